This design comes from an exercise in tuning for small area on the open sky130 flow, not from production work. At most, simulation tests tie the RTL to the original design; equivalence was not proved. Order is by start time. A run may have started before the one above it ended, and the first run may already hold edits. Some runs may be left out. An edit can pass the tests and still lose a function that they never use. Function not checked in run 3: the RTL went through the layout flow alone. Power is estimated from default activity; no workload was simulated.

`design/flow/config.mk`:
```
export PLATFORM = sky130hd
export DESIGN_NAME = spinor_cmd
export DESIGN_NICKNAME = spinor_cmd
export VERILOG_FILES = /design/flow/design.v
export SDC_FILE = /design/flow/constraint.sdc
export NUM_CORES = 4
export LEC_CHECK = 0
export CAP_MARGIN = 20
export CORE_MARGIN = 2
export CORE_UTILIZATION = 40
export SLEW_MARGIN = 20
```
`design/flow/constraint.sdc`:
```
create_clock -name core_clock -period 10.0 [get_ports {clk}]
set_input_delay 2.0000 -clock core_clock [delete_from_list [all_inputs] [get_ports {clk}]]
set_output_delay 2.0000 -clock core_clock [all_outputs]
set_load 0.01 [all_outputs]
```
`design/flow/design.v`:
```
module spinor_cmd (
    input  wire        clk,
    input  wire        rst_n,
    input  wire [1:0]  ev_kind,     
    input  wire [1:0]  ev_wcode,    
    input  wire [7:0]  ev_data,     
    output reg         rx_valid,
    output reg  [7:0]  rx_data,
    output reg  [3:0]  warn,        
    output reg         sink_valid,
    output reg  [24:0] sink_off,
    output reg  [25:0] sink_len,
    output reg  [2:0]  width_hint,
    output wire [24:0] mem_addr,
    input  wire [7:0]  mem_rdata,
    output reg         mem_we,
    output reg  [7:0]  mem_wdata,
    output reg         ers_valid,
    output reg  [24:0] ers_base,
    output reg  [25:0] ers_len
);
    localparam [7:0]  VENDOR_ID  = 8'h20;
    localparam [7:0]  DEVICE_ID  = 8'h18;
    localparam [23:0] JEDEC_ID   = 24'h20BA19;
    localparam [15:0] EXT_JEDEC  = 16'h1044;
    localparam        CAP_LG     = 25;               
    localparam        PAGE_LG    = 8;                
    localparam        SECTOR_LG  = 16;
    localparam        CUR_W      = CAP_LG + 3;       
    localparam        PMAX       = 16;
    localparam        RMAX       = 16;
    localparam [15:0] NVCFG_INIT = 16'h8FFF;
    localparam [7:0]  BANK_MASK  = 8'h7F;
    localparam [7:0]  EAR_HIGH   = 8'd1;             
    localparam        DIO_EXTRA  = 2;                
    localparam        QIO_EXTRA  = 5;
    localparam [2:0] S_IDLE    = 3'd0,
                     S_COLLECT = 3'd1,
                     S_PROGRAM = 3'd2,
                     S_READ    = 3'd3,
                     S_DUMMY   = 3'd4,
                     S_STREAM  = 3'd5;
    localparam [1:0] EV_NONE = 2'd0, EV_XFER = 2'd1, EV_SEL = 2'd2, EV_BW = 2'd3;
    reg [2:0]        state;
    reg [7:0]        cmd;
    reg [7:0]        pbuf [0:PMAX-1];
    reg [4:0]        plen;
    reg [4:0]        need;
    reg              alen4;           
    reg [7:0]        rbuf [0:RMAX-1];
    reg [4:0]        rlen;
    reg [4:0]        rpos;
    reg              rcyclic;
    reg [CUR_W-1:0]  cur;
    reg [1:0]        lines_lg;        
    reg [31:0]       dcount;
    reg [31:0]       dtarget;
    reg              wel, rst_en, a4b, aai;
    reg [7:0]        ear;
    reg [15:0]       nvcfg;
    reg [7:0]        vcfg, evcfg;
    reg              dirty_v;
    reg [CAP_LG-PAGE_LG-1:0] dirty_pg;
    function automatic is_known(input [7:0] op);
        case (op)
            8'h01, 8'h02, 8'h03, 8'h04, 8'h05, 8'h06, 8'h0B, 8'h0C, 8'h12, 8'h13,
            8'h16, 8'h17, 8'h20, 8'h21, 8'h32, 8'h3B, 8'h3C, 8'h3E, 8'h52, 8'h5C,
            8'h60, 8'h61, 8'h65, 8'h66, 8'h6B, 8'h6C, 8'h70, 8'h81, 8'h85, 8'h90,
            8'h99, 8'h9F, 8'hA2, 8'hAD, 8'hB1, 8'hB5, 8'hB7, 8'hBB, 8'hBC, 8'hC5,
            8'hC7, 8'hC8, 8'hD8, 8'hDC, 8'hE9, 8'hEB, 8'hEC: is_known = 1'b1;
            default: is_known = 1'b0;
        endcase
    endfunction
    function automatic [2:0] hint_of(input [7:0] op);
        case (op)
            8'h3B, 8'h3C, 8'hBB, 8'hBC, 8'hA2:                 hint_of = 3'd2;
            8'h6B, 8'h6C, 8'hEB, 8'hEC, 8'h32, 8'h3E:          hint_of = 3'd4;
            default:                                           hint_of = 3'd1;
        endcase
    endfunction
    function automatic is_addr_cmd(input [7:0] op);
        case (op)
            8'h02, 8'h03, 8'h0B, 8'h0C, 8'h12, 8'h13, 8'h20, 8'h21, 8'h32, 8'h3B,
            8'h3C, 8'h3E, 8'h52, 8'h5C, 8'h6B, 8'h6C, 8'hA2, 8'hBB, 8'hBC, 8'hD8,
            8'hDC, 8'hEB, 8'hEC: is_addr_cmd = 1'b1;
            default: is_addr_cmd = 1'b0;
        endcase
    endfunction
    function automatic is_4b_variant(input [7:0] op);
        case (op)
            8'h0C, 8'h12, 8'h13, 8'h21, 8'h3C, 8'h3E, 8'h5C, 8'h6C, 8'hBC, 8'hDC,
            8'hEC: is_4b_variant = 1'b1;
            default: is_4b_variant = 1'b0;
        endcase
    endfunction
    function automatic [3:0] extra_of(input [7:0] op);
        case (op)
            8'hBB, 8'hBC: extra_of = DIO_EXTRA;
            8'hEB, 8'hEC: extra_of = QIO_EXTRA;
            default:      extra_of = 4'd0;
        endcase
    endfunction
    function automatic is_read_cmd(input [7:0] op);
        case (op)
            8'h03, 8'h13, 8'h0B, 8'h0C, 8'h3B, 8'h3C, 8'h6B, 8'h6C, 8'hBB, 8'hBC,
            8'hEB, 8'hEC: is_read_cmd = 1'b1;
            default: is_read_cmd = 1'b0;
        endcase
    endfunction
    function automatic is_dummy_read(input [7:0] op);
        case (op)
            8'h0B, 8'h0C, 8'h3B, 8'h3C, 8'h6B, 8'h6C: is_dummy_read = 1'b1;
            default: is_dummy_read = 1'b0;
        endcase
    endfunction
    wire       is_xfer = rst_n && (ev_kind == EV_XFER);
    wire       is_sel  = rst_n && (ev_kind == EV_SEL);
    wire       is_bw   = rst_n && (ev_kind == EV_BW) && (ev_data[1:0] != 2'd3);
    wire [3:0] w      = 4'd1 << ev_wcode;
    wire [8:0] umask9 = (9'd1 << w) - 9'd1;
    wire [7:0] umask  = umask9[7:0];
    wire [2:0] o_al   = cur[2:0] & ~(w[2:0] - 3'd1);    
    wire [3:0] sh     = 4'd8 - {1'b0, o_al} - w;
    wire [7:0] tx_u   = ev_data & umask;
    wire [7:0] fold   = (mem_rdata >> sh) & umask;
    wire [CUR_W-1:0] cur_al   = {cur[CUR_W-1:3], o_al};
    wire [CUR_W-1:0] cur_next = cur_al + {{(CUR_W-4){1'b0}}, w};
    wire [CAP_LG-PAGE_LG-1:0] cur_pg = cur[CUR_W-1:PAGE_LG+3];
    assign mem_addr = cur[CUR_W-1:3];
    reg [7:0] pb [0:PMAX-1];
    integer k;
    always @(*) begin
        for (k = 0; k < PMAX; k = k + 1)
            pb[k] = (k == plen) ? ev_data : pbuf[k];
    end
    wire [31:0] addr_a4 = {pb[0], pb[1], pb[2], pb[3]};
    wire [31:0] addr_a3 = {8'd0, pb[0], pb[1], pb[2]} + ({24'd0, ear & BANK_MASK} << 24);
    wire [CAP_LG-1:0] target = alen4 ? addr_a4[CAP_LG-1:0] : addr_a3[CAP_LG-1:0];
    reg [2:0]        n_state;
    reg [7:0]        n_cmd;
    reg [4:0]        n_plen, n_need;
    reg              n_alen4;
    reg              load_rbuf;
    reg [7:0]        n_rb [0:RMAX-1];
    reg [4:0]        n_rlen, n_rpos;
    reg              n_rcyclic;
    reg [CUR_W-1:0]  n_cur;
    reg [1:0]        n_lines_lg;
    reg [31:0]       n_dcount, n_dtarget;
    reg              n_wel, n_rst_en, n_a4b, n_aai;
    reg [7:0]        n_ear, n_vcfg, n_evcfg;
    reg [15:0]       n_nvcfg;
    reg              n_dirty_v;
    reg [CAP_LG-PAGE_LG-1:0] n_dirty_pg;
    reg [2:0]        n_hint;
    reg              n_rx_valid;
    reg [7:0]        n_rx_data;
    reg [3:0]        n_warn;
    reg              n_sink_valid;
    reg [24:0]       n_sink_off;
    reg [25:0]       n_sink_len;
    reg [7:0]        fnew;
    reg [25:0]       elen;
    reg              e_unsup;
    reg [3:0]        nd;
    reg [34:0]       rem_scaled;
    reg [31:0]       rem;
    reg [1:0]        l_lg;
    integer          i;
    always @(*) begin
        n_state    = state;
        n_cmd      = cmd;
        n_plen     = plen;
        n_need     = need;
        n_alen4    = alen4;
        load_rbuf  = 1'b0;
        for (i = 0; i < RMAX; i = i + 1) n_rb[i] = 8'h00;
        n_rlen     = rlen;
        n_rpos     = rpos;
        n_rcyclic  = rcyclic;
        n_cur      = cur;
        n_lines_lg = lines_lg;
        n_dcount   = dcount;
        n_dtarget  = dtarget;
        n_wel      = wel;
        n_rst_en   = rst_en;
        n_a4b      = a4b;
        n_aai      = aai;
        n_ear      = ear;
        n_nvcfg    = nvcfg;
        n_vcfg     = vcfg;
        n_evcfg    = evcfg;
        n_dirty_v  = dirty_v;
        n_dirty_pg = dirty_pg;
        n_hint     = width_hint;
        n_rx_valid = 1'b0;
        n_rx_data  = rx_data;
        n_warn     = 4'd0;
        n_sink_valid = 1'b0;
        n_sink_off = sink_off;
        n_sink_len = sink_len;
        mem_we     = 1'b0;
        mem_wdata  = 8'h00;
        ers_valid  = 1'b0;
        ers_base   = 25'd0;
        ers_len    = 26'd0;
        fnew       = 8'h00;
        elen       = 26'd0;
        e_unsup    = 1'b0;
        nd         = 4'd0;
        rem        = 32'd0;
        rem_scaled = 35'd0;
        l_lg       = 2'd0;
        if (is_xfer) begin
            case (state)
            S_IDLE: begin
                if (ev_data != 8'h99) n_rst_en = 1'b0;
                if (!is_known(ev_data)) begin
                    n_warn[0] = 1'b1;
                end else begin
                    n_cmd  = ev_data;
                    n_hint = hint_of(ev_data);
                    case (ev_data)
                    8'h06: n_wel = 1'b1;                                   
                    8'h04: begin n_wel = 1'b0; n_aai = 1'b0; end           
                    8'h66: n_rst_en = 1'b1;                                
                    8'h99: begin                                           
                        if (rst_en) begin
                            n_cmd     = 8'h00;
                            n_cur     = {CUR_W{1'b0}};
                            n_hint    = 3'd1;
                            n_wel     = 1'b0;
                            n_rst_en  = 1'b0;
                            n_aai     = 1'b0;
                            n_vcfg    = {nvcfg[15:12], (nvcfg[11:9] == 3'b111), 1'b0, 2'b11};
                            n_evcfg   = {nvcfg[3], nvcfg[2], 1'b0, 1'b1, 1'b1, 3'b111};
                            n_a4b     = ~nvcfg[0];
                            n_ear     = nvcfg[1] ? 8'h00 : EAR_HIGH;
                        end
                    end
                    8'hB7: n_a4b = 1'b1;                                   
                    8'hE9: n_a4b = 1'b0;                                   
                    8'hC7, 8'h60: begin                                    
                        if (!wel) begin
                            n_warn[1] = 1'b1;
                        end else begin
                            ers_valid    = 1'b1;
                            ers_base     = 25'd0;
                            ers_len      = 26'd1 << CAP_LG;
                            n_sink_valid = 1'b1;
                            n_sink_off   = 25'd0;
                            n_sink_len   = 26'd1 << CAP_LG;
                        end
                    end
                    8'h05: begin load_rbuf = 1'b1; n_rb[0] = {6'd0, wel, 1'b0}; n_rlen = 5'd1; n_rcyclic = 1'b1; end
                    8'h70: begin load_rbuf = 1'b1; n_rb[0] = {7'h40, a4b}; n_rlen = 5'd1; n_rcyclic = 1'b1; end
                    8'h16, 8'hC8: begin load_rbuf = 1'b1; n_rb[0] = ear; n_rlen = 5'd1; end
                    8'h9F: begin
                        load_rbuf = 1'b1;
                        n_rb[0] = JEDEC_ID[23:16]; n_rb[1] = JEDEC_ID[15:8]; n_rb[2] = JEDEC_ID[7:0];
                        if (EXT_JEDEC != 16'd0) begin
                            n_rb[3] = EXT_JEDEC[15:8]; n_rb[4] = EXT_JEDEC[7:0]; n_rlen = 5'd5;
                        end else begin
                            n_rlen = 5'd3;
                        end
                    end
                    8'h90: begin load_rbuf = 1'b1; n_rb[0] = VENDOR_ID; n_rb[1] = DEVICE_ID; n_rlen = 5'd2; end
                    8'hB5: begin load_rbuf = 1'b1; n_rb[0] = nvcfg[7:0]; n_rb[1] = nvcfg[15:8]; n_rlen = 5'd2; end
                    8'h85: begin load_rbuf = 1'b1; n_rb[0] = vcfg;  n_rlen = 5'd1; end
                    8'h65: begin load_rbuf = 1'b1; n_rb[0] = evcfg; n_rlen = 5'd1; end
                    8'h01, 8'h61, 8'h81, 8'hC5, 8'h17: begin n_need = 5'd1; n_plen = 5'd0; n_state = S_COLLECT; end
                    8'hB1: begin n_need = 5'd2; n_plen = 5'd0; n_state = S_COLLECT; end
                    8'hAD: begin
                        if (aai) begin
                            n_state = S_PROGRAM;
                        end else begin
                            n_need  = 5'd3;
                            n_plen  = 5'd0;
                            n_alen4 = 1'b0;
                            n_state = S_COLLECT;
                        end
                    end
                    default: begin
                        n_alen4 = is_4b_variant(ev_data) || a4b;
                        n_need  = (n_alen4 ? 5'd4 : 5'd3) + {1'b0, extra_of(ev_data)};
                        n_plen  = 5'd0;
                        n_state = S_COLLECT;
                    end
                    endcase
                    if (load_rbuf) begin
                        n_rpos  = 5'd0;
                        n_state = S_STREAM;
                    end
                end
            end
            S_COLLECT: begin
                n_plen = plen + 5'd1;
                if (plen + 5'd1 == need) begin
                    n_plen  = 5'd0;
                    n_need  = 5'd0;
                    n_state = S_IDLE;
                    case (cmd)
                    8'h01: n_wel = 1'b0;                                    
                    8'h61: if (wel) n_evcfg = pb[0];                        
                    8'h81: if (wel) n_vcfg  = pb[0];                        
                    8'hC5, 8'h17: if (wel) n_ear = pb[0];                   
                    8'hB1: if (wel) n_nvcfg = {pb[1], pb[0]};               
                    default: begin
                        n_cur = {target, 3'b000};
                        if (cmd == 8'hAD) begin
                            n_aai   = 1'b1;
                            n_state = S_PROGRAM;
                        end else if (is_read_cmd(cmd)) begin
                            nd = is_dummy_read(cmd) ? vcfg[7:4] : 4'd0;
                            if (nd != 4'd0) begin
                                n_dtarget = {28'd0, nd};
                                n_dcount  = 32'd0;
                                n_state   = S_DUMMY;
                            end else begin
                                n_state   = S_READ;
                            end
                        end else if (cmd == 8'h02 || cmd == 8'h12 || cmd == 8'h32 ||
                                     cmd == 8'h3E || cmd == 8'hA2) begin
                            n_state = S_PROGRAM;
                        end else begin
                            case (cmd)
                            8'h20, 8'h21: begin elen = 26'd1 << 12;        e_unsup = 1'b0; end
                            8'h52, 8'h5C: begin elen = 26'd1 << 15;        e_unsup = 1'b1; end
                            default:      begin elen = 26'd1 << SECTOR_LG; e_unsup = 1'b0; end
                            endcase
                            if (!wel) begin
                                n_warn[1] = 1'b1;
                            end else begin
                                n_warn[2]    = e_unsup;
                                ers_valid    = 1'b1;
                                ers_base     = target & ~(elen[CAP_LG-1:0] - 25'd1);
                                ers_len      = elen;
                                n_sink_valid = 1'b1;
                                n_sink_off   = target & ~(elen[CAP_LG-1:0] - 25'd1);
                                n_sink_len   = elen;
                            end
                        end
                    end
                    endcase
                end
            end
            S_STREAM: begin
                n_rx_valid = 1'b1;
                n_rx_data  = rbuf[rpos];
                n_rpos     = rpos + 5'd1;
                if (rpos + 5'd1 == rlen) begin
                    n_rpos = 5'd0;
                    if (!rcyclic) begin
                        n_rlen  = 5'd0;
                        n_state = S_IDLE;
                    end
                end
            end
            S_READ: begin
                n_rx_valid = 1'b1;
                n_rx_data  = fold;
                n_cur      = cur_next;
            end
            S_PROGRAM: begin
                if (!wel) begin
                    n_warn[1] = 1'b1;
                end else begin
                    n_warn[3] = |(~fold & tx_u);
                    fnew      = fold & tx_u;
                    mem_we    = 1'b1;
                    mem_wdata = (mem_rdata & ~(umask << sh)) | (fnew << sh);
                    if (dirty_v && dirty_pg != cur_pg) begin
                        n_sink_valid = 1'b1;
                        n_sink_off   = {dirty_pg, {PAGE_LG{1'b0}}};
                        n_sink_len   = 26'd1 << PAGE_LG;
                    end
                    n_dirty_v  = 1'b1;
                    n_dirty_pg = cur_pg;
                end
                n_cur = cur_next;
            end
            S_DUMMY: begin
                n_dcount = dcount + 32'd1;
                if (dcount + 32'd1 >= dtarget) begin
                    n_dcount  = 32'd0;
                    n_dtarget = 32'd0;
                    n_state   = S_READ;
                end
            end
            default: n_state = S_IDLE;
            endcase
        end else if (is_sel) begin
            n_state   = S_IDLE;
            n_plen    = 5'd0;
            n_need    = 5'd0;
            n_rlen    = 5'd0;
            n_rpos    = 5'd0;
            n_rcyclic = 1'b0;
            n_dcount  = 32'd0;
            n_dtarget = 32'd0;
            n_hint    = 3'd1;
            if (!ev_data[0] && dirty_v) begin
                n_sink_valid = 1'b1;
                n_sink_off   = {dirty_pg, {PAGE_LG{1'b0}}};
                n_sink_len   = 26'd1 << PAGE_LG;
                n_dirty_v    = 1'b0;
            end
        end else if (is_bw) begin
            l_lg = ev_data[1:0];
            if (state == S_DUMMY && l_lg != lines_lg) begin
                rem        = dtarget - dcount;
                rem_scaled = {3'd0, rem} << lines_lg;
                rem_scaled = (rem_scaled + ((35'd1 << l_lg) - 35'd1)) >> l_lg;
                n_dtarget  = rem_scaled[31:0];
                n_dcount   = 32'd0;
            end
            n_lines_lg = l_lg;
        end
    end
    always @(posedge clk) begin
        if (!rst_n) begin
            state      <= S_IDLE;
            cmd        <= 8'h00;
            plen       <= 5'd0;
            need       <= 5'd0;
            alen4      <= 1'b0;
            rlen       <= 5'd0;
            rpos       <= 5'd0;
            rcyclic    <= 1'b0;
            cur        <= {CUR_W{1'b0}};
            lines_lg   <= 2'd0;
            dcount     <= 32'd0;
            dtarget    <= 32'd0;
            wel        <= 1'b0;
            rst_en     <= 1'b0;
            aai        <= 1'b0;
            nvcfg      <= NVCFG_INIT;
            vcfg       <= {NVCFG_INIT[15:12], (NVCFG_INIT[11:9] == 3'b111), 1'b0, 2'b11};
            evcfg      <= {NVCFG_INIT[3], NVCFG_INIT[2], 1'b0, 1'b1, 1'b1, 3'b111};
            a4b        <= ~NVCFG_INIT[0];
            ear        <= NVCFG_INIT[1] ? 8'h00 : EAR_HIGH;
            dirty_v    <= 1'b0;
            dirty_pg   <= {(CAP_LG-PAGE_LG){1'b0}};
            width_hint <= 3'd1;
            rx_valid   <= 1'b0;
            rx_data    <= 8'h00;
            warn       <= 4'd0;
            sink_valid <= 1'b0;
            sink_off   <= 25'd0;
            sink_len   <= 26'd0;
        end else begin
            state      <= n_state;
            cmd        <= n_cmd;
            plen       <= n_plen;
            need       <= n_need;
            alen4      <= n_alen4;
            rlen       <= n_rlen;
            rpos       <= n_rpos;
            rcyclic    <= n_rcyclic;
            cur        <= n_cur;
            lines_lg   <= n_lines_lg;
            dcount     <= n_dcount;
            dtarget    <= n_dtarget;
            wel        <= n_wel;
            rst_en     <= n_rst_en;
            a4b        <= n_a4b;
            aai        <= n_aai;
            ear        <= n_ear;
            nvcfg      <= n_nvcfg;
            vcfg       <= n_vcfg;
            evcfg      <= n_evcfg;
            dirty_v    <= n_dirty_v;
            dirty_pg   <= n_dirty_pg;
            width_hint <= n_hint;
            rx_valid   <= n_rx_valid;
            rx_data    <= n_rx_data;
            warn       <= n_warn;
            sink_valid <= n_sink_valid;
            sink_off   <= n_sink_off;
            sink_len   <= n_sink_len;
        end
    end
    always @(posedge clk) begin
        if (rst_n && is_xfer && state == S_COLLECT)
            pbuf[plen[3:0]] <= ev_data;
        if (rst_n && load_rbuf) begin
            for (i = 0; i < RMAX; i = i + 1)
                rbuf[i] <= n_rb[i];
        end
    end
endmodule
```
`design/flow/run.sh`:
```
#!/bin/bash
# synth_recipe.tcl (not shown) runs the flow's synth.tcl, then flattens the netlist and writes it again
# the make line also repeats each setting of config.mk as NAME=value (left out here)
make -C /OpenROAD-flow-scripts/flow DESIGN_CONFIG=/design/flow/config.mk WORK_HOME=/design/flow/orfs CLKGATE_MAP_FILE= SYNTH_SCRIPT=/design/flow/synth_recipe.tcl finish
```
==> results of run 1 <==
-- where the power goes --
part | leakage (nW) | total, mW | internal, mW | switching (mW)
combinational | 6.18 | 2.03 | 0.827 | 1.21
clock | 0.503 | 1.19 | 0.688 | 0.504
sequential | 2.26 | 1.13 | 1.12 | 0.00450
-- cell usage in the layout, fill, tap and decap left out, types with 37 or more instances in the layout --
cell type	instances
conb_1	63
a211oi_1	37
nand3_1	84
o21ai_0	158
edfxtp_1	49
a21oi_1	247
a21o_1	41
nor2_1	314
mux2i_1	107
ha_1	111
nor3_1	66
xnor2_1	90
nand2_1	332
clkdlybuf4s50_1	110
inv_1	132
dfxtp_1	223
-- synth_stat cells, drive strengths merged, types with 30 or more instances --
cell      n  area share, %
buf     119            3.8
a21o     42            1.5
nor2b    30           0.87
o21ai   164            3.8
dfxtp   225             21
nand2   333            5.8
nand4    32           0.95
a211oi   37            1.3
nor2    316            5.5
xor2     31            1.3
nor3     70            1.7
clkbuf  140            2.9
xnor2    91            3.7
a21oi   250            5.8
ha      111            6.4
nand2b   36            1.0
mux2i   107            4.9
nand3    84            1.9
inv     133            2.3
a31oi    30           0.87
o211ai   31            1.1
a22oi    35            1.2
edfxtp   49            6.8
-- metrics by stage --
stage | power [mW] | instances | hold slack [ps]
after floorplan | 2.742 | 2902 | 431.2
after CTS | 4.346 | 3544 | 453.5
after detailed placement | 3.150 | 3486 | 446.1
after global routing | 4.628 | 3544 | 469.9
final | 4.356 | 3544 | 452.1
after global placement | 3.130 | 3486 | 442.1
-- cell type report --
class / count / area, µm² / share of cell area (%)
well taps: 696 / 870.8 / 3.665
repair buffers: 148 / 1381 / 5.813
clock buffers: 37 / 818.3 / 3.444
inverters: 136 / 513.0 / 2.159
clock inverters: 21 / 227.7 / 0.9583
multi-input cells: 2232 / 13970 / 58.80
flip-flops and latches: 274 / 5978 / 25.16
-- worst min path at each step --
stage	start	endpoint	slack (ps)
floorplan	dcount[5]	dcount[5]	430
global placement	dcount[6]	dcount[6]	440
detailed placement	dcount[5]	dcount[5]	450
CTS	dcount[5]	dcount[5]	450
global route	sink_len[16]	sink_len[16]	470
finish	dcount[5]	dcount[5]	450
-- metal layers --
layer	vias to the layer above	wire [µm]	global-route usage (%)
li1	9946	-	-
met1	10016	33060	34.80
met2	743	33550	41.33
met3	121	4118	2.063
met4	0	2339	8.324
met5	-	0	0
-- worst reg2reg max path: stages, from the launching register on --
cell       delay [ps]
dfxtp_1           460
ha_1              230
inv_1              60
fa_1              400
a21o_1            200
a221oi_2          620
o31a_1            410
o21bai_1          140
xnor2_1           160
mux2_2            290
a211oi_1          680
inv_1             100
ha_1              370
a21oi_1           250
nand2b_1           90
o31a_1            290
maj3_2            370
a2111oi_4         440
nor3b_2           150
o311a_1           350
a221o_1           290
mux2_4            270
o22ai_2           100
-- cells by family after synthesis --
logic type / count (synthesis)
and+or+nand+nor: 1042
buffers and inverters: 396
AOI/OAI and AO/OA: 752
muxes: 136
DFF: 274
other: 1
adders and majority gates: 117
xor gates and xnor gates: 122
-- state kept, by name, summed over array words and instances, names as in the netlist, 16 cells and up --
name,flops
nvcfg,16
sink_off,17
cur,28
dtarget,32
rbuf,17
pbuf,32
dirty_pg,17
dcount,32
==> summary.txt, run 1 <==
* RD Place Congestion at 0.9173
* Post-synthesis cell area at 21660 µm²
* Setup repair after global routing missed its margin: no
* Worst supply voltage drop on vdd at 0.1411 mV
* Starting density of the core at 40.34%
* Count of distinct cell types in the synthesized netlist at 111
* Minimum clock period after layout at 8691 ps
* Crit path kind: in -> out
* Diodes inserted at 0
* Global-route wire length before repair at 112.9 mm
* Cell at the slowest stage of the critical path: fa_1
* Arrival @ worst endpoint at 6690 ps
* Total Nets Final at 2960
* Post-Layout Inst Area at 23760 µm²
* Share of the cycle needed by the critical path after routing at 86.91%
* Post-CTS clock slew at the launch and capture registers of the worst setup and hold paths at 60 ps
* CTS buffer count at 31
* Area grow syn2layout at 9.686%
* Simple-gate share of the synthesized area at 22.38%
* Hold Path Class: reg -> reg
* Max FO, Critical Path at 15
* Final Util at 44.24%
* Register-to-register path setup slack at 3170 ps
* Combinational family with the most area after synthesis: simple AND/OR/NAND/NOR gates
* Cells traversed along the worst timing path: clkdlybuf4s50_1 -> and2_1 -> nor2b_1 -> ha_1 -> fa_1 -> inv_1 -> mux2i_1 -> nor3_1 -> a31oi_1 -> or3_1 -> a41oi_1 -> clkdlybuf4s50_1
* Total setup violations reported at the end of the flow at 0
* Critical path's largest stage delay at 870 ps
* Placed wire-length estimate at 54.98 mm
* Hold Violations, Final at 0
* Gr ovfl total at 0
* Initial antenna violation count at 0
* Result of the run: no timing/DRC/antenna violations
* Gates resized, CTS repair at 0
* P per Cell Area at 183.3 nW/µm²
* Ys Warns at 4
* Detailed-route DRC error count at 0
* Per-instance average area after synthesis at 7.628 µm²
* Die X at 236.7 µm
* Number of pins exceeding their max-slew limit in the final report at 0
* Source of the worst register-to-register timing path: dcount[0]
* End point of the critical path: mem_wdata[6]
* Clock tree from TritonCTS: built
* Pre-CTS setup slack at 1411 ps
* Number of primary I/O pins at 176
* Number of gates on the worst path with buffers counted at 12
* Count of cells along the worst register-to-register path at 22
* Clock latency on the worst-skew pair at 610 ps
* Routed wire length per instance at 20.62 µm
* GRT Util Overall at 25.14%
* Synth async-reset ratio at 0%
* Post-CTS setup buffer count at 0
* Final WS setup at 1309 ps
* Setup TNS at 0 ps
* Number of enable flip-flop cells after synthesis at 49
* Proportion of synthesized area in mux cells at 6.850%
* Remaining antenna violation count at 0
* H-Tree Depth at 1
* Worst setup path startpoint: ev_wcode[1]
* Routed vias at 20826
* Clock root buffer: clkbuf_16
* Gate family responsible for the most delay along the worst path: buffers and inverters
* Area fraction in compound gates after synthesis at 22.16%
* Drt pass-1 iters at 6
* CP dominant cell by count: clkdlybuf4s50_1
* Die Outline Area at 56040 µm²
* Number of rows created at floorplan at 85
* Adder-Cell Fraction of Synth Area at 6.879%
* Hold-fix buffer count after cts at 0
* Fmax at 115.1 MHz
* Height of the chip at 236.7 µm
* Post-synthesis xor/xnor area fraction at 4.967%
* Number of global-route vias before repair at 19533
* Count of input and output buffers at 112
* Largest net degree at the start of global routing at 90
* Crit path capture type: primary output
* Total wire length after detailed routing at 73.06 mm
* Number of cells produced by synthesis at 2840
* Clk sinks at 274
* Buffer levels on the longest clock path at 3
* Core Footprint at 53710 µm²
* Critical path required time at 8000 ps
* Buffers & Inverters on Critical Path at 3
* Drt initial violations at 1817
* Worst reg2reg path endpoint: dtarget[27]
* Post-synth top flop: dfxtp_1
* Sequential fraction of the synthesis area at 27.58%
* Via density per instance at 5.876
* Yosys reg bits at 274
* Worst setup SP type: input pin
* Post-Place Cell Area at 22710 µm²
* Max Clock Skew at 31.86 ps
* Number of cells on the worst hold path at 2
* Leakage dissipation at 8.941 nW
* Max-Slew Margin vs Limit at 20.41%
* Layout fillers at 5417
* Max-Cap Viols at 0
* Worst Tran Pin Value at 1185 ps
* Share of final-layout standard cells stronger than drive strength 1 at 5.934%
==> run 2, diff against run 1 <==
==> design/flow/design.v (replaced) <==
module spinor_cmd (
    input  wire        clk,
    input  wire        rst_n,
    input  wire [1:0]  ev_kind,
    input  wire [1:0]  ev_wcode,
    input  wire [7:0]  ev_data,
    output reg         rx_valid,
    output reg  [7:0]  rx_data,
    output reg  [3:0]  warn,
    output wire        sink_valid,
    output wire [24:0] sink_off,
    output wire [25:0] sink_len,
    output wire [2:0]  width_hint,
    output wire [24:0] mem_addr,
    input  wire [7:0]  mem_rdata,
    output reg         mem_we,
    output reg  [7:0]  mem_wdata,
    output reg         ers_valid,
    output wire [24:0] ers_base,
    output wire [25:0] ers_len
);
    localparam [2:0] S_IDLE = 3'd0, S_COLL = 3'd1, S_STRM = 3'd2,
                     S_DUMY = 3'd3, S_READ = 3'd4, S_PROG = 3'd5;
    localparam [3:0] C_WRSR = 4'd0, C_WEVCR = 4'd1, C_WVCR = 4'd2, C_WEAR = 4'd3,
                     C_WNVCR = 4'd4, C_AAI = 4'd5, C_RD = 4'd6, C_RDX2 = 4'd7,
                     C_RDX5 = 4'd8, C_DRD = 4'd9, C_PROG = 4'd10, C_E4 = 4'd11,
                     C_E32 = 4'd12, C_E64 = 4'd13;
    reg [2:0]  st;
    reg [24:0] pbuf;           
    reg [27:0] cur;            
    reg [16:0] dirty_pg;
    reg        dirty_v;
    reg        wel, rst_en, a4b, aai;
    reg [7:0]  ear, vcfg, evcfg;
    reg [15:0] nvcfg;
    reg [1:0]  lines_lg;
    reg        h2, h4;
    reg        s8, s12, s15, s16, s25;    
    assign width_hint = {h4, h2, ~(h4 | h2)};
    assign sink_valid = s8 | s12 | s15 | s16 | s25;
    assign sink_len   = {s25, 8'd0, s16, s15, 2'd0, s12, 3'd0, s8, 8'd0};
    assign sink_off   = {pbuf[24:16], pbuf[15] & ~s16, pbuf[14:12] & ~{3{s15 | s16}},
                         pbuf[11:8] & {4{s8}}, 8'd0};
    assign mem_addr   = cur[27:3];
    wire xfer = rst_n & (ev_kind == 2'd1);
    wire sel  = rst_n & (ev_kind == 2'd2);
    wire bw   = rst_n & (ev_kind == 2'd3) & (ev_data[1:0] != 2'd3);
    wire [7:0] op = ev_data;
    wire [3:0] w      = 4'd1 << ev_wcode;
    wire [7:0] umask  = ~(8'hFF << w);
    wire [2:0] o_al   = cur[2:0] & ~(w[2:0] - 3'd1);
    wire [2:0] sh     = 3'd0 - o_al - w[2:0];         
    wire [7:0] fold   = (mem_rdata >> sh) & umask;
    wire [7:0] txs    = (ev_data & umask) << sh;
    wire [7:0] msk    = umask << sh;
    wire [27:0] cur_next = {cur[27:3], o_al} + {24'd0, w};
    wire [16:0] cur_pg = cur[27:11];
    reg        k_known;
    always @(*) begin
        case (op)
            8'h01, 8'h02, 8'h03, 8'h04, 8'h05, 8'h06, 8'h0B, 8'h0C, 8'h12, 8'h13,
            8'h16, 8'h17, 8'h20, 8'h21, 8'h32, 8'h3B, 8'h3C, 8'h3E, 8'h52, 8'h5C,
            8'h60, 8'h61, 8'h65, 8'h66, 8'h6B, 8'h6C, 8'h70, 8'h81, 8'h85, 8'h90,
            8'h99, 8'h9F, 8'hA2, 8'hAD, 8'hB1, 8'hB5, 8'hB7, 8'hBB, 8'hBC, 8'hC5,
            8'hC7, 8'hC8, 8'hD8, 8'hDC, 8'hE9, 8'hEB, 8'hEC: k_known = 1'b1;
            default: k_known = 1'b0;
        endcase
    end
    reg        k_h2, k_h4, k_v4;
    reg [3:0]  k_cls;
    always @(*) begin
        k_h2 = 1'b0; k_h4 = 1'b0;
        case (op)
            8'h3B, 8'h3C, 8'hBB, 8'hBC, 8'hA2:        k_h2 = 1'b1;
            8'h6B, 8'h6C, 8'hEB, 8'hEC, 8'h32, 8'h3E: k_h4 = 1'b1;
            default: ;
        endcase
        case (op)
            8'h0C, 8'h12, 8'h13, 8'h21, 8'h3C, 8'h3E, 8'h5C, 8'h6C, 8'hBC, 8'hDC,
            8'hEC: k_v4 = 1'b1;
            default: k_v4 = 1'b0;
        endcase
        case (op)
            8'h01:                      k_cls = C_WRSR;
            8'h61:                      k_cls = C_WEVCR;
            8'h81:                      k_cls = C_WVCR;
            8'hC5, 8'h17:               k_cls = C_WEAR;
            8'hB1:                      k_cls = C_WNVCR;
            8'hAD:                      k_cls = C_AAI;
            8'h03, 8'h13:               k_cls = C_RD;
            8'hBB, 8'hBC:               k_cls = C_RDX2;
            8'hEB, 8'hEC:               k_cls = C_RDX5;
            8'h0B, 8'h0C, 8'h3B, 8'h3C, 8'h6B, 8'h6C: k_cls = C_DRD;
            8'h02, 8'h12, 8'h32, 8'h3E, 8'hA2: k_cls = C_PROG;
            8'h20, 8'h21:               k_cls = C_E4;
            8'h52, 8'h5C:               k_cls = C_E32;
            default:                    k_cls = C_E64;
        endcase
    end
    reg [7:0] resp;
    reg [3:0] r_next;
    reg       r_end;
    always @(*) begin
        r_next = pbuf[3:0] + 4'd1;
        r_end  = 1'b0;
        case (pbuf[3:0])
            4'd0:  begin resp = {6'd0, wel, 1'b0}; r_next = 4'd0; end
            4'd1:  begin resp = {7'h40, a4b};      r_next = 4'd1; end
            4'd2:  begin resp = ear;       r_end = 1'b1; end
            4'd3:  resp = 8'h20;
            4'd4:  resp = 8'hBA;
            4'd5:  resp = 8'h19;
            4'd6:  resp = 8'h10;
            4'd7:  begin resp = 8'h44;     r_end = 1'b1; end
            4'd8:  resp = 8'h20;
            4'd9:  begin resp = 8'h18;     r_end = 1'b1; end
            4'd10: resp = nvcfg[7:0];
            4'd11: begin resp = nvcfg[15:8]; r_end = 1'b1; end
            4'd12: begin resp = vcfg;      r_end = 1'b1; end
            default: begin resp = evcfg;   r_end = 1'b1; end
        endcase
    end
    wire [3:0] cls = rx_data[7:4];
    wire [3:0] cnt = rx_data[3:0];
    wire       shift_en = (cls == C_RDX2) ? (cnt > 4'd2) :
                          (cls == C_RDX5) ? (cnt > 4'd5) : 1'b1;
    wire [24:0] tgt = shift_en ? {pbuf[16:0], ev_data} : pbuf;
    wire       last = (cnt == 4'd1);
    reg [2:0]  n_st;
    reg [24:0] n_pbuf;
    reg [27:0] n_cur;
    reg [16:0] n_dirty_pg;
    reg        n_dirty_v, n_wel, n_rst_en, n_a4b, n_aai;
    reg [7:0]  n_ear, n_vcfg, n_evcfg;
    reg [15:0] n_nvcfg;
    reg [1:0]  n_lines;
    reg        n_h2, n_h4;
    reg        n_rxv;
    reg [7:0]  n_rxd;
    reg [3:0]  n_warn;
    reg        n_s8, n_s12, n_s15, n_s16, n_s25;
    reg        e_bulk;
    reg [7:0]  sc;
    always @(*) begin
        n_st = st; n_pbuf = pbuf; n_cur = cur; n_dirty_pg = dirty_pg; n_dirty_v = dirty_v;
        n_wel = wel; n_rst_en = rst_en; n_a4b = a4b; n_aai = aai;
        n_ear = ear; n_vcfg = vcfg; n_evcfg = evcfg; n_nvcfg = nvcfg;
        n_lines = lines_lg; n_h2 = h2; n_h4 = h4;
        n_rxv = 1'b0; n_rxd = rx_data; n_warn = 4'd0;
        n_s8 = 1'b0; n_s12 = 1'b0; n_s15 = 1'b0; n_s16 = 1'b0; n_s25 = 1'b0;
        mem_we = 1'b0; mem_wdata = mem_rdata & (txs | ~msk);
        ers_valid = 1'b0; e_bulk = 1'b0;
        sc = 8'd0;
        if (xfer) begin
            case (st)
            S_IDLE: begin
                n_rst_en = (op == 8'h66);
                n_pbuf = {24'd0, ear[0]};
                if (!k_known) begin
                    n_warn[0] = 1'b1;
                end else begin
                    n_h2 = k_h2; n_h4 = k_h4;
                    case (op)
                    8'h06: n_wel = 1'b1;
                    8'h04: begin n_wel = 1'b0; n_aai = 1'b0; end
                    8'h66: ;
                    8'h99: if (rst_en) begin
                        n_wel   = 1'b0;
                        n_aai   = 1'b0;
                        n_vcfg  = {nvcfg[15:12], (nvcfg[11:9] == 3'b111), 1'b0, 2'b11};
                        n_evcfg = {nvcfg[3], nvcfg[2], 1'b0, 1'b1, 1'b1, 3'b111};
                        n_a4b   = ~nvcfg[0];
                        n_ear   = {7'd0, ~nvcfg[1]};
                    end
                    8'hB7: n_a4b = 1'b1;
                    8'hE9: n_a4b = 1'b0;
                    8'hC7, 8'h60: begin
                        if (!wel) n_warn[1] = 1'b1;
                        else begin ers_valid = 1'b1; e_bulk = 1'b1; n_s25 = 1'b1; end
                    end
                    8'h05: begin n_st = S_STRM; n_pbuf[3:0] = 4'd0; end
                    8'h70: begin n_st = S_STRM; n_pbuf[3:0] = 4'd1; end
                    8'h16, 8'hC8: begin n_st = S_STRM; n_pbuf[3:0] = 4'd2; end
                    8'h9F: begin n_st = S_STRM; n_pbuf[3:0] = 4'd3; end
                    8'h90: begin n_st = S_STRM; n_pbuf[3:0] = 4'd8; end
                    8'hB5: begin n_st = S_STRM; n_pbuf[3:0] = 4'd10; end
                    8'h85: begin n_st = S_STRM; n_pbuf[3:0] = 4'd12; end
                    8'h65: begin n_st = S_STRM; n_pbuf[3:0] = 4'd13; end
                    8'h01, 8'h61, 8'h81, 8'hC5, 8'h17: begin
                        n_st = S_COLL; n_rxd = {k_cls, 4'd1};
                    end
                    8'hB1: begin n_st = S_COLL; n_rxd = {k_cls, 4'd2}; end
                    8'hAD: begin
                        if (aai) n_st = S_PROG;
                        else begin n_st = S_COLL; n_rxd = {k_cls, 4'd3}; end
                    end
                    default: begin
                        n_st = S_COLL;
                        n_rxd = {k_cls, ((k_v4 | a4b) ? 4'd4 : 4'd3) +
                                        ((k_cls == C_RDX2) ? 4'd2 : (k_cls == C_RDX5) ? 4'd5 : 4'd0)};
                    end
                    endcase
                end
            end
            S_COLL: begin
                n_pbuf = tgt;
                n_rxd[3:0] = cnt - 4'd1;
                if (last) begin
                    n_st = S_IDLE;
                    case (cls)
                    C_WRSR:  n_wel = 1'b0;
                    C_WEVCR: if (wel) n_evcfg = ev_data;
                    C_WVCR:  if (wel) n_vcfg = ev_data;
                    C_WEAR:  if (wel) n_ear = ev_data;
                    C_WNVCR: if (wel) n_nvcfg = {ev_data, pbuf[7:0]};
                    default: begin
                        n_cur = {tgt, 3'b000};
                        case (cls)
                        C_AAI: begin n_aai = 1'b1; n_st = S_PROG; end
                        C_RD, C_RDX2, C_RDX5: n_st = S_READ;
                        C_DRD: begin
                            if (vcfg[7:4] != 4'd0) begin
                                n_st = S_DUMY; n_rxd = {4'd0, vcfg[7:4]};
                            end else n_st = S_READ;
                        end
                        C_PROG: n_st = S_PROG;
                        default: begin
                            if (!wel) n_warn[1] = 1'b1;
                            else begin
                                ers_valid = 1'b1;
                                n_s12 = (cls == C_E4);
                                n_s15 = (cls == C_E32);
                                n_s16 = (cls == C_E64);
                                n_warn[2] = (cls == C_E32);
                            end
                        end
                        endcase
                    end
                    endcase
                end
            end
            S_STRM: begin
                n_rxv = 1'b1;
                n_rxd = resp;
                n_pbuf[3:0] = r_next;
                if (r_end) n_st = S_IDLE;
            end
            S_READ: begin
                n_rxv = 1'b1;
                n_rxd = fold;
                n_cur = cur_next;
            end
            S_PROG: begin
                if (!wel) n_warn[1] = 1'b1;
                else begin
                    n_warn[3] = |(txs & ~mem_rdata);
                    mem_we = 1'b1;
                    if (dirty_v && dirty_pg != cur_pg) begin
                        n_s8 = 1'b1;
                        n_pbuf[24:8] = dirty_pg;
                    end
                    n_dirty_v = 1'b1;
                    n_dirty_pg = cur_pg;
                end
                n_cur = cur_next;
            end
            default: begin  
                n_rxd[5:0] = rx_data[5:0] - 6'd1;
                if (rx_data[5:0] == 6'd1) n_st = S_READ;
            end
            endcase
        end else if (sel) begin
            n_st = S_IDLE;
            n_h2 = 1'b0; n_h4 = 1'b0;
            if (!ev_data[0] && dirty_v) begin
                n_s8 = 1'b1;
                n_pbuf[24:8] = dirty_pg;
                n_dirty_v = 1'b0;
            end
        end else if (bw) begin
            if (st == S_DUMY && ev_data[1:0] != lines_lg) begin
                sc = {2'd0, rx_data[5:0]} << lines_lg;
                sc = (sc + ~(8'hFF << ev_data[1:0])) >> ev_data[1:0];
                n_rxd[5:0] = sc[5:0];
            end
            n_lines = ev_data[1:0];
        end
    end
    assign ers_len  = {e_bulk, 8'd0, n_s16, n_s15, 2'd0, n_s12, 12'd0};
    assign ers_base = e_bulk ? 25'd0 :
                      {tgt[24:16], tgt[15] & ~n_s16, tgt[14:12] & ~{3{n_s15 | n_s16}}, 12'd0};
    always @(posedge clk) begin
        if (!rst_n) begin
            st <= S_IDLE;
            dirty_v <= 1'b0;
            wel <= 1'b0; rst_en <= 1'b0; aai <= 1'b0;
            nvcfg <= 16'h8FFF;
            vcfg  <= 8'h8B;
            evcfg <= 8'hDF;
            a4b   <= 1'b0;
            ear   <= 8'h00;
            lines_lg <= 2'd0;
            h2 <= 1'b0; h4 <= 1'b0;
            rx_valid <= 1'b0;
            warn <= 4'd0;
            s8 <= 1'b0; s12 <= 1'b0; s15 <= 1'b0; s16 <= 1'b0; s25 <= 1'b0;
        end else begin
            st <= n_st;
            dirty_v <= n_dirty_v;
            wel <= n_wel; rst_en <= n_rst_en; aai <= n_aai;
            nvcfg <= n_nvcfg; vcfg <= n_vcfg; evcfg <= n_evcfg;
            a4b <= n_a4b; ear <= n_ear;
            lines_lg <= n_lines;
            h2 <= n_h2; h4 <= n_h4;
            rx_valid <= n_rxv;
            warn <= n_warn;
            s8 <= n_s8; s12 <= n_s12; s15 <= n_s15; s16 <= n_s16; s25 <= n_s25;
        end
    end
    always @(posedge clk) begin
        pbuf <= n_pbuf;
        cur <= n_cur;
        dirty_pg <= n_dirty_pg;
        rx_data <= n_rxd;
    end
endmodule
==> run 2 against run 1 <==
Net effect:
- synthesized cell count decreased by 54%
- combinational power decreased by about 90%
- power decreased by 66%
- first-iteration DRC count decreased by 45%
- clock power decreased by 45%
- global-route usage decreased by 0.50 points
- worst hold slack improved by 23 ps
- critical path type unchanged
- critical endpoint is now mem_wdata[7]
==> summary.txt, run 2 <==
* Diodes inserted at 0
* RD Place Congestion at 0.9521
* Share of final-layout standard cells stronger than drive strength 1 at 7.271%
* Buffer levels on the longest clock path at 2
* Total wire length after detailed routing at 36.20 mm
* Remaining antenna violation count at 0
* Fmax at 130.6 MHz
* Result of the run: no timing/DRC/antenna violations
* CTS buffer count at 17
* Starting density of the core at 40.31%
* Drt pass-1 iters at 8
* Crit path capture type: primary output
* Post-synthesis cell area at 11140 µm²
* Die Outline Area at 29200 µm²
* Setup TNS at 0 ps
* Most frequent cells in the layout: 125 x nand2_1, 112 x clkdlybuf4s50_1, 89 x nor2_1
* Number of flip-flops under the largest register name at 28
* Arrival @ worst endpoint at 5660 ps
* Count of distinct cell types in the synthesized netlist at 96
* Minimum clock period after layout at 7658 ps
* Drt initial violations at 1004
* Per-instance average area after synthesis at 8.581 µm²
* Worst supply voltage drop on vdd at 0.1028 mV
* Critical path's largest stage delay at 720 ps
* Global-route wire length before repair at 55.57 mm
* Leading post-synthesis cells by instance count: 125 x nand2_1, 110 x buf_4, 91 x nor2_1, 78 x edfxtp_1, 69 x o21ai_0
* Clock latency on the worst-skew pair at 430 ps
* Cell taking the most area after synthesis: edfxtp_1
* Area share of the largest cell type after synthesis at 21.03%
* Sequential fraction of the synthesis area at 32.17%
* Final hold slack at 475.3 ps
* Clock root buffer: clkbuf_16
* Count of input and output buffers at 112
* Total setup violations reported at the end of the flow at 0
* Via density per instance at 5.883
* Worst setup SP type: input pin
* Gates resized, CTS repair at 0
* Die X at 170.9 µm
* Routed wire length per instance at 21.14 µm
* Initial antenna violation count at 0
* Hold Violations, Final at 0
* Number of cells in the design after placement at 1680
* H-Tree Depth at 4
* Worst Tran Pin Value at 1003 ps
* Cell with the most instances after synthesis: nand2_1
* Max-Cap Viols at 0
* Number of global-route vias before repair at 9142
* Cell at the slowest stage of the critical path: clkdlybuf4s50_1
* Largest net degree at the start of global routing at 58
* Final instance count without filler cells at 1712
* Crit path kind: in -> out
* Gate family responsible for the most delay along the worst path: buffers and inverters
* Height of the chip at 170.9 µm
* Ys Warns at 1
* Leading cell type in the layout, fill and taps excluded: nand2_1
* Synth async-reset ratio at 0%
* Number of enable flip-flop cells after synthesis at 78
* Leakage dissipation at 4.617 nW
* Clk sinks at 140
* Max-Slew Margin vs Limit at 32.95%
* Area grow syn2layout at 13.13%
* P per Cell Area at 116.9 nW/µm²
* Critical path required time at 8000 ps
* Max FO, Critical Path at 20
* Share of the cycle needed by the critical path after routing at 76.58%
* Number of pins exceeding their max-slew limit in the final report at 0
* Post-synth top flop: edfxtp_1
* Cells traversed along the worst timing path: clkdlybuf4s50_1 -> or2_2 -> ha_1 -> clkinv_1 -> o21ai_0 -> o21ai_0 -> a21boi_0 -> clkdlybuf4s50_1
* Post-CTS setup buffer count at 0
* Register with the most flip-flops: cur
* Placed wire-length estimate at 25.82 mm
* Core Footprint at 27630 µm²
* GRT Util Overall at 24.64%
* Max Clock Skew at 12.92 ps
* Buffers & Inverters on Critical Path at 3
* Hold Path Class: reg -> reg
* Hold-fix buffer count after cts at 0
* Detailed-route DRC error count at 0
* Number of cells produced by synthesis at 1298
* Number of primary I/O pins at 176
* Setup repair after global routing missed its margin: no
* Number of rows created at floorplan at 61
* Cells taking the most area after synthesis: edfxtp_1 21%, dfxtp_1 11%, buf_4 7.4%, mux2i_1 6.0%, nand2_1 4.2%
* Gr ovfl total at 0
* Overall power of the completed layout at 1.473 mW
* Post-CTS clock slew at the launch and capture registers of the worst setup and hold paths at 70 ps
* Total Nets Final at 1362
* Clock tree from TritonCTS: built
* Routed vias at 10071
* Yosys reg bits at 140
==> run 2: cell types whose count changed after synthesis, sizes merged, moves of 40 or more <==
cell	change
xnor2	-43
nand2	-208
mux2i	-40
o21ai	-91
nor2	-225
ha	-94
clkbuf	-79
a21oi	-200
dfxtp	-163
inv	-105
==> run 2: area by class of cell <==
cell class,count,area [µm²]
Fill cell,2754,15030
Inverter,29,108.9
Clock buffer,17,425.4
Tap cell,378,473.0
Multi-Input combinational cell,996,6531
Clock inverter,15,170.2
Sequential cell,140,3583
Timing Repair Buffer,137,1309
==> run 2: path summary, 6_finish.rpt <==
| path | startpoint | to | slack (ps) | cells after the start |
|---|---|---|---|---|
| worst max-delay path | ev_wcode[1] | mem_wdata[7] | 2340 | 8 |
| worst min-delay path | vcfg[2] | vcfg[2] | 480 | 2 |
| worst max register to register | pbuf[0] | rx_data[4] | 6590 | 8 |
| worst min register to register | vcfg[2] | vcfg[2] | 480 | 2 |
==> run 2: cell families after synthesis <==
| kind of cell | Yosys count | share of synthesized area (%) |
|---|---|---|
| muxes | 82 | 8.582 |
| buffers and inverters | 224 | 11.62 |
| AOI/OAI and AO/OA | 292 | 18.03 |
| other | 1 | 0.03367 |
| and+or+nand+nor | 482 | 22.74 |
| adders and majority gates | 19 | 2.269 |
| xor gates and xnor gates | 58 | 4.561 |
| DFF | 140 | 32.17 |
==> run 2: stage by stage <==
stage / cell area, µm² / util, % / setup slack, ps
6_report: 12600 / 45.61 / 2342
5_1_grt: 12600 / 45.61 / 1948
4_1_cts: 12590 / 45.58 / 2336
3_5_place_dp: 12000 / 43.42 / 2352
3_3_place_gp: 12000 / 43.42 / 2356
2_1_floorplan: 11370 / - / 3906
==> run 2: power breakdown <==
group	switching (mW)	total (mW)	internal, mW
Clock	0.297	0.654	0.357
Combinational	0.126	0.203	0.0773
Sequential	0.00757	0.617	0.609
==> run 2: layer usage <==
metal,share of wire [%],vias to the layer above,track usage (%)
met4,2.4,0,7.148
met3,6.9,61,3.123
li1,-,4619,-
met5,0,-,0
met1,45,4884,35.34
met2,45,507,38.85
==> run 2: worst register-to-register path, cell delays in order (launching register included) <==
cell	delay, ps
edfxtp_1	520
inv_1	130
ha_1	470
or3_1	440
a21oi_1	670
a21o_1	220
o211ai_1	110
a211oi_1	440
o211ai_1	160
==> run 3, diff against run 2 <==
--- a/design/flow/design.v
+++ b/design/flow/design.v
@@ -140,7 +140,6 @@
     reg [3:0]  n_warn;
     reg        n_s8, n_s12, n_s15, n_s16, n_s25;
     reg        e_bulk;
-    reg [7:0]  sc;
     always @(*) begin
         n_st = st; n_pbuf = pbuf; n_cur = cur; n_dirty_pg = dirty_pg; n_dirty_v = dirty_v;
         n_wel = wel; n_rst_en = rst_en; n_a4b = a4b; n_aai = aai;
@@ -150,7 +149,6 @@
         n_s8 = 1'b0; n_s12 = 1'b0; n_s15 = 1'b0; n_s16 = 1'b0; n_s25 = 1'b0;
         mem_we = 1'b0; mem_wdata = mem_rdata & (txs | ~msk);
         ers_valid = 1'b0; e_bulk = 1'b0;
-        sc = 8'd0;
         if (xfer) begin
             case (st)
             S_IDLE: begin
@@ -279,9 +277,12 @@
             end
         end else if (bw) begin
             if (st == S_DUMY && ev_data[1:0] != lines_lg) begin
-                sc = {2'd0, rx_data[5:0]} << lines_lg;
-                sc = (sc + ~(8'hFF << ev_data[1:0])) >> ev_data[1:0];
-                n_rxd[5:0] = sc[5:0];
+                case ({lines_lg, ev_data[1:0]})
+                    4'b01_00, 4'b10_01: n_rxd[5:0] = {rx_data[4:0], 1'b0};
+                    4'b10_00:           n_rxd[5:0] = {rx_data[3:0], 2'b00};
+                    4'b00_01, 4'b01_10: n_rxd[5:0] = {1'b0, rx_data[5:1]} + {5'd0, rx_data[0]};
+                    default:            n_rxd[5:0] = {2'b00, rx_data[5:2]} + {5'd0, |rx_data[1:0]};
+                endcase
             end
             n_lines = ev_data[1:0];
         end
--- a/design/flow/config.mk
+++ b/design/flow/config.mk
@@ -7,5 +7,8 @@
 export LEC_CHECK = 0
 export CAP_MARGIN = 20
 export CORE_MARGIN = 2
-export CORE_UTILIZATION = 40
+export CORE_UTILIZATION = 60
+export CTS_BUF_LIST = sky130_fd_sc_hd__clkbuf_8
+export CTS_CLUSTER_DIAMETER = 100
+export CTS_CLUSTER_SIZE = 40
 export SLEW_MARGIN = 20
==> run 3 against run 2 <==
Net effect:
- power is 17% lower
- global-route usage is 11 points higher
- register-to-register slack better by 180 ps
- critical endpoint unchanged
- largest power group is now registers
==> summary.txt, run 3 <==
* Number of cells produced by synthesis at 1311
* Max FO, Critical Path at 16
* Register with the most flip-flops: cur
* Worst supply voltage drop on vdd at 0.08306 mV
* Yosys reg bits at 140
* Clock latency on the worst-skew pair at 460 ps
* Final WS setup at 2442 ps
* Hold-fix buffer count after cts at 0
* Hold Violations, Final at 0
* Number of rows created at floorplan at 48
* Leading cell type in the layout, fill and taps excluded: nand2_1
* H-Tree Depth at 4
* CTS buffer count at 17
* Synth async-reset ratio at 0%
* Final hold slack at 453.7 ps
* Leading post-synthesis cells by instance count: 133 x nand2_1, 125 x nor2_1, 112 x buf_4, 78 x a21oi_1, 78 x edfxtp_1
* RD Place Congestion at 0.9713
* Global-route wire length before repair at 50.96 mm
* Count of input and output buffers at 112
* Routed wire length per instance at 21.73 µm
* Drt initial violations at 1255
* Pre-CTS setup slack at 2482 ps
* Post-synthesis cell area at 10700 µm²
* Gates resized, CTS repair at 0
* Clock root buffer: clkbuf_8
* Fmax at 132.3 MHz
* GRT Util Overall at 35.71%
* Leakage dissipation at 4.408 nW
* Largest net degree at the start of global routing at 39
* Max-Cap Viols at 0
* Share of final-layout standard cells stronger than drive strength 1 at 5.605%
* Diodes inserted at 0
* Post-synth top flop: edfxtp_1
* Post-CTS setup buffer count at 0
* Arrival @ worst endpoint at 5560 ps
* Buffer levels on the longest clock path at 2
* Multi-input gate area in the final layout at 6076 µm²
* Share of the cycle needed by the critical path after routing at 75.58%
* Clock tree from TritonCTS: built
* Critical path required time at 8000 ps
* Number of enable flip-flop cells after synthesis at 78
* Total Nets Final at 1366
* Result of the run: no timing/DRC/antenna violations
* Final Util at 67.21%
* Die X at 137.6 µm
* Total setup violations reported at the end of the flow at 0
* Number of pins exceeding their max-slew limit in the final report at 0
* Initial antenna violation count at 0
* Most frequent cells in the layout: 133 x nand2_1, 125 x nor2_1, 112 x clkdlybuf4s50_1
* Post-Layout Inst Area at 11660 µm²
* Cell taking the most area after synthesis: edfxtp_1
* Height of the chip at 137.6 µm
* Hold Path Class: reg -> reg
* Post-CTS clock slew at the launch and capture registers of the worst setup and hold paths at 80 ps
* Number of flip-flops under the largest register name at 28
* Placed wire-length estimate at 24.21 mm
* Area share of the largest cell type after synthesis at 21.88%
* Sequential fraction of the synthesis area at 33.48%
* Remaining antenna violation count at 0
* Number of cells in the design after placement at 1531
* Number of primary I/O pins at 176
* Total wire length after detailed routing at 33.96 mm
* Setup repair after global routing missed its margin: no
* Count of distinct cell types in the synthesized netlist at 81
* Drt pass-1 iters at 8
* Via density per instance at 6.418
* Max Clock Skew at 14.21 ps
* Gr ovfl total at 0
* Number of global-route vias before repair at 8632
* Minimum clock period after layout at 7558 ps
* Cells taking the most area after synthesis: edfxtp_1 22%, dfxtp_1 12%, buf_4 7.9%, mux2i_1 5.1%, nand2_1 4.7%
* Per-instance average area after synthesis at 8.164 µm²
* Area grow syn2layout at 8.990%
* Post-Place Cell Area at 11320 µm²
* Routed vias at 10032
* Worst Tran Pin Value at 1136 ps
* Layout fillers at 1467
* FF+latch area at 3583 µm²
* Starting density of the core at 61.66%
* Crit path capture type: primary output
* Ys Warns at 1
* Worst setup SP type: input pin
* P per Cell Area at 104.6 nW/µm²
* Max-Slew Margin vs Limit at 23.79%
* Core Footprint at 17360 µm²
* Cell with the most instances after synthesis: nand2_1
* Die Outline Area at 18920 µm²
* Clk sinks at 140
* Crit path kind: in -> out
* Overall power of the completed layout at 1.221 mW
* Final instance count without filler cells at 1563
* Setup TNS at 0 ps
* Detailed-route DRC error count at 0
==> run 3: final cells by class <==
class                           count  area share (%)
Clock inverter                     15          0.9117
Sequential cell                   140           30.72
Clock buffer                       17           2.006
Tap cell                          225           2.413
Inverter                           32           1.030
Timing Repair Buffer              131           10.83
Multi-Input combinational cell   1003           52.09
==> run 3: kinds of logic after synthesis <==
group,count (synthesis),synth area share (%)
AND/OR/NAND/NOR,509,23.70
AO/OA/AOI/OAI,297,18.03
buffers and inverters,230,12.19
flip-flops,140,33.48
multiplexers,60,5.775
XOR/XNOR,55,4.501
adder cells (fa/ha/maj),19,2.291
other,1,0.03504
==> run 3: final timing paths <==
path / from / cells after the start / slack, ps / to
setup / recovery: ev_wcode[1] / 9 / 2440 / mem_wdata[7]
hold / removal: vcfg[2] / 2 / 450 / vcfg[2]
setup reg to reg: rx_data[0] / 7 / 6770 / pbuf[13]
hold reg to reg: vcfg[2] / 2 / 450 / vcfg[2]
==> run 3: per-layer routing <==
metal,up-vias,track usage (%),wire length (µm)
li1,4581,-,-
met1,4693,50.86,13790
met2,685,54.15,15240
met3,73,7.689,4096
met4,0,11.28,843
met5,-,0,0
==> run 3: power by group <==
part           switching [mW]  internal (mW)  total [mW]  leakage (nW)
clock                   0.233          0.191       0.424         0.182
sequential            0.00589          0.608       0.614          1.22
combinational           0.118         0.0653       0.183          3.01
==> run 3: worst max-delay path, cell delays in order <==
cell and delay [ps]:
clkdlybuf4s50_1 820, inv_1 240, nor2_1 160, ha_1 290
xnor2_1 180, xnor2_1 770, mux2_2 430, o21a_1 180
clkdlybuf4s50_1 470
==> run 4, diff against run 3 <==
--- a/design/flow/design.v
+++ b/design/flow/design.v
@@ -6,7 +6,7 @@
     input  wire [7:0]  ev_data,
     output reg         rx_valid,
     output reg  [7:0]  rx_data,
-    output reg  [3:0]  warn,
+    output wire [3:0]  warn,
     output wire        sink_valid,
     output wire [24:0] sink_off,
     output wire [25:0] sink_len,
@@ -36,6 +36,8 @@
     reg [1:0]  lines_lg;
     reg        h2, h4;
     reg        s8, s12, s15, s16, s25;    
+    reg        w0, w1, w3;
+    assign warn = {w3, s15, w1, w0};    
     assign width_hint = {h4, h2, ~(h4 | h2)};
     assign sink_valid = s8 | s12 | s15 | s16 | s25;
     assign sink_len   = {s25, 8'd0, s16, s15, 2'd0, s12, 3'd0, s8, 8'd0};
@@ -53,7 +55,16 @@
     wire [7:0] fold   = (mem_rdata >> sh) & umask;
     wire [7:0] txs    = (ev_data & umask) << sh;
     wire [7:0] msk    = umask << sh;
-    wire [27:0] cur_next = {cur[27:3], o_al} + {24'd0, w};
+    wire [3:0]  off_next = {1'b0, o_al} + w;
+    wire [25:0] cy;
+    wire [27:0] cur_next;
+    assign cy[0] = off_next[3];
+    assign cur_next[2:0] = off_next[2:0];
+    genvar gi;
+    generate for (gi = 0; gi < 25; gi = gi + 1) begin : g_inc
+        assign cy[gi+1] = cy[gi] & cur[3+gi];
+        assign cur_next[3+gi] = cur[3+gi] ^ cy[gi];
+    end endgenerate
     wire [16:0] cur_pg = cur[27:11];
     reg        k_known;
     always @(*) begin
@@ -229,7 +240,6 @@
                                 n_s12 = (cls == C_E4);
                                 n_s15 = (cls == C_E32);
                                 n_s16 = (cls == C_E64);
-                                n_warn[2] = (cls == C_E32);
                             end
                         end
                         endcase
@@ -303,7 +313,7 @@
             lines_lg <= 2'd0;
             h2 <= 1'b0; h4 <= 1'b0;
             rx_valid <= 1'b0;
-            warn <= 4'd0;
+            w0 <= 1'b0; w1 <= 1'b0; w3 <= 1'b0;
             s8 <= 1'b0; s12 <= 1'b0; s15 <= 1'b0; s16 <= 1'b0; s25 <= 1'b0;
         end else begin
             st <= n_st;
@@ -314,7 +324,7 @@
             lines_lg <= n_lines;
             h2 <= n_h2; h4 <= n_h4;
             rx_valid <= n_rxv;
-            warn <= n_warn;
+            w0 <= n_warn[0]; w1 <= n_warn[1]; w3 <= n_warn[3];
             s8 <= n_s8; s12 <= n_s12; s15 <= n_s15; s16 <= n_s16; s25 <= n_s25;
         end
     end
==> design/flow/flow/run.sh (new file) <==
#!/bin/bash
# Own layout flow:
#  1. the standard synthesis (standard.sh synth), unchanged;
#  2. the combinational logic between its registers re-mapped for area with
#     ABC (the registers keep their instances, names and cell types), and the
#     result proved equal to the standard netlist; if the proof fails the
#     standard netlist is kept;
#  3. the standard ORFS layout (standard.sh), with buf_1 port buffers and a
#     clock tree of clkbuf_8 without dummy loads.
# Each tool's full output goes to a log_*.txt file in the work folder.
set -uo pipefail
W=$(pwd)
F=$W/flow
R=$W/orfs/results/$FLOW_PLATFORM/spinor_cmd/base
YOSYS=$FLOW_HOME/../tools/install/yosys/bin/yosys
LIB=$FLOW_HOME/platforms/$FLOW_PLATFORM/lib/sky130_fd_sc_hd__tt_025C_1v80.lib

bash standard.sh synth > $W/log_1_synth.txt 2>&1 || { echo "standard synthesis failed"; exit 1; }
cp $R/1_2_yosys.v $W/synth_standard.v

subst() {
  sed -e "s#@LIB@#$LIB#g" -e "s#@IN@#$W/synth_standard.v#g" -e "s#@OUT@#$W/synth_remap.v#g" \
      -e "s#@ABC@#$F/remap.abc#g" -e "s#@TOP@#$FLOW_TOP#g" "$1" > "$2"
}
subst $F/remap.ys $W/remap.ys
subst $F/equiv.ys $W/equiv.ys
if $YOSYS -s $W/remap.ys > $W/log_2_remap.txt 2>&1 && \
   $YOSYS -s $W/equiv.ys > $W/log_3_equiv.txt 2>&1; then
  echo "re-mapped netlist proved equal; using it"
  cp $W/synth_remap.v $R/1_2_yosys.v
  rm -f $R/1_synth.odb $R/1_synth.sdc
else
  echo "re-mapping not used"
fi

export BUFFER_PORTS_ARGS="-buffer_cell sky130_fd_sc_hd__buf_1"
export CTS_ARGS="-sink_clustering_enable -repair_clock_nets -dont_use_dummy_load -buf_list sky130_fd_sc_hd__clkbuf_8"
bash standard.sh > $W/log_4_layout.txt 2>&1 || { echo "layout failed"; tail -20 $W/log_4_layout.txt; exit 1; }
echo "layout done"
==> design/flow/flow/equiv.ys (new file) <==
# Prove the re-mapped netlist equal to the standard one (registers paired by name).
read_liberty -ignore_miss_func @LIB@
read_verilog @IN@
rename @TOP@ gold
read_verilog @OUT@
rename @TOP@ gate
hierarchy -check
flatten gold gate
opt_clean
equiv_make gold gate eq
hierarchy -top eq
equiv_simple -seq 2
equiv_induct -seq 2
equiv_status -assert
==> design/flow/flow/remap.abc (new file) <==
strash
&get -n
&deepsyn -T 30
&put
dch -f
amap
mfs2
strash
dch -f
amap
==> design/flow/flow/remap.ys (new file) <==
# Re-map the combinational logic of the standard synthesis for area. The
# flip-flops and tie cells are kept as they are (same instances and names).
read_liberty -ignore_miss_func @LIB@
read_verilog @IN@
hierarchy -top @TOP@
setattr -mod -set keep_hierarchy 1 sky130_fd_sc_hd__*df* sky130_fd_sc_hd__*dl* sky130_fd_sc_hd__conb_1
flatten
opt_clean -purge
abc -liberty @LIB@ -dont_use sky130_fd_sc_hd__lpflow_bleeder_1 -dont_use sky130_fd_sc_hd__lpflow_clkbufkapwr_1 -dont_use sky130_fd_sc_hd__lpflow_clkbufkapwr_16 -dont_use sky130_fd_sc_hd__lpflow_clkbufkapwr_2 -dont_use sky130_fd_sc_hd__lpflow_clkbufkapwr_4 -dont_use sky130_fd_sc_hd__lpflow_clkbufkapwr_8 -dont_use sky130_fd_sc_hd__lpflow_clkinvkapwr_1 -dont_use sky130_fd_sc_hd__lpflow_clkinvkapwr_16 -dont_use sky130_fd_sc_hd__lpflow_clkinvkapwr_2 -dont_use sky130_fd_sc_hd__lpflow_clkinvkapwr_4 -dont_use sky130_fd_sc_hd__lpflow_clkinvkapwr_8 -dont_use sky130_fd_sc_hd__lpflow_decapkapwr_12 -dont_use sky130_fd_sc_hd__lpflow_decapkapwr_3 -dont_use sky130_fd_sc_hd__lpflow_decapkapwr_4 -dont_use sky130_fd_sc_hd__lpflow_decapkapwr_6 -dont_use sky130_fd_sc_hd__lpflow_decapkapwr_8 -dont_use sky130_fd_sc_hd__lpflow_inputiso0n_1 -dont_use sky130_fd_sc_hd__lpflow_inputiso0p_1 -dont_use sky130_fd_sc_hd__lpflow_inputiso1n_1 -dont_use sky130_fd_sc_hd__lpflow_inputiso1p_1 -dont_use sky130_fd_sc_hd__lpflow_inputisolatch_1 -dont_use sky130_fd_sc_hd__lpflow_isobufsrc_1 -dont_use sky130_fd_sc_hd__lpflow_isobufsrc_16 -dont_use sky130_fd_sc_hd__lpflow_isobufsrc_2 -dont_use sky130_fd_sc_hd__lpflow_isobufsrc_4 -dont_use sky130_fd_sc_hd__lpflow_isobufsrc_8 -dont_use sky130_fd_sc_hd__lpflow_isobufsrckapwr_16 -dont_use sky130_fd_sc_hd__lpflow_lsbuf_lh_hl_isowell_tap_1 -dont_use sky130_fd_sc_hd__lpflow_lsbuf_lh_hl_isowell_tap_2 -dont_use sky130_fd_sc_hd__lpflow_lsbuf_lh_hl_isowell_tap_4 -dont_use sky130_fd_sc_hd__lpflow_lsbuf_lh_isowell_4 -dont_use sky130_fd_sc_hd__lpflow_lsbuf_lh_isowell_tap_1 -dont_use sky130_fd_sc_hd__lpflow_lsbuf_lh_isowell_tap_2 -dont_use sky130_fd_sc_hd__lpflow_lsbuf_lh_isowell_tap_4 -dont_use sky130_fd_sc_hd__probe_p_8 -dont_use sky130_fd_sc_hd__probec_p_8  -script @ABC@
opt_clean -purge
hilomap -singleton -hicell sky130_fd_sc_hd__conb_1 HI -locell sky130_fd_sc_hd__conb_1 LO
rename -hide w:*.*
select @TOP@
tee -o @OUT@.stat stat -liberty @LIB@
write_verilog -noattr -nohex -nodec -selected @OUT@
==> design/flow/standard.sh (new file) <==
#!/bin/bash
# synth_recipe.tcl (not shown) runs the flow's synth.tcl, then flattens the netlist and writes it again
# the make line also repeats each setting of config.mk as NAME=value (left out here)
make -C /OpenROAD-flow-scripts/flow DESIGN_CONFIG=/design/flow/config.mk WORK_HOME=/design/flow/orfs CLKGATE_MAP_FILE= SYNTH_SCRIPT=/design/flow/synth_recipe.tcl "${@:-finish}"
==> design/flow/config.mk (replaced) <==
export PLATFORM = sky130hd
export DESIGN_NAME = spinor_cmd
export DESIGN_NICKNAME = spinor_cmd
export VERILOG_FILES = /design/flow/design.v
export SDC_FILE = /design/flow/constraint.sdc
export NUM_CORES = 4
export LEC_CHECK = 0
export CAP_MARGIN = 20
export CORE_MARGIN = 2
export CORE_UTILIZATION = 40
export SLEW_MARGIN = 20
removed: design/flow/run.sh
==> run 4 against run 3 <==
Net effect:
- still clean on timing, DRC and antenna
- register-to-register slack worse by 1400 ps
- first-iteration DRC count down 7.7%
- core utilization down 19 points
- largest cell class unchanged
- non-clock buffer count down 8
- critical endpoint is now ers_base[13]
- clock skew up 25 ps
- design area down 23%
- sequential cell count down 1
- largest power group unchanged
- critical path depth up 3
- fmax up 4.1%
- clock power down 18%
- worst setup slack better by 300 ps
==> summary.txt, run 4 <==
* Result of the run: no timing/DRC/antenna violations
* Number of pins exceeding their max-slew limit in the final report at 0
* CTS buffer count at 17
* Number of primary I/O pins at 176
* Clock root buffer: clkbuf_8
* Crit path kind: in -> out
* Worst setup SP type: input pin
* Gates resized, CTS repair at 0
* Number of rows created at floorplan at 50
* Total wire length after detailed routing at 31.30 mm
* Number of flip-flops under the largest register name at 28
* GRT Util Overall at 30.38%
* Buffer levels on the longest clock path at 2
* Max Clock Skew at 39.32 ps
* Via density per instance at 6.007
* Routed vias at 8512
* Remaining antenna violation count at 0
* Net switching power at 0.2919 mW
* Global-route wire length before repair at 46.40 mm
* Final instance count without filler cells at 1417
* Crit path capture type: primary output
* Max-Slew Margin vs Limit at 40.28%
* Total setup violations reported at the end of the flow at 0
* Post-CTS clock slew at the launch and capture registers of the worst setup and hold paths at 50 ps
* Worst supply voltage drop on vdd at 0.08437 mV
* RD Place Congestion at 1.004
* Ys Warns at 1
* Worst Tran Pin Value at 884.3 ps
* Initial antenna violation count at 0
* Hold Violations, Final at 0
* Post-synthesis cell area at 7731 µm²
* Detailed-route DRC error count at 0
* Register with the most flip-flops: cur
* Starting density of the core at 41.06%
* Routed wire length per instance at 22.09 µm
* Drt pass-1 iters at 6
* Arrival @ worst endpoint at 5260 ps
* Area grow syn2layout at 16.60%
* Clk sinks at 139
* Max-Cap Viols at 0
* Total Nets Final at 1181
* Overall power of the completed layout at 1.075 mW
* Part of the power in combinational logic at 10.9%
* Core Footprint at 18830 µm²
* Gr ovfl total at 0
* Count of input and output buffers at 112
* Critical path required time at 8000 ps
* Number of global-route vias before repair at 7840
* Post-CTS setup buffer count at 0
* H-Tree Depth at 4
* Hold Path Class: reg -> reg
* Post-Layout Inst Area at 9015 µm²
* Max FO, Critical Path at 13
* Diodes inserted at 0
* Leading cell type in the layout, fill and taps excluded: nor2_1
* Internal Pwr Total at 0.7830 mW
* Relative contribution of sequential cells to total power at 56.8%
* Number of cells in the design after placement at 1400
* Fmax at 137.7 MHz
* Per-instance average area after synthesis at 8.053 µm²
* Number of cells produced by synthesis at 960
* P per Cell Area at 119.2 nW/µm²
* Post-Place Cell Area at 8781 µm²
* Height of the chip at 143.0 µm
* Leakage dissipation at 3.021 nW
* Placed wire-length estimate at 23.48 mm
* Share of final-layout standard cells stronger than drive strength 1 at 2.593%
* Die X at 143.0 µm
* Setup repair after global routing missed its margin: no
* Setup TNS at 0 ps
* Hold-fix buffer count after cts at 0
* Part of the total power dissipated in the clock network at 32.3%
* Clock tree from TritonCTS: built
* Die Outline Area at 20460 µm²
* Largest net degree at the start of global routing at 41
* Clock latency on the worst-skew pair at 480 ps
* Share of the cycle needed by the critical path after routing at 72.62%
* Sw Ratio at 27.15%
* Drt initial violations at 1158
* Minimum clock period after layout at 7262 ps
* Most frequent cells in the layout: 195 x nor2_1, 125 x clkinv_1, 112 x buf_1
run 4: cell type report:
class,instances,area [µm²]
Clock buffer,17,234.0
Fill cell,1954,9816
Inverter,125,469.2
Multi-Input combinational cell,753,3920
Sequential cell,139,3563
Tap cell,260,325.3
Timing Repair Buffer,123,503.0
run 4: path summary, 6_finish.rpt:
kind / startpoint / end / slack [ps] / depth (start not counted)
max: rst_n / ers_base[13] / 2740 / 12
min: ear[7] / ear[7] / 460 / 2
max reg2reg: cur[2] / cur[27] / 5410 / 23
min reg2reg: ear[7] / ear[7] / 460 / 2
run 4: critical path: stages:
cell and delay, ps:
buf_1 410, clkinv_1 380, nor3_1 220, buf_4 190
clkinv_1 390, nor2_1 430, clkinv_1 250, nor3_1 330
buf_4 250, or2_0 180, nor2_1 70, buf_1 140
run 4: routing by layer:
layer	vias up	wire [µm]	GRT usage (%)
li1	3885	-	-
met1	4016	13210	41.84
met2	537	13850	46.39
met3	74	3309	8.048
met4	0	930	10.21
met5	-	0	0
run 4: power groups by stage:
stage	sequential [mW]	clock, mW	combinational (mW)
final	0.611	0.348	0.117
after global routing	0.611	0.373	0.125
after CTS	0.610	0.348	0.113
after detailed placement	0.623	0	0.112
after global placement	0.623	0	0.114
after floorplan	0.621	0	0.0691
run 4: through the flow:
stage               setup slack, ps  util, %  hold slack [ps]
finish                         2738    47.87            461.6
global route                   2421    47.87            491.3
CTS                            2806    47.87            461.9
detailed placement             2825    46.63            448.4
global placement               2922    46.63            437.5
floorplan                      3275        -            417.5
==> run 5, diff against run 4 <==
==> design/flow/flow/run.sh (replaced) <==
#!/bin/bash
# Own layout flow:
#  1. the standard synthesis (standard.sh synth), unchanged;
#  2. the combinational logic between its registers re-mapped for area with
#     ABC, four runs with different seeds, keeping the smallest; the
#     registers keep their instances, names and cell types, and the result is
#     proved equal to the standard netlist (if the proof fails the standard
#     netlist is kept);
#  3. the standard ORFS layout (standard.sh) with buf_1 port buffers, one tie
#     cell per constant instead of one per load, and a clock tree of
#     clkbuf_8 buffers without dummy loads.
# Each tool's full output goes to a log_*.txt file in the work folder.
set -uo pipefail
W=$(pwd)
F=$W/flow
R=$W/orfs/results/$FLOW_PLATFORM/spinor_cmd/base
YOSYS=$FLOW_HOME/../tools/install/yosys/bin/yosys
LIB=$FLOW_HOME/platforms/$FLOW_PLATFORM/lib/sky130_fd_sc_hd__tt_025C_1v80.lib

bash standard.sh synth > $W/log_1_synth.txt 2>&1 || { echo "standard synthesis failed"; exit 1; }
cp $R/1_2_yosys.v $W/synth_standard.v

subst() {
  sed -e "s#@LIB@#$LIB#g" -e "s#@IN@#$W/synth_standard.v#g" -e "s#@OUT@#$W/synth_remap$3.v#g" \
      -e "s#@ABC@#$F/remap$3.abc#g" -e "s#@TOP@#$FLOW_TOP#g" "$1" > "$2"
}
for s in 0 1 2 3; do
  subst $F/remap.ys $W/remap$s.ys $s
  $YOSYS -s $W/remap$s.ys > $W/log_2_remap$s.txt 2>&1 &
done
wait
best=""; best_area=""
for s in 0 1 2 3; do
  a=$(awk '/Chip area/ {print $NF}' $W/synth_remap$s.v.stat 2>/dev/null)
  echo "remap seed $s: area ${a:-failed}"
  if [[ -n "$a" ]] && { [[ -z "$best_area" ]] || awk "BEGIN{exit !($a < $best_area)}"; }; then best=$s; best_area=$a; fi
done
if [[ -n "$best" ]]; then
  subst $F/equiv.ys $W/equiv.ys $best
  if $YOSYS -s $W/equiv.ys > $W/log_3_equiv.txt 2>&1; then
    echo "re-mapped netlist (seed $best) proved equal; using it"
    cp $W/synth_remap$best.v $R/1_2_yosys.v
    rm -f $R/1_synth.odb $R/1_synth.sdc
  else
    echo "equivalence not proved; keeping the standard netlist"
  fi
fi

export BUFFER_PORTS_ARGS="-buffer_cell sky130_fd_sc_hd__buf_1"
export SKIP_REPAIR_TIE_FANOUT=1
export CTS_ARGS="-sink_clustering_enable -repair_clock_nets -dont_use_dummy_load -buf_list {sky130_fd_sc_hd__clkbuf_8}"
bash standard.sh > $W/log_4_layout.txt 2>&1 || { echo "layout failed"; tail -20 $W/log_4_layout.txt; exit 1; }
echo "layout done"
==> design/flow/flow/remap0.abc (new file) <==
strash
&get -n
&deepsyn -J 10 -S 0
&put
dch -f
amap -F 3 -A 8
mfs2
strash
dch -f
amap -F 3 -A 8
==> design/flow/flow/remap1.abc (new file) <==
strash
&get -n
&deepsyn -J 10 -S 1
&put
dch -f
amap -F 3 -A 8
mfs2
strash
dch -f
amap -F 3 -A 8
==> design/flow/flow/remap2.abc (new file) <==
strash
&get -n
&deepsyn -J 10 -S 2
&put
dch -f
amap -F 3 -A 8
mfs2
strash
dch -f
amap -F 3 -A 8
==> design/flow/flow/remap3.abc (new file) <==
strash
&get -n
&deepsyn -J 10 -S 3
&put
dch -f
amap -F 3 -A 8
mfs2
strash
dch -f
amap -F 3 -A 8
removed: design/flow/flow/remap.abc
==> run 5 against run 4 <==
Net effect:
- largest cell class unchanged
- sequential cell count is the same
- clock skew hardly changed
- wire length shrank 0.89%
- count of clock-buffer cells in the layout is the same
- area after synthesis down 0.58%
- highest routed layer unchanged
- core utilization down 1.4 points
==> summary.txt, run 5 <==
* Result of the run: no timing/DRC/antenna violations
* Number of primary I/O pins at 176
* Total Nets Final at 1108
* Die Outline Area at 20340 µm²
* Max-Cap Viols at 0
* Post-CTS setup buffer count at 0
* Drt initial violations at 1108
* RD Place Congestion at 0.9928
* Clk sinks at 139
* Starting density of the core at 40.95%
* Die X at 142.6 µm
* Global-route wire length before repair at 46.14 mm
* Worst Tran Pin Value at 992.0 ps
* Number of pins exceeding their max-slew limit in the final report at 0
* Number of global-route vias before repair at 7671
* Fmax at 131.9 MHz
* Post-CTS clock slew at the launch and capture registers of the worst setup and hold paths at 70 ps
* Leakage dissipation at 2.770 nW
* Routed wire length per instance at 23.54 µm
* Initial antenna violation count at 0
* Gr ovfl total at 0
* Arrival @ worst endpoint at 5580 ps
* Most frequent cells in the layout: 170 x nor2_1, 131 x clkinv_1, 112 x buf_1
* Max FO, Critical Path at 13
* Worst Hold Launch: rst_en
* Worst reg2reg path endpoint: cur[27]
* Register-to-register path setup slack at 5330 ps
* CTS buffer count at 17
* GRT Util Overall at 30.23%
* Max Clock Skew at 39.32 ps
* Setup TNS at 0 ps
* Crit path kind: in -> out
* Worst setup SP type: input pin
* Source of the worst register-to-register timing path: cur[1]
* Placed wire-length estimate at 23.67 mm
* Register with the most flip-flops: cur
* Clock latency on the worst-skew pair at 470 ps
* Buffer levels on the longest clock path at 2
* Post-synthesis cell area at 7686 µm²
* Share of final-layout standard cells stronger than drive strength 1 at 3.137%
* Number of cells in the design after placement at 1301
* Critical path required time at 8000 ps
* Hold Path Class: reg -> reg
* Diodes inserted at 0
* Gates resized, CTS repair at 0
* Ys Warns at 1
* Hold Violations, Final at 0
* Routed vias at 8414
* Area grow syn2layout at 13.54%
* Crit path capture type: primary output
* Setup repair after global routing missed its margin: no
* Core Footprint at 18770 µm²
* Clock root buffer: clkbuf_8
* Layout fillers at 1944
* Total setup violations reported at the end of the flow at 0
* Final instance count without filler cells at 1318
* Count of cells along the worst register-to-register path at 25
* H-Tree Depth at 4
* FF+latch area at 3563 µm²
* Leading cell type in the layout, fill and taps excluded: nor2_1
* Count of input and output buffers at 112
* Hold-fix buffer count after cts at 0
* Clock tree from TritonCTS: built
* Number of cells produced by synthesis at 947
* Detailed-route DRC error count at 0
* Worst supply voltage drop on vdd at 0.09663 mV
* Height of the chip at 142.6 µm
* Number of flip-flops under the largest register name at 28
* Drt pass-1 iters at 9
* Hold Path Sink: rst_en
* Minimum clock period after layout at 7581 ps
* Via density per instance at 6.384
* Largest net degree at the start of global routing at 64
* Total wire length after detailed routing at 31.02 mm
* Share of the cycle needed by the critical path after routing at 75.81%
* Max-Slew Margin vs Limit at 33.36%
* Number of rows created at floorplan at 50
* Number of cells on the worst hold path at 2
* Multi-input gate area in the final layout at 3627 µm²
* Per-instance average area after synthesis at 8.116 µm²
* P per Cell Area at 122.5 nW/µm²
* Remaining antenna violation count at 0
run 5: through the flow:
| step | setup slack (ps) | power [mW] | hold slack, ps | util (%) | cell area (µm²) |
|---|---|---|---|---|---|
| floorplan | 3359 | 0.6917 | 418.7 | - | 7686 |
| global placement | 2735 | 0.7386 | 439.3 | 45.25 | 8493 |
| detailed placement | 2545 | 0.7367 | 442.0 | 45.25 | 8493 |
| CTS | 2533 | 1.068 | 452.2 | 46.50 | 8727 |
| global route | 2091 | 1.100 | 472.5 | 46.50 | 8727 |
| finish | 2419 | 1.069 | 450.7 | 46.50 | 8727 |
run 5: worst max-delay path, stage by stage:
cell,delay [ps]
buf_1,70
buf_4,220
clkinv_1,210
nor3_1,800
clkinv_1,620
nor2_1,400
clkinv_1,270
nor3_2,230
buf_4,240
or2_0,260
nor2_1,100
buf_1,150
run 5: worst max path at each step:
| stage | slack [ps] | end | startpoint |
|---|---|---|---|
| floorplan | 3360 | ers_base[13] | rst_n |
| global placement | 2740 | ers_base[12] | rst_n |
| detailed placement | 2550 | ers_base[12] | rst_n |
| CTS | 2530 | ers_base[12] | rst_n |
| global route | 2090 | ers_base[12] | rst_n |
| finish | 2420 | ers_base[12] | rst_n |
run 5: report_power, final:
part / internal (mW) / switching [mW] / total, mW
Clock: 0.150 / 0.192 / 0.341
Combinational: 0.0295 / 0.0879 / 0.117
Sequential: 0.605 / 0.00572 / 0.611
run 5: metal layers:
layer | vias up | global-route usage [%] | wire [µm]
met5 | - | 0 | 0
met4 | 0 | 8.442 | 724
met3 | 63 | 5.399 | 2902
met2 | 523 | 46.99 | 13900
met1 | 4021 | 43.35 | 13500
li1 | 3807 | - | -
run 5: area by class of cell:
cell class / instances / area share, %
tap: 234 / 3.355
multi-input combinational: 672 / 41.56
inverter: 131 / 5.634
clock buffer: 17 / 2.681
sequential: 139 / 40.83
timing repair buffer: 125 / 5.935
==> run 6, diff against run 5 <==
--- a/design/flow/design.v
+++ b/design/flow/design.v
@@ -55,7 +55,9 @@
     wire [7:0] fold   = (mem_rdata >> sh) & umask;
     wire [7:0] txs    = (ev_data & umask) << sh;
     wire [7:0] msk    = umask << sh;
-    wire [3:0]  off_next = {1'b0, o_al} + w;
+    wire        adv      = xfer & ((st == S_READ) | (st == S_PROG));
+    wire [2:0]  o_step   = cur[2:0] & ~({3{adv}} & (w[2:0] - 3'd1));
+    wire [3:0]  off_next = {1'b0, o_step} + (w & {4{adv}});
     wire [25:0] cy;
     wire [27:0] cur_next;
     assign cy[0] = off_next[3];
@@ -78,7 +80,7 @@
         endcase
     end
     reg        k_h2, k_h4, k_v4;
-    reg [3:0]  k_cls;
+    reg [3:0]  k_cls, k_need;
     always @(*) begin
         k_h2 = 1'b0; k_h4 = 1'b0;
         case (op)
@@ -107,6 +109,14 @@
             8'h52, 8'h5C:               k_cls = C_E32;
             default:                    k_cls = C_E64;
         endcase
+        case (op)
+            8'h01, 8'h61, 8'h81, 8'hC5, 8'h17: k_need = 4'd1;
+            8'hB1:                             k_need = 4'd2;
+            8'hAD:                             k_need = 4'd3;
+            8'hBB, 8'hBC:                      k_need = (k_v4 | a4b) ? 4'd6 : 4'd5;
+            8'hEB, 8'hEC:                      k_need = (k_v4 | a4b) ? 4'd9 : 4'd8;
+            default:                           k_need = (k_v4 | a4b) ? 4'd4 : 4'd3;
+        endcase
     end
     reg [7:0] resp;
     reg [3:0] r_next;
@@ -136,10 +146,12 @@
     wire       shift_en = (cls == C_RDX2) ? (cnt > 4'd2) :
                           (cls == C_RDX5) ? (cnt > 4'd5) : 1'b1;
     wire [24:0] tgt = shift_en ? {pbuf[16:0], ev_data} : pbuf;
+    wire        p_shift = xfer & (st == S_COLL) & shift_en;
     wire       last = (cnt == 4'd1);
     reg [2:0]  n_st;
-    reg [24:0] n_pbuf;
-    reg [27:0] n_cur;
+    reg        p_idle, p_strm, p_flush;
+    reg [3:0]  p_code;
+    reg        ld_cur;
     reg [16:0] n_dirty_pg;
     reg        n_dirty_v, n_wel, n_rst_en, n_a4b, n_aai;
     reg [7:0]  n_ear, n_vcfg, n_evcfg;
@@ -147,16 +159,15 @@
     reg [1:0]  n_lines;
     reg        n_h2, n_h4;
     reg        n_rxv;
-    reg [7:0]  n_rxd;
     reg [3:0]  n_warn;
     reg        n_s8, n_s12, n_s15, n_s16, n_s25;
     reg        e_bulk;
     always @(*) begin
-        n_st = st; n_pbuf = pbuf; n_cur = cur; n_dirty_pg = dirty_pg; n_dirty_v = dirty_v;
+        n_st = st; p_idle = 1'b0; p_strm = 1'b0; p_flush = 1'b0; p_code = {3'd0, ear[0]}; ld_cur = 1'b0; n_dirty_pg = dirty_pg; n_dirty_v = dirty_v;
         n_wel = wel; n_rst_en = rst_en; n_a4b = a4b; n_aai = aai;
         n_ear = ear; n_vcfg = vcfg; n_evcfg = evcfg; n_nvcfg = nvcfg;
         n_lines = lines_lg; n_h2 = h2; n_h4 = h4;
-        n_rxv = 1'b0; n_rxd = rx_data; n_warn = 4'd0;
+        n_rxv = 1'b0; n_warn = 4'd0;
         n_s8 = 1'b0; n_s12 = 1'b0; n_s15 = 1'b0; n_s16 = 1'b0; n_s25 = 1'b0;
         mem_we = 1'b0; mem_wdata = mem_rdata & (txs | ~msk);
         ers_valid = 1'b0; e_bulk = 1'b0;
@@ -164,7 +175,7 @@
             case (st)
             S_IDLE: begin
                 n_rst_en = (op == 8'h66);
-                n_pbuf = {24'd0, ear[0]};
+                p_idle = 1'b1;
                 if (!k_known) begin
                     n_warn[0] = 1'b1;
                 end else begin
@@ -187,33 +198,20 @@
                         if (!wel) n_warn[1] = 1'b1;
                         else begin ers_valid = 1'b1; e_bulk = 1'b1; n_s25 = 1'b1; end
                     end
-                    8'h05: begin n_st = S_STRM; n_pbuf[3:0] = 4'd0; end
-                    8'h70: begin n_st = S_STRM; n_pbuf[3:0] = 4'd1; end
-                    8'h16, 8'hC8: begin n_st = S_STRM; n_pbuf[3:0] = 4'd2; end
-                    8'h9F: begin n_st = S_STRM; n_pbuf[3:0] = 4'd3; end
-                    8'h90: begin n_st = S_STRM; n_pbuf[3:0] = 4'd8; end
-                    8'hB5: begin n_st = S_STRM; n_pbuf[3:0] = 4'd10; end
-                    8'h85: begin n_st = S_STRM; n_pbuf[3:0] = 4'd12; end
-                    8'h65: begin n_st = S_STRM; n_pbuf[3:0] = 4'd13; end
-                    8'h01, 8'h61, 8'h81, 8'hC5, 8'h17: begin
-                        n_st = S_COLL; n_rxd = {k_cls, 4'd1};
-                    end
-                    8'hB1: begin n_st = S_COLL; n_rxd = {k_cls, 4'd2}; end
-                    8'hAD: begin
-                        if (aai) n_st = S_PROG;
-                        else begin n_st = S_COLL; n_rxd = {k_cls, 4'd3}; end
-                    end
-                    default: begin
-                        n_st = S_COLL;
-                        n_rxd = {k_cls, ((k_v4 | a4b) ? 4'd4 : 4'd3) +
-                                        ((k_cls == C_RDX2) ? 4'd2 : (k_cls == C_RDX5) ? 4'd5 : 4'd0)};
-                    end
+                    8'h05: begin n_st = S_STRM; p_code = 4'd0; end
+                    8'h70: begin n_st = S_STRM; p_code = 4'd1; end
+                    8'h16, 8'hC8: begin n_st = S_STRM; p_code = 4'd2; end
+                    8'h9F: begin n_st = S_STRM; p_code = 4'd3; end
+                    8'h90: begin n_st = S_STRM; p_code = 4'd8; end
+                    8'hB5: begin n_st = S_STRM; p_code = 4'd10; end
+                    8'h85: begin n_st = S_STRM; p_code = 4'd12; end
+                    8'h65: begin n_st = S_STRM; p_code = 4'd13; end
+                    8'hAD: n_st = aai ? S_PROG : S_COLL;
+                    default: n_st = S_COLL;
                     endcase
                 end
             end
             S_COLL: begin
-                n_pbuf = tgt;
-                n_rxd[3:0] = cnt - 4'd1;
                 if (last) begin
                     n_st = S_IDLE;
                     case (cls)
@@ -223,13 +221,13 @@
                     C_WEAR:  if (wel) n_ear = ev_data;
                     C_WNVCR: if (wel) n_nvcfg = {ev_data, pbuf[7:0]};
                     default: begin
-                        n_cur = {tgt, 3'b000};
+                        ld_cur = 1'b1;
                         case (cls)
                         C_AAI: begin n_aai = 1'b1; n_st = S_PROG; end
                         C_RD, C_RDX2, C_RDX5: n_st = S_READ;
                         C_DRD: begin
                             if (vcfg[7:4] != 4'd0) begin
-                                n_st = S_DUMY; n_rxd = {4'd0, vcfg[7:4]};
+                                n_st = S_DUMY;
                             end else n_st = S_READ;
                         end
                         C_PROG: n_st = S_PROG;
@@ -249,14 +247,11 @@
             end
             S_STRM: begin
                 n_rxv = 1'b1;
-                n_rxd = resp;
-                n_pbuf[3:0] = r_next;
+                p_strm = 1'b1;
                 if (r_end) n_st = S_IDLE;
             end
             S_READ: begin
                 n_rxv = 1'b1;
-                n_rxd = fold;
-                n_cur = cur_next;
             end
             S_PROG: begin
                 if (!wel) n_warn[1] = 1'b1;
@@ -265,15 +260,13 @@
                     mem_we = 1'b1;
                     if (dirty_v && dirty_pg != cur_pg) begin
                         n_s8 = 1'b1;
-                        n_pbuf[24:8] = dirty_pg;
+                        p_flush = 1'b1;
                     end
                     n_dirty_v = 1'b1;
                     n_dirty_pg = cur_pg;
                 end
-                n_cur = cur_next;
             end
             default: begin  
-                n_rxd[5:0] = rx_data[5:0] - 6'd1;
                 if (rx_data[5:0] == 6'd1) n_st = S_READ;
             end
             endcase
@@ -282,21 +275,31 @@
             n_h2 = 1'b0; n_h4 = 1'b0;
             if (!ev_data[0] && dirty_v) begin
                 n_s8 = 1'b1;
-                n_pbuf[24:8] = dirty_pg;
+                p_flush = 1'b1;
                 n_dirty_v = 1'b0;
             end
         end else if (bw) begin
-            if (st == S_DUMY && ev_data[1:0] != lines_lg) begin
-                case ({lines_lg, ev_data[1:0]})
-                    4'b01_00, 4'b10_01: n_rxd[5:0] = {rx_data[4:0], 1'b0};
-                    4'b10_00:           n_rxd[5:0] = {rx_data[3:0], 2'b00};
-                    4'b00_01, 4'b01_10: n_rxd[5:0] = {1'b0, rx_data[5:1]} + {5'd0, rx_data[0]};
-                    default:            n_rxd[5:0] = {2'b00, rx_data[5:2]} + {5'd0, |rx_data[1:0]};
-                endcase
-            end
             n_lines = ev_data[1:0];
         end
     end
+    wire [7:0] rx_dec = rx_data - {7'd0, xfer};
+    reg  [5:0] resc;
+    reg  [7:0] n_rxd;
+    always @(*) begin
+        case ({lines_lg, ev_data[1:0]})
+            4'b01_00, 4'b10_01: resc = {rx_data[4:0], 1'b0};
+            4'b10_00:           resc = {rx_data[3:0], 2'b00};
+            4'b00_01, 4'b01_10: resc = {1'b0, rx_data[5:1]} + {5'd0, rx_data[0]};
+            default:            resc = {2'b00, rx_data[5:2]} + {5'd0, |rx_data[1:0]};
+        endcase
+        case (st)
+            S_IDLE: n_rxd = {k_cls, k_need};
+            S_COLL: n_rxd = (xfer && last && cls == C_DRD) ? {4'd0, vcfg[7:4]} : rx_dec;
+            S_STRM: n_rxd = resp;
+            S_READ, S_PROG: n_rxd = fold;
+            default: n_rxd = (bw && ev_data[1:0] != lines_lg) ? {2'b00, resc} : rx_dec;
+        endcase
+    end
     assign ers_len  = {e_bulk, 8'd0, n_s16, n_s15, 2'd0, n_s12, 12'd0};
     assign ers_base = e_bulk ? 25'd0 :
                       {tgt[24:16], tgt[15] & ~n_s16, tgt[14:12] & ~{3{n_s15 | n_s16}}, 12'd0};
@@ -329,8 +332,12 @@
         end
     end
     always @(posedge clk) begin
-        pbuf <= n_pbuf;
-        cur <= n_cur;
+        pbuf[24:8] <= ({17{p_shift}} & pbuf[16:0]) | ({17{p_flush}} & dirty_pg) |
+                      ({17{~(p_shift | p_idle | p_flush)}} & pbuf[24:8]);
+        pbuf[7:4]  <= ({4{p_shift}} & ev_data[7:4]) | ({4{~(p_shift | p_idle)}} & pbuf[7:4]);
+        pbuf[3:0]  <= ({4{p_shift}} & ev_data[3:0]) | ({4{p_idle}} & p_code) |
+                      ({4{p_strm}} & r_next) | ({4{~(p_shift | p_idle | p_strm)}} & pbuf[3:0]);
+        cur <= ld_cur ? {tgt, 3'b000} : cur_next;
         dirty_pg <= n_dirty_pg;
         rx_data <= n_rxd;
     end
==> design/flow/flow/run.sh (replaced) <==
#!/bin/bash
# Own layout flow:
#  1. the standard synthesis (standard.sh synth), unchanged;
#  2. the combinational logic between its registers re-mapped for area with
#     ABC (three rounds of four seeds, each round starting from the smallest
#     netlist so far); the
#     registers keep their instances, names and cell types, and the result is
#     proved equal to the standard netlist (if the proof fails the standard
#     netlist is kept);
#  3. the standard ORFS layout (standard.sh) with buf_1 port buffers, one tie
#     cell per constant instead of one per load, and a clock tree of
#     clkbuf_8 buffers without dummy loads.
# Each tool's full output goes to a log_*.txt file in the work folder.
set -uo pipefail
W=$(pwd)
F=$W/flow
R=$W/orfs/results/$FLOW_PLATFORM/spinor_cmd/base
YOSYS=$FLOW_HOME/../tools/install/yosys/bin/yosys
LIB=$FLOW_HOME/platforms/$FLOW_PLATFORM/lib/sky130_fd_sc_hd__tt_025C_1v80.lib

bash standard.sh synth > $W/log_1_synth.txt 2>&1 || { echo "standard synthesis failed"; exit 1; }
cp $R/1_2_yosys.v $W/synth_standard.v

subst() {  # template, output, input netlist, output netlist, abc script
  sed -e "s#@LIB@#$LIB#g" -e "s#@IN@#$3#g" -e "s#@OUT@#$4#g" \
      -e "s#@ABC@#$5#g" -e "s#@TOP@#$FLOW_TOP#g" "$1" > "$2"
}
area() { awk '/Chip area/ {print $NF}' "$1.stat" 2>/dev/null; }
# rounds of four seeds each, every round starting from the smallest netlist so far
best=$W/synth_standard.v; best_area=""
for round in 1 2 3; do
  for s in 0 1 2 3; do
    out=$W/synth_r${round}_s$s.v
    subst $F/remap.ys $W/remap_r${round}_s$s.ys $best $out $F/remap$s.abc
    $YOSYS -s $W/remap_r${round}_s$s.ys > $W/log_2_remap_r${round}_s$s.txt 2>&1 &
  done
  wait
  for s in 0 1 2 3; do
    out=$W/synth_r${round}_s$s.v; a=$(area $out)
    echo "remap round $round seed $s: area ${a:-failed}"
    if [[ -n "$a" ]] && { [[ -z "$best_area" ]] || awk "BEGIN{exit !($a < $best_area)}"; }; then best=$out; best_area=$a; fi
  done
done
if [[ -n "$best_area" ]]; then
  subst $F/equiv.ys $W/equiv.ys $W/synth_standard.v $best ""
  if $YOSYS -s $W/equiv.ys > $W/log_3_equiv.txt 2>&1; then
    echo "re-mapped netlist $(basename $best) (area $best_area) proved equal; using it"
    cp $best $R/1_2_yosys.v
    rm -f $R/1_synth.odb $R/1_synth.sdc
  else
    echo "equivalence not proved; keeping the standard netlist"
  fi
fi

export BUFFER_PORTS_ARGS="-buffer_cell sky130_fd_sc_hd__buf_1"
export SKIP_REPAIR_TIE_FANOUT=1
export CTS_ARGS="-sink_clustering_enable -repair_clock_nets -dont_use_dummy_load -buf_list {sky130_fd_sc_hd__clkbuf_8}"
bash standard.sh > $W/log_4_layout.txt 2>&1 || { echo "layout failed"; tail -20 $W/log_4_layout.txt; exit 1; }
echo "layout done"
==> design/flow/flow/remap0.abc (replaced) <==
strash
&get -n
&deepsyn -J 30 -S 0
&put
dch -f
amap -F 3 -A 8
mfs2
strash
dch -f
amap -F 3 -A 8
==> design/flow/flow/remap1.abc (replaced) <==
strash
&get -n
&deepsyn -J 30 -S 1
&put
dch -f
amap -F 3 -A 8
mfs2
strash
dch -f
amap -F 3 -A 8
==> design/flow/flow/remap2.abc (replaced) <==
strash
&get -n
&deepsyn -J 30 -S 2
&put
dch -f
amap -F 3 -A 8
mfs2
strash
dch -f
amap -F 3 -A 8
==> design/flow/flow/remap3.abc (replaced) <==
strash
&get -n
&deepsyn -J 30 -S 3
&put
dch -f
amap -F 3 -A 8
mfs2
strash
dch -f
amap -F 3 -A 8
--- a/design/flow/config.mk
+++ b/design/flow/config.mk
@@ -8,4 +8,5 @@
 export CAP_MARGIN = 20
 export CORE_MARGIN = 2
 export CORE_UTILIZATION = 40
+export GPL_TIMING_DRIVEN = 0
 export SLEW_MARGIN = 20
==> run 6 against run 5 <==
Net effect:
- still clean on timing, DRC and antenna
- first-iteration DRC count decreased by 14%
- power increased by 22%
- non-clock buffer count fell by 9
- final cell count down 0.53%
- register-to-register slack got worse by 1400 ps
- core utilization increased by 0.49 points
- critical path type is now in -> reg
==> summary.txt, run 6 <==
* Result of the run: no timing/DRC/antenna violations
* Post-Layout Inst Area at 8157 µm²
* Max Clock Skew at 32.45 ps
* Global-route wire length before repair at 43.68 mm
* Setup repair after global routing missed its margin: no
* Remaining antenna violation count at 0
* Diodes inserted at 0
* Share of final-layout standard cells stronger than drive strength 1 at 2.486%
* Worst setup path startpoint: rst_n
* Ys Warns at 1
* Pre-CTS setup slack at 940.5 ps
* Register-to-register path setup slack at 3900 ps
* RD Place Congestion at 0.9749
* Post-synthesis cell area at 7139 µm²
* Detailed-route DRC error count at 0
* Per-instance average area after synthesis at 7.491 µm²
* Final Util at 46.99%
* Routed wire length per instance at 22.59 µm
* Die Outline Area at 18930 µm²
* Largest net degree at the start of global routing at 64
* Buffers & Inverters on Critical Path at 7
* Source of the worst register-to-register timing path: st[1]
* Hold Violations, Final at 0
* Clock root buffer: clkbuf_8
* Buffer levels on the longest clock path at 2
* CTS buffer count at 17
* Worst Tran Pin Value at 1134 ps
* Count of input and output buffers at 112
* Routed vias at 8129
* CP dominant cell by count: nor2_1
* Post-CTS setup buffer count at 0
* Drt pass-1 iters at 8
* Placed wire-length estimate at 22.56 mm
* Number of cells produced by synthesis at 953
* Number of rows created at floorplan at 48
* Core Footprint at 17360 µm²
* Count of cells along the worst register-to-register path at 31
* Worst reg2reg path endpoint: cur[27]
* Clk sinks at 139
* Area grow syn2layout at 14.25%
* Critical path required time at 10310 ps
* Max-Slew Margin vs Limit at 24.10%
* Gates resized, CTS repair at 0
* Max-Cap Viols at 0
* Crit path kind: in -> reg
* P per Cell Area at 160.4 nW/µm²
* Worst setup SP type: input pin
* Post-CTS clock slew at the launch and capture registers of the worst setup and hold paths at 70 ps
* Critical path's largest stage delay at 580 ps
* Layout fillers at 1809
* Multi-input gate area in the final layout at 3712 µm²
* Register with the most flip-flops: cur
* Drt initial violations at 955
* Post-Place Cell Area at 7923 µm²
* Worst supply voltage drop on vdd at 0.09996 mV
* Initial antenna violation count at 0
* Via density per instance at 6.201
* Number of gates on the worst path with buffers counted at 33
* Hold Path Class: reg -> reg
* Leakage dissipation at 2.654 nW
* Number of pins exceeding their max-slew limit in the final report at 0
* Share of the cycle needed by the critical path after routing at 86.18%
* Gr ovfl total at 0
* Total wire length after detailed routing at 29.61 mm
* Final WS setup at 1382 ps
* Number of flip-flops under the largest register name at 28
* Max FO, Critical Path at 10
* Height of the chip at 137.6 µm
* Arrival @ worst endpoint at 8920 ps
* Total Nets Final at 1110
* H-Tree Depth at 4
* Number of primary I/O pins at 176
* FF+latch area at 2953 µm²
* Total setup violations reported at the end of the flow at 0
* Cell at the slowest stage of the critical path: clkinv_1
* Leading cell type in the layout, fill and taps excluded: nor2_1
* Gate family responsible for the most delay along the worst path: simple AND/OR/NAND/NOR gates
* End point of the critical path: cur[27]
* Number of global-route vias before repair at 7397
* Minimum clock period after layout at 8618 ps
* Clock latency on the worst-skew pair at 470 ps
* Fmax at 116.0 MHz
* Die X at 137.6 µm
* Most frequent cells in the layout: 160 x nor2_1, 137 x clkinv_1, 122 x dfxtp_1
* Hold-fix buffer count after cts at 0
* Starting density of the core at 41.13%
* Clock tree from TritonCTS: built
* GRT Util Overall at 31.45%
* Crit path capture type: register
## run 6: final cells by class
class,count,share of cell area [%]
Sequential cell,139,36.20
Tap cell,225,3.451
Multi-Input combinational cell,677,45.51
Inverter,137,6.305
Clock buffer,17,2.869
Timing Repair Buffer,116,5.660
## run 6: routing by layer
layer / share of wire [%] / track usage (%)
met5: 0 / 0
met3: 8.7 / 6.144
met2: 46 / 50.14
met4: 3.9 / 14.09
met1: 41 / 41.25
## run 6: how the worst min path moves through the flow
| stage | from | endpoint | slack [ps] | depth (start not counted) |
|---|---|---|---|---|
| floorplan | vcfg[2] | vcfg[2] | 430 | 2 |
| global placement | vcfg[2] | vcfg[2] | 450 | 2 |
| detailed placement | vcfg[2] | vcfg[2] | 460 | 2 |
| CTS | vcfg[2] | vcfg[2] | 480 | 2 |
| global route | cur[21] | dirty_pg[10] | 490 | 0 |
| finish | cur[21] | dirty_pg[10] | 480 | 0 |
## run 6: where the power goes
group          switching [mW]  internal [mW]
logic                   0.227         0.0929
clock network           0.194          0.150
registers              0.0483          0.597
total                   0.469          0.839
## run 6: stage by stage
step | power, mW | TNS, ps | instances | hold WS, ps
after global placement | 0.9706 | -4633 | 1290 | 454.5
after global routing | 1.366 | 0 | 1311 | 492.2
final | 1.308 | 0 | 1311 | 480.5
after floorplan | 0.8439 | 0 | 953 | 425.4
after CTS | 1.301 | 0 | 1311 | 475.9
after detailed placement | 0.9679 | 0 | 1294 | 461.9
==> run 7, diff against run 6 <==
--- a/design/flow/flow/run.sh
+++ b/design/flow/flow/run.sh
@@ -3,12 +3,12 @@
 #  1. the standard synthesis (standard.sh synth), unchanged;
 #  2. the combinational logic between its registers re-mapped for area with
 #     ABC (three rounds of four seeds, each round starting from the smallest
-#     netlist so far); the
+#     netlist so far; remap.abc with @SEED@ set); the
 #     registers keep their instances, names and cell types, and the result is
 #     proved equal to the standard netlist (if the proof fails the standard
 #     netlist is kept);
-#  3. the standard ORFS layout (standard.sh) with buf_1 port buffers, one tie
-#     cell per constant instead of one per load, and a clock tree of
+#  3. the standard ORFS layout (standard.sh) with buf_1 port buffers, a tie
+#     cell per eight loads instead of one per load, and a clock tree of
 #     clkbuf_8 buffers without dummy loads.
 # Each tool's full output goes to a log_*.txt file in the work folder.
 set -uo pipefail
@@ -31,7 +31,9 @@
 for round in 1 2 3; do
   for s in 0 1 2 3; do
     out=$W/synth_r${round}_s$s.v
-    subst $F/remap.ys $W/remap_r${round}_s$s.ys $best $out $F/remap$s.abc
+    seed=$(( round * 4 + s ))
+    sed "s/@SEED@/$seed/" $F/remap.abc > $W/remap_r${round}_s$s.abc
+    subst $F/remap.ys $W/remap_r${round}_s$s.ys $best $out $W/remap_r${round}_s$s.abc
     $YOSYS -s $W/remap_r${round}_s$s.ys > $W/log_2_remap_r${round}_s$s.txt 2>&1 &
   done
   wait
@@ -54,6 +56,7 @@
 
 export BUFFER_PORTS_ARGS="-buffer_cell sky130_fd_sc_hd__buf_1"
 export SKIP_REPAIR_TIE_FANOUT=1
+export POST_FLOORPLAN_TCL=$F/ties.tcl
 export CTS_ARGS="-sink_clustering_enable -repair_clock_nets -dont_use_dummy_load -buf_list {sky130_fd_sc_hd__clkbuf_8}"
 bash standard.sh > $W/log_4_layout.txt 2>&1 || { echo "layout failed"; tail -20 $W/log_4_layout.txt; exit 1; }
 echo "layout done"
==> design/flow/flow/remap.abc (new file) <==
strash
&get -n
&deepsyn -J 30 -S @SEED@
&put
dch -f
amap -F 3 -A 8
mfs2
strash
dch -f
amap -F 3 -A 8
==> design/flow/flow/ties.tcl (new file) <==
# Tie cells: the outputs tied to one constant are shared out, in name order,
# among tie cells of at most 8 loads each (ORFS's own step, skipped with
# SKIP_REPAIR_TIE_FANOUT, gives every load its own tie cell; one tie cell for
# all of them makes one long net across the die).
set tie_group 8
set block [ord::get_db_block]
set master [[ord::get_db] findMaster sky130_fd_sc_hd__conb_1]
set ties {}
foreach inst [$block getInsts] {
  if {[[$inst getMaster] getName] == "sky130_fd_sc_hd__conb_1"} { lappend ties $inst }
}
set k 0
foreach tie $ties {
  foreach pin {LO HI} {
    set net [[$tie findITerm $pin] getNet]
    if {$net == "NULL"} { continue }
    set names {}
    foreach bt [$net getBTerms] { lappend names [$bt getName] }
    set n 0
    set cur_net $net
    foreach name [lsort -dictionary $names] {
      if {$n > 0 && $n % $tie_group == 0} {
        set inst [odb::dbInst_create $block $master "tie_share_$k"]
        set cur_net [odb::dbNet_create $block "tie_share_net_$k"]
        [$inst findITerm $pin] connect $cur_net
        incr k
      }
      if {$cur_net != $net} {
        set bt [$block findBTerm $name]
        $bt disconnect
        $bt connect $cur_net
      }
      incr n
    }
  }
}
puts "tie cells added: $k"
--- a/design/flow/config.mk
+++ b/design/flow/config.mk
@@ -8,5 +8,4 @@
 export CAP_MARGIN = 20
 export CORE_MARGIN = 2
 export CORE_UTILIZATION = 40
-export GPL_TIMING_DRIVEN = 0
 export SLEW_MARGIN = 20
removed: design/flow/flow/remap0.abc
removed: design/flow/flow/remap1.abc
removed: design/flow/flow/remap2.abc
removed: design/flow/flow/remap3.abc
==> run 7 against run 6 <==
Net effect:
- count of clock-buffer cells in the layout unchanged
- final cell count up 0.31%
- register-to-register slack better by 760 ps
- wire length down 1.8%
- critical path type is now in -> out
- largest cell class unchanged
==> summary.txt, run 7 <==
* Hold Path Class: reg -> reg
* Via density per instance at 6.186
* Number of rows created at floorplan at 48
* Pre-CTS setup slack at 2292 ps
* Count of cells along the worst register-to-register path at 29
* Gates resized, CTS repair at 0
* H-Tree Depth at 4
* Number of cells on the worst hold path at 2
* CTS buffer count at 17
* Worst Hold Launch: ear[5]
* Number of flip-flops under the largest register name at 28
* Result of the run: no timing/DRC/antenna violations
* Detailed-route DRC error count at 0
* Hold-fix buffer count after cts at 0
* Number of cells produced by synthesis at 941
* Routed wire length per instance at 22.12 µm
* Initial antenna violation count at 0
* Total Nets Final at 1113
* Drt pass-1 iters at 6
* Hold Path Sink: ear[5]
* Fmax at 127.7 MHz
* Source of the worst register-to-register timing path: st[2]
* Drt initial violations at 988
* GRT Util Overall at 30.89%
* Crit path capture type: primary output
* Crit path kind: in -> out
* Count of input and output buffers at 112
* Global-route wire length before repair at 43.30 mm
* Leakage dissipation at 2.650 nW
* Share of the cycle needed by the critical path after routing at 78.32%
* Clock tree from TritonCTS: built
* Worst Tran Pin Value at 853.4 ps
* Worst setup SP type: input pin
* Max-Cap Viols at 0
* Ys Warns at 1
* Post-CTS setup buffer count at 0
* RD Place Congestion at 0.9850
* Number of global-route vias before repair at 7522
* Die X at 136.8 µm
* Final Util at 46.94%
* P per Cell Area at 150.3 nW/µm²
* Routed vias at 8135
* Worst supply voltage drop on vdd at 0.08468 mV
* Post-CTS clock slew at the launch and capture registers of the worst setup and hold paths at 70 ps
* Clock root buffer: clkbuf_8
* Buffer levels on the longest clock path at 2
* Area grow syn2layout at 15.03%
* Starting density of the core at 40.81%
* Most frequent cells in the layout: 179 x nor2_1, 130 x clkinv_1, 122 x dfxtp_1
* Setup repair after global routing missed its margin: no
* Largest net degree at the start of global routing at 31
* Clock latency on the worst-skew pair at 460 ps
* Core Footprint at 17300 µm²
* Total setup violations reported at the end of the flow at 0
* Worst reg2reg path endpoint: cur[27]
* Minimum clock period after layout at 7832 ps
* Per-instance average area after synthesis at 7.501 µm²
* Remaining antenna violation count at 0
* Total wire length after detailed routing at 29.09 mm
* Clk sinks at 139
* Arrival @ worst endpoint at 5830 ps
* Gr ovfl total at 0
* Setup TNS at 0 ps
* Number of primary I/O pins at 176
* Height of the chip at 136.8 µm
* Share of final-layout standard cells stronger than drive strength 1 at 2.755%
* Register-to-register path setup slack at 4660 ps
* Max Clock Skew at 35.24 ps
* Hold Violations, Final at 0
* Die Outline Area at 18720 µm²
* Register with the most flip-flops: cur
* Final WS setup at 2168 ps
* Max-Slew Margin vs Limit at 42.90%
* Post-synthesis cell area at 7058 µm²
* Critical path required time at 8000 ps
* Number of pins exceeding their max-slew limit in the final report at 0
* Placed wire-length estimate at 22.21 mm
* Leading cell type in the layout, fill and taps excluded: nor2_1
* Max FO, Critical Path at 12
==> run 7: stage by stage <==
step	cells	area (µm²)	hold WS (ps)	total power, mW
CTS	1314	8117	464.0	1.212
global placement	1297	7883	440.8	0.8815
detailed placement	1297	7883	448.2	0.8780
floorplan	941	7058	424.6	0.7812
global route	1314	8117	481.6	1.272
finish	1315	8119	462.4	1.220
==> run 7: report_power, final <==
group / total [mW] / internal, mW / switching [mW]
Clock: 0.343 / 0.150 / 0.194
Combinational: 0.253 / 0.0726 / 0.180
Sequential: 0.624 / 0.585 / 0.0383
Total: 1.22 / 0.808 / 0.412
==> run 7: layer usage <==
layer | vias up | share of wire [%] | track usage [%] | wire length, µm
met4 | 0 | 3.1 | 10.37 | 902
met1 | 3817 | 44 | 41.86 | 12720
met5 | - | 0 | 0 | 0
met2 | 463 | 43 | 47.39 | 12650
li1 | 3779 | - | - | -
met3 | 76 | 9.7 | 8.667 | 2814
==> run 7: critical path, cell delays in order <==
cell and delay, ps:
buf_1 320, clkinv_1 340, nor3_1 420, clkinv_1 370, nor2_1 490, clkinv_1 300
or4_1 600, nor2_1 700, nor3_1 110, buf_1 160
==> run 7: area by class of cell <==
| type | instances | area (µm²) |
|---|---|---|
| clock buffer | 17 | 234.0 |
| multi-input combinational | 679 | 3650 |
| inverter | 130 | 488.0 |
| fill | 1819 | 9178 |
| sequential | 139 | 2953 |
| tap | 225 | 281.5 |
| antenna | 1 | 2.502 |
| timing repair buffer | 124 | 510.5 |
==> run 7: how the worst max path moves through the flow <==
stage	start	endpoint	slack [ps]	cells past startpoint
after floorplan	rst_n	ers_base[15]	3650	8
after global placement	rst_n	ers_base[24]	2550	10
after detailed placement	rst_n	ers_base[15]	2290	10
after CTS	rst_n	ers_base[15]	2290	10
after global routing	rst_n	ers_base[17]	1940	10
final	rst_n	ers_base[15]	2170	10
==> run 8, diff against run 7 <==
==> design/flow/run.sh (new file) <==
#!/bin/bash
# synth_recipe.tcl (not shown) runs the flow's synth.tcl, then flattens the netlist and writes it again
# the make line also repeats each setting of config.mk as NAME=value (left out here)
make -C /OpenROAD-flow-scripts/flow DESIGN_CONFIG=/design/flow/config.mk WORK_HOME=/design/flow/orfs CLKGATE_MAP_FILE= SYNTH_SCRIPT=/design/flow/synth_recipe.tcl finish
removed: design/flow/flow/run.sh
removed: design/flow/flow/equiv.ys
removed: design/flow/flow/remap.abc
removed: design/flow/flow/remap.ys
removed: design/flow/flow/ties.tcl
removed: design/flow/standard.sh
==> run 8 against run 7 <==
Net effect:
- still clean
- area after synthesis increased by 46%
- worst setup slack worse by 830 ps
- synthesized cell count increased by 38%
- critical path depth grew 26
- via count rose by 17%
- wire length is 11% higher
- register-to-register slack got worse by 1600 ps
- global-route usage decreased by 7.0 points
- combinational power fell by 23%
- first-iteration DRC count fell by 7.1%
- core utilization is 0.98 points lower
==> summary.txt, run 8 <==
* Most frequent cells in the layout: 140 x nand2_1, 122 x dfxtp_1, 112 x clkdlybuf4s50_1
* Ys Warns at 1
* Max Clock Skew at 14.07 ps
* Total Nets Final at 1375
* Crit path capture type: register
* Hold Path Class: reg -> reg
* Final Util at 45.96%
* Number of enable flip-flop cells after synthesis at 17
* Cell taking the most area after synthesis: dfxtp_1
* Worst supply voltage drop on vdd at 0.07952 mV
* Hold Violations, Final at 0
* Height of the chip at 164.7 µm
* Register-to-register path setup slack at 3030 ps
* Clock root buffer: clkbuf_16
* Clk sinks at 139
* H-Tree Depth at 4
* Crit path kind: in -> reg
* Minimum clock period after layout at 8657 ps
* FF+latch area at 2953 µm²
* Area grow syn2layout at 12.34%
* Cell with the most instances after synthesis: nand2_1
* Share of final-layout standard cells stronger than drive strength 1 at 6.278%
* Max FO, Critical Path at 11
* Setup TNS at 0 ps
* Die Outline Area at 27130 µm²
* Source of the worst register-to-register timing path: st[2]
* Post-CTS clock slew at the launch and capture registers of the worst setup and hold paths at 70 ps
* Worst Tran Pin Value at 1046 ps
* GRT Util Overall at 23.86%
* Clock tree from TritonCTS: built
* Leading cell type in the layout, fill and taps excluded: nand2_1
* Diodes inserted at 0
* Number of rows created at floorplan at 58
* Buffer levels on the longest clock path at 2
* Count of cells along the worst register-to-register path at 34
* Gr ovfl total at 0
* Die X at 164.7 µm
* End point of the critical path: cur[27]
* Initial antenna violation count at 0
* Cell at the slowest stage of the critical path: clkdlybuf4s50_1
* Post-CTS setup buffer count at 0
* Count of input and output buffers at 112
* Worst setup SP type: input pin
* Overall power of the completed layout at 1.417 mW
* Drt initial violations at 918
* Yosys reg bits at 139
* Worst reg2reg path endpoint: cur[27]
* Gate family responsible for the most delay along the worst path: adder cells
* Per-instance average area after synthesis at 7.948 µm²
* Routed wire length per instance at 19.63 µm
* Area share of the largest cell type after synthesis at 23.64%
* Critical path's largest stage delay at 580 ps
* Core Footprint at 25250 µm²
* Starting density of the core at 40.91%
* Busiest metal layer after global routing: met2
* Hold-fix buffer count after cts at 0
* Met3 Usage GRT at 4.445%
* Count of distinct cell types in the synthesized netlist at 89
* Leading post-synthesis cells by instance count: 140 x nand2_1, 122 x dfxtp_1, 116 x buf_4, 102 x nor2_1, 80 x o21ai_0
* Via density per instance at 5.737
* Remaining antenna violation count at 0
* Max-Cap Viols at 0
* Number of pins exceeding their max-slew limit in the final report at 0
* Final instance count without filler cells at 1652
* Met1 track demand over resource in global routing at 33.69%
* Largest net degree at the start of global routing at 54
* Share of the cycle needed by the critical path after routing at 86.57%
* Number of cells in the design after placement at 1619
* Clock latency on the worst-skew pair at 440 ps
* CP dominant cell by count: ha_1
* Placed wire-length estimate at 22.94 mm
* Fraction of met2 tracks used by global routing at 36.95%
* Buffers & Inverters on Critical Path at 2
* Fmax at 115.5 MHz
* Max-Slew Margin vs Limit at 29.77%
* Layout fillers at 2536
* CTS buffer count at 17
* Post-synthesis cell area at 10330 µm²
* Post-synth top flop: dfxtp_1
* Synth async-reset ratio at 0%
* Result of the run: no timing/DRC/antenna violations
* RD Place Congestion at 0.9117
* Leakage dissipation at 4.547 nW
* Detailed-route DRC error count at 0
* Number of cells produced by synthesis at 1300
* Routed vias at 9478
* Sequential fraction of the synthesis area at 28.58%
* Critical path required time at 10290 ps
* Total setup violations reported at the end of the flow at 0
* Number of global-route vias before repair at 8568
* Gates resized, CTS repair at 0
* Setup repair after global routing missed its margin: no
* Cells taking the most area after synthesis: dfxtp_1 24%, buf_4 8.4%, ha_1 5.2%, nand2_1 5.1%, mux2i_1 4.9%
* Drt pass-1 iters at 5
* Number of primary I/O pins at 176
* Multi-input gate area in the final layout at 6282 µm²
* Number of flip-flops under the largest register name at 28
* Number of gates on the worst path with buffers counted at 36
* Register with the most flip-flops: cur
* P per Cell Area at 122.1 nW/µm²
* Worst setup path startpoint: ev_wcode[0]
* Total wire length after detailed routing at 32.43 mm
* Arrival @ worst endpoint at 8950 ps
* Global-route wire length before repair at 49.95 mm
## run 8: how the worst min path moves through the flow
stage,startpoint,endpoint,slack (ps),cells past startpoint
floorplan,evcfg[1],evcfg[1],440,2
global placement,evcfg[0],evcfg[0],450,2
detailed placement,evcfg[0],evcfg[0],460,2
CTS,ear[1],ear[1],470,2
global route,vcfg[1],vcfg[1],500,2
finish,ear[1],ear[1],470,2
## run 8: area by class of cell
type | instances | area share [%]
flip-flops and latches | 139 | 25.44
well taps | 330 | 3.557
clock buffers | 17 | 3.665
repair buffers | 134 | 11.08
inverters | 21 | 0.6791
multi-input cells | 996 | 54.12
clock inverters | 15 | 1.455
## run 8: where the power goes
part	switching [mW]	total [mW]	internal, mW	leakage [nW]
clock network	0.303	0.639	0.336	0.284
registers	0.0141	0.584	0.570	1.14
logic	0.121	0.194	0.0732	3.12
## run 8: per-stage QoR
step | setup WS (ps) | hold WS, ps | cell area [µm²]
final | 1343 | 471.3 | 11610
after global routing | 836.4 | 497.4 | 11610
after CTS | 1305 | 473.4 | 11600
after detailed placement | 893.0 | 459.5 | 11010
after global placement | 992.0 | 454.9 | 11000
after floorplan | 1721 | 435.8 | 10570
## run 8: metal layers
metal | vias to the layer above | wire length, µm
met1 | 4448 | 14620
li1 | 4507 | -
met2 | 476 | 14220
met4 | 0 | 839
met3 | 47 | 2741
met5 | - | 0
## run 8: cells by family (layout without fill, tap and decap cells)
kind of cell | Yosys count | in the layout | synth area share, %
AO/OA/AOI/OAI | 318 | 318 | 20.42
XOR/XNOR | 40 | 40 | 3.391
adder cells (fa/ha/maj) | 44 | 44 | 5.401
buffers and inverters | 227 | 187 | 13.11
flip-flops | 139 | 139 | 28.58
multiplexers | 54 | 54 | 5.377
other | 1 | 63 | 0.03629
AND/OR/NAND/NOR | 477 | 477 | 23.69
## run 8: worst register-to-register path: cells and delay by family, from the launching register on
family / cells / cell delay (ps)
XOR/XNOR: 2 / 240
AO/OA/AOI/OAI: 4 / 660
flip-flops: 1 / 720
adder cells (fa/ha/maj): 25 / 4690
AND/OR/NAND/NOR: 3 / 520
==> run 9, diff against run 8 <==
==> design/flow/flow/run.sh: back to that of run 7 <==
==> design/flow/flow/equiv.ys (new file) <==
# Prove the re-mapped netlist equal to the standard one (registers paired by name).
read_liberty -ignore_miss_func @LIB@
read_verilog @IN@
rename @TOP@ gold
read_verilog @OUT@
rename @TOP@ gate
hierarchy -check
flatten gold gate
opt_clean
equiv_make gold gate eq
hierarchy -top eq
equiv_simple -seq 2
equiv_induct -seq 2
equiv_status -assert
==> design/flow/flow/remap.abc (new file) <==
strash
&get -n
&deepsyn -J 30 -S @SEED@
&put
dch -f
amap -F 3 -A 8
mfs2
strash
dch -f
amap -F 3 -A 8
==> design/flow/flow/remap.ys (new file) <==
# Re-map the combinational logic of the standard synthesis for area. The
# flip-flops and tie cells are kept as they are (same instances and names).
read_liberty -ignore_miss_func @LIB@
read_verilog @IN@
hierarchy -top @TOP@
setattr -mod -set keep_hierarchy 1 sky130_fd_sc_hd__*df* sky130_fd_sc_hd__*dl* sky130_fd_sc_hd__conb_1
flatten
opt_clean -purge
abc -liberty @LIB@ -dont_use sky130_fd_sc_hd__lpflow_bleeder_1 -dont_use sky130_fd_sc_hd__lpflow_clkbufkapwr_1 -dont_use sky130_fd_sc_hd__lpflow_clkbufkapwr_16 -dont_use sky130_fd_sc_hd__lpflow_clkbufkapwr_2 -dont_use sky130_fd_sc_hd__lpflow_clkbufkapwr_4 -dont_use sky130_fd_sc_hd__lpflow_clkbufkapwr_8 -dont_use sky130_fd_sc_hd__lpflow_clkinvkapwr_1 -dont_use sky130_fd_sc_hd__lpflow_clkinvkapwr_16 -dont_use sky130_fd_sc_hd__lpflow_clkinvkapwr_2 -dont_use sky130_fd_sc_hd__lpflow_clkinvkapwr_4 -dont_use sky130_fd_sc_hd__lpflow_clkinvkapwr_8 -dont_use sky130_fd_sc_hd__lpflow_decapkapwr_12 -dont_use sky130_fd_sc_hd__lpflow_decapkapwr_3 -dont_use sky130_fd_sc_hd__lpflow_decapkapwr_4 -dont_use sky130_fd_sc_hd__lpflow_decapkapwr_6 -dont_use sky130_fd_sc_hd__lpflow_decapkapwr_8 -dont_use sky130_fd_sc_hd__lpflow_inputiso0n_1 -dont_use sky130_fd_sc_hd__lpflow_inputiso0p_1 -dont_use sky130_fd_sc_hd__lpflow_inputiso1n_1 -dont_use sky130_fd_sc_hd__lpflow_inputiso1p_1 -dont_use sky130_fd_sc_hd__lpflow_inputisolatch_1 -dont_use sky130_fd_sc_hd__lpflow_isobufsrc_1 -dont_use sky130_fd_sc_hd__lpflow_isobufsrc_16 -dont_use sky130_fd_sc_hd__lpflow_isobufsrc_2 -dont_use sky130_fd_sc_hd__lpflow_isobufsrc_4 -dont_use sky130_fd_sc_hd__lpflow_isobufsrc_8 -dont_use sky130_fd_sc_hd__lpflow_isobufsrckapwr_16 -dont_use sky130_fd_sc_hd__lpflow_lsbuf_lh_hl_isowell_tap_1 -dont_use sky130_fd_sc_hd__lpflow_lsbuf_lh_hl_isowell_tap_2 -dont_use sky130_fd_sc_hd__lpflow_lsbuf_lh_hl_isowell_tap_4 -dont_use sky130_fd_sc_hd__lpflow_lsbuf_lh_isowell_4 -dont_use sky130_fd_sc_hd__lpflow_lsbuf_lh_isowell_tap_1 -dont_use sky130_fd_sc_hd__lpflow_lsbuf_lh_isowell_tap_2 -dont_use sky130_fd_sc_hd__lpflow_lsbuf_lh_isowell_tap_4 -dont_use sky130_fd_sc_hd__probe_p_8 -dont_use sky130_fd_sc_hd__probec_p_8  -script @ABC@
opt_clean -purge
hilomap -singleton -hicell sky130_fd_sc_hd__conb_1 HI -locell sky130_fd_sc_hd__conb_1 LO
rename -hide w:*.*
select @TOP@
tee -o @OUT@.stat stat -liberty @LIB@
write_verilog -noattr -nohex -nodec -selected @OUT@
==> design/flow/flow/ties.tcl (new file) <==
# Tie cells: the outputs tied to one constant are shared out, in name order,
# among tie cells of at most 8 loads each (ORFS's own step, skipped with
# SKIP_REPAIR_TIE_FANOUT, gives every load its own tie cell; one tie cell for
# all of them makes one long net across the die).
set tie_group 8
set block [ord::get_db_block]
set master [[ord::get_db] findMaster sky130_fd_sc_hd__conb_1]
set ties {}
foreach inst [$block getInsts] {
  if {[[$inst getMaster] getName] == "sky130_fd_sc_hd__conb_1"} { lappend ties $inst }
}
set k 0
foreach tie $ties {
  foreach pin {LO HI} {
    set net [[$tie findITerm $pin] getNet]
    if {$net == "NULL"} { continue }
    set names {}
    foreach bt [$net getBTerms] { lappend names [$bt getName] }
    set n 0
    set cur_net $net
    foreach name [lsort -dictionary $names] {
      if {$n > 0 && $n % $tie_group == 0} {
        set inst [odb::dbInst_create $block $master "tie_share_$k"]
        set cur_net [odb::dbNet_create $block "tie_share_net_$k"]
        [$inst findITerm $pin] connect $cur_net
        incr k
      }
      if {$cur_net != $net} {
        set bt [$block findBTerm $name]
        $bt disconnect
        $bt connect $cur_net
      }
      incr n
    }
  }
}
puts "tie cells added: $k"
==> design/flow/standard.sh (new file) <==
#!/bin/bash
# synth_recipe.tcl (not shown) runs the flow's synth.tcl, then flattens the netlist and writes it again
# the make line also repeats each setting of config.mk as NAME=value (left out here)
make -C /OpenROAD-flow-scripts/flow DESIGN_CONFIG=/design/flow/config.mk WORK_HOME=/design/flow/orfs CLKGATE_MAP_FILE= SYNTH_SCRIPT=/design/flow/synth_recipe.tcl "${@:-finish}"
--- a/design/flow/config.mk
+++ b/design/flow/config.mk
@@ -7,5 +7,5 @@
 export LEC_CHECK = 0
 export CAP_MARGIN = 20
 export CORE_MARGIN = 2
-export CORE_UTILIZATION = 40
+export CORE_UTILIZATION = 55
 export SLEW_MARGIN = 20
removed: design/flow/run.sh
==> run 9 against run 8 <==
Net effect:
- final cell count is 24% lower
- largest power group is now registers
- area after synthesis is 32% lower
- count of clock-buffer cells in the layout stayed put
- sequential share of layout area is 11 points higher
- worst hold slack worse by 14 ps
==> summary.txt, run 9 <==
* Remaining antenna violation count at 0
* Drt initial violations at 1283
* Worst supply voltage drop on vdd at 0.09921 mV
* Total setup violations reported at the end of the flow at 0
* Largest net degree at the start of global routing at 31
* Initial antenna violation count at 0
* Count of input and output buffers at 112
* Final Util at 63.76%
* Layout fillers at 1233
* Register with the most flip-flops: cur
* Post-synthesis cell area at 7058 µm²
* Worst reg2reg path endpoint: pbuf[19]
* Clock latency on the worst-skew pair at 460 ps
* Worst setup SP type: input pin
* Gr ovfl total at 0
* Hold Path Class: reg -> reg
* Number of pins exceeding their max-slew limit in the final report at 0
* Number of cells produced by synthesis at 941
* Total wire length after detailed routing at 27.35 mm
* GRT Util Overall at 39.56%
* Height of the chip at 117.3 µm
* Setup TNS at 0 ps
* Gates resized, CTS repair at 0
* Leakage dissipation at 2.622 nW
* Final hold slack at 457.4 ps
* Post-CTS setup buffer count at 0
* Hold Path Sink: dirty_v
* Detailed-route DRC error count at 0
* Total Nets Final at 1107
* Hold Violations, Final at 0
* Drt pass-1 iters at 8
* Per-instance average area after synthesis at 7.501 µm²
* Share of final-layout standard cells stronger than drive strength 1 at 2.216%
* Count of cells along the worst register-to-register path at 15
* Most frequent cells in the layout: 179 x nor2_1, 130 x clkinv_1, 122 x dfxtp_1
* Number of rows created at floorplan at 41
* Starting density of the core at 56.16%
* Global-route wire length before repair at 40.54 mm
* Overall power of the completed layout at 1.211 mW
* Area grow syn2layout at 13.54%
* Diodes inserted at 0
* Via density per instance at 6.628
* RD Place Congestion at 1.091
* Worst Tran Pin Value at 918.7 ps
* Max-Slew Margin vs Limit at 38.53%
* Ys Warns at 1
* Source of the worst register-to-register timing path: rx_data[0]
* Routed vias at 8318
* Arrival @ worst endpoint at 5870 ps
* Max Clock Skew at 23.54 ps
* Final instance count without filler cells at 1255
* Routed wire length per instance at 21.79 µm
* Clock root buffer: clkbuf_8
* Post-Layout Inst Area at 8014 µm²
* Die Outline Area at 13750 µm²
* Pre-CTS setup slack at 2249 ps
* Number of cells on the worst hold path at 2
* Max FO, Critical Path at 12
* Crit path capture type: primary output
* Buffer levels on the longest clock path at 2
* Critical path required time at 8000 ps
* Clk sinks at 139
* Number of flip-flops under the largest register name at 28
* Worst Hold Launch: dirty_v
* Number of primary I/O pins at 176
* Crit path kind: in -> out
* Setup repair after global routing missed its margin: no
* Number of global-route vias before repair at 7354
* Hold-fix buffer count after cts at 0
* Number of cells in the design after placement at 1238
* Post-Place Cell Area at 7780 µm²
* Final WS setup at 2133 ps
* Core Footprint at 12570 µm²
* Placed wire-length estimate at 20.52 mm
* Fmax at 127.1 MHz
* Clock tree from TritonCTS: built
* Post-CTS clock slew at the launch and capture registers of the worst setup and hold paths at 60 ps
* Share of the cycle needed by the critical path after routing at 78.67%
* CTS buffer count at 17
* Die X at 117.3 µm
* Register-to-register path setup slack at 4480 ps
* Result of the run: no timing/DRC/antenna violations
* Max-Cap Viols at 0
* P per Cell Area at 151.2 nW/µm²
* H-Tree Depth at 4
* Minimum clock period after layout at 7867 ps
* Leading cell type in the layout, fill and taps excluded: nor2_1
[run 9: power breakdown]
group	switching, mW	leakage (nW)	internal, mW	total (mW)
Combinational	0.180	1.35	0.0716	0.251
Sequential	0.0370	1.15	0.585	0.622
Clock	0.188	0.122	0.150	0.338
[run 9: area by class of cell]
type                       instances  area [µm²]  area share [%]
tap                              172       215.2           2.685
inverter                         130       488.0           6.089
multi-input combinational        679        3659           45.65
timing repair buffer             118       465.4           5.808
sequential                       139        2953           36.85
clock buffer                      17       234.0           2.920
[run 9: worst max-delay path by stage]
stage,from,endpoint,slack [ps]
after floorplan,rst_n,ers_base[15],3650
after global placement,rst_n,ers_base[24],2580
after detailed placement,rst_n,cur[27],2250
after CTS,rst_n,ers_base[15],2310
after global routing,rst_n,cur[27],1790
final,rst_n,ers_base[24],2130
[run 9: worst max-delay path: stages]
cell and delay, ps:
buf_1 300, clkinv_1 380, nor3_1 430, clkinv_1 350, nor2_1 530, clkinv_1 310
or4_1 550, nor2_1 730, nor2_1 100, buf_1 160
[run 9: metal layers]
| layer | vias to the layer above | track usage, % | wire length [µm] |
|---|---|---|---|
| met2 | 635 | 59.96 | 11930 |
| li1 | 3739 | - | - |
| met1 | 3811 | 50.19 | 10430 |
| met3 | 133 | 12.05 | 3302 |
| met5 | - | 0 | 0 |
| met4 | 0 | 22.27 | 1682 |
==> run 10, diff against run 9 <==
--- a/design/flow/design.v
+++ b/design/flow/design.v
@@ -4,7 +4,7 @@
     input  wire [1:0]  ev_kind,
     input  wire [1:0]  ev_wcode,
     input  wire [7:0]  ev_data,
-    output reg         rx_valid,
+    output wire        rx_valid,
     output reg  [7:0]  rx_data,
     output wire [3:0]  warn,
     output wire        sink_valid,
@@ -35,11 +35,17 @@
     reg [15:0] nvcfg;
     reg [1:0]  lines_lg;
     reg        h2, h4;
-    reg        s8, s12, s15, s16, s25;    
-    reg        w0, w1, w3;
-    assign warn = {w3, s15, w1, w0};    
+    reg  [3:0] res;
+    wire sv = res[3];
+    wire s8  = sv & ~res[0] & (res[1] == res[2]);
+    wire s12 = sv & res[0] & ~res[1];
+    wire s15 = sv & ~res[0] & res[1] & ~res[2];
+    wire s16 = sv & res[2] & ~res[1];
+    wire s25 = sv & res[0] & res[1];
+    assign rx_valid = ~sv & res[0];
+    assign warn = {res[2] & res[1], s15, ~sv & res[2] & ~res[1], ~sv & res[1] & ~res[2]};
     assign width_hint = {h4, h2, ~(h4 | h2)};
-    assign sink_valid = s8 | s12 | s15 | s16 | s25;
+    assign sink_valid = sv;
     assign sink_len   = {s25, 8'd0, s16, s15, 2'd0, s12, 3'd0, s8, 8'd0};
     assign sink_off   = {pbuf[24:16], pbuf[15] & ~s16, pbuf[14:12] & ~{3{s15 | s16}},
                          pbuf[11:8] & {4{s8}}, 8'd0};
@@ -300,6 +306,10 @@
             default: n_rxd = (bw && ev_data[1:0] != lines_lg) ? {2'b00, resc} : rx_dec;
         endcase
     end
+    wire [3:0] n_res = {n_s8 | n_s12 | n_s15 | n_s16 | n_s25,
+                        n_warn[1] | n_warn[3] | n_s16,
+                        n_warn[0] | n_warn[3] | n_s15 | n_s25,
+                        n_rxv | n_s12 | n_s25};
     assign ers_len  = {e_bulk, 8'd0, n_s16, n_s15, 2'd0, n_s12, 12'd0};
     assign ers_base = e_bulk ? 25'd0 :
                       {tgt[24:16], tgt[15] & ~n_s16, tgt[14:12] & ~{3{n_s15 | n_s16}}, 12'd0};
@@ -315,9 +325,7 @@
             ear   <= 8'h00;
             lines_lg <= 2'd0;
             h2 <= 1'b0; h4 <= 1'b0;
-            rx_valid <= 1'b0;
-            w0 <= 1'b0; w1 <= 1'b0; w3 <= 1'b0;
-            s8 <= 1'b0; s12 <= 1'b0; s15 <= 1'b0; s16 <= 1'b0; s25 <= 1'b0;
+            res <= 4'd0;
         end else begin
             st <= n_st;
             dirty_v <= n_dirty_v;
@@ -326,9 +334,7 @@
             a4b <= n_a4b; ear <= n_ear;
             lines_lg <= n_lines;
             h2 <= n_h2; h4 <= n_h4;
-            rx_valid <= n_rxv;
-            w0 <= n_warn[0]; w1 <= n_warn[1]; w3 <= n_warn[3];
-            s8 <= n_s8; s12 <= n_s12; s15 <= n_s15; s16 <= n_s16; s25 <= n_s25;
+            res <= n_res;
         end
     end
     always @(posedge clk) begin
--- a/design/flow/config.mk
+++ b/design/flow/config.mk
@@ -7,5 +7,5 @@
 export LEC_CHECK = 0
 export CAP_MARGIN = 20
 export CORE_MARGIN = 2
-export CORE_UTILIZATION = 55
+export CORE_UTILIZATION = 40
 export SLEW_MARGIN = 20
==> run 10 against run 9 <==
Net effect:
- die area up 36%
- non-clock buffer count is 6 higher
- combinational power is 45% lower
- sequential cell count down 5
- register-to-register slack improved by 360 ps
- wire length up 1.6%
- via count down 0.93%
- fmax grew 2.1%
- worst setup slack improved by 160 ps
- clock power is 1% lower
- global-route usage down 10 points
- largest cell class unchanged
==> summary.txt, run 10 <==
* Result of the run: no timing/DRC/antenna violations
* Per-instance average area after synthesis at 7.393 µm²
* CTS buffer count at 17
* Number of cells produced by synthesis at 955
* Share of final-layout standard cells stronger than drive strength 1 at 2.901%
* Hold-fix buffer count after cts at 0
* Setup repair after global routing missed its margin: no
* Setup TNS at 0 ps
* Placed wire-length estimate at 21.13 mm
* Number of rows created at floorplan at 48
* Starting density of the core at 40.82%
* Leakage dissipation at 2.651 nW
* Global-route wire length before repair at 41.68 mm
* Area grow syn2layout at 15.35%
* Critical path required time at 10310 ps
* Max-Slew Margin vs Limit at 43.63%
* RD Place Congestion at 0.9775
* Count of input and output buffers at 112
* Crit path kind: in -> reg
* Worst Tran Pin Value at 839.1 ps
* Drt initial violations at 852
* Minimum clock period after layout at 7709 ps
* H-Tree Depth at 4
* Largest net degree at the start of global routing at 30
* Number of flip-flops under the largest register name at 28
* Register with the most flip-flops: cur
* P per Cell Area at 127.7 nW/µm²
* Worst setup SP type: input pin
* Max Clock Skew at 34.86 ps
* Post-synthesis cell area at 7061 µm²
* Arrival @ worst endpoint at 8020 ps
* Initial antenna violation count at 0
* Via density per instance at 6.206
* Core Footprint at 17300 µm²
* Leading cell type in the layout, fill and taps excluded: nor2_1
* Gates resized, CTS repair at 0
* Share of the cycle needed by the critical path after routing at 77.09%
* Number of global-route vias before repair at 7426
* Most frequent cells in the layout: 161 x nor2_1, 130 x clkinv_1, 117 x dfxtp_1
* Hold Path Class: reg -> reg
* Number of pins exceeding their max-slew limit in the final report at 0
* Height of the chip at 136.9 µm
* Max FO, Critical Path at 10
* Hold Violations, Final at 0
* Routed vias at 8241
* Die X at 136.9 µm
* Total Nets Final at 1127
* Drt pass-1 iters at 8
* Diodes inserted at 0
* Remaining antenna violation count at 0
* Buffer levels on the longest clock path at 2
* GRT Util Overall at 29.44%
* Worst supply voltage drop on vdd at 0.08800 mV
* Post-CTS setup buffer count at 0
* Detailed-route DRC error count at 0
* Number of primary I/O pins at 176
* Final hold slack at 470.9 ps
* Total setup violations reported at the end of the flow at 0
* Clk sinks at 134
* Post-CTS clock slew at the launch and capture registers of the worst setup and hold paths at 90 ps
* Clock latency on the worst-skew pair at 450 ps
* Final instance count without filler cells at 1328
* Fmax at 129.7 MHz
* Gr ovfl total at 0
* Routed wire length per instance at 20.92 µm
* Crit path capture type: register
* Clock tree from TritonCTS: built
* Ys Warns at 1
* Number of cells in the design after placement at 1311
* Max-Cap Viols at 0
* Die Outline Area at 18730 µm²
* Total wire length after detailed routing at 27.78 mm
* Clock root buffer: clkbuf_8
run 10: final cells by class:
cell class                 instances  area, µm²
clock buffer                      17      234.0
fill                            1830       9153
inverter                         130      488.0
multi-input combinational        698       3777
sequential                       134       2853
tap                              225      281.5
timing repair buffer             124      510.5
run 10: critical path, cell delays in order:
cell and delay, ps:
buf_1 290, clkinv_1 380, nor3_1 460, clkinv_1 410
nor2_1 340, nand2_1 120, nor2_1 200, nand2_1 160
nor2_1 190, and2_0 230, and3_1 230, and3_1 200
nand2_1 130, nor4_1 530, and2_0 260, and3_1 210
nand2_1 90, nor2_1 190, nand2_1 100, nor2_1 180
nand2_1 100, nor2_1 170, nand2_1 120, nor3_1 310
nand2_1 140, a21oi_1 180, o22ai_1 90
run 10: per-layer routing:
metal	part of all wire [%]	vias up	global-route usage (%)	wire, µm
met1	44	3853	40.92	12130
met3	11	64	7.815	2950
met5	0	-	0	0
li1	-	3833	-	-
met2	43	491	43.86	11930
met4	2.8	0	10.65	771
run 10: power breakdown:
group	switching [mW]	internal, mW
logic	0.102	0.0362
clock network	0.185	0.149
registers	0.0145	0.553
run 10: per-stage QoR:
step	setup WS, ps	power, mW	area (µm²)	utilization [%]
floorplan	3309	0.6606	7061	-
global placement	2262	0.7145	7894	45.64
detailed placement	1949	0.7128	7910	45.73
CTS	2411	1.039	8144	47.08
global route	1613	1.084	8144	47.08
finish	2291	1.040	8144	47.08
run 10: final timing paths:
path,from,to,slack [ps],cells after the start
setup / recovery,rst_n,cur[27],2290,27
hold / removal,cur[11],dirty_pg[0],470,0
setup reg to reg,cur[2],cur[27],4840,24
hold reg to reg,cur[11],dirty_pg[0],470,0
==> run 11, diff against run 10 <==
==> design/flow/design.v: back to that of run 6 <==
--- a/design/flow/config.mk
+++ b/design/flow/config.mk
@@ -7,5 +7,5 @@
 export LEC_CHECK = 0
 export CAP_MARGIN = 20
 export CORE_MARGIN = 2
-export CORE_UTILIZATION = 40
+export CORE_UTILIZATION = 65
 export SLEW_MARGIN = 20
==> run 11 against run 10 <==
Net effect:
- still clean on timing, DRC and antenna
- final cell count is 7.8% lower
- wire length is 1.6% higher
- register-to-register slack worse by 540 ps
- synthesized cell count is 1.5% lower
- worst setup slack worse by 160 ps
- global-route usage is 18 points higher
- via count is 6.0% higher
- critical endpoint is now ers_base[24]
- highest routed layer unchanged
==> summary.txt, run 11 <==
* Busiest metal layer after global routing: met2
* Number of flip-flops under the largest register name at 28
* Total Nets Final at 1108
* Critical path's largest stage delay at 790 ps
* Final instance count without filler cells at 1224
* Setup repair after global routing missed its margin: no
* Leading cell type in the layout, fill and taps excluded: nor2_1
* Number of primary I/O pins at 176
* Diodes inserted at 0
* Height of the chip at 108.2 µm
* Number of cells on the worst hold path at 2
* Worst supply voltage drop on vdd at 0.1266 mV
* Share of final-layout standard cells stronger than drive strength 1 at 2.306%
* Result of the run: no timing/DRC/antenna violations
* Initial antenna violation count at 0
* Ys Warns at 1
* Total setup violations reported at the end of the flow at 0
* Layout fillers at 835
* Hold Path Class: reg -> reg
* RD Place Congestion at 1.115
* Minimum clock period after layout at 7872 ps
* Met1 track demand over resource in global routing at 58.11%
* Number of global-route vias before repair at 7854
* Share of the cycle needed by the critical path after routing at 78.72%
* Critical path required time at 8000 ps
* Met3 Usage GRT at 14.17%
* Clk sinks at 139
* Total wire length after detailed routing at 28.21 mm
* Gr ovfl total at 0
* H-Tree Depth at 4
* Global-route wire length before repair at 41.87 mm
* Gate family responsible for the most delay along the worst path: simple AND/OR/NAND/NOR gates
* Post-synthesis cell area at 7058 µm²
* Register-to-register path setup slack at 4300 ps
* Cells traversed along the worst timing path: buf_1 -> clkinv_1 -> nor3_1 -> clkinv_1 -> nor2_1 -> clkinv_1 -> or4_1 -> nor2_1 -> nor2_1 -> buf_1
* Clock latency on the worst-skew pair at 470 ps
* Buffer levels on the longest clock path at 2
* Routed vias at 8739
* GRT Util Overall at 47.59%
* Setup TNS at 0 ps
* Max Clock Skew at 30.11 ps
* CTS buffer count at 17
* Gates resized, CTS repair at 0
* Number of pins exceeding their max-slew limit in the final report at 0
* Count of cells along the worst register-to-register path at 29
* Buffers & Inverters on Critical Path at 5
* Via density per instance at 7.140
* Worst Tran Pin Value at 994.7 ps
* Arrival @ worst endpoint at 5870 ps
* Source of the worst register-to-register timing path: st[2]
* Per-instance average area after synthesis at 7.501 µm²
* Fraction of met2 tracks used by global routing at 72.51%
* Drt initial violations at 1550
* P per Cell Area at 152.4 nW/µm²
* Remaining antenna violation count at 0
* Number of rows created at floorplan at 38
* Crit path capture type: primary output
* Number of cells in the design after placement at 1207
* Die Outline Area at 11710 µm²
* Routed wire length per instance at 23.05 µm
* Hold Path Sink: ear[5]
* Max-Slew Margin vs Limit at 33.44%
* Clock root buffer: clkbuf_8
* Post-CTS setup buffer count at 0
* Worst Hold Launch: ear[5]
* Area grow syn2layout at 13.08%
* Detailed-route DRC error count at 0
* Most frequent cells in the layout: 179 x nor2_1, 130 x clkinv_1, 122 x dfxtp_1
* Number of cells produced by synthesis at 941
* Register with the most flip-flops: cur
* Drt pass-1 iters at 9
* Starting density of the core at 65.98%
* Hold-fix buffer count after cts at 0
* Die X at 108.2 µm
* Worst reg2reg path endpoint: cur[27]
* Clock tree from TritonCTS: built
* Leakage dissipation at 2.627 nW
* Multi-input gate area in the final layout at 3659 µm²
* Worst setup SP type: input pin
* Largest net degree at the start of global routing at 31
* Max-Cap Viols at 0
* Crit path kind: in -> out
* Post-CTS clock slew at the launch and capture registers of the worst setup and hold paths at 60 ps
* FF+latch area at 2953 µm²
* Core Footprint at 10700 µm²
* Max FO, Critical Path at 12
* Placed wire-length estimate at 20.68 mm
* Fmax at 127.0 MHz
* Count of input and output buffers at 112
* Hold Violations, Final at 0
* Cell at the slowest stage of the critical path: nor2_1
run 11: per-stage QoR:
step / hold slack, ps / util [%] / cell area [µm²] / total power, mW / worst slack, ps
after floorplan: 424.6 / - / 7058 / 0.7812 / 3650
after global placement: 436.8 / 72.42 / 7747 / 0.8729 / 2658
after detailed placement: 445.7 / 72.42 / 7747 / 0.8711 / 2183
after CTS: 458.6 / 74.61 / 7981 / 1.193 / 2304
after global routing: 473.5 / 74.61 / 7981 / 1.249 / 1685
final: 462.2 / 74.61 / 7981 / 1.217 / 2128
run 11: cell type report:
cell class,count,area share [%]
Multi-Input combinational cell,679,45.84
Sequential cell,139,37.00
Inverter,130,6.114
Timing Repair Buffer,119,5.926
Clock buffer,17,2.931
Tap cell,140,2.195
run 11: layer usage:
layer	part of all wire, %	up-vias
met5	0	-
met4	7.8	0
met3	14	197
met2	43	876
met1	36	3934
li1	-	3732
run 11: worst max-delay path by stage:
| stage | start | to | depth (start not counted) |
|---|---|---|---|
| finish | rst_n | ers_base[24] | 10 |
| global route | rst_n | cur[27] | 30 |
| CTS | rst_n | ers_base[24] | 10 |
| detailed placement | rst_n | cur[27] | 30 |
| global placement | rst_n | ers_base[24] | 10 |
| floorplan | rst_n | ers_base[15] | 8 |
run 11: power by group:
| part | leakage [nW] | switching (mW) | internal [mW] | total, mW |
|---|---|---|---|---|
| sequential | 1.15 | 0.0388 | 0.585 | 0.624 |
| clock | 0.122 | 0.190 | 0.149 | 0.340 |
| combinational | 1.36 | 0.181 | 0.0719 | 0.253 |
| total | 2.63 | 0.410 | 0.806 | 1.22 |
run 11: worst register-to-register path, delay by kind of cell, from the launching register on:
kind,cells,cell delay [ps]
flops,1,350
simple gates,24,4480
compound gates,2,190
buf+inv,3,560

-- afterwards: timing with drivers on the ports --
The results above use ideal ports. As a check the final layouts listed here were re-extracted and re-timed, cells and wires unchanged. Step 1 assumes that a clkbuf_16 drives the clock port and a buf_2 every other input. Step 2 adds t to the input delays and takes it off the output delays; t is the mean of the earliest and latest rising clock arrival at the registers after step 1. Input paths then give back, and output paths get back, about the clock's delay inside the block. Three values: no drivers, after step 1, after step 2; two values: the first two.
run	t, ns	setup slack, ns	clock arrival spread, ns
run 1	0.651	1.309 / 1.285 / 1.285	0.031 / 0.032
run 2	0.476	2.342 / 2.321 / 2.321	0.012 / 0.013
run 3	0.502	2.442 / 2.421 / 2.421	0.014 / 0.014
run 4	0.493	2.738 / 2.715 / 2.715	0.046 / 0.045
run 5	0.490	2.419 / 2.396 / 2.396	0.039 / 0.040
run 6	0.489	1.382 / 1.360 / 0.908	0.032 / 0.032
run 7	0.489	2.168 / 2.144 / 2.098	0.036 / 0.036
run 8	0.479	1.343 / 1.365 / 0.886	0.015 / 0.014
run 9	0.481	2.133 / 2.111 / 1.974	0.023 / 0.023
run 10	0.479	2.291 / 2.300 / 1.822	0.035 / 0.035
run 11	0.498	2.128 / 2.105 / 1.901	0.030 / 0.030
After both steps every run listed still meets setup and hold. For run 6, which loses most, drivers alone change the setup slack by -0.022 ns; drivers and shift together by -0.474 ns.
